This design comes from an exercise in tuning for small area, a short achievable clock period and few clock cycles on the open sky130 flow, not from production work. At most, simulation tests tie the RTL to the original design; equivalence was not proved. The runs stand in the order in which they began. Some may have run side by side, so a run need not build on the results above it, and the first need not be the original design. Not every run is shown, and edits may drop behaviour that the tests do not exercise. For runs 4 to 7, 9 to 14, 21, 22 and 30, only the layout was checked, not whether the RTL still works. Power is estimated from default activity; no workload was simulated.

`config.mk`:
```
export PLATFORM = sky130hd
export DESIGN_NAME = twb_flash_engine
export DESIGN_NICKNAME = twb_flash_engine
export VERILOG_FILES = /design/flow/design.v
export SDC_FILE = /design/flow/constraint.sdc
export NUM_CORES = 4
export LEC_CHECK = 0
export CAP_MARGIN = 20
export CORE_MARGIN = 2
export CORE_UTILIZATION = 40
export SLEW_MARGIN = 20
```
`constraint.sdc`:
```
create_clock -name core_clock -period 11.0 [get_ports {clk}]
set_input_delay 2.2000 -clock core_clock [delete_from_list [all_inputs] [get_ports {clk}]]
set_output_delay 2.2000 -clock core_clock [all_outputs]
set_load 0.01 [all_outputs]
```
`design.v`:
```
module twb_flash_engine (
    input  wire        clk,
    input  wire        rst,
    input  wire        cmd_valid,
    output wire        cmd_ready,
    input  wire        cmd_verify,       
    input  wire [15:0] cmd_length,       
    input  wire [15:0] cmd_start_page,
    input  wire [7:0]  cmd_page_size,    
    input  wire        buf_valid,
    output wire        buf_ready,
    input  wire [7:0]  buf_data,
    output wire        tx_valid,
    input  wire        tx_ready,
    output wire [7:0]  tx_data,
    output wire        tx_last,
    input  wire        ack_valid,
    output wire        ack_ready,
    input  wire        ack_ok,
    input  wire        rx_valid,
    output wire        rx_ready,
    input  wire [7:0]  rx_data,
    output reg         rsp_valid,
    output reg  [2:0]  rsp_status,
    output reg  [15:0] rsp_page
);
    localparam [2:0] ST_OK      = 3'd0;
    localparam [2:0] ST_TRANS   = 3'd1;
    localparam [2:0] ST_NOTNEG  = 3'd3;
    localparam [2:0] ST_MISMATCH = 3'd5;
    localparam [3:0] S_IDLE  = 4'd0,
                     S_SETUP = 4'd1,
                     S_HDR   = 4'd2,
                     S_DATA  = 4'd3,
                     S_ACK   = 4'd4,
                     S_READ  = 4'd5,
                     S_CMP   = 4'd6,
                     S_NEXT  = 4'd7,
                     S_DONE  = 4'd8;
    function [15:0] crc16_upd;
        input [15:0] acc;
        input [7:0]  b;
        integer k;
        reg [15:0] c;
        begin
            c = acc ^ {8'h00, b};
            for (k = 0; k < 8; k = k + 1) begin
                if (c[0]) c = (c >> 1) ^ 16'hA001;
                else      c = c >> 1;
            end
            crc16_upd = c;
        end
    endfunction
    reg [3:0]  state;
    reg        verify;
    reg [15:0] length;
    reg [15:0] start_page;
    reg [7:0]  page_size;
    reg [16:0] page;         
    reg [1:0]  hdr_idx;
    reg [7:0]  byte_idx;     
    reg [16:0] img_pos;      
    reg [15:0] crc_rd;
    reg [15:0] crc_ex;
    reg [2:0]  result;
    wire [15:0] page_index = start_page + page[15:0];
    wire [23:0] page_addr  = page_index * page_size;    
    wire        pad        = (img_pos >= {1'b0, length});
    wire [7:0]  exp_byte   = pad ? 8'hFF : buf_data;
    wire        last_byte  = (byte_idx == page_size - 8'd1);
    reg [7:0] hdr_byte;
    always @(*) begin
        case (hdr_idx)
            2'd0: hdr_byte = 8'h02;
            2'd1: hdr_byte = 8'h01;
            2'd2: hdr_byte = page_addr[15:8];
            default: hdr_byte = page_addr[7:0];
        endcase
    end
    wire [7:0] rd_adj = rx_data;
    wire [7:0] ex_adj = (rx_data == 8'hFF) ? 8'hFF : exp_byte;
    assign cmd_ready = (state == S_IDLE);
    assign tx_valid  = (state == S_HDR) || (state == S_DATA && (pad || buf_valid));
    assign tx_data   = (state == S_HDR) ? hdr_byte : exp_byte;
    assign tx_last   = (state == S_HDR) ? (hdr_idx == 2'd3 && verify) : last_byte;
    assign buf_ready = (state == S_DATA && tx_ready && !pad) ||
                       (state == S_READ && rx_valid && !pad);
    assign ack_ready = (state == S_ACK);
    assign rx_ready  = (state == S_READ) && (pad || buf_valid);
    wire data_fire = (state == S_DATA) && tx_valid && tx_ready;
    wire read_fire = (state == S_READ) && rx_valid && rx_ready;
    always @(posedge clk) begin
        if (rst) begin
            state      <= S_IDLE;
            verify     <= 1'b0;
            length     <= 16'd0;
            start_page <= 16'd0;
            page_size  <= 8'd0;
            page       <= 17'd0;
            hdr_idx    <= 2'd0;
            byte_idx   <= 8'd0;
            img_pos    <= 17'd0;
            crc_rd     <= 16'd0;
            crc_ex     <= 16'd0;
            result     <= ST_OK;
            rsp_valid  <= 1'b0;
            rsp_status <= 3'd0;
            rsp_page   <= 16'd0;
        end else begin
            rsp_valid <= 1'b0;
            case (state)
                S_IDLE: begin
                    if (cmd_valid) begin
                        verify     <= cmd_verify;
                        length     <= cmd_length;
                        start_page <= cmd_start_page;
                        page_size  <= cmd_page_size;
                        state      <= S_SETUP;
                    end
                end
                S_SETUP: begin
                    page    <= 17'd0;
                    img_pos <= 17'd0;
                    hdr_idx <= 2'd0;
                    result  <= ST_OK;
                    if (page_size == 8'd0) begin
                        result <= ST_NOTNEG;
                        state  <= S_DONE;
                    end else if (length == 16'd0) begin
                        state  <= S_DONE;
                    end else begin
                        state  <= S_HDR;
                    end
                end
                S_HDR: begin
                    if (tx_ready) begin
                        hdr_idx <= hdr_idx + 2'd1;
                        if (hdr_idx == 2'd3) begin
                            byte_idx <= 8'd0;
                            state    <= verify ? S_ACK : S_DATA;
                        end
                    end
                end
                S_DATA: begin
                    if (data_fire) begin
                        byte_idx <= byte_idx + 8'd1;
                        img_pos  <= img_pos + 17'd1;
                        if (last_byte) state <= S_ACK;
                    end
                end
                S_ACK: begin
                    if (ack_valid) begin
                        if (!ack_ok) begin
                            result <= ST_TRANS;
                            state  <= S_DONE;
                        end else if (verify) begin
                            crc_rd <= 16'd0;
                            crc_ex <= 16'd0;
                            state  <= S_READ;
                        end else begin
                            state  <= S_NEXT;
                        end
                    end
                end
                S_READ: begin
                    if (read_fire) begin
                        crc_rd   <= crc16_upd(crc_rd, rd_adj);
                        crc_ex   <= crc16_upd(crc_ex, ex_adj);
                        byte_idx <= byte_idx + 8'd1;
                        img_pos  <= img_pos + 17'd1;
                        if (last_byte) state <= S_CMP;
                    end
                end
                S_CMP: begin
                    if (crc_rd != crc_ex) begin
                        result <= ST_MISMATCH;
                        state  <= S_DONE;
                    end else begin
                        state  <= S_NEXT;
                    end
                end
                S_NEXT: begin
                    hdr_idx <= 2'd0;
                    if (img_pos >= {1'b0, length}) begin
                        state <= S_DONE;
                    end else begin
                        page  <= page + 17'd1;
                        state <= S_HDR;
                    end
                end
                S_DONE: begin
                    rsp_valid  <= 1'b1;
                    rsp_status <= result;
                    rsp_page   <= (result == ST_OK || result == ST_NOTNEG) ? 16'd0 : page_index;
                    state      <= S_IDLE;
                end
                default: state <= S_IDLE;
            endcase
        end
    end
endmodule
```
`run.sh`:
```
#!/bin/bash
# synth_recipe.tcl (not shown) runs the flow's synth.tcl, then flattens the netlist and writes it again
# the make line also repeats each setting of config.mk as NAME=value (left out here)
make -C /OpenROAD-flow-scripts/flow DESIGN_CONFIG=/design/flow/config.mk WORK_HOME=/design/flow/orfs CLKGATE_MAP_FILE= SYNTH_SCRIPT=/design/flow/synth_recipe.tcl finish
```
==> results of run 1 <==
[metal layers]
| metal | global-route usage, % | up-vias | share of wire, % |
|---|---|---|---|
| met3 | 2.78 | 17 | 4.2 |
| met4 | 4.16 | 0 | 0.82 |
| met2 | 32.5 | 204 | 45 |
| li1 | - | 4633 | - |
| met5 | 0 | - | 0 |
| met1 | 28.7 | 4452 | 50 |
[worst register-to-register path: cells and delay by family, from the launching register on]
| family | cells | cell delay [ns] |
|---|---|---|
| and+or+nand+nor | 3 | 1.21 |
| AOI/OAI and AO/OA | 8 | 1.88 |
| DFF | 1 | 0.36 |
| buffers and inverters | 1 | 0.06 |
| adders and majority gates | 1 | 0.28 |
[cells by family (layout without fill, tap and decap cells)]
family	after synthesis	count (layout)
xor+xnor	139	139
buf+inv	177	259
simple gates	490	490
fa+ha+maj	125	125
flops	143	143
compound gates	258	258
mux	5	5
[power breakdown]
part           switching, mW  leakage [nW]  internal (mW)
sequential            0.0717          1.16          0.561
combinational          0.453          3.62          0.308
clock                  0.270         0.276          0.301
[layout make-up]
class,instances,area (um^2)
inverter,119,447
timing repair buffer,108,1050
tap,341,427
clock inverter,15,151
fill,2655,14100
sequential,143,2860
multi-input combinational,1017,7330
clock buffer,17,425
[metrics by stage]
| stage | setup slack [ns] | instances | instance area, um^2 | util, % | power, mW |
|---|---|---|---|---|---|
| finish | 1.23 | 1760 | 12700 | 47.4 | 1.96 |
| global route | 0.734 | 1760 | 12700 | 47.4 | 2.09 |
| CTS | 1.30 | 1760 | 12700 | 47.4 | 1.98 |
| detailed placement | 1.78 | 1728 | 12100 | 45.2 | 1.40 |
| global placement | 1.90 | 1728 | 12100 | 45.2 | 1.39 |
| floorplan | 2.92 | 1337 | 10800 | - | 1.14 |
[sequential cells by signal (all words and copies together) (netlist names)]
register / cells
hdr_idx: 2
start_page: 16
page_size: 8
rsp_valid: 1
rsp_status: 3
rsp_page: 16
length: 16
state: 4
page: 16
crc_rd: 16
result: 3
img_pos: 17
verify: 1
byte_idx: 8
crc_ex: 16
[how the worst max path moves through the flow]
stage	to	startpoint	cells after the start	slack, ns
finish	tx_data[7]	page[0]	27	1.23
global route	tx_data[7]	page[0]	27	0.73
CTS	tx_data[7]	page[0]	27	1.30
detailed placement	tx_data[7]	page[0]	27	1.78
global placement	tx_data[7]	page[0]	27	1.90
floorplan	tx_data[7]	page[0]	26	2.92
[cells in the mapped netlist, types with 17 or more instances]
cell	n
ha_1	64
nor2b_1	17
fa_1	61
dfxtp_1	143
xor2_1	32
a22oi_1	48
nor3_1	26
inv_1	119
nand2_1	166
a21oi_1	93
xnor2_1	104
and2_1	45
nor2_1	137
clkbuf_1	57
nand3_1	23
o21ai_0	36
==> results.yml, run 1 <==
global_route:
  grt_pass1_wl_mm: 46.2
  grt_usage_pct: 20.1
  grt_pass1_vias: 8938
  grt_max_degree: 74
  gr-total-overflow: 0
  antenna_found_initial: 0
layout:
  area_growth_pct: 17.0
  drive_gt1_share_pct: 4.44
  final_cell_mix: "nand2_1 (166), dfxtp_1 (143), nor2_1 (137)"
  antenna_cells: 0
  final_common_cell: "nand2_1"
  nets: 1596
floorplan:
  die_y_um: 169
  io_pins: 99
  core_area_um2: 26800
  start_util_pct: 40.5
  die-area_um2: 28500
  rows: 60
  die_w_um: 169
min_path:
  worstHoldStart: "start_page[12]"
  hold_end: "start_page[12]"
  min_path_type: "register to register"
  hold_depth: 2
sta:
  max_freq_mhz: 102
  worstMarginPinSlew_ns: 1.03
  period_needed_ns: 9.77
  fin_setup_tns_ns: 0
  post-route-period-util_pct: 88.8
  whs_ns: 0.459
  report.final.hold_viol_count: 0
  fin_skew_ns: 0.0178
  setup-violations-final: 0
  rsz0062_at_grt: "false"
  slew_viol_final: 0
  relSlewSlack_pct: 31.1
setup_path:
  rrSetupSlack_ns: 7.08
  cpPeakStageDelay_ns: 0.56
  cp-start-kind: "register"
  crit_arrival_ns: 7.57
  reg2reg_depth: 13
  critPathSlowestCell: "a21oi_1"
  crit_type: "register to output pin"
  crit_family: "adder cells"
  endpoint_kind: "output pin"
  path_buf_inv: 5
  reg2reg_to: "crc_ex[15]"
  worstPathRequired_ns: 8.80
  worstPathMaxFanout: 9
  cpMostUsedCell: "fa_1"
  reg2reg_from: "length[1]"
place:
  finalWeightedCongestion: 0.839
  hpwl_mm: 21.4
  io_buffer_count: 98
clock_network:
  insertion_delay_ns: 0.43
  post_cts_buffers: 0
  postCtsResizedCells: 0
  cts-buffers-inserted: 17
  cts_hold_buf: 0
  clockRootBuffer: "clkbuf_16"
  cts_sinks: 143
  clk_path_buf_depth: 2
  clkTransAtPathRegs_ns: 0.07
  cts_tree: "built"
  h-tree-depth: 4
route:
  wl_per_cell_um: 16.1
  num_vias: 9306
  viasPerCell: 5.29
  drc: 0
  ant_nets: 0
  routed_wl_mm: 28.3
  drt-initial-drc-count: 526
  drtPass1Iterations: 7
synthesis:
  synth_area_um2: 10800
  synthAdderAreaFrac_pct: 18.6
  synthMuxAreaShare_pct: 0.461
  syn-instance-count: 1337
  synth-xor-area-share_pct: 11.6
  synth_nets: 1527
  synthSimpleGateAreaFrac_pct: 21.2
  synth_edf_count: 0
  synth_comb_area_leader: "simple AND/OR/NAND/NOR gates"
  synth_largest_area_cell: "dfxtp_1"
  yosysWarnings: 1
  ys_ff_latch: 143
  synth-seq-area-share_pct: 26.4
  synth_ff_type: "dfxtp_1"
  synth.distinct_cells: 66
  synth_area_leaders: "dfxtp_1 (26%), fa_1 (11%), xnor2_1 (8.4%)"
  synth_compound_area_share_pct: 15.6
  synth-async-reset-ratio_pct: 0
  syn-mean-instance-area_um2: 8.11
  synth_top_area_share_pct: 26.4
job:
  cap_violations: 0
pwr:
  leakage_nw: 5.06
  irDropWorstVdd_mv: 0.127
  pwr_density_cell_nw_per_um2: 155
outcome:
  status: "no timing/DRC/antenna violations"
Testbench counts, summed over its fixed seeds: cycles 61,942.
==> run 2: changes to the inputs <==
==> design.v (replaced) <==
module twb_flash_engine (
    input  wire        clk,
    input  wire        rst,
    input  wire        cmd_valid,
    output wire        cmd_ready,
    input  wire        cmd_verify,       
    input  wire [15:0] cmd_length,       
    input  wire [15:0] cmd_start_page,
    input  wire [7:0]  cmd_page_size,    
    input  wire        buf_valid,
    output wire        buf_ready,
    input  wire [7:0]  buf_data,
    output wire        tx_valid,
    input  wire        tx_ready,
    output wire [7:0]  tx_data,
    output wire        tx_last,
    input  wire        ack_valid,
    output wire        ack_ready,
    input  wire        ack_ok,
    input  wire        rx_valid,
    output wire        rx_ready,
    input  wire [7:0]  rx_data,
    output reg         rsp_valid,
    output reg  [2:0]  rsp_status,
    output wire [15:0] rsp_page
);
    function [15:0] crc16_upd;
        input [15:0] acc;
        input [7:0]  b;
        integer k;
        reg [15:0] c;
        begin
            c = acc ^ {8'h00, b};
            for (k = 0; k < 8; k = k + 1) begin
                if (c[0]) c = (c >> 1) ^ 16'hA001;
                else      c = c >> 1;
            end
            crc16_upd = c;
        end
    endfunction
    reg        st_idle, st_hdr, st_data, st_ack, st_read;
    reg        verify;
    reg [7:0]  ps;
    reg [15:0] rem;          
    reg [7:0]  cnt;          
    reg [15:0] idx;          
    reg [15:0] addr;         
    reg [15:0] crc;          
    reg        mul;
    reg [3:0]  step;
    reg [1:0]  h;            
    reg [7:0]  o_data;
    reg        o_valid, o_last;
    reg [7:0]  s_data;
    reg        s_valid;
    reg        tx_valid_q, buf_ready_q, rx_ready_q;
    assign cmd_ready = st_idle;
    assign ack_ready = st_ack;
    assign tx_valid  = tx_valid_q;
    assign tx_data   = o_data;
    assign tx_last   = o_last;
    assign buf_ready = buf_ready_q;
    assign rx_ready  = rx_ready_q;
    assign rsp_page  = idx;
    wire cmd_fire = st_idle & cmd_valid;
    wire tx_fire  = tx_valid_q & tx_ready;
    wire rx_fire  = rx_ready_q & rx_valid;
    wire buf_fire = buf_ready_q & buf_valid;
    wire ack_fire = st_ack & ack_valid;
    wire lo_fire  = st_hdr & tx_fire & (h == 2'd3);
    wire consume  = (st_data & tx_fire) | rx_fire;
    wire end_w    = st_data & tx_fire & o_last;
    wire end_v    = rx_fire & o_last;
    wire rem_nz   = |rem;
    wire more     = rem_nz | s_valid;
    wire [7:0] d     = (rx_data == 8'hFF) ? 8'h00 : (rx_data ^ o_data);
    wire       match = (crc[15:8] == 8'h00) & (crc[7:0] == d);
    wire cnt_nz    = |cnt;
    wire load_slot = (st_data | st_read | st_ack | lo_fire) & cnt_nz &
                     (~o_valid | consume | lo_fire);
    wire src_avail = s_valid | buf_fire | ~rem_nz;
    wire load      = load_slot & src_avail;
    wire [7:0] src = s_valid ? s_data : (rem_nz ? buf_data : 8'hFF);
    wire [7:0] add_a = mul ? cnt : addr[7:0];
    wire [7:0] add_b = (mul & ~addr[0]) ? 8'h00 : ps;
    wire [8:0] sum   = add_a + add_b;
    wire adv_w  = ack_fire & ack_ok & ~verify & more;
    wire adv_v  = end_v & match & more;
    wire adv    = adv_w | adv_v;
    wire ok_end = (ack_fire & ack_ok & ~verify & ~more) | (end_v & match & ~more);
    wire tr_end = ack_fire & ~ack_ok;
    wire mm_end = end_v & ~match;
    wire ps_z   = (cmd_page_size == 8'd0);
    wire len_z  = (cmd_length == 16'd0);
    wire start  = cmd_fire & ~ps_z & ~len_z;
    reg        n_idle, n_hdr, n_data, n_ack, n_read;
    reg        n_mul;
    reg [3:0]  n_step;
    reg [15:0] n_addr;
    reg [7:0]  n_o;
    reg        n_ov, n_ol;
    reg        n_sv;
    reg [15:0] n_rem;
    always @(*) begin
        n_idle = st_idle; n_hdr = st_hdr; n_data = st_data; n_ack = st_ack; n_read = st_read;
        if (cmd_fire) begin
            n_idle = ~start; n_hdr = start;
        end
        if (lo_fire) begin
            n_hdr = 1'b0; n_data = ~verify; n_ack = verify;
        end
        if (end_w) begin
            n_data = 1'b0; n_ack = 1'b1;
        end
        if (ack_fire) begin
            n_ack  = 1'b0;
            n_read = ack_ok & verify;
            n_hdr  = adv_w;
            n_idle = ~ack_ok | (~verify & ~more);
        end
        if (end_v) begin
            n_read = 1'b0;
            n_hdr  = adv_v;
            n_idle = ~adv_v;
        end
        n_mul  = mul;
        n_step = step;
        if (start) begin
            n_mul = 1'b1; n_step = 4'd0;
        end else if (mul) begin
            n_step = step + 4'd1;
            if (step == 4'd15) n_mul = 1'b0;
        end
        n_addr = addr;
        if (start)    n_addr = cmd_start_page;
        else if (mul) n_addr = {sum[0], addr[15:1]};
        else if (adv) n_addr = {addr[15:8] + {7'd0, sum[8]}, sum[7:0]};
        n_o = o_data; n_ov = o_valid; n_ol = o_last;
        if (start) begin
            n_o = 8'h02; n_ov = 1'b1; n_ol = 1'b0;
        end else if (st_hdr & tx_fire & ~lo_fire) begin
            case (h)
                2'd0:    n_o = 8'h01;
                2'd1:    n_o = n_addr[15:8];
                default: begin n_o = addr[7:0]; n_ol = verify; end
            endcase
        end else if (load) begin
            n_o = src; n_ov = 1'b1; n_ol = (cnt == 8'd1);
        end else if (end_w | adv_v) begin
            n_o = 8'h02; n_ov = 1'b1; n_ol = 1'b0;
        end else if (consume | lo_fire) begin
            n_ov = 1'b0;
        end
        n_sv = start ? 1'b0 : (s_valid ? ~load : (buf_fire & ~load));
        n_rem = start ? cmd_length : (buf_fire ? rem - 16'd1 : rem);
    end
    wire n_rem_nz = start ? 1'b1 : (buf_fire ? (rem != 16'd1) : rem_nz);
    always @(posedge clk) begin
        if (rst) begin
            st_idle     <= 1'b1;
            st_hdr      <= 1'b0;
            st_data     <= 1'b0;
            st_ack      <= 1'b0;
            st_read     <= 1'b0;
            mul         <= 1'b0;
            o_valid     <= 1'b0;
            s_valid     <= 1'b0;
            tx_valid_q  <= 1'b0;
            buf_ready_q <= 1'b0;
            rx_ready_q  <= 1'b0;
            rsp_valid   <= 1'b0;
        end else begin
            st_idle     <= n_idle;
            st_hdr      <= n_hdr;
            st_data     <= n_data;
            st_ack      <= n_ack;
            st_read     <= n_read;
            mul         <= n_mul;
            o_valid     <= n_ov;
            s_valid     <= n_sv;
            tx_valid_q  <= (n_hdr & (~n_mul | (n_step >= 4'd14))) | (n_data & n_ov);
            buf_ready_q <= ~n_idle & ~n_sv & n_rem_nz;
            rx_ready_q  <= n_read & n_ov;
            rsp_valid   <= (cmd_fire & ~start) | ok_end | tr_end | mm_end;
        end
        step   <= n_step;
        addr   <= n_addr;
        o_data <= n_o;
        o_last <= n_ol;
        rem    <= n_rem;
        if (cmd_fire) begin
            verify <= cmd_verify;
            ps     <= cmd_page_size;
        end
        if (start | adv | (st_hdr & tx_fire & (h != 2'd3)))
            h <= start | adv ? 2'd0 : h + 2'd1;
        if (start)           cnt <= 8'd0;
        else if (mul)        cnt <= sum[8:1];
        else if (lo_fire)    cnt <= load ? cnt - 8'd1 : cnt;
        else if (st_hdr)     cnt <= ps;
        else if (load)       cnt <= cnt - 8'd1;
        if (buf_fire & ~(load & ~s_valid))
            s_data <= buf_data;
        if (rx_fire)       crc <= crc16_upd(crc, d);
        else if (~st_read) crc <= 16'd0;
        if (cmd_fire)                         idx <= start ? cmd_start_page : 16'd0;
        else if (adv)                         idx <= idx + 16'd1;
        else if (ok_end)                      idx <= 16'd0;
        if (cmd_fire)    rsp_status <= ps_z ? 3'd3 : 3'd0;
        else if (tr_end) rsp_status <= 3'd1;
        else if (mm_end) rsp_status <= 3'd5;
        else if (ok_end) rsp_status <= 3'd0;
    end
endmodule
==> run 2 against run 1 <==
Power decreased by 28%. Setup slack gained 4.3 ns. Routed wire length fell by 33%. Cell count decreased by 40%. Critical path depth down 14. Critical path type is now input pin to register. Largest cell class unchanged.
==> results.yml, run 2 <==
outcome:
  status: "no timing/DRC/antenna violations"
floorplan:
  rows: 48
  start_util_pct: 40.7
  core_area_um2: 17200
  die_y_um: 136
  die-area_um2: 18600
  die_w_um: 136
  io_pins: 99
route:
  wl_per_cell_um: 18.0
  routed_wl_mm: 19.1
  ant_nets: 0
  drtPass1Iterations: 5
  drt-initial-drc-count: 517
  drc: 0
  num_vias: 5922
  viasPerCell: 5.60
sta:
  fin_setup_tns_ns: 0
  slew_viol_final: 0
  setup_ws_ns: 5.54
  worstMarginPinSlew_ns: 0.933
  relSlewSlack_pct: 37.8
  report.final.hold_viol_count: 0
  fin_skew_ns: 0.00805
  period_needed_ns: 5.46
  max_freq_mhz: 183
  setup-violations-final: 0
  whs_ns: 0.515
  post-route-period-util_pct: 49.6
  rsz0062_at_grt: "false"
synthesis:
  synth_top_area_share_pct: 33.5
  synth_largest_area_cell: "edfxtp_1"
  netlist_top_cells_count: "nand2_1 (94), edfxtp_1 (78), nor2_1 (61)"
  synth_ff_type: "edfxtp_1"
  synth_area_leaders: "edfxtp_1 (33%), dfxtp_1 (12%), nand2_1 (5.0%)"
  synth_nets: 823
  syn-instance-count: 733
  yosysMostFrequentCell: "nand2_1"
  synth_area_um2: 6990
  synth.distinct_cells: 70
  synth-async-reset-ratio_pct: 0
  yosysWarnings: 1
  ys_ff_latch: 119
  syn-mean-instance-area_um2: 9.54
  synth_edf_count: 78
  synth-seq-area-share_pct: 45.2
pwr:
  pwr_density_cell_nw_per_um2: 162
  leakage_nw: 3.29
  irDropWorstVdd_mv: 0.116
place:
  dp_worst_setup_slack_ns: 5.17
  io_buffer_count: 98
  finalWeightedCongestion: 0.874
  hpwl_mm: 14.2
clock_network:
  cts_sinks: 119
  post_cts_buffers: 0
  clockRootBuffer: "clkbuf_16"
  cts_hold_buf: 0
  insertion_delay_ns: 0.43
  cts_tree: "built"
  h-tree-depth: 4
  clk_path_buf_depth: 2
  cts-buffers-inserted: 17
  postCtsResizedCells: 0
  clkTransAtPathRegs_ns: 0.06
setup_path:
  crit_arrival_ns: 5.78
  worstPathRequired_ns: 11.32
  cp-start-kind: "input pin"
  critPathSlowestCell: "clkdlybuf4s50_1"
  endpoint_kind: "register"
  worstPathMaxFanout: 13
  cpPeakStageDelay_ns: 0.51
  crit_type: "input pin to register"
  critical_path.cell_chain: "clkdlybuf4s50_1 -> nand4_1 -> or2_2 -> nand2_1 -> xor2_1 -> ha_1 -> and4b_1 -> nand4_2 -> a21o_1 -> or3_1 -> a31oi_1 -> a21boi_1 -> a2111oi_2"
global_route:
  use_met3_pct: 5.44
  gr-total-overflow: 0
  grt-busiest-layer: "met2"
  grt_max_degree: 57
  grt_usage_pct: 20.8
  antenna_found_initial: 0
  globalRouteMet1Util_pct: 27.8
  grt_pass1_wl_mm: 29.3
  grt_pass1_vias: 5617
  grt_use_met2_pct: 32.4
layout:
  nets: 910
  area_growth_pct: 25.7
  final_common_cell: "clkdlybuf4s50_1"
  drive_gt1_share_pct: 7.68
  antenna_cells: 0
  final_cell_mix: "clkdlybuf4s50_1 (98), nand2_1 (94), edfxtp_1 (78)"
job:
  cap_violations: 0
min_path:
  min_path_type: "register to register"
[run 2: cell types whose count changed in the layout (fill, tap and decap cells not counted), moves of 46 or more]
cell	delta
xnor2_1	-68
a21oi_1	-61
a22oi_1	-46
nand2_1	-72
fa_1	-60
edfxtp_1	+78
inv_1	-100
nor2_1	-76
dfxtp_1	-102
[run 2: worst paths after layout]
| path | start | endpoint | slack [ns] | depth (start not counted) |
|---|---|---|---|---|
| setup / recovery | rx_data[6] | o_data[3] | 5.54 | 13 |
| hold reg to reg | step[1] | step[1] | 0.51 | 2 |
| setup reg to reg | mul | o_data[2] | 6.69 | 20 |
| hold / removal | step[1] | step[1] | 0.51 | 2 |
[run 2: layout make-up]
type,instances,area (um^2)
Fill cell,1575,8390
Multi-Input combinational cell,562,3630
Sequential cell,119,3160
Timing Repair Buffer,101,1000
Clock buffer,18,439
Tap cell,225,282
Clock inverter,14,204
Inverter,19,71.3
[run 2: per-layer routing]
metal / routed length [um] / share of wire (%) / vias to the layer above
met4: 415 / 2.2 / 0
met3: 1020 / 5.4 / 35
met1: 8590 / 45 / 2841
met5: 0 / 0 / -
li1: - / - / 2861
met2: 9030 / 47 / 185
[run 2: stage by stage]
stage	area [um^2]	std cells	power, mW	util [%]
3_3_place_gp	8150	1026	0.816	47.4
6_report	8790	1058	1.42	51.2
3_5_place_dp	8150	1026	0.820	47.4
2_1_floorplan	6990	733	0.725	-
4_1_cts	8790	1058	1.43	51.2
5_1_grt	8790	1058	1.48	51.2
[run 2: kinds of logic after synthesis]
kind of cell	share of synthesized area (%)
AND/OR/NAND/NOR	21.4
multiplexers	1.86
XOR/XNOR	9.54
flip-flops	45.2
buffers and inverters	2.92
AO/OA/AOI/OAI	14.5
adder cells (fa/ha/maj)	4.58
[run 2: critical path, delay by kind of cell]
kind / cells / cell delay [ns]
buffers and inverters: 1 / 0.51
xor gates and xnor gates: 1 / 0.34
and+or+nand+nor: 6 / 1.52
adders and majority gates: 1 / 0.20
AOI/OAI and AO/OA: 4 / 1.00
[run 2: where the power goes]
| group | switching (mW) | total (mW) | internal, mW | leakage (nW) |
|---|---|---|---|---|
| Sequential | 0.0452 | 0.565 | 0.519 | 1.14 |
| Clock | 0.206 | 0.611 | 0.405 | 0.317 |
| Combinational | 0.131 | 0.249 | 0.118 | 1.83 |
Testbench counts for the RTL of run 2, summed over its fixed seeds: cycles 62,306.
==> run 3: changes to the inputs <==
==> flow/run.sh (new file) <==
#!/bin/bash
# Standard ORFS layout with small port buffers and a lighter clock tree.
set -euo pipefail
export BUFFER_PORTS_ARGS="-buffer_cell sky130_fd_sc_hd__buf_1"
export CTS_ARGS="-sink_clustering_enable -repair_clock_nets -dont_use_dummy_load -buf_list {sky130_fd_sc_hd__clkbuf_4 sky130_fd_sc_hd__clkbuf_8} -sink_clustering_size 24 -sink_clustering_max_diameter 80"
bash standard.sh > standard.log 2>&1
==> standard.sh (new file) <==
#!/bin/bash
# synth_recipe.tcl (not shown) runs the flow's synth.tcl, then flattens the netlist and writes it again
# the make line also repeats each setting of config.mk as NAME=value (left out here)
make -C /OpenROAD-flow-scripts/flow DESIGN_CONFIG=/design/flow/config.mk WORK_HOME=/design/flow/orfs CLKGATE_MAP_FILE= SYNTH_SCRIPT=/design/flow/synth_recipe.tcl "${@:-finish}"
removed: run.sh
==> run 3 against run 2 <==
Clock power fell by 53%. Still clean on timing, DRC and antenna. Largest cell class unchanged. Die area did not move. Utilization fell by 6.0 points. Setup slack improved by 0.42 ns. Power fell by 24%. Synthesized area did not move. Hold slack got worse by 0.0046 ns. Synthesized cell count did not move. Cell area fell by 12%. Routed wire length fell by 5.6%. Critical path type unchanged. Clock skew rose by 0.017 ns.
==> results.yml, run 3 <==
layout:
  drive_gt1_share_pct: 6.11
  final_common_cell: "buf_1"
  area_growth_pct: 11.1
  final_cell_mix: "buf_1 (98), nand2_1 (94), edfxtp_1 (78)"
  antenna_cells: 0
  nets: 910
  final_area_um2: 7770
sta:
  max_freq_mhz: 198
  fin_skew_ns: 0.0249
  rsz0062_at_grt: "false"
  fin_setup_tns_ns: 0
  post-route-period-util_pct: 45.8
  whs_ns: 0.510
  relSlewSlack_pct: 42.2
  report.final.hold_viol_count: 0
  period_needed_ns: 5.04
  setup-violations-final: 0
  slew_viol_final: 0
  worstMarginPinSlew_ns: 0.867
pwr:
  p_clk_share_pct: 26.9
  power_frac_comb_pct: 20.7
  pwr_density_cell_nw_per_um2: 139
  p_switching_mw: 0.326
  leakage_nw: 2.83
  internal_power_mw: 0.750
  seqPwrFrac_pct: 52.4
  irDropWorstVdd_mv: 0.0765
  swShare_pct: 30.3
clock_network:
  post_cts_buffers: 0
  insertion_delay_ns: 0.45
  clockRootBuffer: "clkbuf_8"
  cts-buffers-inserted: 17
  h-tree-depth: 4
  cts_tree: "built"
  postCtsResizedCells: 0
  cts_sinks: 119
  cts_hold_buf: 0
  clkTransAtPathRegs_ns: 0.06
  clk_path_buf_depth: 2
global_route:
  grt_pass1_vias: 5343
  grt_max_degree: 50
  grt_usage_pct: 19.9
  gr-total-overflow: 0
  antenna_found_initial: 0
  grt_pass1_wl_mm: 28.2
route:
  wl_per_cell_um: 17.3
  drtPass1Iterations: 5
  viasPerCell: 5.46
  num_vias: 5691
  drc: 0
  routed_wl_mm: 18.0
  drt-initial-drc-count: 420
  ant_nets: 0
synthesis:
  synth-seq-area-share_pct: 45.2
  synth_compound_area_share_pct: 14.5
  synth_area_um2: 6990
  ys_ff_latch: 119
  synth_area_leaders: "edfxtp_1 (33%), dfxtp_1 (12%), nand2_1 (5.0%)"
  synth_nets: 823
  synth-async-reset-ratio_pct: 0
  syn-mean-instance-area_um2: 9.54
  yosysMostFrequentCell: "nand2_1"
  synth_largest_area_cell: "edfxtp_1"
  yosysWarnings: 1
  synth_ff_type: "edfxtp_1"
  synthAdderAreaFrac_pct: 4.58
  synth_comb_area_leader: "simple AND/OR/NAND/NOR gates"
  syn-instance-count: 733
  synth-xor-area-share_pct: 9.54
  netlist_top_cells_count: "nand2_1 (94), edfxtp_1 (78), nor2_1 (61)"
  synth_edf_count: 78
  synthMuxAreaShare_pct: 1.86
  synth.distinct_cells: 70
  synthSimpleGateAreaFrac_pct: 21.4
  synth_top_area_share_pct: 33.5
min_path:
  worstHoldStart: "step[1]"
  hold_end: "step[1]"
  min_path_type: "register to register"
  hold_depth: 2
place:
  hpwl_mm: 13.5
  io_buffer_count: 98
  place_area_um2: 7530
  finalWeightedCongestion: 0.842
floorplan:
  die_w_um: 136
  die_y_um: 136
  start_util_pct: 40.7
  rows: 48
  core_area_um2: 17200
  die-area_um2: 18600
  io_pins: 99
setup_path:
  crit_type: "input pin to register"
  endpoint_kind: "register"
  rrSetupSlack_ns: 6.78
  worstPathMaxFanout: 13
  reg2reg_depth: 20
  reg2reg_to: "o_data[4]"
  worstPathRequired_ns: 11.33
  reg2reg_from: "mul"
  crit_arrival_ns: 5.37
  cp-startpoint: "rx_data[1]"
  cp-start-kind: "input pin"
outcome:
  status: "no timing/DRC/antenna violations"
job:
  cap_violations: 0
[run 3: changes by cell type in the layout (fill, tap and decap cells not counted), sizes merged]
cell           previous run  this run
buf                       3       101
clkdlybuf4s50            98         0
clkinv                    7         0
bufinv                    5         0
clkbuf                   18        17
clkinvlp                  1         0
inv                      20        19
[run 3: layout make-up]
| class | instances | area, um^2 |
|---|---|---|
| fill | 1741 | 9410 |
| multi-input combinational | 562 | 3630 |
| sequential | 119 | 3160 |
| timing repair buffer | 101 | 390 |
| tap | 225 | 282 |
| clock buffer | 17 | 234 |
| inverter | 19 | 71.3 |
[run 3: through the flow]
step / setup slack, ns / total power [mW] / std cells / utilization [%]
2_1_floorplan: 6.07 / 0.725 / 733 / -
3_3_place_gp: 5.64 / 0.795 / 1026 / 43.9
3_5_place_dp: 5.58 / 0.794 / 1026 / 43.9
4_1_cts: 6.00 / 1.08 / 1043 / 45.2
5_1_grt: 5.72 / 1.13 / 1043 / 45.2
6_report: 5.96 / 1.08 / 1043 / 45.2
[run 3: cell families (layout without fill, tap and decap cells)]
group	Yosys count	count (layout)
AO/OA/AOI/OAI	158	158
XOR/XNOR	73	73
adder cells (fa/ha/maj)	25	25
buffers and inverters	52	137
flip-flops	119	119
multiplexers	12	12
AND/OR/NAND/NOR	294	294
[run 3: power by group through the flow]
stage	Clock, mW	Sequential [mW]	Combinational (mW)
2_1_floorplan	0	0.561	0.165
3_3_place_gp	0	0.573	0.222
3_5_place_dp	0	0.572	0.223
4_1_cts	0.296	0.563	0.224
5_1_grt	0.316	0.568	0.251
6_report	0.289	0.564	0.223
[run 3: worst max-delay path by stage]
| stage | end | depth (start not counted) |
|---|---|---|
| 2_1_floorplan | o_data[3] | 13 |
| 3_3_place_gp | o_data[3] | 13 |
| 3_5_place_dp | idx[9] | 11 |
| 4_1_cts | o_data[3] | 13 |
| 5_1_grt | o_data[1] | 13 |
| 6_report | o_data[3] | 13 |
[run 3: critical path: stages]
cell and delay [ns]:
buf_1 0.13, nand4_1 0.15, or2_2 0.38, nand2_1 0.10
xor2_1 0.32, ha_1 0.21, and4b_1 0.24, nand4_2 0.26
a21o_1 0.41, or3_1 0.39, a31oi_1 0.17, a21boi_1 0.11
a2111oi_2 0.30
[run 3: layer usage]
layer	share of wire, %	up-vias	track usage (%)	routed length [um]
met1	48	2694	27.6	8630
met4	1.3	0	5.96	232
met5	0	-	0	0
met3	4.2	17	3.91	748
met2	47	135	31.4	8390
li1	-	2845	-	-
==> run 4: changes to the inputs <==
--- a/design.v
+++ b/design.v
@@ -26,18 +26,5 @@
 );
-    function [15:0] crc16_upd;
-        input [15:0] acc;
-        input [7:0]  b;
-        integer k;
-        reg [15:0] c;
-        begin
-            c = acc ^ {8'h00, b};
-            for (k = 0; k < 8; k = k + 1) begin
-                if (c[0]) c = (c >> 1) ^ 16'hA001;
-                else      c = c >> 1;
-            end
-            crc16_upd = c;
-        end
-    endfunction
     reg        st_idle, st_hdr, st_data, st_ack, st_read;
     reg        verify;
+    reg        first;        
     reg [7:0]  ps;
@@ -49,4 +36,2 @@
     reg        mul;
-    reg [3:0]  step;
-    reg [1:0]  h;            
     reg [7:0]  o_data;
@@ -56,2 +41,4 @@
     reg        tx_valid_q, buf_ready_q, rx_ready_q;
+    wire [3:0] step = crc[3:0];
+    wire [1:0] h    = crc[5:4];
     assign cmd_ready = st_idle;
@@ -69,3 +56,4 @@
     wire ack_fire = st_ack & ack_valid;
-    wire lo_fire  = st_hdr & tx_fire & (h == 2'd3);
+    wire hdr_fire = st_hdr & tx_fire;
+    wire lo_fire  = hdr_fire & (h == 2'd3);
     wire consume  = (st_data & tx_fire) | rx_fire;
@@ -75,9 +63,15 @@
     wire more     = rem_nz | s_valid;
-    wire [7:0] d     = (rx_data == 8'hFF) ? 8'h00 : (rx_data ^ o_data);
-    wire       match = (crc[15:8] == 8'h00) & (crc[7:0] == d);
+    wire       rx_ff  = &rx_data;
+    wire [7:0] co     = crc[7:0] ^ o_data;
+    wire [7:0] x      = rx_ff ? crc[7:0] : (co ^ rx_data);
+    wire       par    = rx_ff ? ^crc[7:0] : (^co ^ ^rx_data);
+    wire [15:0] crc_upd = {par, x[7] ^ par, x[7:2] ^ x[6:1], crc[15] ^ x[1] ^ x[0],
+                           crc[14] ^ x[0], crc[13:9], crc[8] ^ par};
+    wire       x_zero = rx_ff ? (crc[7:0] == 8'h00) : (co == rx_data);
+    wire       match  = (crc[15:8] == 8'h00) & x_zero;
     wire cnt_nz    = |cnt;
-    wire load_slot = (st_data | st_read | st_ack | lo_fire) & cnt_nz &
-                     (~o_valid | consume | lo_fire);
-    wire src_avail = s_valid | buf_fire | ~rem_nz;
-    wire load      = load_slot & src_avail;
+    wire in_page   = st_data | st_read | st_ack | (st_hdr & (h == 2'd3));
+    wire slot_free = ~o_valid | consume | lo_fire;
+    wire src_avail = s_valid | buf_valid | ~rem_nz;
+    wire load      = in_page & cnt_nz & slot_free & src_avail;
     wire [7:0] src = s_valid ? s_data : (rem_nz ? buf_data : 8'hFF);
@@ -86,6 +80,5 @@
     wire [8:0] sum   = add_a + add_b;
-    wire adv_w  = ack_fire & ack_ok & ~verify & more;
-    wire adv_v  = end_v & match & more;
-    wire adv    = adv_w | adv_v;
-    wire ok_end = (ack_fire & ack_ok & ~verify & ~more) | (end_v & match & ~more);
+    wire adv    = hdr_fire & (h == 2'd0) & ~first;
+    wire ok_w   = ack_fire & ack_ok & ~verify;
+    wire ok_end = (ok_w & ~more) | (end_v & match & ~more);
     wire tr_end = ack_fire & ~ack_ok;
@@ -97,3 +90,2 @@
     reg        n_mul;
-    reg [3:0]  n_step;
     reg [15:0] n_addr;
@@ -102,3 +94,3 @@
     reg        n_sv;
-    reg [15:0] n_rem;
+    reg [15:0] n_crc;
     always @(*) begin
@@ -117,3 +109,3 @@
             n_read = ack_ok & verify;
-            n_hdr  = adv_w;
+            n_hdr  = ok_w & more;
             n_idle = ~ack_ok | (~verify & ~more);
@@ -122,13 +114,6 @@
             n_read = 1'b0;
-            n_hdr  = adv_v;
-            n_idle = ~adv_v;
-        end
-        n_mul  = mul;
-        n_step = step;
-        if (start) begin
-            n_mul = 1'b1; n_step = 4'd0;
-        end else if (mul) begin
-            n_step = step + 4'd1;
-            if (step == 4'd15) n_mul = 1'b0;
-        end
+            n_hdr  = match & more;
+            n_idle = ~(match & more);
+        end
+        n_mul = start | (mul & (step != 4'd15));
         n_addr = addr;
@@ -138,13 +123,15 @@
         n_o = o_data; n_ov = o_valid; n_ol = o_last;
-        if (start) begin
+        if (st_idle) begin
             n_o = 8'h02; n_ov = 1'b1; n_ol = 1'b0;
-        end else if (st_hdr & tx_fire & ~lo_fire) begin
-            case (h)
-                2'd0:    n_o = 8'h01;
-                2'd1:    n_o = n_addr[15:8];
-                default: begin n_o = addr[7:0]; n_ol = verify; end
-            endcase
+        end else if (st_hdr & (h != 2'd3)) begin
+            if (tx_fire) begin
+                case (h)
+                    2'd0:    n_o = 8'h01;
+                    2'd1:    n_o = n_addr[15:8];
+                    default: begin n_o = addr[7:0]; n_ol = verify; end
+                endcase
+            end
         end else if (load) begin
             n_o = src; n_ov = 1'b1; n_ol = (cnt == 8'd1);
-        end else if (end_w | adv_v) begin
+        end else if (consume & ~cnt_nz) begin
             n_o = 8'h02; n_ov = 1'b1; n_ol = 1'b0;
@@ -153,4 +140,8 @@
         end
-        n_sv = start ? 1'b0 : (s_valid ? ~load : (buf_fire & ~load));
-        n_rem = start ? cmd_length : (buf_fire ? rem - 16'd1 : rem);
+        n_sv = st_idle ? 1'b0 : (s_valid ? ~load : (buf_fire & ~load));
+        n_crc = 16'd0;
+        if (st_read)
+            n_crc = rx_fire ? (o_last ? 16'd0 : crc_upd) : crc;
+        else if (st_hdr & ~lo_fire)
+            n_crc = {crc[15:6], h + {1'b0, tx_fire}, step + {3'd0, mul}};
     end
@@ -165,4 +156,2 @@
             mul         <= 1'b0;
-            o_valid     <= 1'b0;
-            s_valid     <= 1'b0;
             tx_valid_q  <= 1'b0;
@@ -178,5 +167,3 @@
             mul         <= n_mul;
-            o_valid     <= n_ov;
-            s_valid     <= n_sv;
-            tx_valid_q  <= (n_hdr & (~n_mul | (n_step >= 4'd14))) | (n_data & n_ov);
+            tx_valid_q  <= (n_hdr & (~n_mul | (n_crc[3:0] >= 4'd14))) | (n_data & n_ov);
             buf_ready_q <= ~n_idle & ~n_sv & n_rem_nz;
@@ -185,7 +172,10 @@
         end
-        step   <= n_step;
-        addr   <= n_addr;
-        o_data <= n_o;
-        o_last <= n_ol;
-        rem    <= n_rem;
+        addr    <= n_addr;
+        o_data  <= n_o;
+        o_valid <= n_ov;
+        o_last  <= n_ol;
+        s_valid <= n_sv;
+        crc     <= n_crc;
+        if (start)          rem <= cmd_length;
+        else if (buf_fire)  rem <= rem - 16'd1;
         if (cmd_fire) begin
@@ -194,8 +184,7 @@
         end
-        if (start | adv | (st_hdr & tx_fire & (h != 2'd3)))
-            h <= start | adv ? 2'd0 : h + 2'd1;
+        if (start)                   first <= 1'b1;
+        else if (hdr_fire & (h == 2'd0)) first <= 1'b0;
         if (start)           cnt <= 8'd0;
         else if (mul)        cnt <= sum[8:1];
-        else if (lo_fire)    cnt <= load ? cnt - 8'd1 : cnt;
-        else if (st_hdr)     cnt <= ps;
+        else if (st_hdr)     cnt <= (lo_fire & load) ? cnt - 8'd1 : ps;
         else if (load)       cnt <= cnt - 8'd1;
@@ -203,7 +192,5 @@
             s_data <= buf_data;
-        if (rx_fire)       crc <= crc16_upd(crc, d);
-        else if (~st_read) crc <= 16'd0;
-        if (cmd_fire)                         idx <= start ? cmd_start_page : 16'd0;
-        else if (adv)                         idx <= idx + 16'd1;
-        else if (ok_end)                      idx <= 16'd0;
+        if (cmd_fire)     idx <= start ? cmd_start_page : 16'd0;
+        else if (adv)     idx <= idx + 16'd1;
+        else if (ok_end)  idx <= 16'd0;
         if (cmd_fire)    rsp_status <= ps_z ? 3'd3 : 3'd0;
==> run 4 against run 3 <==
Clock skew grew 0.0068 ns. Critical path depth grew 8. Power up 5.0%. Routed wire length increased by 14%. Still clean. Synthesized cell count rose by 8.5%. Clock-buffer cell count stayed put.
==> results.yml, run 4 <==
synthesis:
  netlist_top_cells_count: "nand2_1 (94), edfxtp_1 (72), o21ai_0 (67)"
  yosysWarnings: 1
  synth-seq-area-share_pct: 40.0
  synth_area_um2: 7510
  synth_top_area_share_pct: 28.8
  ys_ff_latch: 114
  synth_ff_type: "edfxtp_1"
  syn-instance-count: 795
  synth.distinct_cells: 79
  synth_largest_area_cell: "edfxtp_1"
  syn-mean-instance-area_um2: 9.45
  synth-async-reset-ratio_pct: 0
  synth_edf_count: 72
  synth_area_leaders: "edfxtp_1 (29%), dfxtp_1 (11%), xnor2_1 (6.9%)"
  synth_nets: 892
  yosysMostFrequentCell: "nand2_1"
route:
  num_vias: 6216
  routed_wl_mm: 20.5
  drtPass1Iterations: 5
  drt-initial-drc-count: 401
  ant_nets: 0
  viasPerCell: 5.60
  wl_per_cell_um: 18.5
  drc: 0
clock_network:
  clkTransAtPathRegs_ns: 0.05
  cts_hold_buf: 0
  postCtsResizedCells: 0
  clk_path_buf_depth: 2
  insertion_delay_ns: 0.45
  cts_sinks: 114
  post_cts_buffers: 0
  cts-buffers-inserted: 17
  h-tree-depth: 4
  clockRootBuffer: "clkbuf_8"
  cts_tree: "built"
setup_path:
  cp-startpoint: "mul"
  crit_arrival_ns: 5.03
  critical_path.cell_chain: "buf_4 -> nand2b_1 -> and2_1 -> ha_1 -> inv_1 -> fa_1 -> nor2b_1 -> o21ai_0 -> a21boi_0 -> o21a_1 -> o21ai_0 -> a21bo_2 -> nand2_1 -> ha_1 -> inv_1 -> nor3_1 -> xor2_1 -> mux2i_1 -> o21ai_1 -> a221o_1 -> a221o_1"
  worstPathMaxFanout: 25
  reg2reg_from: "mul"
  cp-start-kind: "register"
  rrSetupSlack_ns: 6.29
  critPathSlowestCell: "dfxtp_1"
  reg2reg_to: "o_data[1]"
  reg2reg_depth: 21
  worstPathRequired_ns: 11.32
  crit_type: "register to register"
  critPathCapture: "o_data[1]"
  endpoint_kind: "register"
  cpPeakStageDelay_ns: 0.68
place:
  io_buffer_count: 98
  dp_worst_setup_slack_ns: 6.08
  hpwl_mm: 15.6
  place_area_um2: 8010
  finalWeightedCongestion: 0.854
pwr:
  power_mw: 1.13
  pwr_density_cell_nw_per_um2: 137
  p_switching_mw: 0.367
  leakage_nw: 2.94
  internal_power_mw: 0.762
  power_frac_comb_pct: 25.0
  irDropWorstVdd_mv: 0.0744
  swShare_pct: 32.5
  seqPwrFrac_pct: 49.4
  p_clk_share_pct: 25.6
sta:
  worstMarginPinSlew_ns: 0.993
  period_needed_ns: 4.71
  fin_setup_tns_ns: 0
  fin_skew_ns: 0.0317
  relSlewSlack_pct: 33.8
  setup_ws_ns: 6.29
  setup-violations-final: 0
  slew_viol_final: 0
  report.final.hold_viol_count: 0
  rsz0062_at_grt: "false"
  max_freq_mhz: 212
  post-route-period-util_pct: 42.8
global_route:
  grt_pass1_wl_mm: 32.3
  gr-total-overflow: 0
  antenna_found_initial: 0
  grt_max_degree: 45
  grt_usage_pct: 21.0
  grt_pass1_vias: 6057
floorplan:
  core_area_um2: 18600
  die-area_um2: 19900
  start_util_pct: 40.4
  die_w_um: 141
  io_pins: 99
  rows: 50
  die_y_um: 141
layout:
  nFillCells: 1831
  drive_gt1_share_pct: 5.48
  final_area_um2: 8250
  nets: 975
  antenna_cells: 0
  final_cell_mix: "buf_1 (98), nand2_1 (94), edfxtp_1 (72)"
  final_common_cell: "buf_1"
  area_growth_pct: 9.81
  finalCoreUtilization_pct: 44.4
job:
  cap_violations: 0
min_path:
  min_path_type: "register to register"
outcome:
  status: "no timing/DRC/antenna violations"
[run 4: cell count changes after synthesis, sizes merged, moves of 7 or more]
| cell | previous run | this run |
|---|---|---|
| xnor3 | 2 | 9 |
| nand3 | 34 | 21 |
| xnor2 | 36 | 59 |
| inv | 19 | 28 |
| nor4 | 14 | 22 |
| buf | 8 | 15 |
| and3 | 17 | 10 |
| ha | 24 | 31 |
| o21ai | 61 | 69 |
[run 4: logic make-up after synthesis]
kind of cell	after synthesis	share of synthesized area, %
AOI/OAI and AO/OA	181	15.5
xor gates and xnor gates	102	13.5
adders and majority gates	32	5.43
buffers and inverters	64	3.71
DFF	114	40.0
muxes	14	2.00
and+or+nand+nor	288	19.8
[run 4: worst min path at each step]
stage,from,depth (start not counted),to
final,st_ack,2,st_ack
after CTS,st_ack,2,st_ack
after global routing,st_ack,2,st_ack
after floorplan,crc[11],2,crc[3]
after detailed placement,st_ack,2,st_ack
after global placement,st_ack,2,st_ack
[run 4: layout make-up]
class | count | area (um^2) | area share, %
Clock buffer | 17 | 234 | 2.84
Timing Repair Buffer | 100 | 383 | 4.64
Inverter | 28 | 105 | 1.27
Sequential cell | 114 | 3000 | 36.4
Multi-Input combinational cell | 617 | 4230 | 51.3
Tap cell | 234 | 293 | 3.55
[run 4: metrics by stage]
step           std cells  hold WS, ns
4_1_cts             1110        0.534
3_5_place_dp        1093        0.526
3_3_place_gp        1093        0.527
5_1_grt             1110        0.577
2_1_floorplan        795        0.486
6_report            1110        0.538
[run 4: power groups by stage]
stage                     Sequential [mW]  Clock (mW)  Combinational [mW]
after floorplan                     0.546           0               0.219
after detailed placement            0.566           0               0.281
after CTS                           0.557       0.296               0.283
final                               0.558       0.289               0.282
after global routing                0.564       0.311               0.316
after global placement              0.567           0               0.281
[run 4: per-layer routing]
metal	wire, um	track usage (%)	vias up	share of wire, %
met5	0	0	-	0
met4	322	6.21	0	1.6
met3	861	4.38	24	4.2
met2	10100	35.6	159	49
met1	9170	27.1	2982	45
li1	-	-	3051	-
[run 4: worst max-delay path, delay by kind of cell (launching register included)]
| family | cells | cell delay [ns] |
|---|---|---|
| xor gates and xnor gates | 1 | 0.15 |
| AOI/OAI and AO/OA | 8 | 1.85 |
| DFF | 1 | 0.68 |
| muxes | 1 | 0.17 |
| and+or+nand+nor | 5 | 0.61 |
| buffers and inverters | 3 | 0.54 |
| adders and majority gates | 3 | 0.57 |
==> run 5: changes to the inputs <==
--- a/design.v
+++ b/design.v
@@ -64,8 +64,8 @@
     wire       rx_ff  = &rx_data;
-    wire [7:0] co     = crc[7:0] ^ o_data;
-    wire [7:0] x      = rx_ff ? crc[7:0] : (co ^ rx_data);
-    wire       par    = rx_ff ? ^crc[7:0] : (^co ^ ^rx_data);
+    wire [7:0] d      = rx_ff ? 8'h00 : (rx_data ^ o_data);
+    wire [7:0] x      = crc[7:0] ^ d;
+    wire       par    = ^x;
+    wire       x_zero = (x == 8'h00);
     wire [15:0] crc_upd = {par, x[7] ^ par, x[7:2] ^ x[6:1], crc[15] ^ x[1] ^ x[0],
                            crc[14] ^ x[0], crc[13:9], crc[8] ^ par};
-    wire       x_zero = rx_ff ? (crc[7:0] == 8'h00) : (co == rx_data);
     wire       match  = (crc[15:8] == 8'h00) & x_zero;
@@ -80,2 +80,3 @@
     wire [8:0] sum   = add_a + add_b;
+    wire [7:0] hi_src = mul ? {cnt[0] ^ (addr[0] & ps[0]), addr[15:9]} : addr[15:8];
     wire adv    = hdr_fire & (h == 2'd0) & ~first;
@@ -129,3 +130,3 @@
                     2'd0:    n_o = 8'h01;
-                    2'd1:    n_o = n_addr[15:8];
+                    2'd1:    n_o = hi_src;
                     default: begin n_o = addr[7:0]; n_ol = verify; end
==> run 5 against run 4 <==
Utilization up 0.92 points. Non-clock buffer count up 1. Routed wire length down 12%. Still clean. Die area down 6.3%. Cell count fell by 4.8%. Critical endpoint is now idx[14]. Hold slack lost 0.070 ns. Power is 3.1% higher. Critical path depth is 10 lower. Clock skew down 0.0066 ns.
==> results.yml, run 5 <==
floorplan:
  die-area_um2: 18600
  rows: 48
  die_y_um: 136
  start_util_pct: 40.7
  die_w_um: 136
  core_area_um2: 17200
  io_pins: 99
route:
  viasPerCell: 5.42
  drc: 0
  drt-initial-drc-count: 427
  routed_wl_mm: 18.1
  num_vias: 5727
  drtPass1Iterations: 5
  wl_per_cell_um: 17.1
  ant_nets: 0
sta:
  post-route-period-util_pct: 41.4
  period_needed_ns: 4.56
  max_freq_mhz: 220
  worstMarginPinSlew_ns: 0.896
  rsz0062_at_grt: "false"
  slew_viol_final: 0
  setup-violations-final: 0
  fin_setup_tns_ns: 0
  report.final.hold_viol_count: 0
  relSlewSlack_pct: 40.1
  whs_ns: 0.468
  setup_ws_ns: 6.44
  fin_skew_ns: 0.0251
layout:
  final_cell_mix: "buf_1 (98), nand2_1 (94), edfxtp_1 (80)"
  antenna_cells: 0
  finalCoreUtilization_pct: 45.3
  area_growth_pct: 11.2
  drive_gt1_share_pct: 5.29
  final_common_cell: "buf_1"
  instances_no_fill: 1057
  nFillCells: 1668
  nets: 923
  final_area_um2: 7810
setup_path:
  crit_type: "input pin to register"
  crit_arrival_ns: 4.67
  cp-start-kind: "input pin"
  critPathSlowestCell: "nor2_1"
  worstPathRequired_ns: 11.12
  cpMostUsedCell: "nor2_1"
  worstPathMaxFanout: 16
  cpPeakStageDelay_ns: 0.48
  path_buf_inv: 2
  critical_path.cell_chain: "buf_1 -> nand4_1 -> nor2_1 -> nor2_1 -> xnor2_1 -> ha_1 -> nor4b_1 -> and3_1 -> a21oi_1 -> o21ai_1 -> buf_4"
  crit_family: "simple AND/OR/NAND/NOR gates"
  rrSetupSlack_ns: 6.45
  endpoint_kind: "register"
  reg2reg_to: "addr[14]"
  reg2reg_depth: 15
  reg2reg_from: "mul"
clock_network:
  post_cts_buffers: 0
  clk_path_buf_depth: 2
  clockRootBuffer: "clkbuf_8"
  cts_sinks: 114
  insertion_delay_ns: 0.44
  postCtsResizedCells: 0
  cts_tree: "built"
  cts-buffers-inserted: 17
  h-tree-depth: 4
  clkTransAtPathRegs_ns: 0.06
  cts_hold_buf: 0
pwr:
  leakage_nw: 2.80
  pwr_density_cell_nw_per_um2: 149
  power_mw: 1.16
  irDropWorstVdd_mv: 0.0799
synthesis:
  synth_ff_type: "edfxtp_1"
  synthSimpleGateAreaFrac_pct: 19.7
  synth-async-reset-ratio_pct: 0
  synth_edf_count: 80
  syn-mean-instance-area_um2: 9.46
  synth_largest_area_cell: "edfxtp_1"
  synth_top_area_share_pct: 34.2
  synth_compound_area_share_pct: 16.5
  synth_area_um2: 7020
  synth-xor-area-share_pct: 9.23
  netlist_top_cells_count: "nand2_1 (94), edfxtp_1 (80), o21ai_0 (67)"
  ys_ff_latch: 114
  synth_comb_area_leader: "simple AND/OR/NAND/NOR gates"
  yosysWarnings: 1
  synthMuxAreaShare_pct: 3.42
  synthAdderAreaFrac_pct: 4.38
  synth-seq-area-share_pct: 43.9
  synth_area_leaders: "edfxtp_1 (34%), dfxtp_1 (9.7%), xnor2_1 (5.5%)"
  yosysMostFrequentCell: "nand2_1"
  syn-instance-count: 742
  synth.distinct_cells: 71
  synth_nets: 831
job:
  cap_violations: 0
global_route:
  grt_max_degree: 67
  gr-total-overflow: 0
  antenna_found_initial: 0
  grt_usage_pct: 20.2
  grt_pass1_vias: 5412
  grt_pass1_wl_mm: 28.8
place:
  hpwl_mm: 13.6
  io_buffer_count: 98
  dp_worst_setup_slack_ns: 6.00
  dp_cells: 1040
  finalWeightedCongestion: 0.852
  place_area_um2: 7580
min_path:
  worstHoldStart: "first"
  hold_depth: 2
  min_path_type: "register to register"
  hold_end: "first"
outcome:
  status: "no timing/DRC/antenna violations"
==> run 5: changes by cell type after synthesis, moves of 8 or more <==
cell	delta
ha_1	-8
xnor3_1	-9
mux2i_1	+9
edfxtp_1	+8
dfxtp_1	-8
xnor2_1	-15
==> run 5: metal layers <==
| metal | GRT usage [%] | wire length, um | share of wire, % |
|---|---|---|---|
| met5 | 0 | 0 | 0 |
| met4 | 6.08 | 289 | 1.6 |
| met3 | 3.81 | 812 | 4.5 |
| met2 | 31.4 | 8240 | 46 |
| met1 | 28.6 | 8740 | 48 |
==> run 5: report_power, final <==
part	leakage (nW)	switching (mW)	total [mW]	internal, mW
logic	1.60	0.171	0.306	0.135
registers	1.08	0.0597	0.575	0.516
clock network	0.122	0.148	0.283	0.135
total	2.80	0.378	1.16	0.786
==> run 5: worst reg2reg max path: cells and delay by family (launching register included) <==
| kind | cells | cell delay, ns |
|---|---|---|
| fa+ha+maj | 4 | 1.04 |
| compound gates | 5 | 1.01 |
| flops | 1 | 0.87 |
| buf+inv | 1 | 0.40 |
| simple gates | 4 | 0.71 |
| mux | 1 | 0.34 |
==> run 5: layout make-up <==
class,count,area [um^2],share of cell area (%)
clock buffer,17,234,3.00
timing repair buffer,101,390,5.00
sequential,114,3080,39.5
multi-input combinational,578,3740,47.9
inverter,22,82.6,1.06
tap,225,282,3.60
==> run 5: kinds of logic after synthesis <==
logic type,count (synthesis)
buffers and inverters,50
adder cells (fa/ha/maj),24
XOR/XNOR,74
multiplexers,23
flip-flops,114
AO/OA/AOI/OAI,180
AND/OR/NAND/NOR,277
==> run 5: how the worst max path moves through the flow <==
stage	start	to	depth (start not counted)	slack [ns]
after CTS	rx_data[4]	idx[3]	11	6.44
after floorplan	rx_data[6]	idx[0]	10	5.78
final	rx_data[4]	idx[14]	11	6.44
after global routing	rx_data[6]	idx[3]	11	6.16
after global placement	rx_data[6]	idx[12]	11	6.02
after detailed placement	rx_data[4]	idx[12]	11	6.00
==> run 6: changes to the inputs <==
--- a/flow/run.sh
+++ b/flow/run.sh
@@ -5,2 +5,3 @@
 export CTS_ARGS="-sink_clustering_enable -repair_clock_nets -dont_use_dummy_load -buf_list {sky130_fd_sc_hd__clkbuf_4 sky130_fd_sc_hd__clkbuf_8} -sink_clustering_size 24 -sink_clustering_max_diameter 80"
+export SETUP_SLACK_MARGIN=7.6
 bash standard.sh > standard.log 2>&1
==> run 6 against run 5 <==
Hold slack improved by 0.035 ns. Via count is 8.2% higher. Non-clock buffer count is 37 higher. Power is 7.2% higher. Clock-buffer cell count unchanged. Synthesized cell count unchanged. Cell area grew 14%. Routed wire length grew 15%. Setup slack better by 0.35 ns. Critical endpoint is now idx[6]. Largest cell class unchanged. Highest routed layer unchanged.
==> results.yml, run 6 <==
outcome:
  status: "no timing/DRC/antenna violations"
synthesis:
  synthMuxAreaShare_pct: 3.42
  synth_area_um2: 7020
  syn-instance-count: 742
  synth_largest_area_cell: "edfxtp_1"
  netlist_top_cells_count: "nand2_1 (94), edfxtp_1 (80), o21ai_0 (67)"
  synth_edf_count: 80
  synthAdderAreaFrac_pct: 4.38
  synth_top_area_share_pct: 34.2
  syn-mean-instance-area_um2: 9.46
  ys_ff_latch: 114
  synth.distinct_cells: 71
  synth_comb_area_leader: "simple AND/OR/NAND/NOR gates"
  yosysMostFrequentCell: "nand2_1"
  synth_ff_type: "edfxtp_1"
  synth_area_leaders: "edfxtp_1 (34%), dfxtp_1 (9.7%), xnor2_1 (5.5%)"
  synth-async-reset-ratio_pct: 0
  synth-seq-area-share_pct: 43.9
  synth-xor-area-share_pct: 9.23
  synth_nets: 831
  yosysWarnings: 1
  synth_compound_area_share_pct: 16.5
  synthSimpleGateAreaFrac_pct: 19.7
setup_path:
  crit_type: "input pin to register"
  crit_arrival_ns: 4.34
  endpoint_kind: "register"
  cp-start-kind: "input pin"
  worstPathRequired_ns: 11.14
  reg2reg_to: "addr[14]"
  rrSetupSlack_ns: 7.74
  reg2reg_depth: 15
  reg2reg_from: "addr[0]"
  worstPathMaxFanout: 16
layout:
  final_cell_mix: "buf_1 (83), edfxtp_1 (80), nand2_1 (73)"
  nets: 966
  antenna_cells: 0
  area_growth_pct: 26.4
  regArea_um2: 3090
  nFillCells: 1587
  drive_gt1_share_pct: 20.6
  multi_input_area_um2: 4280
  final_common_cell: "buf_1"
floorplan:
  start_util_pct: 40.7
  die_y_um: 136
  die-area_um2: 18600
  die_w_um: 136
  io_pins: 99
  rows: 48
  core_area_um2: 17200
route:
  viasPerCell: 5.64
  drt-initial-drc-count: 449
  num_vias: 6199
  drc: 0
  ant_nets: 0
  wl_per_cell_um: 19.0
  drtPass1Iterations: 7
  routed_wl_mm: 20.9
clock_network:
  cts_sinks: 114
  h-tree-depth: 4
  clkTransAtPathRegs_ns: 0.06
  insertion_delay_ns: 0.44
  clk_path_buf_depth: 2
  clockRootBuffer: "clkbuf_8"
  cts_tree: "built"
  cts-buffers-inserted: 17
pwr:
  internal_power_mw: 0.837
  seqPwrFrac_pct: 46.3
  power_frac_comb_pct: 31.3
  irDropWorstVdd_mv: 0.0613
  power_mw: 1.25
  p_clk_share_pct: 22.4
  pwr_density_cell_nw_per_um2: 141
  swShare_pct: 32.9
  p_switching_mw: 0.411
  leakage_nw: 3.22
global_route:
  antenna_found_initial: 0
  grt_max_degree: 23
  gr-total-overflow: 0
  grt_usage_pct: 22.1
  grt_pass1_vias: 5784
  grt_pass1_wl_mm: 31.4
sta:
  worstMarginPinSlew_ns: 0.807
  period_needed_ns: 4.21
  fin_setup_tns_ns: 0
  max_freq_mhz: 238
  post-route-period-util_pct: 38.2
  relSlewSlack_pct: 46.2
  rsz0062_at_grt: "true"
  whs_ns: 0.503
  report.final.hold_viol_count: 0
  slew_viol_final: 0
  setup-violations-final: 0
  fin_skew_ns: 0.0269
min_path:
  hold_depth: 2
  worstHoldStart: "first"
  min_path_type: "register to register"
  hold_end: "first"
place:
  hpwl_mm: 13.9
  finalWeightedCongestion: 0.894
  io_buffer_count: 98
job:
  cap_violations: 0
## run 6: cell counts after synthesis
Identical to the previous run, type by type.
## run 6: how the worst max path moves through the flow
| stage | slack [ns] | start | to |
|---|---|---|---|
| final | 6.79 | rx_data[4] | idx[6] |
| after global routing | 6.73 | rx_data[4] | idx[2] |
| after CTS | 6.98 | rx_data[3] | idx[0] |
| after detailed placement | 6.02 | rx_data[2] | idx[5] |
| after global placement | 6.08 | rx_data[6] | idx[3] |
| after floorplan | 6.82 | rx_data[6] | idx[0] |
## run 6: what timing repair did
item | in CTS | in global routing
cloned | 7 | 3
setup buffers | 25 | 10
pin swaps | 25 | 19
gates resized for setup | 46 | 69
setup endpoints to repair | 138 | 141
hold buffers | 0 | 0
## run 6: cell families after synthesis
group | after synthesis
buffers and inverters | 50
and+or+nand+nor | 277
muxes | 23
AOI/OAI and AO/OA | 180
xor gates and xnor gates | 74
adders and majority gates | 24
DFF | 114
## run 6: cell type report
class / instances / share of cell area [%]
flip-flops and latches: 114 / 34.8
repair buffers: 138 / 10.2
clock buffers: 17 / 2.64
inverters: 22 / 0.930
well taps: 225 / 3.17
multi-input cells: 584 / 48.2
## run 6: through the flow
stage	instance area, um^2	worst slack, ns	util [%]	instances
6_report	8870	6.79	51.5	1100
5_1_grt	8870	6.73	51.5	1100
3_3_place_gp	7770	6.08	45.1	1038
2_1_floorplan	7320	6.82	-	742
4_1_cts	8490	6.98	49.2	1087
3_5_place_dp	7770	6.02	45.1	1038
## run 6: worst max-delay path, stage by stage
cell	delay, ns
buf_1	0.16
nand4_1	0.27
buf_4	0.24
o21ai_4	0.13
xnor2_2	0.10
inv_1	0.07
ha_1	0.15
nor4bb_4	0.32
and3_4	0.25
a21oi_2	0.08
o21ai_4	0.19
buf_12	0.18
## run 6: metal layers
metal	GRT usage, %	vias up	routed length [um]
met3	4.74	31	1240
met1	30.1	2972	9640
met2	35.2	205	9590
met4	6.83	0	379
li1	-	2991	-
met5	0	-	0
## run 6: power by group through the flow
| stage | clock network, mW | registers (mW) | logic (mW) |
|---|---|---|---|
| after floorplan | 0 | 0.562 | 0.254 |
| after global routing | 0.303 | 0.583 | 0.428 |
| after CTS | 0.286 | 0.575 | 0.366 |
| after global placement | 0 | 0.582 | 0.314 |
| final | 0.280 | 0.577 | 0.391 |
| after detailed placement | 0 | 0.582 | 0.319 |
==> run 7: changes to the inputs <==
--- a/design.v
+++ b/design.v
@@ -26,3 +26,3 @@
 );
-    reg        st_idle, st_hdr, st_data, st_ack, st_read;
+    reg        st_idle, st_hdr, st_data, st_ack, st_read, st_fin;
     reg        verify;
@@ -41,4 +41,5 @@
     reg        tx_valid_q, buf_ready_q, rx_ready_q;
-    wire [3:0] step = crc[3:0];
-    wire [1:0] h    = crc[5:4];
+    wire [3:0] step  = crc[3:0];
+    wire [1:0] h     = crc[5:4];
+    wire       acarry = crc[8];
     assign cmd_ready = st_idle;
@@ -67,6 +68,5 @@
     wire       par    = ^x;
-    wire       x_zero = (x == 8'h00);
     wire [15:0] crc_upd = {par, x[7] ^ par, x[7:2] ^ x[6:1], crc[15] ^ x[1] ^ x[0],
                            crc[14] ^ x[0], crc[13:9], crc[8] ^ par};
-    wire       match  = (crc[15:8] == 8'h00) & x_zero;
+    wire       crc_z  = (crc == 16'h0000);
     wire cnt_nz    = |cnt;
@@ -81,7 +81,9 @@
     wire [7:0] hi_src = mul ? {cnt[0] ^ (addr[0] & ps[0]), addr[15:9]} : addr[15:8];
+    wire adv_lo = hdr_fire & (h == 2'd2);
+    wire adv_hi = st_hdr & (h == 2'd3) & acarry;
     wire adv    = hdr_fire & (h == 2'd0) & ~first;
     wire ok_w   = ack_fire & ack_ok & ~verify;
-    wire ok_end = (ok_w & ~more) | (end_v & match & ~more);
+    wire adv_f  = st_fin & crc_z & more;
+    wire ok_end = (ok_w & ~more) | (st_fin & crc_z & ~more);
     wire tr_end = ack_fire & ~ack_ok;
-    wire mm_end = end_v & ~match;
     wire ps_z   = (cmd_page_size == 8'd0);
@@ -89,5 +91,4 @@
     wire start  = cmd_fire & ~ps_z & ~len_z;
-    reg        n_idle, n_hdr, n_data, n_ack, n_read;
+    reg        n_idle, n_hdr, n_data, n_ack, n_read, n_fin;
     reg        n_mul;
-    reg [15:0] n_addr;
     reg [7:0]  n_o;
@@ -97,3 +98,4 @@
     always @(*) begin
-        n_idle = st_idle; n_hdr = st_hdr; n_data = st_data; n_ack = st_ack; n_read = st_read;
+        n_idle = st_idle | (st_fin & ~adv_f); n_hdr = st_hdr | adv_f; n_data = st_data; n_ack = st_ack;
+        n_read = st_read; n_fin = 1'b0;
         if (cmd_fire) begin
@@ -115,10 +117,5 @@
             n_read = 1'b0;
-            n_hdr  = match & more;
-            n_idle = ~(match & more);
+            n_fin  = 1'b1;
         end
         n_mul = start | (mul & (step != 4'd15));
-        n_addr = addr;
-        if (start)    n_addr = cmd_start_page;
-        else if (mul) n_addr = {sum[0], addr[15:1]};
-        else if (adv) n_addr = {addr[15:8] + {7'd0, sum[8]}, sum[7:0]};
         n_o = o_data; n_ov = o_valid; n_ol = o_last;
@@ -144,6 +141,19 @@
         if (st_read)
-            n_crc = rx_fire ? (o_last ? 16'd0 : crc_upd) : crc;
+            n_crc = rx_fire ? crc_upd : crc;
         else if (st_hdr & ~lo_fire)
-            n_crc = {crc[15:6], h + {1'b0, tx_fire}, step + {3'd0, mul}};
+            n_crc = {crc[15:9], adv_lo & sum[8], crc[7:6], h + {1'b0, tx_fire},
+                     step + {3'd0, mul}};
     end
+    reg [15:0] rem_bz, idx_c;
+    integer bi;
+    always @(*) begin
+        rem_bz[0] = 1'b1;
+        idx_c[0]  = 1'b1;
+        for (bi = 1; bi < 16; bi = bi + 1) begin
+            rem_bz[bi] = rem_bz[bi-1] & ~rem[bi-1];
+            idx_c[bi]  = idx_c[bi-1] & idx[bi-1];
+        end
+    end
+    wire [15:0] rem_dec = rem ^ rem_bz;
+    wire [15:0] idx_inc = idx ^ idx_c;
     wire n_rem_nz = start ? 1'b1 : (buf_fire ? (rem != 16'd1) : rem_nz);
@@ -156,2 +166,3 @@
             st_read     <= 1'b0;
+            st_fin      <= 1'b0;
             mul         <= 1'b0;
@@ -167,2 +178,3 @@
             st_read     <= n_read;
+            st_fin      <= n_fin;
             mul         <= n_mul;
@@ -171,5 +183,4 @@
             rx_ready_q  <= n_read & n_ov;
-            rsp_valid   <= (cmd_fire & ~start) | ok_end | tr_end | mm_end;
-        end
-        addr    <= n_addr;
+            rsp_valid   <= (cmd_fire & ~start) | (ok_w & ~more) | tr_end | (st_fin & ~adv_f);
+        end
         o_data  <= n_o;
@@ -179,4 +190,8 @@
         crc     <= n_crc;
+        if (start)         addr <= cmd_start_page;
+        else if (mul)      addr <= {sum[0], addr[15:1]};
+        else if (adv_lo)   addr[7:0] <= sum[7:0];
+        else if (adv_hi)   addr[15:8] <= addr[15:8] + 8'd1;
         if (start)          rem <= cmd_length;
-        else if (buf_fire)  rem <= rem - 16'd1;
+        else if (buf_fire)  rem <= rem_dec;
         if (cmd_fire) begin
@@ -185,3 +200,3 @@
         end
-        if (start)                   first <= 1'b1;
+        if (start)                       first <= 1'b1;
         else if (hdr_fire & (h == 2'd0)) first <= 1'b0;
@@ -194,3 +209,3 @@
         if (cmd_fire)     idx <= start ? cmd_start_page : 16'd0;
-        else if (adv)     idx <= idx + 16'd1;
+        else if (adv)     idx <= idx_inc;
         else if (ok_end)  idx <= 16'd0;
@@ -198,4 +213,4 @@
         else if (tr_end) rsp_status <= 3'd1;
-        else if (mm_end) rsp_status <= 3'd5;
-        else if (ok_end) rsp_status <= 3'd0;
+        else if (st_fin) rsp_status <= crc_z ? 3'd0 : 3'd5;   
+        else if (ok_w)   rsp_status <= 3'd0;
     end
--- a/flow/run.sh
+++ b/flow/run.sh
@@ -5,3 +5,2 @@
 export CTS_ARGS="-sink_clustering_enable -repair_clock_nets -dont_use_dummy_load -buf_list {sky130_fd_sc_hd__clkbuf_4 sky130_fd_sc_hd__clkbuf_8} -sink_clustering_size 24 -sink_clustering_max_diameter 80"
-export SETUP_SLACK_MARGIN=7.6
 bash standard.sh > standard.log 2>&1
==> run 7 against run 6 <==
Sequential cell count up 1. Clock power about the same. Sequential share of layout area up 5.1 points. Maximum frequency up 11%. Critical path type unchanged. Critical endpoint is now crc[14].
==> results.yml, run 7 <==
global_route:
  gr-total-overflow: 0
  grt_max_degree: 53
  antenna_found_initial: 0
  grt_usage_pct: 19.3
  grt_pass1_vias: 5279
  grt_pass1_wl_mm: 27.6
floorplan:
  io_pins: 99
  core_area_um2: 17200
  die-area_um2: 18500
  die_y_um: 136
  die_w_um: 136
  start_util_pct: 40.6
  rows: 48
layout:
  finalCoreUtilization_pct: 45.2
  area_growth_pct: 11.3
  nFillCells: 1746
  final_cell_mix: "buf_1 (98), nand2_1 (85), edfxtp_1 (80)"
  drive_gt1_share_pct: 5.66
  antenna_cells: 0
  nets: 925
  final_area_um2: 7770
  instances_no_fill: 1038
  final_common_cell: "buf_1"
synthesis:
  yosysMostFrequentCell: "nand2_1"
  syn-instance-count: 725
  yosysWarnings: 1
  synth_ff_type: "edfxtp_1"
  synth-seq-area-share_pct: 44.4
  synth_edf_count: 80
  synth_area_leaders: "edfxtp_1 (34%), dfxtp_1 (10%), ha_1 (7.9%)"
  ys_ff_latch: 115
  synth-async-reset-ratio_pct: 0
  synth_area_um2: 6980
  syn-mean-instance-area_um2: 9.63
  synth_nets: 835
  synth_top_area_share_pct: 34.4
  netlist_top_cells_count: "nand2_1 (85), edfxtp_1 (80), nor2_1 (71)"
  synth_largest_area_cell: "edfxtp_1"
  synth.distinct_cells: 73
sta:
  fin_skew_ns: 0.0199
  worstMarginPinSlew_ns: 0.900
  setup-violations-final: 0
  report.final.hold_viol_count: 0
  post-route-period-util_pct: 34.4
  relSlewSlack_pct: 40.0
  fin_setup_tns_ns: 0
  slew_viol_final: 0
  rsz0062_at_grt: "false"
  max_freq_mhz: 264
  period_needed_ns: 3.79
setup_path:
  worstPathMaxFanout: 18
  rrSetupSlack_ns: 7.39
  crit_family: "simple AND/OR/NAND/NOR gates"
  critical_path.cell_chain: "buf_1 -> nand4_1 -> nor2_1 -> nor2_1 -> xnor3_1 -> xnor2_1 -> nor2_1"
  crit_type: "input pin to register"
  cpPeakStageDelay_ns: 0.70
  reg2reg_to: "rem[15]"
  path_buf_inv: 1
  critPathSlowestCell: "nor2_1"
  worstPathRequired_ns: 11.15
  reg2reg_depth: 17
  cpMostUsedCell: "nor2_1"
  crit_arrival_ns: 3.94
  endpoint_kind: "register"
  cp-start-kind: "input pin"
  reg2reg_from: "rem[0]"
route:
  drc: 0
  num_vias: 5591
  routed_wl_mm: 17.5
  viasPerCell: 5.39
  ant_nets: 0
  drtPass1Iterations: 6
  drt-initial-drc-count: 463
  wl_per_cell_um: 16.8
pwr:
  pwr_density_cell_nw_per_um2: 144
  swShare_pct: 31.3
  internal_power_mw: 0.771
  p_clk_share_pct: 24.8
  irDropWorstVdd_mv: 0.0738
  leakage_nw: 2.92
  p_switching_mw: 0.351
  power_frac_comb_pct: 25.3
  seqPwrFrac_pct: 49.9
job:
  cap_violations: 0
outcome:
  status: "no timing/DRC/antenna violations"
clock_network:
  postCtsResizedCells: 0
  cts-buffers-inserted: 17
  clockRootBuffer: "clkbuf_8"
  clkTransAtPathRegs_ns: 0.05
  cts_hold_buf: 0
  h-tree-depth: 4
  insertion_delay_ns: 0.43
  clk_path_buf_depth: 2
  post_cts_buffers: 0
  cts_tree: "built"
  cts_sinks: 115
place:
  finalWeightedCongestion: 0.849
  io_buffer_count: 98
  hpwl_mm: 13.4
  place_area_um2: 7540
  dp_cells: 1021
min_path:
  hold_depth: 2
  worstHoldStart: "first"
  hold_end: "first"
  min_path_type: "register to register"
==> run 7: cell types whose count changed after synthesis, sizes merged, moves of 6 or more <==
cell | before | now
o21ai | 69 | 46
ha | 23 | 44
a21oi | 43 | 60
xor2 | 30 | 13
nor2 | 60 | 73
inv | 22 | 31
nand2 | 94 | 85
a211oi | 4 | 12
and2 | 18 | 11
a22oi | 7 | 1
and3 | 11 | 5
nand3 | 19 | 13
nand4 | 10 | 4
==> run 7: per-stage QoR <==
step,total power [mW],hold WS [ns],setup slack (ns)
after floorplan,0.766,0.435,6.90
after global placement,0.849,0.448,6.73
after detailed placement,0.851,0.446,6.78
after CTS,1.13,0.456,7.24
after global routing,1.19,0.478,7.05
final,1.12,0.458,7.21
==> run 7: area by class of cell <==
class / count / area (um^2) / share of cell area (%)
clock buffer: 17 / 234 / 3.01
inverter: 33 / 124 / 1.59
multi-input combinational: 546 / 3630 / 46.7
sequential: 115 / 3100 / 40.0
tap: 225 / 282 / 3.62
timing repair buffer: 102 / 398 / 5.12
==> run 7: worst register-to-register path, delay by kind of cell, from the launching register on <==
kind / cells / cell delay (ns)
xor gates and xnor gates: 1 / 0.12
AOI/OAI and AO/OA: 1 / 0.09
buffers and inverters: 1 / 0.06
adders and majority gates: 14 / 2.67
DFF: 1 / 0.39
==> run 7: worst max-delay path by stage <==
stage,startpoint,endpoint,depth (start not counted)
finish,rx_data[6],crc[14],7
global route,rx_data[1],crc[14],7
CTS,rx_data[6],crc[14],7
detailed placement,rx_data[6],crc[14],7
global placement,cmd_page_size[5],addr[8],6
floorplan,ack_ok,idx[0],4
==> run 7: kinds of logic (layout without fill, tap and decap cells) <==
| logic type | Yosys count | in the layout | share of synthesized area (%) |
|---|---|---|---|
| and+or+nand+nor | 247 | 247 | 16.7 |
| AOI/OAI and AO/OA | 178 | 178 | 16.8 |
| DFF | 115 | 115 | 44.4 |
| buffers and inverters | 64 | 152 | 3.58 |
| xor gates and xnor gates | 55 | 55 | 7.10 |
| adders and majority gates | 45 | 45 | 8.17 |
| muxes | 21 | 21 | 3.15 |
==> run 7: power by group through the flow <==
stage                     Clock (mW)  Combinational, mW  Sequential (mW)
after floorplan                    0              0.214            0.553
after global placement             0              0.281            0.569
after detailed placement           0              0.283            0.568
after CTS                      0.287              0.284            0.560
after global routing           0.303              0.320            0.565
final                          0.279              0.284            0.560
==> run 7: per-layer routing <==
metal  track usage [%]  wire length (um)
met1              26.0              8200
met2              31.1              8100
met3              4.36              1030
met4              5.50               151
met5                 0                 0
==> run 8: changes to the inputs <==
--- a/design.v
+++ b/design.v
@@ -70,2 +70,3 @@
                            crc[14] ^ x[0], crc[13:9], crc[8] ^ par};
+    wire       match  = (crc[15:8] == 8'h00) & (x == 8'h00);
     wire       crc_z  = (crc == 16'h0000);
@@ -85,4 +86,3 @@
     wire ok_w   = ack_fire & ack_ok & ~verify;
-    wire adv_f  = st_fin & crc_z & more;
-    wire ok_end = (ok_w & ~more) | (st_fin & crc_z & ~more);
+    wire ok_end = (ok_w & ~more) | (st_fin & crc_z);
     wire tr_end = ack_fire & ~ack_ok;
@@ -98,3 +98,3 @@
     always @(*) begin
-        n_idle = st_idle | (st_fin & ~adv_f); n_hdr = st_hdr | adv_f; n_data = st_data; n_ack = st_ack;
+        n_idle = st_idle | st_fin; n_hdr = st_hdr; n_data = st_data; n_ack = st_ack;
         n_read = st_read; n_fin = 1'b0;
@@ -117,3 +117,4 @@
             n_read = 1'b0;
-            n_fin  = 1'b1;
+            n_hdr  = match & more;
+            n_fin  = ~(match & more);
         end
@@ -146,14 +147,2 @@
     end
-    reg [15:0] rem_bz, idx_c;
-    integer bi;
-    always @(*) begin
-        rem_bz[0] = 1'b1;
-        idx_c[0]  = 1'b1;
-        for (bi = 1; bi < 16; bi = bi + 1) begin
-            rem_bz[bi] = rem_bz[bi-1] & ~rem[bi-1];
-            idx_c[bi]  = idx_c[bi-1] & idx[bi-1];
-        end
-    end
-    wire [15:0] rem_dec = rem ^ rem_bz;
-    wire [15:0] idx_inc = idx ^ idx_c;
     wire n_rem_nz = start ? 1'b1 : (buf_fire ? (rem != 16'd1) : rem_nz);
@@ -183,3 +172,3 @@
             rx_ready_q  <= n_read & n_ov;
-            rsp_valid   <= (cmd_fire & ~start) | (ok_w & ~more) | tr_end | (st_fin & ~adv_f);
+            rsp_valid   <= (cmd_fire & ~start) | (ok_w & ~more) | tr_end | st_fin;
         end
@@ -195,3 +184,3 @@
         if (start)          rem <= cmd_length;
-        else if (buf_fire)  rem <= rem_dec;
+        else if (buf_fire)  rem <= rem - 16'd1;
         if (cmd_fire) begin
@@ -209,3 +198,3 @@
         if (cmd_fire)     idx <= start ? cmd_start_page : 16'd0;
-        else if (adv)     idx <= idx_inc;
+        else if (adv)     idx <= idx + 16'd1;
         else if (ok_end)  idx <= 16'd0;
@@ -213,3 +202,3 @@
         else if (tr_end) rsp_status <= 3'd1;
-        else if (st_fin) rsp_status <= crc_z ? 3'd0 : 3'd5;   
+        else if (st_fin) rsp_status <= crc_z ? 3'd0 : 3'd5;
         else if (ok_w)   rsp_status <= 3'd0;
==> run 8 against run 7 <==
First-iteration DRC count grew 13%. Clock-buffer cell count is the same. Sequential power grew 3%.
==> results.yml, run 8 <==
outcome:
  status: "no timing/DRC/antenna violations"
layout:
  final_area_um2: 7860
  final_cell_mix: "buf_1 (98), nand2_1 (85), edfxtp_1 (80)"
  drive_gt1_share_pct: 4.39
  nets: 933
  multi_input_area_um2: 3770
  final_common_cell: "buf_1"
  instances_no_fill: 1068
  regArea_um2: 3100
  area_growth_pct: 10.8
  antenna_cells: 0
  nFillCells: 1790
place:
  dp_cells: 1051
  dp_worst_setup_slack_ns: 6.28
  place_area_um2: 7620
  hpwl_mm: 14.3
  finalWeightedCongestion: 0.897
  io_buffer_count: 98
route:
  routed_wl_mm: 19.0
  ant_nets: 0
  drt-initial-drc-count: 522
  num_vias: 6046
  wl_per_cell_um: 17.8
  viasPerCell: 5.66
  drc: 0
  drtPass1Iterations: 5
floorplan:
  die_w_um: 137
  die_y_um: 137
  die-area_um2: 18800
  io_pins: 99
  rows: 48
  core_area_um2: 17300
  start_util_pct: 41.0
clock_network:
  post_cts_buffers: 0
  clkTransAtPathRegs_ns: 0.06
  cts_hold_buf: 0
  h-tree-depth: 4
  cts-buffers-inserted: 17
  insertion_delay_ns: 0.45
  cts_sinks: 115
  cts_tree: "built"
  clockRootBuffer: "clkbuf_8"
  postCtsResizedCells: 0
  clk_path_buf_depth: 2
setup_path:
  worstPathRequired_ns: 11.34
  crit_arrival_ns: 4.63
  crit_type: "input pin to register"
  cp-startpoint: "rx_data[4]"
  worstPathMaxFanout: 11
  endpoint_kind: "register"
  reg2reg_from: "mul"
  rrSetupSlack_ns: 7.84
  cp-start-kind: "input pin"
synthesis:
  synth_area_leaders: "edfxtp_1 (34%), dfxtp_1 (9.9%), xnor2_1 (5.7%)"
  yosysMostFrequentCell: "nand2_1"
  synth_edf_count: 80
  synth_top_area_share_pct: 33.9
  synth_nets: 845
  synth.distinct_cells: 64
  synth_ff_type: "edfxtp_1"
  synth-seq-area-share_pct: 43.8
  ys_ff_latch: 115
  netlist_top_cells_count: "nand2_1 (85), edfxtp_1 (80), o21ai_0 (64)"
  syn-instance-count: 757
  synth_largest_area_cell: "edfxtp_1"
  syn-mean-instance-area_um2: 9.36
  yosysWarnings: 1
  synth_area_um2: 7090
  synth-async-reset-ratio_pct: 0
pwr:
  irDropWorstVdd_mv: 0.0809
  power_mw: 1.17
  pwr_density_cell_nw_per_um2: 149
  leakage_nw: 2.73
sta:
  fin_skew_ns: 0.0242
  relSlewSlack_pct: 33.3
  setup_ws_ns: 6.71
  rsz0062_at_grt: "false"
  setup-violations-final: 0
  report.final.hold_viol_count: 0
  worstMarginPinSlew_ns: 0.994
  max_freq_mhz: 233
  post-route-period-util_pct: 39.0
  period_needed_ns: 4.29
  fin_setup_tns_ns: 0
  slew_viol_final: 0
global_route:
  grt-busiest-layer: "met2"
  grt_pass1_vias: 5724
  antenna_found_initial: 0
  grt_max_degree: 63
  grt_use_met2_pct: 32.2
  grt_usage_pct: 21.3
  use_met3_pct: 4.70
  globalRouteMet1Util_pct: 29.8
  gr-total-overflow: 0
  grt_pass1_wl_mm: 30.4
min_path:
  min_path_type: "register to register"
  worstHoldStart: "first"
job:
  cap_violations: 0
run 8: changes by cell type after synthesis, moves of 14 or more:
| cell | delta |
|---|---|
| a21oi_1 | -16 |
| ha_1 | -22 |
| nor2_1 | -15 |
| nor3_1 | +16 |
| o21ai_0 | +22 |
| xor2_1 | +14 |
run 8: cell type report:
| cell class | instances | share of cell area (%) |
|---|---|---|
| tap | 225 | 3.58 |
| timing repair buffer | 101 | 4.97 |
| sequential | 115 | 39.5 |
| multi-input combinational | 589 | 48.0 |
| clock buffer | 17 | 2.98 |
| inverter | 21 | 1.00 |
run 8: path summary, 6_finish.rpt:
check | endpoint | depth (start not counted)
max | crc[0] | 11
min | first | 2
max reg2reg | crc[8] | 9
min reg2reg | first | 2
run 8: metrics by stage:
| stage | hold WS (ns) | util, % |
|---|---|---|
| finish | 0.473 | 45.4 |
| global route | 0.491 | 45.4 |
| CTS | 0.472 | 45.4 |
| detailed placement | 0.463 | 44.1 |
| global placement | 0.453 | 44.1 |
| floorplan | 0.435 | - |
run 8: where the power goes:
group / total, mW / internal [mW] / switching, mW
sequential: 0.574 / 0.518 / 0.0553
combinational: 0.318 / 0.137 / 0.180
clock: 0.281 / 0.135 / 0.146
total: 1.17 / 0.790 / 0.382
run 8: worst max-delay path, cell delays in order:
cell,delay (ns)
buf_1,0.13
nand4_1,0.15
nor2_1,0.51
nor2_1,0.13
xnor2_1,0.27
ha_1,0.30
xnor2_1,0.15
xnor2_1,0.34
xor2_1,0.17
o21ai_0,0.09
a22o_1,0.19
run 8: cells by family (layout without fill, tap and decap cells):
family / count (synthesis) / count (layout) / synth area share [%]
muxes: 23 / 23 / 3.41
buffers and inverters: 53 / 139 / 3.09
AOI/OAI and AO/OA: 189 / 189 / 17.2
and+or+nand+nor: 281 / 281 / 19.3
xor gates and xnor gates: 73 / 73 / 9.02
adders and majority gates: 23 / 23 / 4.17
DFF: 115 / 115 / 43.8
run 8: per-layer routing:
metal,share of wire (%),routed length [um]
met4,2.5,484
met2,45,8490
met3,5.4,1030
met5,0,0
met1,47,9020
Testbench counts for the RTL of run 8, summed over its fixed seeds: cycles 62,368.
==> run 9: changes to the inputs <==
--- a/design.v
+++ b/design.v
@@ -44,3 +44,4 @@
     wire       acarry = crc[8];
-    assign cmd_ready = st_idle;
+    reg        busy;         
+    assign cmd_ready = ~busy;
     assign ack_ready = st_ack;
@@ -70,3 +71,2 @@
                            crc[14] ^ x[0], crc[13:9], crc[8] ^ par};
-    wire       match  = (crc[15:8] == 8'h00) & (x == 8'h00);
     wire       crc_z  = (crc == 16'h0000);
@@ -86,3 +86,4 @@
     wire ok_w   = ack_fire & ack_ok & ~verify;
-    wire ok_end = (ok_w & ~more) | (st_fin & crc_z);
+    wire adv_f  = st_fin & crc_z & more;
+    wire ok_end = (ok_w & ~more) | (st_fin & crc_z & ~more);
     wire tr_end = ack_fire & ~ack_ok;
@@ -98,3 +99,3 @@
     always @(*) begin
-        n_idle = st_idle | st_fin; n_hdr = st_hdr; n_data = st_data; n_ack = st_ack;
+        n_idle = st_idle | (st_fin & ~adv_f); n_hdr = st_hdr | adv_f; n_data = st_data; n_ack = st_ack;
         n_read = st_read; n_fin = 1'b0;
@@ -117,4 +118,3 @@
             n_read = 1'b0;
-            n_hdr  = match & more;
-            n_fin  = ~(match & more);
+            n_fin  = 1'b1;
         end
@@ -147,2 +147,12 @@
     end
+    reg [15:0] rem_bz, idx_c;
+    integer bi;
+    always @(*) begin
+        for (bi = 0; bi < 16; bi = bi + 1) begin
+            rem_bz[bi] = ~|(rem & ((16'd1 << bi) - 16'd1));
+            idx_c[bi]  = &(idx | ~((16'd1 << bi) - 16'd1));
+        end
+    end
+    wire [15:0] rem_dec = rem ^ rem_bz;
+    wire [15:0] idx_inc = idx ^ idx_c;
     wire n_rem_nz = start ? 1'b1 : (buf_fire ? (rem != 16'd1) : rem_nz);
@@ -151,2 +161,3 @@
             st_idle     <= 1'b1;
+            busy        <= 1'b0;
             st_hdr      <= 1'b0;
@@ -163,2 +174,3 @@
             st_idle     <= n_idle;
+            busy        <= ~n_idle;
             st_hdr      <= n_hdr;
@@ -172,3 +184,3 @@
             rx_ready_q  <= n_read & n_ov;
-            rsp_valid   <= (cmd_fire & ~start) | (ok_w & ~more) | tr_end | st_fin;
+            rsp_valid   <= (cmd_fire & ~start) | (ok_w & ~more) | tr_end | (st_fin & ~adv_f);
         end
@@ -184,3 +196,3 @@
         if (start)          rem <= cmd_length;
-        else if (buf_fire)  rem <= rem - 16'd1;
+        else if (buf_fire)  rem <= rem_dec;
         if (cmd_fire) begin
@@ -198,3 +210,3 @@
         if (cmd_fire)     idx <= start ? cmd_start_page : 16'd0;
-        else if (adv)     idx <= idx + 16'd1;
+        else if (adv)     idx <= idx_inc;
         else if (ok_end)  idx <= 16'd0;
@@ -202,3 +214,3 @@
         else if (tr_end) rsp_status <= 3'd1;
-        else if (st_fin) rsp_status <= crc_z ? 3'd0 : 3'd5;
+        else if (st_fin) rsp_status <= crc_z ? 3'd0 : 3'd5;   
         else if (ok_w)   rsp_status <= 3'd0;
==> run 9 against run 8 <==
Power is essentially flat. Via count shrank 5.3%. Highest routed layer unchanged. Clock-buffer cell count stayed put. Still clean on timing, DRC and antenna. Sequential share of layout area increased by 0.87 points. Routed wire length is 6.0% lower. Cell count fell by 2.0%. Critical path depth shrank 3. Utilization is 0.38 points lower. Die area shrank 1.7%. Clock power barely moved. Setup slack worse by 0.021 ns.
==> results.yml, run 9 <==
outcome:
  status: "no timing/DRC/antenna violations"
layout:
  final_area_um2: 7740
  drive_gt1_share_pct: 5.11
  finalCoreUtilization_pct: 45.0
  nets: 914
  regArea_um2: 3120
  instances_no_fill: 1047
  multi_input_area_um2: 3600
  area_growth_pct: 11.1
  antenna_cells: 0
  nFillCells: 1717
  final_common_cell: "buf_1"
  final_cell_mix: "buf_1 (98), edfxtp_1 (80), nor2_1 (73)"
job:
  cap_violations: 0
setup_path:
  reg2reg_to: "crc[8]"
  critical_path.cell_chain: "buf_1 -> nand2_1 -> a21oi_1 -> and2_2 -> a211oi_1 -> a2111oi_0 -> a21oi_1 -> o22ai_1"
  crit_type: "input pin to register"
  critPathCapture: "tx_valid_q"
  worstPathRequired_ns: 11.34
  critPathSlowestCell: "and2_2"
  rrSetupSlack_ns: 7.64
  cpPeakStageDelay_ns: 0.88
  worstPathMaxFanout: 54
  endpoint_kind: "register"
  cpMostUsedCell: "a21oi_1"
  reg2reg_from: "mul"
  crit_arrival_ns: 4.65
  reg2reg_depth: 12
  cp-start-kind: "input pin"
  cp-startpoint: "cmd_valid"
synthesis:
  synth_ff_type: "edfxtp_1"
  synth_area_leaders: "edfxtp_1 (35%), dfxtp_1 (10%), xnor2_1 (6.0%)"
  synth_top_area_share_pct: 34.5
  yosysMostFrequentCell: "edfxtp_1"
  syn-mean-instance-area_um2: 9.46
  synth-async-reset-ratio_pct: 0
  synth_nets: 826
  yosysWarnings: 1
  synth.distinct_cells: 61
  synth-seq-area-share_pct: 44.9
  synth_area_um2: 6960
  synth_largest_area_cell: "edfxtp_1"
  ys_ff_latch: 116
  syn-instance-count: 736
  netlist_top_cells_count: "edfxtp_1 (80), nor2_1 (73), nand2_1 (67)"
  synth_edf_count: 80
place:
  dp_worst_setup_slack_ns: 6.24
  hpwl_mm: 13.4
  finalWeightedCongestion: 0.832
  dp_cells: 1030
  place_area_um2: 7500
  io_buffer_count: 98
global_route:
  grt_pass1_wl_mm: 28.0
  grt_usage_pct: 19.8
  antenna_found_initial: 0
  gr-total-overflow: 0
  grt_max_degree: 55
  use_met3_pct: 4.18
  globalRouteMet1Util_pct: 27.5
  grt-busiest-layer: "met2"
  grt_use_met2_pct: 30.6
  grt_pass1_vias: 5319
route:
  num_vias: 5723
  ant_nets: 0
  drtPass1Iterations: 5
  wl_per_cell_um: 17.1
  drc: 0
  routed_wl_mm: 17.9
  drt-initial-drc-count: 479
  viasPerCell: 5.47
sta:
  fin_setup_tns_ns: 0
  post-route-period-util_pct: 39.2
  worstMarginPinSlew_ns: 0.928
  period_needed_ns: 4.31
  setup_ws_ns: 6.69
  whs_ns: 0.474
  max_freq_mhz: 232
  fin_skew_ns: 0.0304
  report.final.hold_viol_count: 0
  slew_viol_final: 0
  setup-violations-final: 0
  rsz0062_at_grt: "false"
  relSlewSlack_pct: 37.6
floorplan:
  rows: 48
  io_pins: 99
  die_y_um: 136
  start_util_pct: 40.5
  die_w_um: 136
  core_area_um2: 17200
  die-area_um2: 18500
clock_network:
  post_cts_buffers: 0
  clockRootBuffer: "clkbuf_8"
  cts-buffers-inserted: 17
  clkTransAtPathRegs_ns: 0.06
  postCtsResizedCells: 0
  h-tree-depth: 4
  clk_path_buf_depth: 2
  insertion_delay_ns: 0.44
  cts_sinks: 116
  cts_tree: "built"
  cts_hold_buf: 0
pwr:
  leakage_nw: 2.81
  irDropWorstVdd_mv: 0.0755
  power_mw: 1.17
  pwr_density_cell_nw_per_um2: 152
min_path:
  min_path_type: "register to register"
-- run 9: cell count changes after synthesis, sizes merged, moves of 9 or more --
cell / change
nor2: +17
nand2: -16
nor4: -11
a21oi: +10
nor2b: -10
inv: +9
-- run 9: worst min-delay path by stage --
stage | start | to | slack [ns] | cells past startpoint
after floorplan | first | first | 0.44 | 2
after CTS | first | first | 0.48 | 2
after global placement | first | first | 0.46 | 2
final | first | first | 0.47 | 2
after detailed placement | first | first | 0.47 | 2
after global routing | first | first | 0.50 | 2
-- run 9: cells by family after synthesis --
group | Yosys count | synth area share, %
muxes | 27 | 4.06
xor gates and xnor gates | 80 | 10.3
buffers and inverters | 60 | 3.43
and+or+nand+nor | 249 | 17.0
DFF | 116 | 44.9
AOI/OAI and AO/OA | 179 | 15.8
adders and majority gates | 25 | 4.60
-- run 9: worst max-delay path: cells and delay by family --
kind / cells / cell delay [ns]
and+or+nand+nor: 2 / 1.01
AOI/OAI and AO/OA: 5 / 1.30
buffers and inverters: 1 / 0.11
-- run 9: metal layers --
metal | part of all wire [%] | up-vias
li1 | - | 2828
met1 | 48 | 2697
met2 | 45 | 173
met3 | 5.0 | 25
met4 | 2.3 | 0
met5 | 0 | -
-- run 9: report_power, final --
part           switching, mW  total (mW)  internal (mW)  leakage, nW
Combinational          0.182       0.316          0.134         1.59
Sequential            0.0514       0.574          0.522         1.10
Clock                  0.148       0.283          0.135        0.122
Total                  0.382        1.17          0.792         2.81
-- run 9: area by class of cell --
class                   count  share of cell area (%)
flip-flops and latches    116                    40.4
multi-input cells         560                    46.5
repair buffers            101                    5.05
well taps                 225                    3.64
clock buffers              17                    3.02
inverters                  28                    1.36
==> run 10: changes to the inputs <==
--- a/flow/run.sh
+++ b/flow/run.sh
@@ -5,2 +5,3 @@
 export CTS_ARGS="-sink_clustering_enable -repair_clock_nets -dont_use_dummy_load -buf_list {sky130_fd_sc_hd__clkbuf_4 sky130_fd_sc_hd__clkbuf_8} -sink_clustering_size 24 -sink_clustering_max_diameter 80"
+export SETUP_SLACK_MARGIN=7.5
 bash standard.sh > standard.log 2>&1
==> run 10 against run 9 <==
Synthesized cell count unchanged. Cell count up 1.2%. Synthesized area unchanged. Highest routed layer unchanged. Via count up 2.0%. Critical endpoint is now cnt[3]. Combinational power up 9.2%. Critical path depth unchanged. Clock-buffer cell count unchanged. Global-route usage up 1.0 points. Routed wire length up 6.3%. Hold slack worse by 0.0025 ns. First-iteration DRC count down 18%.
==> results.yml, run 10 <==
route:
  num_vias: 5839
  drt-initial-drc-count: 391
  drtPass1Iterations: 7
  wl_per_cell_um: 17.9
  ant_nets: 0
  viasPerCell: 5.51
  routed_wl_mm: 19.0
  drc: 0
setup_path:
  reg2reg_from: "mul"
  reg2reg_depth: 12
  crit_arrival_ns: 3.85
  crit_type: "input pin to register"
  cp-start-kind: "input pin"
  rrSetupSlack_ns: 7.77
  critPathSlowestCell: "nor4_4"
  endpoint_kind: "register"
  path_buf_inv: 2
  worstPathRequired_ns: 11.37
  cp.depth: 8
  cpPeakStageDelay_ns: 0.38
  reg2reg_to: "crc[8]"
  worstPathMaxFanout: 27
  critical_path.cell_chain: "buf_1 -> nor4_4 -> a21oi_4 -> buf_4 -> and2_2 -> a21oi_1 -> o21ai_0 -> a21oi_1"
  cpMostUsedCell: "a21oi_1"
  crit_family: "simple AND/OR/NAND/NOR gates"
floorplan:
  die_y_um: 136
  rows: 48
  die-area_um2: 18500
  io_pins: 99
  die_w_um: 136
  core_area_um2: 17200
  start_util_pct: 40.5
synthesis:
  synth_largest_area_cell: "edfxtp_1"
  synth_edf_count: 80
  synth-seq-area-share_pct: 44.9
  synth_area_leaders: "edfxtp_1 (35%), dfxtp_1 (10%), xnor2_1 (6.0%)"
  synth_top_area_share_pct: 34.5
  synth-async-reset-ratio_pct: 0
  yosysMostFrequentCell: "edfxtp_1"
  synth_area_um2: 6960
  synth.distinct_cells: 61
  syn-instance-count: 736
  yosysWarnings: 1
  ys_ff_latch: 116
  syn-mean-instance-area_um2: 9.46
  netlist_top_cells_count: "edfxtp_1 (80), nor2_1 (73), nand2_1 (67)"
  synth_nets: 826
  synth_ff_type: "edfxtp_1"
layout:
  antenna_cells: 0
  final_cell_mix: "buf_1 (93), edfxtp_1 (80), nor2_1 (70)"
  nFillCells: 1715
  area_growth_pct: 18.3
  instances_no_fill: 1060
  drive_gt1_share_pct: 13.1
  finalCoreUtilization_pct: 47.9
  nets: 927
  final_common_cell: "buf_1"
min_path:
  hold_end: "first"
  hold_depth: 2
  min_path_type: "register to register"
  worstHoldStart: "first"
global_route:
  grt_pass1_wl_mm: 29.6
  antenna_found_initial: 0
  grt_usage_pct: 20.8
  grt_max_degree: 54
  gr-total-overflow: 0
  grt_pass1_vias: 5524
clock_network:
  cts-buffers-inserted: 17
  clkTransAtPathRegs_ns: 0.06
  clockRootBuffer: "clkbuf_8"
  cts_tree: "built"
  cts_sinks: 116
  insertion_delay_ns: 0.45
  clk_path_buf_depth: 2
  h-tree-depth: 4
sta:
  rsz0062_at_grt: "true"
  max_freq_mhz: 287
  fin_setup_tns_ns: 0
  setup-violations-final: 0
  slew_viol_final: 0
  fin_skew_ns: 0.0259
  relSlewSlack_pct: 40.9
  period_needed_ns: 3.48
  post-route-period-util_pct: 31.6
  report.final.hold_viol_count: 0
  worstMarginPinSlew_ns: 0.880
outcome:
  status: "no timing/DRC/antenna violations"
pwr:
  leakage_nw: 2.99
  pwr_density_cell_nw_per_um2: 146
  irDropWorstVdd_mv: 0.0734
  power_mw: 1.20
job:
  cap_violations: 0
place:
  io_buffer_count: 98
  finalWeightedCongestion: 0.829
  dp_cells: 1030
  hpwl_mm: 13.7
## run 10: cell count changes in the layout (fill, tap and decap cells not counted), moves of 4 or more
cell	change
buf_4	+6
a21oi_2	+6
a211oi_2	+5
buf_1	-5
nor3_2	+4
a21oi_1	-8
clkbuf_2	+4
buf_6	+4
xnor2_2	+9
nor3_1	-4
xnor2_1	-10
nand2_1	-4
a211oi_1	-6
## run 10: how the worst max path moves through the flow
stage / startpoint / to
after floorplan: tx_ready / idx[0]
after detailed placement: cmd_length[8] / rem[9]
after global routing: cmd_page_size[5] / cnt[3]
after CTS: tx_ready / o_data[7]
final: cmd_page_size[5] / cnt[3]
after global placement: cmd_length[8] / rem[9]
## run 10: report_power, final
part	internal, mW	total [mW]	switching, mW
clock	0.135	0.285	0.150
sequential	0.522	0.575	0.0527
combinational	0.149	0.345	0.196
total	0.806	1.20	0.398
## run 10: layer usage
metal	up-vias	track usage, %	share of wire, %
met4	0	4.40	0.81
li1	2854	-	-
met2	164	32.2	46
met3	13	4.66	5.5
met1	2808	30.0	48
met5	-	0	0
## run 10: repair_timing
action,4_1_cts,5_1_grt
hold buffers,0,0
endpoints found under the setup margin,110,56
gates cloned,1,2
resized for setup,13,28
pin swaps,2,11
setup buffers,2,8
## run 10: area by class of cell
| class | count | area (um^2) | share of cell area (%) |
|---|---|---|---|
| Inverter | 28 | 105 | 1.28 |
| Tap cell | 225 | 282 | 3.42 |
| Timing Repair Buffer | 111 | 502 | 6.09 |
| Multi-Input combinational cell | 563 | 3990 | 48.4 |
| Clock buffer | 17 | 234 | 2.84 |
| Sequential cell | 116 | 3120 | 37.9 |
## run 10: logic make-up (layout without fill, tap and decap cells)
group / Yosys count / count (layout) / share of synthesized area [%]
xor+xnor: 80 / 80 / 10.3
fa+ha+maj: 25 / 25 / 4.60
flops: 116 / 116 / 44.9
mux: 27 / 27 / 4.06
buf+inv: 60 / 156 / 3.43
simple gates: 249 / 251 / 17.0
compound gates: 179 / 180 / 15.8
## run 10: metrics by stage
step	worst slack, ns	hold WS, ns	cell area [um^2]
global route	7.44	0.524	8230
global placement	6.42	0.457	7730
CTS	7.52	0.470	8040
finish	7.52	0.471	8230
detailed placement	6.50	0.463	7730
floorplan	7.06	0.445	7210
## run 10: worst reg2reg max path, cell delays in order, from the launching register on
cell and delay (ns):
dfxtp_2 0.32, buf_6 0.37, nand2_1 0.28, and2_1 0.24, ha_1 0.19, inv_1 0.07
fa_1 0.20, nor2b_1 0.06, o21a_1 0.18, o21ai_0 0.25, a21oi_1 0.12, a211oi_1 0.52
o22ai_1 0.17
==> run 11: changes to the inputs <==
--- a/design.v
+++ b/design.v
@@ -87,7 +87,6 @@
     wire adv_f  = st_fin & crc_z & more;
-    wire ok_end = (ok_w & ~more) | (st_fin & crc_z & ~more);
+    wire ok_end = (ok_w & ~more) | (st_fin & crc_z & ~more) | abort;
     wire tr_end = ack_fire & ~ack_ok;
-    wire ps_z   = (cmd_page_size == 8'd0);
-    wire len_z  = (cmd_length == 16'd0);
-    wire start  = cmd_fire & ~ps_z & ~len_z;
+    wire ps_z   = (ps == 8'd0);
+    wire abort  = st_hdr & mul & (step == 4'd0) & (ps_z | ~rem_nz);
     reg        n_idle, n_hdr, n_data, n_ack, n_read, n_fin;
@@ -102,3 +101,6 @@
         if (cmd_fire) begin
-            n_idle = ~start; n_hdr = start;
+            n_idle = 1'b0; n_hdr = 1'b1;
+        end
+        if (abort) begin
+            n_idle = 1'b1; n_hdr = 1'b0;
         end
@@ -120,3 +122,3 @@
         end
-        n_mul = start | (mul & (step != 4'd15));
+        n_mul = cmd_fire | (mul & (step != 4'd15) & ~abort);
         n_o = o_data; n_ov = o_valid; n_ol = o_last;
@@ -157,3 +159,3 @@
     wire [15:0] idx_inc = idx ^ idx_c;
-    wire n_rem_nz = start ? 1'b1 : (buf_fire ? (rem != 16'd1) : rem_nz);
+    wire n_rem_nz = cmd_fire ? 1'b0 : (buf_fire ? (rem != 16'd1) : rem_nz);
     always @(posedge clk) begin
@@ -184,3 +186,3 @@
             rx_ready_q  <= n_read & n_ov;
-            rsp_valid   <= (cmd_fire & ~start) | (ok_w & ~more) | tr_end | (st_fin & ~adv_f);
+            rsp_valid   <= abort | (ok_w & ~more) | tr_end | (st_fin & ~adv_f);
         end
@@ -191,3 +193,3 @@
         crc     <= n_crc;
-        if (start)         addr <= cmd_start_page;
+        if (cmd_fire)      addr <= cmd_start_page;
         else if (mul)      addr <= {sum[0], addr[15:1]};
@@ -195,3 +197,3 @@
         else if (adv_hi)   addr[15:8] <= addr[15:8] + 8'd1;
-        if (start)          rem <= cmd_length;
+        if (cmd_fire)       rem <= cmd_length;
         else if (buf_fire)  rem <= rem_dec;
@@ -201,5 +203,5 @@
         end
-        if (start)                       first <= 1'b1;
+        if (cmd_fire)                    first <= 1'b1;
         else if (hdr_fire & (h == 2'd0)) first <= 1'b0;
-        if (start)           cnt <= 8'd0;
+        if (cmd_fire)        cnt <= 8'd0;
         else if (mul)        cnt <= sum[8:1];
@@ -209,6 +211,6 @@
             s_data <= buf_data;
-        if (cmd_fire)     idx <= start ? cmd_start_page : 16'd0;
+        if (cmd_fire)     idx <= cmd_start_page;
         else if (adv)     idx <= idx_inc;
         else if (ok_end)  idx <= 16'd0;
-        if (cmd_fire)    rsp_status <= ps_z ? 3'd3 : 3'd0;
+        if (abort)       rsp_status <= ps_z ? 3'd3 : 3'd0;
         else if (tr_end) rsp_status <= 3'd1;
==> run 11 against run 10 <==
Clock-buffer cell count is the same. Setup slack got worse by 0.029 ns. Clock skew is 0.0046 ns higher. Sequential cell count is the same. Register-to-register slack improved by 0.16 ns. Clock power about the same. Critical endpoint is now o_data[6]. Highest routed layer unchanged.
==> results.yml, run 11 <==
route:
  wl_per_cell_um: 17.2
  num_vias: 6061
  viasPerCell: 5.55
  routed_wl_mm: 18.8
  drtPass1Iterations: 5
  drc: 0
  ant_nets: 0
  drt-initial-drc-count: 467
layout:
  drive_gt1_share_pct: 10.6
  final_common_cell: "buf_1"
  instances_no_fill: 1093
  antenna_cells: 0
  area_growth_pct: 16.8
  nets: 960
  final_cell_mix: "buf_1 (93), o21ai_0 (80), edfxtp_1 (80)"
  final_area_um2: 8310
  finalCoreUtilization_pct: 47.9
  nFillCells: 1688
setup_path:
  endpoint_kind: "register"
  reg2reg_depth: 13
  crit_type: "input pin to register"
  worstPathRequired_ns: 11.35
  crit_arrival_ns: 3.86
  cp-start-kind: "input pin"
  worstPathMaxFanout: 7
synthesis:
  synthSimpleGateAreaFrac_pct: 17.0
  synth_top_area_share_pct: 33.8
  synthMuxAreaShare_pct: 2.68
  synth-xor-area-share_pct: 9.33
  synth.distinct_cells: 59
  yosysMostFrequentCell: "o21ai_0"
  synth-seq-area-share_pct: 43.9
  synth_area_leaders: "edfxtp_1 (34%), dfxtp_1 (10%), xnor2_1 (5.8%)"
  ys_ff_latch: 116
  synth_nets: 865
  synth_area_um2: 7110
  syn-mean-instance-area_um2: 9.17
  synth_largest_area_cell: "edfxtp_1"
  synth_compound_area_share_pct: 18.6
  synthAdderAreaFrac_pct: 4.51
  synth_comb_area_leader: "compound AO/OA/AOI/OAI gates"
  synth_ff_type: "edfxtp_1"
  synth_edf_count: 80
  yosysWarnings: 1
  netlist_top_cells_count: "o21ai_0 (81), edfxtp_1 (80), nand2_1 (80)"
  synth-async-reset-ratio_pct: 0
  syn-instance-count: 775
floorplan:
  core_area_um2: 17400
  io_pins: 99
  die-area_um2: 18900
  die_y_um: 137
  rows: 48
  start_util_pct: 41.0
  die_w_um: 137
global_route:
  gr-total-overflow: 0
  grt_usage_pct: 21.1
  grt_pass1_vias: 5659
  grt_pass1_wl_mm: 30.3
  grt_max_degree: 79
  antenna_found_initial: 0
sta:
  fin_setup_tns_ns: 0
  worstMarginPinSlew_ns: 0.878
  slew_viol_final: 0
  fin_skew_ns: 0.0305
  report.final.hold_viol_count: 0
  max_freq_mhz: 285
  rsz0062_at_grt: "true"
  setup_ws_ns: 7.49
  period_needed_ns: 3.51
  post-route-period-util_pct: 31.9
  relSlewSlack_pct: 41.4
  setup-violations-final: 0
  whs_ns: 0.468
clock_network:
  h-tree-depth: 4
  cts-buffers-inserted: 17
  cts_tree: "built"
  clkTransAtPathRegs_ns: 0.06
  clockRootBuffer: "clkbuf_8"
  clk_path_buf_depth: 2
  cts_hold_buf: 0
  cts_sinks: 116
  insertion_delay_ns: 0.45
pwr:
  irDropWorstVdd_mv: 0.0795
  pwr_density_cell_nw_per_um2: 143
  power_mw: 1.18
  leakage_nw: 2.94
place:
  finalWeightedCongestion: 0.845
  dp_cells: 1063
  hpwl_mm: 13.8
  place_area_um2: 7780
  io_buffer_count: 98
  dp_worst_setup_slack_ns: 6.32
min_path:
  min_path_type: "register to register"
  hold_depth: 2
outcome:
  status: "no timing/DRC/antenna violations"
job:
  cap_violations: 0
[run 11: report_power, final]
part	internal (mW)	switching, mW	leakage (nW)	total (mW)
sequential	0.518	0.0526	1.09	0.571
combinational	0.149	0.180	1.73	0.329
clock	0.135	0.150	0.122	0.285
total	0.802	0.382	2.94	1.18
[run 11: critical path, stage by stage]
cell	delay (ns)
buf_8	0.08
nand2_8	0.05
o21a_1	0.19
a221o_2	0.39
a21o_4	0.24
a31oi_4	0.27
clkbuf_16	0.22
nor2_1	0.04
a211oi_1	0.17
[run 11: layer usage]
metal	vias up	global-route usage, %	share of wire, %
li1	2983	-	-
met1	2838	29.8	46
met2	215	31.3	45
met3	25	4.53	6.5
met4	0	8.36	2.0
met5	-	0	0
[run 11: path summary, 6_finish.rpt]
check                                 end  startpoint  slack (ns)
worst max-delay path            o_data[6]    tx_ready        7.49
worst min-delay path                first       first        0.47
worst max register to register     crc[8]         mul        7.93
worst min register to register      first       first        0.47
[run 11: cell families after synthesis]
family,count (synthesis)
simple gates,254
compound gates,220
flops,116
xor+xnor,74
buf+inv,68
fa+ha+maj,25
mux,18
[run 11: cell type report]
cell class              instances  area, um^2  share of cell area (%)
repair buffers                114         584                    7.03
well taps                     225         282                    3.39
clock buffers                  17         234                    2.82
flip-flops and latches        116        3120                    37.6
multi-input cells             591        3970                    47.8
inverters                      30         113                    1.36
[run 11: what timing repair did]
action | in CTS | in global routing
cloned | 0 | 1
pin swaps | 2 | 6
setup endpoints to repair | 47 | 55
setup buffers | 7 | 5
resized for setup | 16 | 24
==> run 12: changes to the inputs <==
--- a/flow/run.sh
+++ b/flow/run.sh
@@ -5,3 +5,2 @@
 export CTS_ARGS="-sink_clustering_enable -repair_clock_nets -dont_use_dummy_load -buf_list {sky130_fd_sc_hd__clkbuf_4 sky130_fd_sc_hd__clkbuf_8} -sink_clustering_size 24 -sink_clustering_max_diameter 80"
-export SETUP_SLACK_MARGIN=7.5
 bash standard.sh > standard.log 2>&1
==> run 12 against run 11 <==
Via count down 1.3%. Critical path depth decreased by 1. Hold slack lost 0.014 ns. Highest routed layer unchanged.
==> results.yml, run 12 <==
min_path:
  hold_depth: 2
  min_path_type: "register to register"
clock_network:
  clockRootBuffer: "clkbuf_8"
  clk_path_buf_depth: 2
  clkTransAtPathRegs_ns: 0.05
  cts_tree: "built"
  h-tree-depth: 4
  post_cts_buffers: 0
  insertion_delay_ns: 0.44
  cts_sinks: 116
  cts_hold_buf: 0
  postCtsResizedCells: 0
  cts-buffers-inserted: 17
layout:
  final_area_um2: 7850
  final_cell_mix: "buf_1 (98), o21ai_0 (81), nand2_1 (80), edfxtp_1 (80), a21oi_1 (72)"
  nFillCells: 1727
  nets: 948
  final_common_cell: "buf_1"
  antenna_cells: 0
  finalCoreUtilization_pct: 45.2
  area_growth_pct: 10.5
  drive_gt1_share_pct: 4.91
job:
  cap_violations: 0
global_route:
  grt_pass1_wl_mm: 29.4
  grt_usage_pct: 20.5
  grt_pass1_vias: 5757
  grt_max_degree: 79
  gr-total-overflow: 0
  antenna_found_initial: 0
setup_path:
  rrSetupSlack_ns: 7.65
  reg2reg_from: "mul"
  crit_type: "input pin to register"
  cp-startpoint: "tx_ready"
  worstPathMaxFanout: 18
  critPathCapture: "o_data[1]"
  reg2reg_depth: 13
  reg2reg_to: "addr[6]"
  crit_arrival_ns: 4.47
  endpoint_kind: "register"
  worstPathRequired_ns: 11.30
  cp-start-kind: "input pin"
pwr:
  pwr_density_cell_nw_per_um2: 148
  leakage_nw: 2.77
  irDropWorstVdd_mv: 0.0790
sta:
  rsz0062_at_grt: "false"
  relSlewSlack_pct: 26.1
  fin_skew_ns: 0.0274
  setup-violations-final: 0
  report.final.hold_viol_count: 0
  whs_ns: 0.454
  max_freq_mhz: 240
  fin_setup_tns_ns: 0
  post-route-period-util_pct: 37.8
  setup_ws_ns: 6.84
  period_needed_ns: 4.16
  slew_viol_final: 0
  worstMarginPinSlew_ns: 1.11
floorplan:
  die_w_um: 137
  die-area_um2: 18900
  io_pins: 99
  die_y_um: 137
  core_area_um2: 17400
  rows: 48
  start_util_pct: 41.0
place:
  io_buffer_count: 98
  hpwl_mm: 13.7
  finalWeightedCongestion: 0.888
  place_area_um2: 7620
  dp_worst_setup_slack_ns: 6.40
synthesis:
  synth_largest_area_cell: "edfxtp_1"
  yosysWarnings: 1
  yosysMostFrequentCell: "o21ai_0"
  syn-mean-instance-area_um2: 9.17
  synth-async-reset-ratio_pct: 0
  synth_top_area_share_pct: 33.8
  synth_area_um2: 7110
  synth_area_leaders: "edfxtp_1 (34%), dfxtp_1 (10%), xnor2_1 (5.8%)"
  synth_edf_count: 80
  netlist_top_cells_count: "o21ai_0 (81), edfxtp_1 (80), nand2_1 (80)"
  synth-seq-area-share_pct: 43.9
  synth_ff_type: "edfxtp_1"
  synth.distinct_cells: 59
  synth_nets: 865
  syn-instance-count: 775
  ys_ff_latch: 116
route:
  drc: 0
  routed_wl_mm: 18.6
  wl_per_cell_um: 17.2
  drt-initial-drc-count: 490
  ant_nets: 0
  viasPerCell: 5.54
  num_vias: 5985
  drtPass1Iterations: 5
outcome:
  status: "no timing/DRC/antenna violations"
## run 12: layer usage
| layer | global-route usage [%] | share of wire [%] | vias up |
|---|---|---|---|
| met1 | 26.7 | 45 | 2820 |
| met4 | 8.30 | 2.5 | 0 |
| met2 | 33.0 | 48 | 164 |
| met5 | 0 | 0 | - |
| li1 | - | - | 2973 |
| met3 | 4.53 | 4.6 | 28 |
## run 12: worst max-delay path, cell delays in order
cell and delay [ns]:
buf_1 0.10, nand2_1 0.17, o21a_1 0.24, a221o_2 0.44, a21o_1 0.41, a31oi_4 0.51
nor2b_1 0.08, or3_1 0.30
## run 12: stage by stage
| stage | std cells | total power, mW |
|---|---|---|
| global route | 1081 | 1.23 |
| finish | 1081 | 1.16 |
| floorplan | 775 | 0.794 |
| global placement | 1064 | 0.878 |
| detailed placement | 1064 | 0.882 |
| CTS | 1081 | 1.17 |
## run 12: final cells by class
class                   instances  area, um^2  area share, %
inverters                      30         113           1.43
repair buffers                102         398           5.07
well taps                     225         282           3.58
clock buffers                  17         234           2.98
flip-flops and latches        116        3120           39.8
multi-input cells             591        3700           47.2
## run 12: how the worst min path moves through the flow
stage	from	endpoint	slack (ns)
6_report	first	first	0.45
3_3_place_gp	first	first	0.44
5_1_grt	first	first	0.48
2_1_floorplan	first	first	0.43
4_1_cts	first	first	0.45
3_5_place_dp	first	first	0.44
## run 12: kinds of logic after synthesis
logic type	synth area share [%]
buffers and inverters	3.98
adder cells (fa/ha/maj)	4.51
AO/OA/AOI/OAI	18.6
multiplexers	2.68
XOR/XNOR	9.33
flip-flops	43.9
AND/OR/NAND/NOR	17.0
## run 12: where the power goes
part / leakage, nW / switching (mW) / total (mW) / internal, mW
logic: 1.56 / 0.171 / 0.303 / 0.132
clock network: 0.122 / 0.150 / 0.286 / 0.135
registers: 1.09 / 0.0518 / 0.570 / 0.518
total: 2.77 / 0.373 / 1.16 / 0.786
==> run 13: changes to the inputs <==
--- a/flow/run.sh
+++ b/flow/run.sh
@@ -5,2 +5,3 @@
 export CTS_ARGS="-sink_clustering_enable -repair_clock_nets -dont_use_dummy_load -buf_list {sky130_fd_sc_hd__clkbuf_4 sky130_fd_sc_hd__clkbuf_8} -sink_clustering_size 24 -sink_clustering_max_diameter 80"
+export SETUP_SLACK_MARGIN=7.8
 bash standard.sh > standard.log 2>&1
==> run 13 against run 12 <==
Maximum frequency increased by 20%. Non-clock buffer count grew 57. Setup slack better by 0.71 ns. Synthesized area did not move. Register-to-register slack better by 0.40 ns. Clock-buffer cell count did not move. Critical path depth down 1. Still clean on timing, DRC and antenna. First-iteration DRC count down 6.5%.
==> results.yml, run 13 <==
outcome:
  status: "no timing/DRC/antenna violations"
setup_path:
  reg2reg_depth: 13
  crit_arrival_ns: 3.76
  worstPathRequired_ns: 11.31
  critPathCapture: "o_data[1]"
  worstPathMaxFanout: 5
  crit_family: "compound AO/OA/AOI/OAI gates"
  cpPeakStageDelay_ns: 0.38
  rrSetupSlack_ns: 8.05
  crit_type: "input pin to register"
  reg2reg_from: "mul"
  endpoint_kind: "register"
  cp-start-kind: "input pin"
  critical_path.cell_chain: "buf_8 -> nand2_8 -> o21a_1 -> a221o_2 -> a21o_4 -> o311a_1 -> or3_1"
  reg2reg_to: "crc[8]"
  cp.depth: 7
  path_buf_inv: 1
  critPathSlowestCell: "a221o_2"
  cp-startpoint: "tx_ready"
clock_network:
  cts_tree: "built"
  clk_path_buf_depth: 2
  clockRootBuffer: "clkbuf_8"
  h-tree-depth: 4
  cts-buffers-inserted: 17
  cts_hold_buf: 0
  clkTransAtPathRegs_ns: 0.06
  cts_sinks: 116
  insertion_delay_ns: 0.44
min_path:
  min_path_type: "register to register"
global_route:
  antenna_found_initial: 0
  gr-total-overflow: 0
  grt_usage_pct: 22.4
  grt_pass1_wl_mm: 32.2
  grt_pass1_vias: 5996
  grt_max_degree: 76
place:
  hpwl_mm: 13.8
  dp_worst_setup_slack_ns: 6.31
  io_buffer_count: 98
  dp_cells: 1063
  finalWeightedCongestion: 0.875
sta:
  post-route-period-util_pct: 31.4
  slew_viol_final: 0
  fin_setup_tns_ns: 0
  setup-violations-final: 0
  rsz0062_at_grt: "true"
  relSlewSlack_pct: 33.8
  whs_ns: 0.473
  max_freq_mhz: 289
  fin_skew_ns: 0.0184
  setup_ws_ns: 7.54
  report.final.hold_viol_count: 0
  period_needed_ns: 3.46
  worstMarginPinSlew_ns: 0.992
synthesis:
  synth_ff_type: "edfxtp_1"
  yosysWarnings: 1
  synth_largest_area_cell: "edfxtp_1"
  synth_nets: 865
  synth_edf_count: 80
  synth-seq-area-share_pct: 43.9
  synth-async-reset-ratio_pct: 0
  netlist_top_cells_count: "o21ai_0 (81), edfxtp_1 (80), nand2_1 (80)"
  syn-instance-count: 775
  ys_ff_latch: 116
  synth_area_leaders: "edfxtp_1 (34%), dfxtp_1 (10%), xnor2_1 (5.8%)"
  synth.distinct_cells: 59
  synth_area_um2: 7110
  syn-mean-instance-area_um2: 9.17
  synth_top_area_share_pct: 33.8
  yosysMostFrequentCell: "o21ai_0"
floorplan:
  start_util_pct: 41.0
  io_pins: 99
  rows: 48
  die_w_um: 137
  die-area_um2: 18900
  core_area_um2: 17400
  die_y_um: 137
pwr:
  pwr_density_cell_nw_per_um2: 136
  irDropWorstVdd_mv: 0.0706
  leakage_nw: 3.39
route:
  viasPerCell: 5.68
  drc: 0
  drt-initial-drc-count: 458
  ant_nets: 0
  routed_wl_mm: 20.8
  wl_per_cell_um: 18.2
  num_vias: 6467
  drtPass1Iterations: 5
layout:
  finalCoreUtilization_pct: 52.5
  antenna_cells: 0
  final_cell_mix: "edfxtp_1 (80), o21ai_0 (76), nand2_1 (74)"
  area_growth_pct: 28.1
  final_common_cell: "edfxtp_1"
  drive_gt1_share_pct: 23.0
  nets: 1006
  instances_no_fill: 1139
job:
  cap_violations: 0
run 13: cell counts after synthesis:
Identical to the previous run, type by type.
run 13: worst min-delay path by stage:
stage,endpoint,start,cells past startpoint,slack [ns]
2_1_floorplan,first,first,2,0.43
3_3_place_gp,first,first,2,0.44
3_5_place_dp,first,first,2,0.46
4_1_cts,first,first,2,0.47
5_1_grt,first,first,2,0.52
6_report,first,first,2,0.47
run 13: power breakdown:
| part | leakage, nW | switching [mW] | internal, mW |
|---|---|---|---|
| Combinational | 2.17 | 0.203 | 0.181 |
| Sequential | 1.10 | 0.0534 | 0.517 |
| Clock | 0.122 | 0.150 | 0.135 |
run 13: final cells by class:
cell class	instances	area (um^2)
flip-flops and latches	116	3170
clock buffers	17	234
well taps	225	282
repair buffers	159	1080
fillers	1584	8250
inverters	30	120
multi-input cells	592	4230
run 13: per-layer routing:
layer	vias to the layer above	wire length, um	global-route usage, %
met2	269	9670	34.9
met5	-	0	0
met3	37	1350	3.97
met4	0	483	8.48
met1	3070	9270	30.9
li1	3091	-	-
run 13: what timing repair did:
item,4_1_cts,5_1_grt
cloned,3,0
setup endpoints to repair,134,105
pin swaps,33,12
setup buffers,38,17
gates resized for setup,100,52
endpoints found under the hold margin,0,0
run 13: worst register-to-register path: stages, from the launching register on:
cell and delay, ns:
dfxtp_2 0.39, buf_12 0.29, nand2_1 0.24, and2_1 0.21, ha_1 0.20, inv_1 0.07
fa_1 0.19, nor2b_1 0.05, o21a_1 0.19, o21ai_0 0.17, a21oi_1 0.13, o21a_1 0.20
nor2_1 0.20, o32ai_1 0.13
run 13: metrics by stage:
stage / total power, mW / instance area [um^2]
after floorplan: 0.802 / 7350
after global placement: 0.887 / 7800
after detailed placement: 0.890 / 7800
after CTS: 1.22 / 8780
after global routing: 1.31 / 9110
final: 1.24 / 9110
run 13: cells by family after synthesis:
group	after synthesis	synth area share (%)
AOI/OAI and AO/OA	220	18.6
xor gates and xnor gates	74	9.33
adders and majority gates	25	4.51
buffers and inverters	68	3.98
DFF	116	43.9
muxes	18	2.68
and+or+nand+nor	254	17.0
==> run 14: changes to the inputs <==
--- a/flow/run.sh
+++ b/flow/run.sh
@@ -5,3 +5,3 @@
 export CTS_ARGS="-sink_clustering_enable -repair_clock_nets -dont_use_dummy_load -buf_list {sky130_fd_sc_hd__clkbuf_4 sky130_fd_sc_hd__clkbuf_8} -sink_clustering_size 24 -sink_clustering_max_diameter 80"
-export SETUP_SLACK_MARGIN=7.8
+export SETUP_SLACK_MARGIN=7.2
 bash standard.sh > standard.log 2>&1
==> run 14 against run 13 <==
Still clean on timing, DRC and antenna. Sequential share of layout area increased by 4.7 points. Maximum frequency decreased by 6.0%. Non-clock buffer count decreased by 53. Register-to-register slack improved by 0.14 ns. Sequential cell count unchanged. Synthesized cell count unchanged. Setup slack got worse by 0.22 ns. Clock power increased by 2%. Synthesized area unchanged. Combinational power decreased by 21%. Critical endpoint unchanged.
==> results.yml, run 14 <==
synthesis:
  synth_top_area_share_pct: 33.8
  syn-instance-count: 775
  yosysWarnings: 1
  synth-async-reset-ratio_pct: 0
  synth-seq-area-share_pct: 43.9
  yosysMostFrequentCell: "o21ai_0"
  syn-mean-instance-area_um2: 9.17
  synth_edf_count: 80
  ys_ff_latch: 116
  synth_largest_area_cell: "edfxtp_1"
  synth_nets: 865
  netlist_top_cells_count: "o21ai_0 (81), edfxtp_1 (80), nand2_1 (80)"
  synth_area_leaders: "edfxtp_1 (34%), dfxtp_1 (10%), xnor2_1 (5.8%)"
  synth_area_um2: 7110
  synth.distinct_cells: 59
  synth_ff_type: "edfxtp_1"
global_route:
  grt_pass1_vias: 5487
  grt-busiest-layer: "met2"
  grt_use_met2_pct: 32.5
  grt_usage_pct: 20.3
  globalRouteMet1Util_pct: 27.0
  antenna_found_initial: 0
  use_met3_pct: 3.64
  grt_max_degree: 69
  grt_pass1_wl_mm: 29.0
  gr-total-overflow: 0
sta:
  setup-violations-final: 0
  rsz0062_at_grt: "false"
  report.final.hold_viol_count: 0
  fin_setup_tns_ns: 0
  max_freq_mhz: 272
  post-route-period-util_pct: 33.4
  fin_skew_ns: 0.0236
  period_needed_ns: 3.68
  slew_viol_final: 0
  relSlewSlack_pct: 34.2
  worstMarginPinSlew_ns: 0.986
pwr:
  pwr_density_cell_nw_per_um2: 147
  leakage_nw: 2.79
  irDropWorstVdd_mv: 0.0928
  p_clk_share_pct: 24.9
  power_mw: 1.17
  seqPwrFrac_pct: 49.0
  p_switching_mw: 0.378
  swShare_pct: 32.4
  power_frac_comb_pct: 26.1
  internal_power_mw: 0.787
min_path:
  min_path_type: "register to register"
  worstHoldStart: "first"
clock_network:
  clk_path_buf_depth: 2
  clkTransAtPathRegs_ns: 0.06
  cts_sinks: 116
  cts-buffers-inserted: 17
  clockRootBuffer: "clkbuf_8"
  insertion_delay_ns: 0.46
  cts_tree: "built"
  h-tree-depth: 4
route:
  num_vias: 5945
  drtPass1Iterations: 5
  ant_nets: 0
  drc: 0
  drt-initial-drc-count: 464
  routed_wl_mm: 18.7
  viasPerCell: 5.48
  wl_per_cell_um: 17.3
layout:
  area_growth_pct: 11.5
  nets: 952
  final_cell_mix: "buf_1 (98), o21ai_0 (81), edfxtp_1 (80)"
  final_common_cell: "buf_1"
  final_area_um2: 7930
  antenna_cells: 0
  drive_gt1_share_pct: 6.05
  instances_no_fill: 1085
setup_path:
  critical_path.cell_chain: "buf_1 -> nand2_8 -> o21a_1 -> a221o_2 -> a21o_4 -> o311a_1 -> or3_1"
  crit_family: "compound AO/OA/AOI/OAI gates"
  cpPeakStageDelay_ns: 0.38
  cp-start-kind: "input pin"
  crit_type: "input pin to register"
  endpoint_kind: "register"
  worstPathRequired_ns: 11.33
  worstPathMaxFanout: 18
  critPathSlowestCell: "a221o_2"
  path_buf_inv: 1
  reg2reg_from: "rem[3]"
  cp-startpoint: "tx_ready"
  crit_arrival_ns: 4.00
place:
  place_area_um2: 7640
  io_buffer_count: 98
  hpwl_mm: 13.7
  dp_cells: 1064
  finalWeightedCongestion: 0.894
floorplan:
  die-area_um2: 18900
  core_area_um2: 17400
  die_w_um: 137
  io_pins: 99
  rows: 48
  start_util_pct: 41.0
  die_y_um: 137
job:
  cap_violations: 0
outcome:
  status: "no timing/DRC/antenna violations"
## run 14: cell counts after synthesis
Identical to the previous run, type by type.
## run 14: kinds of logic (layout without fill, tap and decap cells)
group,count (synthesis),in the layout,share of synthesized area (%)
AO/OA/AOI/OAI,220,220,18.6
AND/OR/NAND/NOR,254,254,17.0
buffers and inverters,68,153,3.98
adder cells (fa/ha/maj),25,25,4.51
flip-flops,116,116,43.9
multiplexers,18,18,2.68
XOR/XNOR,74,74,9.33
## run 14: area by class of cell
class	count	area, um^2
tap	225	282
clock buffer	17	234
inverter	30	113
sequential	116	3120
multi-input combinational	591	3750
timing repair buffer	106	428
fill	1690	9430
## run 14: power groups by stage
stage	Sequential, mW	Clock (mW)	Combinational [mW]
CTS	0.570	0.297	0.304
global route	0.576	0.315	0.344
floorplan	0.560	0	0.235
finish	0.571	0.290	0.304
detailed placement	0.579	0	0.301
global placement	0.579	0	0.299
## run 14: worst reg2reg max path: cells and delay by family (launching register included)
kind             cells  cell delay, ns
AND/OR/NAND/NOR      3            1.15
flip-flops           1            0.43
AO/OA/AOI/OAI        1            0.84
## run 14: path summary, 6_finish.rpt
path,end,slack (ns),cells past startpoint
setup / recovery,o_data[1],7.32,7
setup reg to reg,idx[14],8.19,4
hold reg to reg,first,0.45,2
hold / removal,first,0.45,2
## run 14: repair_timing
action                                  4_1_cts  5_1_grt
setup buffers                                 2        1
endpoints found under the setup margin       10        5
hold buffers                                  0        0
pin swaps                                     1        1
resized for setup                             3        2
## run 14: per-stage QoR
step                utilization (%)  hold slack (ns)  setup WS [ns]
floorplan                         -            0.426           7.06
global placement               44.0            0.437           6.50
detailed placement             44.0            0.438           6.45
CTS                            45.6            0.447           7.25
global route                   45.7            0.497           7.25
finish                         45.7            0.448           7.32
## run 14: metal layers
layer / vias to the layer above / wire [um]
met5: - / 0
met4: 0 / 469
met3: 28 / 760
met2: 145 / 8980
met1: 2797 / 8510
li1: 2975 / -
==> run 15: changes to the inputs <==
--- a/design.v
+++ b/design.v
@@ -28,3 +28,2 @@
     reg        verify;
-    reg        first;        
     reg [7:0]  ps;
@@ -74,5 +73,5 @@
     wire in_page   = st_data | st_read | st_ack | (st_hdr & (h == 2'd3));
-    wire slot_free = ~o_valid | consume | lo_fire;
+    wire ev        = consume | lo_fire;
     wire src_avail = s_valid | buf_valid | ~rem_nz;
-    wire load      = in_page & cnt_nz & slot_free & src_avail;
+    wire load      = in_page & cnt_nz & (ev | ~o_valid) & src_avail;
     wire [7:0] src = s_valid ? s_data : (rem_nz ? buf_data : 8'hFF);
@@ -84,3 +83,3 @@
     wire adv_hi = st_hdr & (h == 2'd3) & acarry;
-    wire adv    = hdr_fire & (h == 2'd0) & ~first;
+    wire adv    = adv_f | (ok_w & more);
     wire ok_w   = ack_fire & ack_ok & ~verify;
@@ -123,3 +122,2 @@
         n_mul = cmd_fire | (mul & (step != 4'd15) & ~abort);
-        n_o = o_data; n_ov = o_valid; n_ol = o_last;
         if (st_idle) begin
@@ -127,15 +125,19 @@
         end else if (st_hdr & (h != 2'd3)) begin
-            if (tx_fire) begin
-                case (h)
-                    2'd0:    n_o = 8'h01;
-                    2'd1:    n_o = hi_src;
-                    default: begin n_o = addr[7:0]; n_ol = verify; end
-                endcase
+            n_ov = 1'b1;
+            case (h)
+                2'd0:    begin n_o = 8'h01;    n_ol = 1'b0; end
+                2'd1:    begin n_o = hi_src;   n_ol = 1'b0; end
+                default: begin n_o = addr[7:0]; n_ol = verify; end
+            endcase
+            if (~tx_fire) begin
+                n_o = o_data; n_ol = o_last;
             end
-        end else if (load) begin
-            n_o = src; n_ov = 1'b1; n_ol = (cnt == 8'd1);
-        end else if (consume & ~cnt_nz) begin
-            n_o = 8'h02; n_ov = 1'b1; n_ol = 1'b0;
-        end else if (consume | lo_fire) begin
-            n_ov = 1'b0;
+        end else if (ev) begin
+            n_o  = cnt_nz ? src : 8'h02;
+            n_ov = ~cnt_nz | src_avail;
+            n_ol = cnt_nz & (cnt == 8'd1);
+        end else begin
+            n_o  = o_valid ? o_data : src;
+            n_ov = o_valid | src_avail;
+            n_ol = o_valid ? o_last : (cnt == 8'd1);
         end
@@ -203,4 +205,2 @@
         end
-        if (cmd_fire)                    first <= 1'b1;
-        else if (hdr_fire & (h == 2'd0)) first <= 1'b0;
         if (cmd_fire)        cnt <= 8'd0;
==> run 15 against run 14 <==
Hold slack improved by 0.10 ns. Synthesized cell count fell by 4.6%. Clock power hardly changed. Largest cell class unchanged. First-iteration DRC count rose by 4.5%.
==> results.yml, run 15 <==
outcome:
  status: "no timing/DRC/antenna violations"
setup_path:
  reg2reg_depth: 10
  cpPeakStageDelay_ns: 0.75
  worstPathMaxFanout: 8
  crit_family: "compound AO/OA/AOI/OAI gates"
  critPathSlowestCell: "a21oi_1"
  endpoint_kind: "register"
  critical_path.cell_chain: "buf_1 -> a32oi_1 -> o211ai_1 -> nor3b_2 -> a21oi_1"
  worstPathRequired_ns: 11.07
  reg2reg_to: "crc[8]"
  crit_arrival_ns: 3.80
  cp-start-kind: "input pin"
  rrSetupSlack_ns: 7.53
  reg2reg_from: "mul"
  path_buf_inv: 1
  crit_type: "input pin to register"
sta:
  fin_setup_tns_ns: 0
  period_needed_ns: 3.73
  relSlewSlack_pct: 38.2
  fin_skew_ns: 0.0295
  rsz0062_at_grt: "true"
  report.final.hold_viol_count: 0
  max_freq_mhz: 268
  setup-violations-final: 0
  worstMarginPinSlew_ns: 0.927
  post-route-period-util_pct: 33.9
  slew_viol_final: 0
  whs_ns: 0.547
clock_network:
  clkTransAtPathRegs_ns: 0.07
  cts_tree: "built"
  insertion_delay_ns: 0.44
  cts_sinks: 115
  h-tree-depth: 4
  clk_path_buf_depth: 2
  clockRootBuffer: "clkbuf_8"
  cts_hold_buf: 0
  cts-buffers-inserted: 17
layout:
  area_growth_pct: 11.7
  drive_gt1_share_pct: 6.55
  nFillCells: 1669
  final_common_cell: "buf_1"
  finalCoreUtilization_pct: 45.4
  final_cell_mix: "buf_1 (98), edfxtp_1 (80), nand2_1 (68)"
  antenna_cells: 0
  nets: 917
  instances_no_fill: 1050
min_path:
  hold_depth: 2
  min_path_type: "register to register"
  worstHoldStart: "o_data[5]"
  hold_end: "o_data[5]"
floorplan:
  io_pins: 99
  core_area_um2: 17200
  die-area_um2: 18600
  start_util_pct: 40.7
  die_w_um: 136
  rows: 48
  die_y_um: 136
synthesis:
  synth_top_area_share_pct: 34.3
  synthSimpleGateAreaFrac_pct: 17.3
  netlist_top_cells_count: "edfxtp_1 (80), nand2_1 (68), nor2_1 (66)"
  synth_nets: 829
  yosysWarnings: 1
  synthAdderAreaFrac_pct: 4.57
  synth_edf_count: 80
  syn-mean-instance-area_um2: 9.48
  synth_area_um2: 7010
  yosysMostFrequentCell: "edfxtp_1"
  synthMuxAreaShare_pct: 4.50
  synth_comb_area_leader: "simple AND/OR/NAND/NOR gates"
  synth_ff_type: "edfxtp_1"
  synth-async-reset-ratio_pct: 0
  synth-xor-area-share_pct: 9.55
  synth.distinct_cells: 72
  synth_area_leaders: "edfxtp_1 (34%), dfxtp_1 (10%), xnor2_1 (6.2%)"
  synth_compound_area_share_pct: 16.5
  synth_largest_area_cell: "edfxtp_1"
  ys_ff_latch: 115
  synth-seq-area-share_pct: 44.3
  syn-instance-count: 739
place:
  finalWeightedCongestion: 0.919
  dp_cells: 1032
  io_buffer_count: 98
  hpwl_mm: 13.6
global_route:
  antenna_found_initial: 0
  grt_pass1_vias: 5512
  grt_max_degree: 65
  gr-total-overflow: 0
  grt_pass1_wl_mm: 29.8
  grt_usage_pct: 20.9
pwr:
  pwr_density_cell_nw_per_um2: 145
  leakage_nw: 2.76
  irDropWorstVdd_mv: 0.0739
route:
  drtPass1Iterations: 5
  num_vias: 5815
  wl_per_cell_um: 17.6
  viasPerCell: 5.54
  ant_nets: 0
  routed_wl_mm: 18.5
  drt-initial-drc-count: 485
  drc: 0
job:
  cap_violations: 0
[run 15: cell type report]
type	count	area (um^2)	area share, %
Sequential cell	115	3100	39.7
Timing Repair Buffer	103	413	5.28
Multi-Input combinational cell	567	3710	47.4
Inverter	23	86.3	1.10
Clock buffer	17	234	2.99
Tap cell	225	282	3.60
[run 15: cell families after synthesis]
| logic type | after synthesis |
|---|---|
| AOI/OAI and AO/OA | 192 |
| and+or+nand+nor | 246 |
| DFF | 115 |
| xor gates and xnor gates | 74 |
| buffers and inverters | 57 |
| adders and majority gates | 25 |
| muxes | 30 |
[run 15: power by group]
part,switching (mW),internal [mW]
registers,0.0516,0.513
clock network,0.154,0.135
logic,0.159,0.126
total,0.364,0.775
[run 15: worst max-delay path by stage]
stage | startpoint | cells after the start | to | slack [ns]
floorplan | cmd_valid | 6 | addr[0] | 7.28
global placement | tx_ready | 7 | cnt[7] | 6.74
detailed placement | tx_ready | 7 | cnt[7] | 6.67
CTS | tx_ready | 8 | tx_valid_q | 7.23
global route | tx_ready | 5 | s_data[6] | 7.18
finish | tx_ready | 5 | s_data[6] | 7.27
[run 15: layer usage]
metal | part of all wire, % | track usage (%)
met1 | 48 | 29.6
met2 | 45 | 31.5
met5 | 0 | 0
met4 | 1.9 | 6.77
met3 | 5.9 | 4.70
[run 15: worst register-to-register path, delay by kind of cell (launching register included)]
kind                       cells  cell delay, ns
AOI/OAI and AO/OA              6            1.17
adders and majority gates      1            0.33
buffers and inverters          1            0.42
DFF                            1            0.72
muxes                          1            0.40
and+or+nand+nor                1            0.14
[run 15: stage by stage]
| step | power (mW) | worst slack [ns] | cell area (um^2) |
|---|---|---|---|
| 4_1_cts | 1.14 | 7.23 | 7790 |
| 6_report | 1.14 | 7.27 | 7830 |
| 2_1_floorplan | 0.771 | 7.28 | 7010 |
| 5_1_grt | 1.21 | 7.18 | 7830 |
| 3_3_place_gp | 0.854 | 6.74 | 7550 |
| 3_5_place_dp | 0.854 | 6.67 | 7550 |
[run 15: repair_timing]
action                                  4_1_cts  5_1_grt
gates resized for setup                       2        6
hold endpoints to repair                      0        0
setup buffers                                 0        1
endpoints found under the setup margin        9       45
pin swaps                                     0        1
Testbench counts for the RTL of run 15, summed over its fixed seeds: cycles 62,558.
==> run 16: changes to the inputs <==
--- a/flow/run.sh
+++ b/flow/run.sh
@@ -5,3 +5,3 @@
 export CTS_ARGS="-sink_clustering_enable -repair_clock_nets -dont_use_dummy_load -buf_list {sky130_fd_sc_hd__clkbuf_4 sky130_fd_sc_hd__clkbuf_8} -sink_clustering_size 24 -sink_clustering_max_diameter 80"
-export SETUP_SLACK_MARGIN=7.2
+export SETUP_SLACK_MARGIN=7.4
 bash standard.sh > standard.log 2>&1
==> run 16 against run 15 <==
Hold slack got worse by 0.016 ns. Die area stayed put. Global-route usage shrank 0.35 points. Sequential power is essentially flat. First-iteration DRC count is 17% lower. Power is essentially flat. Non-clock buffer count rose by 6. Sequential share of layout area down 0.62 points. Cell area is 1.7% higher. Sequential cell count unchanged.
==> results.yml, run 16 <==
synthesis:
  synth_area_um2: 7010
  synth.distinct_cells: 72
  synth_ff_type: "edfxtp_1"
  synth_top_area_share_pct: 34.3
  netlist_top_cells_count: "edfxtp_1 (80), nand2_1 (68), nor2_1 (66)"
  synth_area_leaders: "edfxtp_1 (34%), dfxtp_1 (10%), xnor2_1 (6.2%)"
  syn-mean-instance-area_um2: 9.48
  synth-async-reset-ratio_pct: 0
  yosysWarnings: 1
  synth_nets: 829
  ys_ff_latch: 115
  synth-seq-area-share_pct: 44.3
  syn-instance-count: 739
  synth_largest_area_cell: "edfxtp_1"
  synth_edf_count: 80
  yosysMostFrequentCell: "edfxtp_1"
layout:
  regArea_um2: 3110
  nFillCells: 1725
  final_cell_mix: "buf_1 (97), edfxtp_1 (80), nand2_1 (68)"
  nets: 923
  final_area_um2: 7960
  multi_input_area_um2: 3770
  final_common_cell: "buf_1"
  area_growth_pct: 13.5
  finalCoreUtilization_pct: 46.2
  antenna_cells: 0
  drive_gt1_share_pct: 8.18
min_path:
  hold_end: "o_data[6]"
  hold_depth: 2
  worstHoldStart: "o_data[6]"
  min_path_type: "register to register"
sta:
  slew_viol_final: 0
  setup-violations-final: 0
  worstMarginPinSlew_ns: 0.678
  max_freq_mhz: 282
  rsz0062_at_grt: "false"
  period_needed_ns: 3.55
  fin_setup_tns_ns: 0
  report.final.hold_viol_count: 0
  fin_skew_ns: 0.0210
  relSlewSlack_pct: 54.7
  post-route-period-util_pct: 32.3
  whs_ns: 0.531
floorplan:
  die_y_um: 136
  io_pins: 99
  rows: 48
  core_area_um2: 17200
  start_util_pct: 40.7
  die-area_um2: 18600
  die_w_um: 136
clock_network:
  clkTransAtPathRegs_ns: 0.06
  cts_sinks: 115
  cts_hold_buf: 0
  clockRootBuffer: "clkbuf_8"
  insertion_delay_ns: 0.45
  cts_tree: "built"
  h-tree-depth: 4
  cts-buffers-inserted: 17
  clk_path_buf_depth: 2
pwr:
  leakage_nw: 2.81
  irDropWorstVdd_mv: 0.0879
  pwr_density_cell_nw_per_um2: 143
setup_path:
  worstPathMaxFanout: 8
  cp-start-kind: "input pin"
  reg2reg_to: "cnt[7]"
  reg2reg_from: "mul"
  crit_type: "input pin to register"
  rrSetupSlack_ns: 7.58
  endpoint_kind: "register"
  crit_arrival_ns: 3.63
  worstPathRequired_ns: 11.08
  cp-startpoint: "tx_ready"
  reg2reg_depth: 10
route:
  routed_wl_mm: 18.5
  ant_nets: 0
  viasPerCell: 5.56
  drc: 0
  drt-initial-drc-count: 402
  wl_per_cell_um: 17.5
  num_vias: 5868
  drtPass1Iterations: 5
global_route:
  grt_usage_pct: 20.5
  antenna_found_initial: 0
  grt_pass1_wl_mm: 29.4
  grt_max_degree: 65
  gr-total-overflow: 0
  grt_pass1_vias: 5565
job:
  cap_violations: 0
place:
  place_area_um2: 7570
  io_buffer_count: 98
  hpwl_mm: 13.5
  finalWeightedCongestion: 0.859
outcome:
  status: "no timing/DRC/antenna violations"
## run 16: cell counts after synthesis
Identical to the previous run, type by type.
## run 16: cell type report
type                            count  area share (%)
Clock buffer                       17            2.94
Sequential cell                   115            39.0
Timing Repair Buffer              109            5.98
Multi-Input combinational cell    567            47.4
Inverter                           23            1.09
Tap cell                          225            3.54
## run 16: metal layers
layer / part of all wire [%] / GRT usage [%] / wire length (um) / vias to the layer above
met3: 5.1 / 4.29 / 947 / 32
met5: 0 / 0 / 0 / -
met2: 44 / 31.5 / 8180 / 181
met4: 1.9 / 7.35 / 343 / 0
met1: 49 / 28.6 / 8990 / 2781
li1: - / - / - / 2874
## run 16: logic make-up after synthesis
group	count (synthesis)	synth area share, %
muxes	30	4.50
xor gates and xnor gates	74	9.55
and+or+nand+nor	246	17.3
adders and majority gates	25	4.57
buffers and inverters	57	3.25
AOI/OAI and AO/OA	192	16.5
DFF	115	44.3
## run 16: metrics by stage
| step | power [mW] | worst slack (ns) | cells |
|---|---|---|---|
| 3_5_place_dp | 0.855 | 6.71 | 1032 |
| 5_1_grt | 1.20 | 7.38 | 1056 |
| 4_1_cts | 1.14 | 7.39 | 1050 |
| 3_3_place_gp | 0.853 | 6.78 | 1032 |
| 6_report | 1.14 | 7.45 | 1056 |
| 2_1_floorplan | 0.772 | 7.42 | 739 |
## run 16: worst max-delay path by stage
| stage | to | slack [ns] | depth (start not counted) |
|---|---|---|---|
| floorplan | cnt[6] | 7.42 | 7 |
| global placement | idx[6] | 6.78 | 7 |
| detailed placement | idx[6] | 6.71 | 7 |
| CTS | cnt[6] | 7.39 | 8 |
| global route | s_data[0] | 7.38 | 6 |
| finish | s_data[0] | 7.45 | 6 |
## run 16: repair_timing
item                       4_1_cts  5_1_grt
setup endpoints to repair       69       53
pin swaps                        1        2
setup buffers                    1        6
hold endpoints to repair         0        0
resized for setup               10       10
## run 16: worst max-delay path: stages
cell and delay (ns):
clkbuf_2 0.13, a32oi_1 0.33, o211ai_1 0.19, nor3b_4 0.20, buf_4 0.16, a21oi_2 0.43
## run 16: power by group
part / internal, mW / switching, mW / leakage [nW] / total [mW]
logic: 0.128 / 0.162 / 1.61 / 0.289
registers: 0.513 / 0.0506 / 1.08 / 0.564
clock network: 0.135 / 0.151 / 0.122 / 0.286
==> run 17: changes to the inputs <==
--- a/design.v
+++ b/design.v
@@ -35,2 +35,3 @@
     reg        mul;
+    reg        nmul;         
     reg [7:0]  o_data;
@@ -77,4 +78,4 @@
     wire [7:0] src = s_valid ? s_data : (rem_nz ? buf_data : 8'hFF);
-    wire [7:0] add_a = mul ? cnt : addr[7:0];
-    wire [7:0] add_b = (mul & ~addr[0]) ? 8'h00 : ps;
+    wire [7:0] add_a = nmul ? addr[7:0] : cnt;
+    wire [7:0] add_b = (~nmul & ~addr[0]) ? 8'h00 : ps;
     wire [8:0] sum   = add_a + add_b;
@@ -172,2 +173,3 @@
             mul         <= 1'b0;
+            nmul        <= 1'b1;
             tx_valid_q  <= 1'b0;
@@ -185,2 +187,3 @@
             mul         <= n_mul;
+            nmul        <= ~n_mul;
             tx_valid_q  <= (n_hdr & (~n_mul | (n_crc[3:0] >= 4'd14))) | (n_data & n_ov);
@@ -209,3 +212,3 @@
         else if (load)       cnt <= cnt - 8'd1;
-        if (buf_fire & ~(load & ~s_valid))
+        if (~s_valid)        
             s_data <= buf_data;
--- a/flow/run.sh
+++ b/flow/run.sh
@@ -5,3 +5,3 @@
 export CTS_ARGS="-sink_clustering_enable -repair_clock_nets -dont_use_dummy_load -buf_list {sky130_fd_sc_hd__clkbuf_4 sky130_fd_sc_hd__clkbuf_8} -sink_clustering_size 24 -sink_clustering_max_diameter 80"
-export SETUP_SLACK_MARGIN=7.4
+export SETUP_SLACK_MARGIN=7.8
 bash standard.sh > standard.log 2>&1
==> run 17 against run 16 <==
Still clean. Synthesized area up 0.46%. Critical path depth grew 2. Via count increased by 6.1%. Register-to-register slack improved by 0.52 ns. Clock-buffer cell count did not move. Maximum frequency is 6.6% higher. Hold slack worse by 0.010 ns. Setup slack gained 0.22 ns. Die area increased by 0.45%. First-iteration DRC count grew 17%. Cell area is 14% higher. Critical path type unchanged. Critical endpoint is now crc[14].
==> results.yml, run 17 <==
outcome:
  status: "no timing/DRC/antenna violations"
layout:
  nFillCells: 1575
  final_common_cell: "edfxtp_1"
  nets: 991
  multi_input_area_um2: 4080
  regArea_um2: 3170
  finalCoreUtilization_pct: 52.5
  drive_gt1_share_pct: 23.8
  instances_no_fill: 1124
  area_growth_pct: 28.4
  antenna_cells: 0
  final_cell_mix: "edfxtp_1 (80), nand2_1 (77), buf_1 (67)"
route:
  drc: 0
  viasPerCell: 5.54
  routed_wl_mm: 20.4
  ant_nets: 0
  wl_per_cell_um: 18.1
  num_vias: 6228
  drt-initial-drc-count: 472
  drtPass1Iterations: 5
pwr:
  p_switching_mw: 0.402
  leakage_nw: 3.48
  seqPwrFrac_pct: 46.1
  internal_power_mw: 0.833
  swShare_pct: 32.6
  p_clk_share_pct: 23.6
  power_mw: 1.24
  pwr_density_cell_nw_per_um2: 137
  irDropWorstVdd_mv: 0.0728
  power_frac_comb_pct: 30.3
synthesis:
  synth_ff_type: "edfxtp_1"
  synth.distinct_cells: 73
  synth_edf_count: 80
  netlist_top_cells_count: "nand2_1 (83), edfxtp_1 (80), nor2_1 (72), o21ai_0 (72), xnor2_1 (50)"
  yosysWarnings: 1
  synth_nets: 831
  synth-async-reset-ratio_pct: 0
  syn-mean-instance-area_um2: 9.50
  yosysMostFrequentCell: "nand2_1"
  synth_largest_area_cell: "edfxtp_1"
  synth-seq-area-share_pct: 44.3
  synth_area_leaders: "edfxtp_1 (34%), dfxtp_1 (10%), xnor2_1 (6.2%)"
  ys_ff_latch: 116
  synth_area_um2: 7040
  syn-instance-count: 741
  synth_top_area_share_pct: 34.1
setup_path:
  cp-start-kind: "input pin"
  rrSetupSlack_ns: 8.10
  worstPathMaxFanout: 2
  crit_type: "input pin to register"
  endpoint_kind: "register"
  crit_arrival_ns: 3.50
  worstPathRequired_ns: 11.17
global_route:
  grt_usage_pct: 22.8
  grt_pass1_vias: 6001
  gr-total-overflow: 0
  grt_pass1_wl_mm: 32.3
  antenna_found_initial: 0
  grt_max_degree: 41
job:
  cap_violations: 0
place:
  hpwl_mm: 13.7
  dp_cells: 1034
  finalWeightedCongestion: 0.832
  io_buffer_count: 98
min_path:
  min_path_type: "register to register"
floorplan:
  start_util_pct: 40.9
  io_pins: 99
  die_w_um: 137
  die-area_um2: 18700
  rows: 48
  die_y_um: 137
  core_area_um2: 17200
clock_network:
  clockRootBuffer: "clkbuf_8"
  clk_path_buf_depth: 2
  cts-buffers-inserted: 17
  cts_tree: "built"
  insertion_delay_ns: 0.45
  cts_sinks: 116
  h-tree-depth: 4
  clkTransAtPathRegs_ns: 0.07
  cts_hold_buf: 0
sta:
  setup-violations-final: 0
  whs_ns: 0.521
  relSlewSlack_pct: 46.6
  post-route-period-util_pct: 30.3
  period_needed_ns: 3.33
  rsz0062_at_grt: "true"
  worstMarginPinSlew_ns: 0.796
  fin_skew_ns: 0.0234
  report.final.hold_viol_count: 0
  fin_setup_tns_ns: 0
  max_freq_mhz: 300
  slew_viol_final: 0
-- run 17: cell families (layout without fill, tap and decap cells) --
| kind of cell | after synthesis | in the layout | synth area share, % |
|---|---|---|---|
| DFF | 116 | 116 | 44.3 |
| and+or+nand+nor | 257 | 258 | 18.0 |
| xor gates and xnor gates | 73 | 73 | 9.38 |
| AOI/OAI and AO/OA | 192 | 192 | 17.5 |
| adders and majority gates | 25 | 25 | 4.55 |
| muxes | 19 | 19 | 2.86 |
| buffers and inverters | 59 | 216 | 3.39 |
-- run 17: worst paths after layout --
check | cells after the start | endpoint | start
max reg2reg | 9 | buf_ready_q | rem[0]
max | 8 | crc[14] | rx_data[3]
min reg2reg | 1 | o_data[1] | o_data[1]
min | 1 | o_data[1] | o_data[1]
-- run 17: power groups by stage --
stage / combinational, mW / clock, mW / sequential (mW)
2_1_floorplan: 0.243 / 0 / 0.562
6_report: 0.374 / 0.291 / 0.570
4_1_cts: 0.351 / 0.297 / 0.571
5_1_grt: 0.415 / 0.315 / 0.576
3_3_place_gp: 0.310 / 0 / 0.581
3_5_place_dp: 0.312 / 0 / 0.581
-- run 17: area by class of cell --
class	instances	share of cell area, %
multi-input combinational	567	45.2
sequential	116	35.1
timing repair buffer	173	13.0
tap	225	3.11
clock buffer	17	2.59
inverter	26	1.08
-- run 17: repair_timing --
| action | in CTS | in global routing |
|---|---|---|
| gates cloned | 3 | 1 |
| pin swaps | 30 | 21 |
| gates resized for setup | 96 | 33 |
| endpoints found under the setup margin | 108 | 73 |
| setup buffers | 40 | 29 |
| hold endpoints to repair | 0 | 0 |
-- run 17: critical path, cell delays in order --
cell,delay (ns)
buf_6,0.11
xnor2_4,0.15
xnor2_2,0.26
xnor2_2,0.17
xnor2_2,0.15
mux2i_1,0.27
xnor2_1,0.14
nor2_1,0.05
-- run 17: routing by layer --
layer	part of all wire, %	global-route usage (%)
met1	45	31.1
met2	46	35.6
met3	5.7	3.93
met4	2.9	9.43
met5	0	0
-- run 17: per-stage QoR --
step / area, um^2 / setup WS (ns)
detailed placement: 7750 / 6.79
global placement: 7750 / 6.83
finish: 9040 / 7.67
floorplan: 7260 / 7.42
CTS: 8720 / 7.69
global route: 9040 / 7.62
Testbench counts for the RTL of run 17, summed over its fixed seeds: cycles 62,558.
==> run 18: changes to the inputs <==
--- a/flow/run.sh
+++ b/flow/run.sh
@@ -5,3 +5,3 @@
 export CTS_ARGS="-sink_clustering_enable -repair_clock_nets -dont_use_dummy_load -buf_list {sky130_fd_sc_hd__clkbuf_4 sky130_fd_sc_hd__clkbuf_8} -sink_clustering_size 24 -sink_clustering_max_diameter 80"
-export SETUP_SLACK_MARGIN=7.8
+export SETUP_SLACK_MARGIN=7.6
 bash standard.sh > standard.log 2>&1
==> run 18 against run 17 <==
Still clean. Combinational power decreased by 12%. First-iteration DRC count increased by 11%. Sequential power increased by 0.9%. Cell area decreased by 8.9%. Non-clock buffer count decreased by 55. Clock-buffer cell count unchanged. Hold slack improved by 0.031 ns. Critical path type unchanged.
==> results.yml, run 18 <==
min_path:
  worstHoldStart: "cnt[6]"
  hold_depth: 2
  min_path_type: "register to register"
  hold_end: "cnt[6]"
global_route:
  grt_pass1_wl_mm: 29.9
  antenna_found_initial: 0
  grt_pass1_vias: 5588
  gr-total-overflow: 0
  grt_usage_pct: 20.9
  grt_max_degree: 51
setup_path:
  crit_arrival_ns: 3.70
  endpoint_kind: "register"
  reg2reg_from: "nmul"
  reg2reg_depth: 12
  worstPathRequired_ns: 11.30
  worstPathMaxFanout: 4
  cp-start-kind: "input pin"
  rrSetupSlack_ns: 7.92
  crit_type: "input pin to register"
  reg2reg_to: "crc[8]"
synthesis:
  synth_area_leaders: "edfxtp_1 (34%), dfxtp_1 (10%), xnor2_1 (6.2%)"
  synthMuxAreaShare_pct: 2.86
  yosysWarnings: 1
  syn-instance-count: 741
  synth_edf_count: 80
  syn-mean-instance-area_um2: 9.50
  synth-xor-area-share_pct: 9.38
  synth_comb_area_leader: "simple AND/OR/NAND/NOR gates"
  synth-async-reset-ratio_pct: 0
  synthAdderAreaFrac_pct: 4.55
  synth_largest_area_cell: "edfxtp_1"
  synth-seq-area-share_pct: 44.3
  yosysMostFrequentCell: "nand2_1"
  synth_compound_area_share_pct: 17.5
  synth.distinct_cells: 73
  synth_top_area_share_pct: 34.1
  synth_area_um2: 7040
  synthSimpleGateAreaFrac_pct: 18.0
  synth_nets: 831
  synth_ff_type: "edfxtp_1"
  netlist_top_cells_count: "nand2_1 (83), edfxtp_1 (80), nor2_1 (72), o21ai_0 (72), xnor2_1 (50)"
  ys_ff_latch: 116
floorplan:
  start_util_pct: 40.9
  rows: 48
  io_pins: 99
  die_y_um: 137
  die_w_um: 137
  core_area_um2: 17200
  die-area_um2: 18700
clock_network:
  h-tree-depth: 4
  cts_sinks: 116
  cts_tree: "built"
  clk_path_buf_depth: 2
  insertion_delay_ns: 0.45
  clkTransAtPathRegs_ns: 0.05
  clockRootBuffer: "clkbuf_8"
  cts_hold_buf: 0
  cts-buffers-inserted: 17
layout:
  drive_gt1_share_pct: 11.9
  final_cell_mix: "buf_1 (94), edfxtp_1 (80), nand2_1 (79)"
  antenna_cells: 0
  nFillCells: 1639
  nets: 935
  final_common_cell: "buf_1"
  instances_no_fill: 1068
  area_growth_pct: 17.0
pwr:
  pwr_density_cell_nw_per_um2: 145
  leakage_nw: 3.01
  irDropWorstVdd_mv: 0.0817
  power_mw: 1.19
sta:
  period_needed_ns: 3.40
  rsz0062_at_grt: "true"
  report.final.hold_viol_count: 0
  fin_setup_tns_ns: 0
  relSlewSlack_pct: 40.4
  max_freq_mhz: 294
  worstMarginPinSlew_ns: 0.894
  setup-violations-final: 0
  slew_viol_final: 0
  setup_ws_ns: 7.60
  fin_skew_ns: 0.0277
  post-route-period-util_pct: 30.9
route:
  drtPass1Iterations: 5
  wl_per_cell_um: 17.7
  ant_nets: 0
  routed_wl_mm: 18.9
  drt-initial-drc-count: 525
  drc: 0
  viasPerCell: 5.50
  num_vias: 5872
outcome:
  status: "no timing/DRC/antenna violations"
place:
  finalWeightedCongestion: 0.851
  hpwl_mm: 13.9
  dp_cells: 1034
  io_buffer_count: 98
  dp_worst_setup_slack_ns: 6.60
job:
  cap_violations: 0
==> run 18: kinds of logic after synthesis <==
group                    after synthesis
AND/OR/NAND/NOR                      257
flip-flops                           116
AO/OA/AOI/OAI                        192
buffers and inverters                 59
adder cells (fa/ha/maj)               25
XOR/XNOR                              73
multiplexers                          19
==> run 18: per-stage QoR <==
stage	hold WS (ns)	util (%)	area, um^2
4_1_cts	0.546	46.6	8030
3_3_place_gp	0.539	44.5	7680
2_1_floorplan	0.485	-	7160
6_report	0.552	47.8	8240
5_1_grt	0.578	47.8	8240
3_5_place_dp	0.545	44.5	7680
==> run 18: area by class of cell <==
class	count	area (um^2)	share of cell area (%)
repair buffers	118	592	7.18
flip-flops and latches	116	3120	37.9
well taps	225	282	3.42
inverters	26	100	1.21
multi-input cells	566	3910	47.4
clock buffers	17	234	2.84
==> run 18: where the power goes <==
| part | internal, mW | total (mW) | switching (mW) |
|---|---|---|---|
| Combinational | 0.149 | 0.329 | 0.179 |
| Clock | 0.135 | 0.288 | 0.153 |
| Sequential | 0.519 | 0.575 | 0.0554 |
==> run 18: what timing repair did <==
action	CTS	global route
setup buffers	5	11
cloned	0	1
pin swaps	4	15
resized for setup	20	22
setup endpoints to repair	53	48
==> run 18: routing by layer <==
metal	up-vias	wire length, um	share of wire, %	GRT usage (%)
li1	2897	-	-	-
met3	26	1050	5.5	4.63
met5	-	0	0	0
met1	2771	8970	47	29.6
met4	0	351	1.9	6.42
met2	178	8520	45	31.9
==> run 18: worst max path at each step <==
stage | start | endpoint | slack [ns]
final | tx_ready | cnt[4] | 7.60
after global routing | tx_ready | cnt[1] | 7.53
after CTS | tx_ready | cnt[1] | 7.57
after detailed placement | cmd_valid | addr[13] | 6.60
after global placement | cmd_valid | addr[12] | 6.72
after floorplan | rx_data[0] | crc[14] | 7.42
==> run 18: critical path, stage by stage <==
cell and delay (ns):
buf_8 0.09, nand4_4 0.11, o211a_4 0.31, a211oi_4 0.17, buf_4 0.15, buf_6 0.11, nand2_4 0.05, buf_4 0.15
a311oi_2 0.24, a21oi_1 0.10
==> run 19: changes to the inputs <==
==> flow/run.sh (replaced) <==
#!/bin/bash
# Standard ORFS layout with small port buffers and a lighter clock tree.
set -euo pipefail
export BUFFER_PORTS_ARGS="-buffer_cell sky130_fd_sc_hd__buf_1"
export CTS_ARGS="-sink_clustering_enable -repair_clock_nets -dont_use_dummy_load -buf_list {sky130_fd_sc_hd__clkbuf_4} -sink_clustering_size 24 -sink_clustering_max_diameter 80"
export SETUP_SLACK_MARGIN=7.4
bash standard.sh > standard.log 2>&1
==> run 19 against run 18 <==
Clock skew rose by 0.023 ns. Setup slack got worse by 0.15 ns. Power fell by 8.3%. Sequential cell count did not move. Routed wire length fell by 3.5%. Die area did not move. Utilization fell by 2.5 points. Critical path depth fell by 3. Sequential share of layout area rose by 2.1 points. Critical path type unchanged.
==> results.yml, run 19 <==
outcome:
  status: "no timing/DRC/antenna violations"
pwr:
  seqPwrFrac_pct: 52.3
  power_frac_comb_pct: 28.3
  internal_power_mw: 0.725
  p_clk_share_pct: 19.4
  leakage_nw: 2.82
  swShare_pct: 33.6
  p_switching_mw: 0.367
  irDropWorstVdd_mv: 0.0663
  pwr_density_cell_nw_per_um2: 140
layout:
  finalCoreUtilization_pct: 45.3
  final_cell_mix: "buf_1 (97), nand2_1 (83), edfxtp_1 (80)"
  nFillCells: 1691
  nets: 920
  final_area_um2: 7800
  area_growth_pct: 10.8
  multi_input_area_um2: 3760
  instances_no_fill: 1054
  final_common_cell: "buf_1"
  regArea_um2: 3120
  drive_gt1_share_pct: 7.61
synthesis:
  synth_top_area_share_pct: 34.1
  synth-seq-area-share_pct: 44.3
  netlist_top_cells_count: "nand2_1 (83), edfxtp_1 (80), nor2_1 (72), o21ai_0 (72), xnor2_1 (50)"
  ys_ff_latch: 116
  synth_area_um2: 7040
  synth_largest_area_cell: "edfxtp_1"
  synth_area_leaders: "edfxtp_1 (34%), dfxtp_1 (10%), xnor2_1 (6.2%)"
  synth_nets: 831
  yosysMostFrequentCell: "nand2_1"
  synth_edf_count: 80
  syn-mean-instance-area_um2: 9.50
  yosysWarnings: 1
  synth-async-reset-ratio_pct: 0
  synth.distinct_cells: 73
  synth_ff_type: "edfxtp_1"
  syn-instance-count: 741
floorplan:
  io_pins: 99
  die-area_um2: 18700
  start_util_pct: 40.9
  rows: 48
  die_w_um: 137
  die_y_um: 137
  core_area_um2: 17200
sta:
  slew_viol_final: 0
  setup-violations-final: 0
  worstMarginPinSlew_ns: 0.932
  post-route-period-util_pct: 32.3
  fin_setup_tns_ns: 0
  max_freq_mhz: 282
  relSlewSlack_pct: 37.8
  fin_skew_ns: 0.0510
  period_needed_ns: 3.55
  report.final.hold_viol_count: 0
  rsz0062_at_grt: "true"
clock_network:
  cts-buffers-inserted: 17
  insertion_delay_ns: 0.56
  h-tree-depth: 4
  cts_tree: "built"
  cts_hold_buf: 0
  clk_path_buf_depth: 2
  clockRootBuffer: "clkbuf_4"
  clkTransAtPathRegs_ns: 0.07
  cts_sinks: 116
route:
  wl_met3_mm: 1.20
  drc: 0
  wl_met1_mm: 8.62
  routed_wl_mm: 18.2
  top_layer_used: "met4"
  viasPerCell: 5.51
  drt-initial-drc-count: 499
  num_vias: 5809
  met2_length_mm: 8.06
  ant_nets: 0
  drtPass1Iterations: 5
  wl_per_cell_um: 17.3
global_route:
  grt_pass1_vias: 5436
  gr-total-overflow: 0
  grt_max_degree: 51
  grt_usage_pct: 20.3
  antenna_found_initial: 1
  grt_pass1_wl_mm: 29.0
setup_path:
  worstPathRequired_ns: 11.18
  cp-start-kind: "input pin"
  crit_arrival_ns: 3.73
  crit_type: "input pin to register"
  endpoint_kind: "register"
  worstPathMaxFanout: 50
place:
  hpwl_mm: 13.8
  io_buffer_count: 98
  dp_cells: 1034
  place_area_um2: 7630
  finalWeightedCongestion: 0.810
min_path:
  min_path_type: "register to register"
job:
  cap_violations: 0
==> run 19: cell type report <==
type                    count  area share, %
flip-flops and latches    116           40.0
diodes                      1         0.0321
well taps                 225           3.61
repair buffers            103           5.31
multi-input cells         566           48.2
clock buffers              17           1.64
inverters                  26           1.25
==> run 19: stage by stage <==
stage	hold slack [ns]	power, mW	setup WS, ns
after global routing	0.573	1.16	7.31
after global placement	0.521	0.886	6.68
after CTS	0.534	1.10	7.41
after floorplan	0.485	0.800	7.40
after detailed placement	0.524	0.888	6.59
final	0.546	1.09	7.45
==> run 19: kinds of logic after synthesis <==
group / after synthesis / share of synthesized area [%]
compound gates: 192 / 17.5
xor+xnor: 73 / 9.38
fa+ha+maj: 25 / 4.55
buf+inv: 59 / 3.39
flops: 116 / 44.3
mux: 19 / 2.86
simple gates: 257 / 18.0
==> run 19: worst paths after layout <==
check | start | endpoint | slack, ns | cells past startpoint
hold / removal | cnt[6] | cnt[6] | 0.55 | 2
setup / recovery | cmd_valid | addr[3] | 7.45 | 7
setup reg to reg | nmul | crc[8] | 7.94 | 12
hold reg to reg | cnt[6] | cnt[6] | 0.55 | 2
==> run 19: what timing repair did <==
item | CTS | global route
setup endpoints to repair | 27 | 35
gates resized for setup | 4 | 4
setup buffers | 0 | 2
pin swaps | 0 | 1
==> run 19: critical path, stage by stage <==
cell	delay, ns
buf_1	0.11
nand2_1	0.07
buf_6	0.21
inv_2	0.28
buf_6	0.34
nor2_1	0.16
nand2_1	0.32
==> run 19: routing by layer <==
metal	global-route usage (%)	vias up
li1	-	2865
met1	28.9	2720
met2	30.4	203
met3	4.81	21
met4	6.77	0
met5	0	-
==> run 19: power groups by stage <==
stage	clock, mW	combinational (mW)	sequential, mW
finish	0.212	0.309	0.571
global placement	0	0.306	0.581
detailed placement	0	0.308	0.580
global route	0.234	0.346	0.577
CTS	0.218	0.310	0.570
floorplan	0	0.238	0.562
==> run 20: changes to the inputs <==
==> flow/run.sh (replaced) <==
#!/bin/bash
# Standard ORFS layout with small port buffers and a lighter clock tree.
set -euo pipefail
export BUFFER_PORTS_ARGS="-buffer_cell sky130_fd_sc_hd__buf_1"
export CTS_ARGS="-sink_clustering_enable -repair_clock_nets -dont_use_dummy_load -buf_list {sky130_fd_sc_hd__clkbuf_4 sky130_fd_sc_hd__clkbuf_8} -sink_clustering_size 24 -sink_clustering_max_diameter 80"
export SETUP_SLACK_MARGIN=7.4
bash standard.sh > standard.log 2>&1
==> run 20 against run 19 <==
Maximum frequency rose by 1.5%. Largest power group unchanged. Highest routed layer unchanged. First-iteration DRC count decreased by 7.8%. Still clean on timing, DRC and antenna. Power up 6.9%. Register-to-register slack hardly changed.
==> results.yml, run 20 <==
layout:
  final_cell_mix: "buf_1 (97), nand2_1 (82), edfxtp_1 (80)"
  drive_gt1_share_pct: 8.34
  final_area_um2: 7940
  antenna_cells: 0
  final_common_cell: "buf_1"
  nets: 919
  area_growth_pct: 12.8
synthesis:
  synth_nets: 831
  synth_edf_count: 80
  netlist_top_cells_count: "nand2_1 (83), edfxtp_1 (80), nor2_1 (72), o21ai_0 (72), xnor2_1 (50)"
  synth_area_leaders: "edfxtp_1 (34%), dfxtp_1 (10%), xnor2_1 (6.2%)"
  synth_largest_area_cell: "edfxtp_1"
  synth-seq-area-share_pct: 44.3
  syn-mean-instance-area_um2: 9.50
  yosysMostFrequentCell: "nand2_1"
  synth-async-reset-ratio_pct: 0
  syn-instance-count: 741
  synth_area_um2: 7040
  ys_ff_latch: 116
  synth.distinct_cells: 73
  synth_ff_type: "edfxtp_1"
  synth_top_area_share_pct: 34.1
  yosysWarnings: 1
route:
  drc: 0
  num_vias: 5806
  drt-initial-drc-count: 460
  top_layer_used: "met4"
  routed_wl_mm: 18.2
  drtPass1Iterations: 5
  wl_met3_mm: 1.06
  met2_length_mm: 8.09
  wl_per_cell_um: 17.3
  viasPerCell: 5.52
  ant_nets: 0
  wl_met1_mm: 8.79
job:
  cap_violations: 0
place:
  hpwl_mm: 13.8
  finalWeightedCongestion: 0.810
  io_buffer_count: 98
  place_area_um2: 7630
sta:
  period_needed_ns: 3.50
  worstMarginPinSlew_ns: 0.930
  report.final.hold_viol_count: 0
  max_freq_mhz: 286
  post-route-period-util_pct: 31.8
  rsz0062_at_grt: "false"
  slew_viol_final: 0
  setup-violations-final: 0
  fin_setup_tns_ns: 0
  fin_skew_ns: 0.0343
  relSlewSlack_pct: 38.0
clock_network:
  cts_sinks: 116
  cts-buffers-inserted: 17
  clockRootBuffer: "clkbuf_8"
  h-tree-depth: 4
  clkTransAtPathRegs_ns: 0.05
  insertion_delay_ns: 0.45
  cts_tree: "built"
  clk_path_buf_depth: 2
global_route:
  antenna_found_initial: 0
  grt_max_degree: 51
  grt_pass1_vias: 5459
  grt_usage_pct: 20.4
  grt_pass1_wl_mm: 29.0
  gr-total-overflow: 0
floorplan:
  die-area_um2: 18700
  start_util_pct: 40.9
  io_pins: 99
  die_w_um: 137
  die_y_um: 137
  rows: 48
  core_area_um2: 17200
pwr:
  irDropWorstVdd_mv: 0.0834
  leakage_nw: 2.87
  pwr_density_cell_nw_per_um2: 147
outcome:
  status: "no timing/DRC/antenna violations"
setup_path:
  crit_arrival_ns: 3.82
  endpoint_kind: "register"
  crit_type: "input pin to register"
  worstPathMaxFanout: 10
  worstPathRequired_ns: 11.32
  cp-start-kind: "input pin"
min_path:
  min_path_type: "register to register"
==> run 20: cell count changes in the layout (fill, tap and decap cells not counted), moves of 2 or more <==
cell,change
clkbuf_4,-17
clkbuf_8,+17
nor2_1,-2
nor2_2,+2
==> run 20: logic make-up (layout without fill, tap and decap cells) <==
logic type / Yosys count / after routing / synth area share [%]
AND/OR/NAND/NOR: 257 / 257 / 18.0
AO/OA/AOI/OAI: 192 / 192 / 17.5
flip-flops: 116 / 116 / 44.3
XOR/XNOR: 73 / 73 / 9.38
buffers and inverters: 59 / 145 / 3.39
adder cells (fa/ha/maj): 25 / 25 / 4.55
multiplexers: 19 / 19 / 2.86
==> run 20: path summary, 6_finish.rpt <==
kind,end,slack (ns),from,cells after the start
setup / recovery,tx_valid_q,7.50,tx_ready,7
hold / removal,cnt[6],0.54,cnt[6],2
setup reg to reg,addr[6],7.93,nmul,12
hold reg to reg,cnt[6],0.54,cnt[6],2
==> run 20: report_power, final <==
part           switching, mW  internal, mW  total [mW]  leakage [nW]
clock network          0.149         0.135       0.284         0.122
registers             0.0524         0.519       0.572          1.10
logic                  0.174         0.137       0.311          1.65
total                  0.375         0.792        1.17          2.87
==> run 20: layer usage <==
metal	vias to the layer above	global-route usage (%)
li1	2855	-
met1	2731	29.1
met2	202	30.4
met3	18	4.89
met4	0	6.71
met5	-	0
==> run 20: cell type report <==
| class | count | area [um^2] |
|---|---|---|
| fillers | 1679 | 9290 |
| multi-input cells | 566 | 3790 |
| flip-flops and latches | 116 | 3120 |
| repair buffers | 102 | 410 |
| well taps | 225 | 282 |
| clock buffers | 17 | 234 |
| inverters | 26 | 100 |
==> run 20: stage by stage <==
| stage | std cells | hold WS [ns] | total power, mW | worst slack, ns | util, % |
|---|---|---|---|---|---|
| final | 1052 | 0.538 | 1.17 | 7.50 | 46.1 |
| after global routing | 1052 | 0.570 | 1.23 | 7.40 | 46.1 |
| after CTS | 1052 | 0.530 | 1.18 | 7.44 | 45.9 |
| after detailed placement | 1034 | 0.524 | 0.888 | 6.59 | 44.3 |
| after global placement | 1034 | 0.521 | 0.886 | 6.68 | 44.3 |
| after floorplan | 741 | 0.485 | 0.800 | 7.40 | - |
==> run 20: worst max-delay path, stage by stage <==
cell and delay (ns):
buf_2 0.14, a32oi_2 0.33, nand2_1 0.16, a21boi_4 0.33, nor4b_2 0.34, inv_1 0.10, a22o_1 0.22
==> run 20: timing repair <==
item | CTS | global route
gates resized for setup | 10 | 10
hold buffers | 0 | 0
setup endpoints to repair | 39 | 29
setup buffers | 1 | 0
pin swaps | 1 | 2
==> run 21: changes to the inputs <==
--- a/design.v
+++ b/design.v
@@ -90,3 +90,3 @@
     wire ps_z   = (ps == 8'd0);
-    wire abort  = st_hdr & mul & (step == 4'd0) & (ps_z | ~rem_nz);
+    wire abort  = st_hdr & mul & (step == 4'd1) & (ps_z | ~rem_nz);
     reg        n_idle, n_hdr, n_data, n_ack, n_read, n_fin;
@@ -145,3 +145,3 @@
         n_sv = st_idle ? 1'b0 : (s_valid ? ~load : (buf_fire & ~load));
-        n_crc = 16'd0;
+        n_crc = {15'd0, cmd_fire};    
         if (st_read)
@@ -198,3 +198,3 @@
         crc     <= n_crc;
-        if (cmd_fire)      addr <= cmd_start_page;
+        if (cmd_fire)      addr <= {cmd_start_page[0] & cmd_page_size[0], cmd_start_page[15:1]};
         else if (mul)      addr <= {sum[0], addr[15:1]};
@@ -208,3 +208,3 @@
         end
-        if (cmd_fire)        cnt <= 8'd0;
+        if (cmd_fire)        cnt <= cmd_start_page[0] ? {1'b0, cmd_page_size[7:1]} : 8'd0;
         else if (mul)        cnt <= sum[8:1];
==> run 21 against run 20 <==
Clock-buffer cell count is the same. Cell count decreased by 1.5%. Power is 2.4% lower. Clock skew down 0.0015 ns. Critical endpoint is now cnt[2]. Utilization shrank 0.066 points. Synthesized area grew 0.62%. Global-route usage fell by 0.79 points. Setup slack better by 0.020 ns. Hold slack worse by 0.0059 ns. Clock power is 2% lower. Routed wire length shrank 3.6%. Largest cell class unchanged.
==> results.yml, run 21 <==
outcome:
  status: "no timing/DRC/antenna violations"
synthesis:
  ys_ff_latch: 116
  synth-seq-area-share_pct: 45.2
  yosysWarnings: 1
  syn-instance-count: 727
  syn-mean-instance-area_um2: 9.75
  synth_top_area_share_pct: 37.3
  netlist_top_cells_count: "edfxtp_1 (88), nand2_1 (87), nor2_1 (58)"
  yosysMostFrequentCell: "edfxtp_1"
  synth_nets: 817
  synth_largest_area_cell: "edfxtp_1"
  synth_edf_count: 88
  synth_ff_type: "edfxtp_1"
  synth_area_leaders: "edfxtp_1 (37%), dfxtp_1 (7.9%), xnor2_1 (6.2%)"
  synth.distinct_cells: 72
  synth_area_um2: 7090
  synth-async-reset-ratio_pct: 0
layout:
  area_growth_pct: 12.3
  nFillCells: 1710
  finalCoreUtilization_pct: 46.0
  regArea_um2: 3200
  final_common_cell: "buf_1"
  multi_input_area_um2: 3720
  antenna_cells: 0
  nets: 903
  drive_gt1_share_pct: 9.49
  final_cell_mix: "buf_1 (98), edfxtp_1 (88), nand2_1 (83)"
  final_area_um2: 7960
pwr:
  pwr_density_cell_nw_per_um2: 143
  irDropWorstVdd_mv: 0.0811
  leakage_nw: 2.85
sta:
  report.final.hold_viol_count: 0
  setup_ws_ns: 7.52
  slew_viol_final: 0
  relSlewSlack_pct: 35.6
  period_needed_ns: 3.48
  fin_setup_tns_ns: 0
  setup-violations-final: 0
  whs_ns: 0.532
  max_freq_mhz: 288
  worstMarginPinSlew_ns: 0.966
  post-route-period-util_pct: 31.6
  rsz0062_at_grt: "false"
  fin_skew_ns: 0.0328
setup_path:
  worstPathRequired_ns: 11.13
  worstPathMaxFanout: 8
  endpoint_kind: "register"
  cp-startpoint: "tx_ready"
  critPathSlowestCell: "a2111o_1"
  cpPeakStageDelay_ns: 0.59
  crit_arrival_ns: 3.61
  cp-start-kind: "input pin"
  rrSetupSlack_ns: 7.93
  crit_type: "input pin to register"
  critical_path.cell_chain: "buf_1 -> nand2_2 -> inv_4 -> a21oi_2 -> nand2_1 -> o41ai_2 -> a21oi_1 -> a2111o_1"
  reg2reg_from: "nmul"
route:
  ant_nets: 0
  routed_wl_mm: 17.6
  drt-initial-drc-count: 307
  drc: 0
  wl_per_cell_um: 17.0
  drtPass1Iterations: 5
  viasPerCell: 5.41
  num_vias: 5602
global_route:
  use_met3_pct: 4.11
  grt_use_met2_pct: 30.0
  grt_max_degree: 52
  antenna_found_initial: 0
  globalRouteMet1Util_pct: 27.9
  grt-busiest-layer: "met2"
  gr-total-overflow: 0
  grt_pass1_wl_mm: 28.2
  grt_pass1_vias: 5402
  grt_usage_pct: 19.6
job:
  cap_violations: 0
floorplan:
  core_area_um2: 17300
  die_w_um: 137
  start_util_pct: 41.0
  rows: 48
  die-area_um2: 18800
  die_y_um: 137
  io_pins: 99
place:
  io_buffer_count: 98
  dp_worst_setup_slack_ns: 6.63
  hpwl_mm: 13.4
  finalWeightedCongestion: 0.827
  place_area_um2: 7650
clock_network:
  cts_sinks: 116
  cts-buffers-inserted: 17
  cts_tree: "built"
  clk_path_buf_depth: 2
  h-tree-depth: 4
  clkTransAtPathRegs_ns: 0.06
  insertion_delay_ns: 0.44
  clockRootBuffer: "clkbuf_8"
min_path:
  min_path_type: "register to register"
  worstHoldStart: "o_data[4]"
==> run 21: cell count changes after synthesis, sizes merged, moves of 6 or more <==
cell and delta:
dfxtp -8, edfxtp +8, nor2 -13, nor3 +11, o21ai -10, o22a +6, o31a -8
==> run 21: layout make-up <==
class	count	area share [%]
Timing Repair Buffer	102	5.25
Multi-Input combinational cell	550	46.7
Tap cell	225	3.54
Sequential cell	116	40.3
Clock buffer	17	2.94
Inverter	26	1.32
==> run 21: timing repair <==
action / 4_1_cts / 5_1_grt
setup buffers: 0 / 1
pin swaps: 0 / 3
gates resized for setup: 4 / 10
setup endpoints to repair: 65 / 58
hold buffers: 0 / 0
==> run 21: per-stage QoR <==
step	cells	total power, mW
global route	1036	1.21
global placement	1018	0.863
floorplan	727	0.785
detailed placement	1018	0.866
CTS	1035	1.15
finish	1036	1.14
==> run 21: metal layers <==
layer / up-vias / routed length [um]
met1: 2646 / 8500
met3: 18 / 824
met2: 147 / 8000
li1: 2791 / -
met5: - / 0
met4: 0 / 273
==> run 21: final timing paths <==
path	cells after the start	end
setup reg to reg	13	crc[8]
setup / recovery	8	cnt[2]
hold reg to reg	2	o_data[4]
hold / removal	2	o_data[4]
==> run 21: cell families after synthesis <==
group,Yosys count,synth area share (%)
simple gates,250,17.5
compound gates,177,16.2
flops,116,45.2
xor+xnor,75,9.59
buf+inv,61,3.62
fa+ha+maj,25,4.52
mux,23,3.41
==> run 21: worst max-delay path, delay by kind of cell <==
family	cells	cell delay (ns)
AO/OA/AOI/OAI	4	0.97
buffers and inverters	2	0.16
AND/OR/NAND/NOR	2	0.27
==> run 21: report_power, final <==
part	internal [mW]	switching (mW)	total, mW
clock network	0.135	0.144	0.279
registers	0.527	0.0510	0.578
logic	0.126	0.156	0.282
total	0.789	0.351	1.14
==> run 22: changes to the inputs <==
--- a/design.v
+++ b/design.v
@@ -23,3 +23,3 @@
     output reg         rsp_valid,
-    output reg  [2:0]  rsp_status,
+    output wire [2:0]  rsp_status,
     output wire [15:0] rsp_page
@@ -53,2 +53,3 @@
     assign rsp_page  = idx;
+    assign rsp_status = crc[2:0];
     wire cmd_fire = st_idle & cmd_valid;
@@ -145,5 +146,7 @@
         n_sv = st_idle ? 1'b0 : (s_valid ? ~load : (buf_fire & ~load));
-        n_crc = {15'd0, cmd_fire};    
+        n_crc = {13'd0, st_fin & ~crc_z, 1'b0, (st_fin & ~crc_z) | tr_end | cmd_fire};
         if (st_read)
             n_crc = rx_fire ? crc_upd : crc;
+        else if (abort)
+            n_crc = {14'd0, ps_z, ps_z};
         else if (st_hdr & ~lo_fire)
@@ -217,6 +220,2 @@
         else if (ok_end)  idx <= 16'd0;
-        if (abort)       rsp_status <= ps_z ? 3'd3 : 3'd0;
-        else if (tr_end) rsp_status <= 3'd1;
-        else if (st_fin) rsp_status <= crc_z ? 3'd0 : 3'd5;   
-        else if (ok_w)   rsp_status <= 3'd0;
     end
==> run 22 against run 21 <==
Synthesized area decreased by 4.1%. Sequential share of layout area fell by 0.39 points. Critical path depth increased by 1. First-iteration DRC count is 18% higher. Maximum frequency is 1.9% lower. Cell count is 2.7% lower. Routed wire length up 0.20%. Register-to-register slack lost 0.19 ns.
==> results.yml, run 22 <==
synthesis:
  synthAdderAreaFrac_pct: 4.72
  yosysWarnings: 1
  synth_area_leaders: "edfxtp_1 (38%), dfxtp_1 (8.3%), xnor2_1 (7.1%)"
  netlist_top_cells_count: "edfxtp_1 (85), nand2_1 (76), nor2_1 (64)"
  synth_largest_area_cell: "edfxtp_1"
  synth_compound_area_share_pct: 16.1
  synth-xor-area-share_pct: 9.54
  synth_comb_area_leader: "simple AND/OR/NAND/NOR gates"
  ys_ff_latch: 113
  synth_edf_count: 85
  synthMuxAreaShare_pct: 3.11
  yosysMostFrequentCell: "edfxtp_1"
  synth-async-reset-ratio_pct: 0
  synthSimpleGateAreaFrac_pct: 17.2
  synth.distinct_cells: 63
  synth_ff_type: "edfxtp_1"
  syn-mean-instance-area_um2: 9.73
  synth_top_area_share_pct: 37.6
  synth_area_um2: 6790
  syn-instance-count: 698
  synth-seq-area-share_pct: 45.8
  synth_nets: 788
sta:
  worstMarginPinSlew_ns: 0.782
  period_needed_ns: 3.54
  post-route-period-util_pct: 32.2
  whs_ns: 0.562
  report.final.hold_viol_count: 0
  slew_viol_final: 0
  setup-violations-final: 0
  fin_skew_ns: 0.0256
  max_freq_mhz: 282
  fin_setup_tns_ns: 0
  relSlewSlack_pct: 47.8
  rsz0062_at_grt: "true"
clock_network:
  cts_tree: "built"
  insertion_delay_ns: 0.45
  h-tree-depth: 4
  cts_hold_buf: 0
  clkTransAtPathRegs_ns: 0.05
  cts_sinks: 113
  cts-buffers-inserted: 17
  clockRootBuffer: "clkbuf_8"
  clk_path_buf_depth: 2
pwr:
  swShare_pct: 32.5
  irDropWorstVdd_mv: 0.0812
  p_switching_mw: 0.388
  internal_power_mw: 0.805
  power_frac_comb_pct: 27.8
  pwr_density_cell_nw_per_um2: 153
  p_clk_share_pct: 23.7
  leakage_nw: 2.85
  seqPwrFrac_pct: 48.5
place:
  dp_cells: 984
  hpwl_mm: 13.3
  finalWeightedCongestion: 0.873
  place_area_um2: 7420
  io_buffer_count: 98
global_route:
  grt_pass1_wl_mm: 28.8
  grt_pass1_vias: 5640
  grt_usage_pct: 20.3
  antenna_found_initial: 0
  gr-total-overflow: 0
  grt_max_degree: 75
setup_path:
  crit_arrival_ns: 3.87
  path_buf_inv: 2
  critical_path.cell_chain: "clkbuf_2 -> nand2_8 -> inv_6 -> nand4_1 -> nand2_2 -> a211oi_4 -> a221o_1 -> a31o_2 -> a22o_1"
  crit_type: "input pin to register"
  worstPathMaxFanout: 7
  crit_family: "compound AO/OA/AOI/OAI gates"
  cpPeakStageDelay_ns: 0.38
  critPathSlowestCell: "a221o_1"
  cp-start-kind: "input pin"
  endpoint_kind: "register"
  worstPathRequired_ns: 11.32
layout:
  antenna_cells: 0
  drive_gt1_share_pct: 11.2
  final_cell_mix: "buf_1 (90), edfxtp_1 (85), nand2_1 (73)"
  area_growth_pct: 15.0
  nFillCells: 1643
  final_area_um2: 7810
  final_common_cell: "buf_1"
  instances_no_fill: 1008
  nets: 880
route:
  routed_wl_mm: 17.6
  ant_nets: 0
  drc: 0
  wl_per_cell_um: 17.5
  viasPerCell: 5.52
  drtPass1Iterations: 5
  num_vias: 5560
  drt-initial-drc-count: 362
floorplan:
  die-area_um2: 18000
  start_util_pct: 41.0
  io_pins: 99
  die_w_um: 134
  core_area_um2: 16600
  rows: 47
  die_y_um: 134
min_path:
  min_path_type: "register to register"
outcome:
  status: "no timing/DRC/antenna violations"
job:
  cap_violations: 0
## run 22: cell count changes in the layout (fill, tap and decap cells not counted), moves of 6 or more
cell      before  now
a221oi_1       6    0
xnor2_2        6   14
o21ai_2       10    0
nor3_1        23   10
buf_4          1    7
o22a_1         6    0
o221ai_1       1   10
o21ai_0       48   55
clkbuf_2       0    8
buf_1         98   90
nand2_1       83   73
## run 22: power groups by stage
stage	Sequential, mW	Combinational [mW]	Clock [mW]
4_1_cts	0.578	0.325	0.289
6_report	0.579	0.331	0.283
5_1_grt	0.585	0.373	0.304
2_1_floorplan	0.565	0.246	0
3_5_place_dp	0.586	0.316	0
3_3_place_gp	0.584	0.309	0
## run 22: cells by family (layout without fill, tap and decap cells)
family / count (synthesis) / in the layout
AND/OR/NAND/NOR: 238 / 238
AO/OA/AOI/OAI: 173 / 173
flip-flops: 113 / 113
XOR/XNOR: 74 / 74
buffers and inverters: 55 / 145
adder cells (fa/ha/maj): 25 / 25
multiplexers: 20 / 20
## run 22: metrics by stage
stage               utilization (%)  setup slack, ns  power (mW)
floorplan                         -             7.33       0.811
detailed placement             44.7             6.49       0.903
CTS                            46.5             7.36        1.19
finish                         47.1             7.46        1.19
global placement               44.7             6.56       0.894
global route                   47.1             7.26        1.26
## run 22: tightest hold or removal path, stage by stage, from the launching register on
cell and delay, ns:
edfxtp_1 0.35, nand2_1 0.06, nand3_1 0.10
## run 22: what timing repair did
item,in CTS,in global routing
setup buffers,5,2
gates resized for setup,4,18
pin swaps,2,10
endpoints found under the setup margin,89,46
## run 22: final cells by class
class | count | area [um^2] | area share (%)
multi-input cells | 530 | 3650 | 46.7
repair buffers | 106 | 450 | 5.77
well taps | 220 | 275 | 3.53
flip-flops and latches | 113 | 3110 | 39.9
inverters | 22 | 90.1 | 1.15
clock buffers | 17 | 234 | 3.00
## run 22: path summary, 6_finish.rpt
path                                from          to  slack (ns)  cells past startpoint
worst max-delay path            tx_ready  tx_valid_q        7.46                      9
worst max register to register      nmul      cnt[7]        7.74                     11
worst min-delay path             crc[11]      crc[3]        0.56                      2
worst min register to register   crc[11]      crc[3]        0.56                      2
## run 22: layer usage
metal | routed length, um | vias to the layer above | part of all wire (%) | track usage (%)
met5 | 0 | - | 0 | 0
met4 | 346 | 0 | 2.0 | 8.01
met3 | 724 | 25 | 4.1 | 3.93
met2 | 8330 | 144 | 47 | 32.3
met1 | 8230 | 2679 | 47 | 27.3
li1 | - | 2712 | - | -
==> run 23: changes to the inputs <==
--- a/design.v
+++ b/design.v
@@ -45,3 +45,4 @@
     reg        busy;         
-    assign cmd_ready = ~busy;
+    assign cmd_ready = st_idle;
+    wire       idle = ~busy;
     assign ack_ready = st_ack;
@@ -54,3 +55,3 @@
     assign rsp_status = crc[2:0];
-    wire cmd_fire = st_idle & cmd_valid;
+    wire cmd_fire = idle & cmd_valid;
     wire tx_fire  = tx_valid_q & tx_ready;
@@ -99,3 +100,3 @@
     always @(*) begin
-        n_idle = st_idle | (st_fin & ~adv_f); n_hdr = st_hdr | adv_f; n_data = st_data; n_ack = st_ack;
+        n_idle = idle | (st_fin & ~adv_f); n_hdr = st_hdr | adv_f; n_data = st_data; n_ack = st_ack;
         n_read = st_read; n_fin = 1'b0;
@@ -124,3 +125,3 @@
         n_mul = cmd_fire | (mul & (step != 4'd15) & ~abort);
-        if (st_idle) begin
+        if (idle) begin
             n_o = 8'h02; n_ov = 1'b1; n_ol = 1'b0;
@@ -145,3 +146,3 @@
         end
-        n_sv = st_idle ? 1'b0 : (s_valid ? ~load : (buf_fire & ~load));
+        n_sv = idle ? 1'b0 : (s_valid ? ~load : (buf_fire & ~load));
         n_crc = {13'd0, st_fin & ~crc_z, 1'b0, (st_fin & ~crc_z) | tr_end | cmd_fire};
@@ -165,2 +166,8 @@
     wire [15:0] idx_inc = idx ^ idx_c;
+    wire hdr_go  = ~mul | ((step >= 4'd13) & ~abort);    
+    wire tv_fire = st_hdr ? ((h == 2'd3) ? ~verify & src_avail : hdr_go)
+                          : (~o_last & src_avail);
+    wire tv_hold = st_hdr ? ((h == 2'd3) | hdr_go)
+                 : st_data ? (o_valid | src_avail)
+                 : (ok_w & more) | adv_f;
     wire n_rem_nz = cmd_fire ? 1'b0 : (buf_fire ? (rem != 16'd1) : rem_nz);
@@ -191,3 +198,3 @@
             nmul        <= ~n_mul;
-            tx_valid_q  <= (n_hdr & (~n_mul | (n_crc[3:0] >= 4'd14))) | (n_data & n_ov);
+            tx_valid_q  <= tx_fire ? tv_fire : tv_hold;
             buf_ready_q <= ~n_idle & ~n_sv & n_rem_nz;
--- a/flow/run.sh
+++ b/flow/run.sh
@@ -5,3 +5,3 @@
 export CTS_ARGS="-sink_clustering_enable -repair_clock_nets -dont_use_dummy_load -buf_list {sky130_fd_sc_hd__clkbuf_4 sky130_fd_sc_hd__clkbuf_8} -sink_clustering_size 24 -sink_clustering_max_diameter 80"
-export SETUP_SLACK_MARGIN=7.4
+export SETUP_SLACK_MARGIN=7.6
 bash standard.sh > standard.log 2>&1
==> run 23 against run 22 <==
Still clean on timing, DRC and antenna. Routed wire length rose by 6.2%. Maximum frequency rose by 4.4%. Cell area rose by 4.0%. Setup slack improved by 0.15 ns. Utilization barely moved. Power fell by 5.6%. Critical path depth fell by 1. Synthesized cell count rose by 4.6%. Critical endpoint is now crc[14]. Largest power group unchanged.
==> results.yml, run 23 <==
pwr:
  power_frac_comb_pct: 25.3
  internal_power_mw: 0.770
  power_mw: 1.13
  seqPwrFrac_pct: 49.5
  swShare_pct: 31.6
  p_switching_mw: 0.356
  leakage_nw: 2.95
  p_clk_share_pct: 25.2
  irDropWorstVdd_mv: 0.0673
  pwr_density_cell_nw_per_um2: 139
synthesis:
  synth_ff_type: "edfxtp_1"
  synth_area_leaders: "edfxtp_1 (38%), dfxtp_1 (6.9%), xnor2_1 (6.3%)"
  syn-mean-instance-area_um2: 9.59
  synth_edf_count: 89
  syn-instance-count: 730
  synth_top_area_share_pct: 38.2
  yosysWarnings: 1
  synth_nets: 820
  netlist_top_cells_count: "edfxtp_1 (89), nand2_1 (82), o21ai_0 (66)"
  synth_area_um2: 7000
  synth.distinct_cells: 68
  synth-seq-area-share_pct: 45.0
  synth_largest_area_cell: "edfxtp_1"
  yosysMostFrequentCell: "edfxtp_1"
  ys_ff_latch: 113
  synth-async-reset-ratio_pct: 0
job:
  cap_violations: 0
global_route:
  grt_pass1_vias: 5658
  gr-total-overflow: 0
  grt_max_degree: 57
  grt_usage_pct: 21.0
  antenna_found_initial: 0
  grt_pass1_wl_mm: 29.8
sta:
  fin_setup_tns_ns: 0
  worstMarginPinSlew_ns: 0.907
  report.final.hold_viol_count: 0
  slew_viol_final: 0
  period_needed_ns: 3.39
  post-route-period-util_pct: 30.8
  whs_ns: 0.542
  max_freq_mhz: 295
  setup-violations-final: 0
  relSlewSlack_pct: 39.4
  fin_skew_ns: 0.0186
  rsz0062_at_grt: "true"
setup_path:
  critPathSlowestCell: "xnor2_1"
  cp-start-kind: "input pin"
  critical_path.cell_chain: "buf_1 -> xnor2_2 -> xnor2_2 -> xnor2_1 -> xnor2_1 -> xnor2_1 -> o21ba_2 -> o21a_1"
  cpPeakStageDelay_ns: 0.26
  crit_arrival_ns: 3.60
  worstPathRequired_ns: 11.20
  crit_family: "XOR/XNOR gates"
  crit_type: "input pin to register"
  path_buf_inv: 1
  worstPathMaxFanout: 2
  endpoint_kind: "register"
  cpMostUsedCell: "xnor2_1"
route:
  viasPerCell: 5.52
  num_vias: 5783
  drt-initial-drc-count: 528
  ant_nets: 0
  wl_met1_mm: 8.69
  met2_length_mm: 8.62
  drc: 0
  routed_wl_mm: 18.7
  wl_per_cell_um: 17.9
  wl_met3_mm: 1.02
  top_layer_used: "met4"
  drtPass1Iterations: 5
clock_network:
  cts_tree: "built"
  insertion_delay_ns: 0.45
  cts_sinks: 113
  cts-buffers-inserted: 17
  clk_path_buf_depth: 2
  cts_hold_buf: 0
  clkTransAtPathRegs_ns: 0.07
  clockRootBuffer: "clkbuf_8"
  h-tree-depth: 4
place:
  place_area_um2: 7630
  finalWeightedCongestion: 0.870
  hpwl_mm: 13.9
  io_buffer_count: 98
layout:
  final_common_cell: "buf_1"
  regArea_um2: 3150
  drive_gt1_share_pct: 12.2
  antenna_cells: 0
  final_area_um2: 8120
  nFillCells: 1685
  finalCoreUtilization_pct: 47.1
  multi_input_area_um2: 3810
  nets: 915
  area_growth_pct: 15.9
  final_cell_mix: "buf_1 (93), edfxtp_1 (89), nand2_1 (76)"
floorplan:
  die_y_um: 136
  core_area_um2: 17200
  die-area_um2: 18600
  start_util_pct: 40.6
  die_w_um: 136
  rows: 48
  io_pins: 99
outcome:
  status: "no timing/DRC/antenna violations"
min_path:
  min_path_type: "register to register"
==> run 23: stage by stage <==
stage               cells  setup WS, ns
floorplan             730          7.38
global placement     1019          6.56
detailed placement   1019          6.51
CTS                  1043          7.60
global route         1048          7.50
finish               1048          7.61
==> run 23: per-layer routing <==
metal  global-route usage, %  vias up
li1                        -     2841
met1                    29.0     2741
met2                    32.4      177
met3                    4.03       24
met4                    8.56        0
met5                       0        -
==> run 23: worst paths after layout <==
| kind | from | endpoint | cells past startpoint | slack, ns |
|---|---|---|---|---|
| max reg2reg | addr[0] | addr[6] | 12 | 7.83 |
| min | st_data | st_data | 2 | 0.54 |
| min reg2reg | st_data | st_data | 2 | 0.54 |
| max | rx_data[5] | crc[14] | 8 | 7.61 |
==> run 23: cell type report <==
class                      count  area share [%]
timing repair buffer         113            6.50
multi-input combinational    554            47.0
clock buffer                  17            2.88
sequential                   113            38.9
tap                          225            3.47
inverter                      26            1.29
==> run 23: power groups by stage <==
stage	combinational, mW	clock (mW)	sequential (mW)
2_1_floorplan	0.204	0	0.548
5_1_grt	0.321	0.306	0.561
4_1_cts	0.280	0.290	0.556
3_3_place_gp	0.267	0	0.566
6_report	0.285	0.284	0.557
3_5_place_dp	0.270	0	0.566
==> run 23: logic make-up (layout without fill, tap and decap cells) <==
family / after synthesis / after routing / synth area share, %
AO/OA/AOI/OAI: 189 / 189 / 16.6
XOR/XNOR: 76 / 76 / 9.81
adder cells (fa/ha/maj): 25 / 25 / 4.57
buffers and inverters: 63 / 156 / 3.80
flip-flops: 113 / 113 / 45.0
multiplexers: 17 / 17 / 2.57
AND/OR/NAND/NOR: 247 / 247 / 17.6
==> run 23: what timing repair did <==
action | CTS | global route
resized for setup | 16 | 22
setup buffers | 7 | 5
setup endpoints to repair | 80 | 48
pin swaps | 8 | 14
==> run 23: tightest hold or removal path: stages (launching register included) <==
cell	delay [ns]
dfxtp_1	0.35
inv_1	0.08
a211oi_1	0.06
Testbench counts for the RTL of run 23, summed over its fixed seeds: cycles 62,430.
==> run 24: changes to the inputs <==
--- a/flow/run.sh
+++ b/flow/run.sh
@@ -5,3 +5,3 @@
 export CTS_ARGS="-sink_clustering_enable -repair_clock_nets -dont_use_dummy_load -buf_list {sky130_fd_sc_hd__clkbuf_4 sky130_fd_sc_hd__clkbuf_8} -sink_clustering_size 24 -sink_clustering_max_diameter 80"
-export SETUP_SLACK_MARGIN=7.6
+export SETUP_SLACK_MARGIN=7.4
 bash standard.sh > standard.log 2>&1
==> run 24 against run 23 <==
Still clean. Cell area down 2.9%. Combinational power down 7%. Sequential power about the same. Largest power group unchanged. Highest routed layer unchanged.
==> results.yml, run 24 <==
synthesis:
  syn-instance-count: 730
  synth_nets: 820
  ys_ff_latch: 113
  synth_area_um2: 7000
  synth_ff_type: "edfxtp_1"
  synth_area_leaders: "edfxtp_1 (38%), dfxtp_1 (6.9%), xnor2_1 (6.3%)"
  synth_largest_area_cell: "edfxtp_1"
  synth-async-reset-ratio_pct: 0
  syn-mean-instance-area_um2: 9.59
  yosysMostFrequentCell: "edfxtp_1"
  synth_edf_count: 89
  yosysWarnings: 1
  synth-seq-area-share_pct: 45.0
  synth.distinct_cells: 68
  netlist_top_cells_count: "edfxtp_1 (89), nand2_1 (82), o21ai_0 (66)"
  synth_top_area_share_pct: 38.2
sta:
  report.final.hold_viol_count: 0
  fin_setup_tns_ns: 0
  post-route-period-util_pct: 31.4
  whs_ns: 0.575
  max_freq_mhz: 289
  fin_skew_ns: 0.0262
  relSlewSlack_pct: 39.4
  period_needed_ns: 3.46
  worstMarginPinSlew_ns: 0.908
  slew_viol_final: 0
  rsz0062_at_grt: "false"
  setup-violations-final: 0
place:
  io_buffer_count: 98
  finalWeightedCongestion: 0.978
  dp_cells: 1019
  hpwl_mm: 13.8
  place_area_um2: 7580
setup_path:
  rrSetupSlack_ns: 8.11
  worstPathRequired_ns: 11.19
  cp-start-kind: "input pin"
  cpMostUsedCell: "xnor2_1"
  crit_type: "input pin to register"
  worstPathMaxFanout: 3
  critPathSlowestCell: "xnor2_1"
  crit_arrival_ns: 3.64
  endpoint_kind: "register"
  cpPeakStageDelay_ns: 0.24
  critical_path.cell_chain: "buf_1 -> xnor2_4 -> xor2_2 -> xnor2_1 -> xnor2_1 -> xnor2_1 -> o21ba_2 -> o21a_1"
clock_network:
  insertion_delay_ns: 0.46
  cts_hold_buf: 0
  cts_tree: "built"
  cts-buffers-inserted: 17
  cts_sinks: 113
  h-tree-depth: 4
  clkTransAtPathRegs_ns: 0.06
  clockRootBuffer: "clkbuf_8"
  clk_path_buf_depth: 2
layout:
  final_area_um2: 7880
  final_cell_mix: "buf_1 (98), edfxtp_1 (89), nand2_1 (81)"
  instances_no_fill: 1037
  drive_gt1_share_pct: 9.24
  final_common_cell: "buf_1"
  nFillCells: 1663
  antenna_cells: 0
  nets: 904
  area_growth_pct: 12.5
floorplan:
  die-area_um2: 18600
  die_w_um: 136
  die_y_um: 136
  io_pins: 99
  start_util_pct: 40.6
  core_area_um2: 17200
  rows: 48
global_route:
  antenna_found_initial: 0
  grt_max_degree: 82
  grt_pass1_wl_mm: 29.9
  gr-total-overflow: 0
  grt_pass1_vias: 5510
  grt_usage_pct: 21.3
route:
  routed_wl_mm: 18.7
  drt-initial-drc-count: 415
  drtPass1Iterations: 4
  num_vias: 5686
  ant_nets: 0
  viasPerCell: 5.48
  drc: 0
  wl_per_cell_um: 18.0
outcome:
  status: "no timing/DRC/antenna violations"
job:
  cap_violations: 0
pwr:
  pwr_density_cell_nw_per_um2: 141
  irDropWorstVdd_mv: 0.0812
  power_mw: 1.11
  leakage_nw: 2.82
min_path:
  min_path_type: "register to register"
-- run 24: per-layer routing --
metal / global-route usage (%) / up-vias / part of all wire, % / routed length (um)
li1: - / 2811 / - / -
met1: 29.0 / 2696 / 45 / 8480
met2: 33.3 / 154 / 48 / 8890
met3: 4.10 / 25 / 4.6 / 867
met4: 8.33 / 0 / 2.3 / 422
met5: 0 / - / 0 / 0
-- run 24: worst max-delay path: cells and delay by family --
kind / cells / cell delay, ns
buffers and inverters: 1 / 0.21
AOI/OAI and AO/OA: 2 / 0.39
xor gates and xnor gates: 5 / 0.85
-- run 24: final timing paths --
check	from	endpoint	cells past startpoint
max reg2reg	addr[0]	crc[8]	12
min	st_data	st_data	2
min reg2reg	st_data	st_data	2
max	rx_data[1]	crc[14]	8
-- run 24: what timing repair did --
action | CTS | global route
gates resized for setup | 1 | 10
endpoints found under the hold margin | 0 | 0
pin swaps | 0 | 2
endpoints found under the setup margin | 4 | 37
setup buffers | 0 | 1
-- run 24: logic make-up (layout without fill, tap and decap cells) --
family / Yosys count / count (layout) / synth area share [%]
compound gates: 189 / 189 / 16.6
xor+xnor: 76 / 76 / 9.81
fa+ha+maj: 25 / 25 / 4.57
buf+inv: 63 / 145 / 3.80
flops: 113 / 113 / 45.0
mux: 17 / 17 / 2.57
simple gates: 247 / 247 / 17.6
-- run 24: cell type report --
type                       count  area [um^2]  share of cell area (%)
clock buffer                  17          234                    2.97
inverter                      26         97.6                    1.24
multi-input combinational    554         3710                    47.1
sequential                   113         3150                    40.0
tap                          225          282                    3.57
timing repair buffer         102          404                    5.13
-- run 24: stage by stage --
stage	util, %	setup slack (ns)
floorplan	-	7.38
global placement	44.0	6.65
detailed placement	44.0	6.88
CTS	45.4	7.41
global route	45.7	7.40
finish	45.7	7.54
-- run 24: power breakdown --
group,switching [mW],internal [mW]
registers,0.0455,0.513
logic,0.152,0.114
clock network,0.151,0.135
==> run 25: changes to the inputs <==
--- a/config.mk
+++ b/config.mk
@@ -9,3 +9,4 @@
 export CORE_MARGIN = 2
-export CORE_UTILIZATION = 40
+export CORE_UTILIZATION = 65
+export PLACE_DENSITY = 0.8
 export SLEW_MARGIN = 20
==> run 25 against run 24 <==
Maximum frequency down 3.7%. Cell area down 1.2%. Sequential cell count unchanged. Critical path type unchanged. Register-to-register slack worse by 0.13 ns.
==> results.yml, run 25 <==
route:
  ant_nets: 0
  routed_wl_mm: 18.8
  drc: 0
  num_vias: 6047
  drtPass1Iterations: 5
  wl_per_cell_um: 19.8
  drt-initial-drc-count: 486
  viasPerCell: 6.37
setup_path:
  worstPathMaxFanout: 3
  endpoint_kind: "register"
  crit_type: "input pin to register"
  crit_family: "XOR/XNOR gates"
  cpMostUsedCell: "xnor2_1"
  cpPeakStageDelay_ns: 0.31
  path_buf_inv: 1
  worstPathRequired_ns: 11.19
  crit_arrival_ns: 3.78
  critical_path.cell_chain: "buf_1 -> xnor2_4 -> xor2_2 -> xnor2_1 -> xnor2_1 -> xnor2_1 -> o21ba_2 -> o21a_1"
  cp-start-kind: "input pin"
  critPathSlowestCell: "xnor2_1"
global_route:
  grt_usage_pct: 33.9
  grt_pass1_wl_mm: 29.9
  grt_pass1_vias: 5919
  antenna_found_initial: 0
  gr-total-overflow: 0
  grt_max_degree: 47
synthesis:
  synth-seq-area-share_pct: 45.0
  yosysMostFrequentCell: "edfxtp_1"
  synth_edf_count: 89
  synth_largest_area_cell: "edfxtp_1"
  syn-instance-count: 730
  synth_nets: 820
  ys_ff_latch: 113
  synth-async-reset-ratio_pct: 0
  syn-mean-instance-area_um2: 9.59
  synth.distinct_cells: 68
  synth_top_area_share_pct: 38.2
  synth_ff_type: "edfxtp_1"
  yosysWarnings: 1
  synth_area_leaders: "edfxtp_1 (38%), dfxtp_1 (6.9%), xnor2_1 (6.3%)"
  synth_area_um2: 7000
  netlist_top_cells_count: "edfxtp_1 (89), nand2_1 (82), o21ai_0 (66)"
outcome:
  status: "no timing/DRC/antenna violations"
sta:
  period_needed_ns: 3.59
  relSlewSlack_pct: 35.1
  fin_skew_ns: 0.0264
  worstMarginPinSlew_ns: 0.972
  max_freq_mhz: 279
  rsz0062_at_grt: "false"
  whs_ns: 0.542
  fin_setup_tns_ns: 0
  slew_viol_final: 0
  setup-violations-final: 0
  report.final.hold_viol_count: 0
  post-route-period-util_pct: 32.6
layout:
  nFillCells: 794
  area_growth_pct: 11.1
  drive_gt1_share_pct: 9.35
  regArea_um2: 3150
  final_cell_mix: "buf_1 (98), edfxtp_1 (89), nand2_1 (80)"
  antenna_cells: 0
  multi_input_area_um2: 3710
  nets: 905
  final_common_cell: "buf_1"
pwr:
  irDropWorstVdd_mv: 0.131
  power_mw: 1.12
  leakage_nw: 2.81
  pwr_density_cell_nw_per_um2: 143
min_path:
  min_path_type: "register to register"
floorplan:
  start_util_pct: 67.2
  die-area_um2: 11600
  die_y_um: 108
  die_w_um: 108
  core_area_um2: 10400
  rows: 37
  io_pins: 99
clock_network:
  clkTransAtPathRegs_ns: 0.06
  insertion_delay_ns: 0.45
  clockRootBuffer: "clkbuf_8"
  cts_tree: "built"
  cts_hold_buf: 0
  cts-buffers-inserted: 17
  clk_path_buf_depth: 2
  h-tree-depth: 4
  cts_sinks: 113
place:
  io_buffer_count: 98
  hpwl_mm: 14.2
  finalWeightedCongestion: 0.957
job:
  cap_violations: 0
## run 25: final timing paths
check	start	endpoint	slack, ns	depth (start not counted)
setup / recovery	rx_data[1]	crc[14]	7.41	8
hold / removal	st_data	st_data	0.54	2
setup reg to reg	nmul	addr[6]	7.98	12
hold reg to reg	st_data	st_data	0.54	2
## run 25: through the flow
| stage | instance area, um^2 | setup slack (ns) | cells | util (%) |
|---|---|---|---|---|
| 4_1_cts | 7730 | 7.41 | 947 | 74.2 |
| 5_1_grt | 7780 | 7.33 | 949 | 74.7 |
| 6_report | 7780 | 7.41 | 949 | 74.7 |
| 3_5_place_dp | 7470 | 6.36 | 930 | 71.7 |
| 2_1_floorplan | 7080 | 7.38 | 730 | - |
| 3_3_place_gp | 7470 | 6.50 | 930 | 71.7 |
## run 25: cells by family after synthesis
logic type / count (synthesis) / synth area share [%]
adder cells (fa/ha/maj): 25 / 4.57
AND/OR/NAND/NOR: 247 / 17.6
flip-flops: 113 / 45.0
XOR/XNOR: 76 / 9.81
buffers and inverters: 63 / 3.80
multiplexers: 17 / 2.57
AO/OA/AOI/OAI: 189 / 16.6
## run 25: worst min-delay path: stages (launching register included)
cell	delay, ns
dfxtp_1	0.35
inv_1	0.08
a211oi_1	0.06
## run 25: cell type report
cell class / count / area share (%)
timing repair buffer: 102 / 5.21
sequential: 113 / 40.5
multi-input combinational: 555 / 47.7
inverter: 26 / 1.41
tap: 136 / 2.19
clock buffer: 17 / 3.01
## run 25: where the power goes
part | switching (mW) | internal (mW)
clock | 0.142 | 0.135
combinational | 0.164 | 0.115
sequential | 0.0466 | 0.513
## run 25: timing repair
action	4_1_cts	5_1_grt
pin swaps	0	1
cloned	0	1
setup buffers	0	1
setup endpoints to repair	34	50
gates resized for setup	8	9
## run 25: layer usage
layer | vias to the layer above | wire length, um | track usage (%)
li1 | 2823 | - | -
met1 | 2878 | 7620 | 44.0
met2 | 294 | 8880 | 53.1
met3 | 52 | 1590 | 8.29
met4 | 0 | 690 | 17.1
met5 | - | 0 | 0
==> run 26: changes to the inputs <==
--- a/design.v
+++ b/design.v
@@ -147,3 +147,3 @@
         n_sv = idle ? 1'b0 : (s_valid ? ~load : (buf_fire & ~load));
-        n_crc = {13'd0, st_fin & ~crc_z, 1'b0, (st_fin & ~crc_z) | tr_end | cmd_fire};
+        n_crc = {6'd0, adv, 6'd0, st_fin & ~crc_z, 1'b0, (st_fin & ~crc_z) | tr_end | cmd_fire};
         if (st_read)
@@ -153,6 +153,7 @@
         else if (st_hdr & ~lo_fire)
-            n_crc = {crc[15:9], adv_lo & sum[8], crc[7:6], h + {1'b0, tx_fire},
+            n_crc = {crc[15:10], tx_fire ? idx_nib[4] : crc[9], adv_lo & sum[8], crc[7:6],
+                     h + {1'b0, tx_fire},
                      step + {3'd0, mul}};
     end
-    reg [15:0] rem_bz, idx_c;
+    reg [15:0] rem_bz;
     integer bi;
@@ -161,3 +162,2 @@
             rem_bz[bi] = ~|(rem & ((16'd1 << bi) - 16'd1));
-            idx_c[bi]  = &(idx | ~((16'd1 << bi) - 16'd1));
         end
@@ -165,3 +165,3 @@
     wire [15:0] rem_dec = rem ^ rem_bz;
-    wire [15:0] idx_inc = idx ^ idx_c;
+    wire [4:0]  idx_nib = {1'b0, idx[3:0]} + {4'd0, crc[9]};
     wire hdr_go  = ~mul | ((step >= 4'd13) & ~abort);    
@@ -225,3 +225,3 @@
         if (cmd_fire)     idx <= cmd_start_page;
-        else if (adv)     idx <= idx_inc;
+        else if (hdr_fire) idx <= {idx_nib[3:0], idx[15:4]};
         else if (ok_end)  idx <= 16'd0;
--- a/flow/run.sh
+++ b/flow/run.sh
@@ -5,3 +5,3 @@
 export CTS_ARGS="-sink_clustering_enable -repair_clock_nets -dont_use_dummy_load -buf_list {sky130_fd_sc_hd__clkbuf_4 sky130_fd_sc_hd__clkbuf_8} -sink_clustering_size 24 -sink_clustering_max_diameter 80"
-export SETUP_SLACK_MARGIN=7.4
+export SETUP_SLACK_MARGIN=7.6
 bash standard.sh > standard.log 2>&1
--- a/config.mk
+++ b/config.mk
@@ -9,4 +9,3 @@
 export CORE_MARGIN = 2
-export CORE_UTILIZATION = 65
-export PLACE_DENSITY = 0.8
+export CORE_UTILIZATION = 40
 export SLEW_MARGIN = 20
==> run 26 against run 25 <==
Critical path depth increased by 1. Clock power increased by 2%. Combinational power increased by 12%. Cell area increased by 2.8%. Critical endpoint is now cnt[4]. Clock skew increased by 0.00093 ns.
==> results.yml, run 26 <==
synthesis:
  synth-seq-area-share_pct: 46.2
  netlist_top_cells_count: "nand2_1 (90), edfxtp_1 (89), o21ai_0 (74)"
  synth_ff_type: "edfxtp_1"
  synth_nets: 804
  synth.distinct_cells: 67
  synth_top_area_share_pct: 39.2
  yosysMostFrequentCell: "nand2_1"
  synth_largest_area_cell: "edfxtp_1"
  synth-async-reset-ratio_pct: 0
  synth_area_um2: 6820
  syn-instance-count: 716
  synth_area_leaders: "edfxtp_1 (39%), dfxtp_1 (7.0%), xnor2_1 (6.4%)"
  synth_edf_count: 89
  ys_ff_latch: 113
  syn-mean-instance-area_um2: 9.53
  yosysWarnings: 1
floorplan:
  die_y_um: 135
  die_w_um: 135
  die-area_um2: 18100
  rows: 47
  start_util_pct: 41.0
  core_area_um2: 16600
  io_pins: 99
layout:
  final_common_cell: "buf_1"
  antenna_cells: 0
  drive_gt1_share_pct: 12.3
  area_growth_pct: 17.3
  final_cell_mix: "buf_1 (91), edfxtp_1 (89), nand2_1 (88)"
  nets: 903
route:
  ant_nets: 0
  drc: 0
  drtPass1Iterations: 4
  num_vias: 5813
  viasPerCell: 5.63
  routed_wl_mm: 18.9
  wl_per_cell_um: 18.3
  drt-initial-drc-count: 395
setup_path:
  critical_path.cell_chain: "buf_8 -> a32oi_2 -> nand2_1 -> o211ai_1 -> buf_4 -> o41ai_4 -> mux2_4 -> o22ai_2 -> nor2_2"
  worstPathRequired_ns: 11.20
  crit_family: "compound AO/OA/AOI/OAI gates"
  crit_arrival_ns: 3.69
  critPathSlowestCell: "o41ai_4"
  crit_type: "input pin to register"
  worstPathMaxFanout: 4
  endpoint_kind: "register"
  cp-start-kind: "input pin"
  path_buf_inv: 2
  cpPeakStageDelay_ns: 0.39
sta:
  whs_ns: 0.552
  setup-violations-final: 0
  rsz0062_at_grt: "true"
  max_freq_mhz: 286
  fin_skew_ns: 0.0273
  slew_viol_final: 0
  report.final.hold_viol_count: 0
  post-route-period-util_pct: 31.7
  period_needed_ns: 3.49
  relSlewSlack_pct: 43.2
  worstMarginPinSlew_ns: 0.844
  fin_setup_tns_ns: 0
pwr:
  internal_power_mw: 0.789
  pwr_density_cell_nw_per_um2: 144
  leakage_nw: 2.97
  p_switching_mw: 0.364
  irDropWorstVdd_mv: 0.0790
  p_clk_share_pct: 24.5
  seqPwrFrac_pct: 48.5
  swShare_pct: 31.6
  power_frac_comb_pct: 27.0
place:
  io_buffer_count: 98
  hpwl_mm: 14.1
  finalWeightedCongestion: 0.909
min_path:
  min_path_type: "register to register"
clock_network:
  cts_hold_buf: 0
  insertion_delay_ns: 0.45
  clk_path_buf_depth: 2
  h-tree-depth: 4
  cts-buffers-inserted: 17
  clockRootBuffer: "clkbuf_8"
  cts_sinks: 113
  cts_tree: "built"
  clkTransAtPathRegs_ns: 0.06
global_route:
  gr-total-overflow: 0
  grt_pass1_wl_mm: 30.1
  grt_max_degree: 74
  grt_usage_pct: 21.5
  grt_pass1_vias: 5712
  antenna_found_initial: 1
outcome:
  status: "no timing/DRC/antenna violations"
job:
  cap_violations: 0
-- run 26: final cells by class --
cell class | instances | area (um^2)
well taps | 220 | 275
fillers | 1602 | 8640
repair buffers | 119 | 564
flip-flops and latches | 113 | 3150
inverters | 22 | 85.1
clock buffers | 17 | 234
multi-input cells | 542 | 3690
-- run 26: final timing paths --
check	startpoint	end	slack (ns)	cells past startpoint
max	tx_ready	cnt[4]	7.51	9
min	st_ack	st_ack	0.55	2
max reg2reg	rem[0]	cnt[4]	7.83	9
min reg2reg	st_ack	st_ack	0.55	2
-- run 26: metal layers --
metal  up-vias  global-route usage, %  wire length (um)
li1       2780                      -                 -
met1      2783                   29.1              8490
met2       211                   33.7              8780
met3        37                   5.33              1250
met4         2                   7.25               386
met5         -                      0                15
-- run 26: kinds of logic (layout without fill, tap and decap cells) --
logic type | count (synthesis) | count (layout) | share of synthesized area, %
AOI/OAI and AO/OA | 179 | 179 | 15.8
xor gates and xnor gates | 71 | 71 | 9.54
adders and majority gates | 23 | 23 | 4.33
buffers and inverters | 61 | 158 | 3.65
DFF | 113 | 113 | 46.2
muxes | 16 | 16 | 2.59
and+or+nand+nor | 253 | 253 | 17.8
-- run 26: power by group through the flow --
stage	clock network, mW	logic, mW	registers, mW
after floorplan	0	0.222	0.550
after global placement	0	0.283	0.568
after detailed placement	0	0.290	0.569
after CTS	0.290	0.298	0.558
after global routing	0.307	0.346	0.563
final	0.282	0.312	0.559
-- run 26: per-stage QoR --
step,total power [mW],util (%),setup slack (ns),instances,area [um^2]
2_1_floorplan,0.772,-,7.26,716,7020
6_report,1.15,48.1,7.51,1033,8000
3_3_place_gp,0.851,45.2,6.63,998,7520
3_5_place_dp,0.858,45.2,6.52,998,7520
4_1_cts,1.15,47.4,7.58,1029,7880
5_1_grt,1.22,48.1,7.48,1033,8000
-- run 26: repair_timing --
item	CTS	global route
setup buffers	14	4
gates resized for setup	7	23
pin swaps	9	9
gates cloned	0	0
endpoints found under the setup margin	62	53
-- run 26: tightest hold or removal path, stage by stage (launching register included) --
cell and delay, ns:
dfxtp_1 0.34, o21ai_0 0.09, a211oi_1 0.07
Testbench counts for the RTL of run 26, summed over its fixed seeds: cycles 62,430.
==> run 27: changes to the inputs <==
--- a/flow/run.sh
+++ b/flow/run.sh
@@ -5,3 +5,3 @@
 export CTS_ARGS="-sink_clustering_enable -repair_clock_nets -dont_use_dummy_load -buf_list {sky130_fd_sc_hd__clkbuf_4 sky130_fd_sc_hd__clkbuf_8} -sink_clustering_size 24 -sink_clustering_max_diameter 80"
-export SETUP_SLACK_MARGIN=7.6
+export SETUP_SLACK_MARGIN=7.4
 bash standard.sh > standard.log 2>&1
==> run 27 against run 26 <==
Still clean on timing, DRC and antenna. Setup slack got worse by 0.030 ns. Power shrank 1.5%. Maximum frequency down 0.84%. Die area is the same. Via count shrank 1.0%. First-iteration DRC count grew 29%. Routed wire length fell by 0.60%. Combinational power decreased by 7.4%. Register-to-register slack lost 0.13 ns. Clock skew down 0.0011 ns. Highest routed layer is now met4.
==> results.yml, run 27 <==
route:
  routed_wl_mm: 18.8
  ant_nets: 0
  drt-initial-drc-count: 510
  wl_per_cell_um: 18.4
  drtPass1Iterations: 7
  viasPerCell: 5.63
  drc: 0
  num_vias: 5752
global_route:
  gr-total-overflow: 0
  grt_usage_pct: 21.5
  grt_pass1_vias: 5623
  grt_pass1_wl_mm: 30.1
  antenna_found_initial: 0
  grt_max_degree: 46
pwr:
  irDropWorstVdd_mv: 0.0715
  power_frac_comb_pct: 25.5
  p_switching_mw: 0.359
  pwr_density_cell_nw_per_um2: 147
  seqPwrFrac_pct: 49.4
  internal_power_mw: 0.777
  swShare_pct: 31.6
  leakage_nw: 2.83
  power_mw: 1.14
  p_clk_share_pct: 25.1
layout:
  final_common_cell: "buf_1"
  finalCoreUtilization_pct: 46.5
  final_cell_mix: "buf_1 (97), nand2_1 (89), edfxtp_1 (89)"
  area_growth_pct: 13.5
  antenna_cells: 0
  drive_gt1_share_pct: 8.60
  nets: 892
  nFillCells: 1634
synthesis:
  yosysWarnings: 1
  ys_ff_latch: 113
  yosysMostFrequentCell: "nand2_1"
  synth_area_um2: 6820
  syn-instance-count: 716
  syn-mean-instance-area_um2: 9.53
  synth_edf_count: 89
  synth-seq-area-share_pct: 46.2
  netlist_top_cells_count: "nand2_1 (90), edfxtp_1 (89), o21ai_0 (74)"
  synth_area_leaders: "edfxtp_1 (39%), dfxtp_1 (7.0%), xnor2_1 (6.4%)"
  synth_top_area_share_pct: 39.2
  synth.distinct_cells: 67
  synth_largest_area_cell: "edfxtp_1"
  synth_ff_type: "edfxtp_1"
  synth_nets: 804
  synth-async-reset-ratio_pct: 0
clock_network:
  cts_hold_buf: 0
  clkTransAtPathRegs_ns: 0.07
  clk_path_buf_depth: 2
  cts_sinks: 113
  cts-buffers-inserted: 17
  h-tree-depth: 4
  insertion_delay_ns: 0.45
  cts_tree: "built"
  clockRootBuffer: "clkbuf_8"
sta:
  max_freq_mhz: 284
  fin_setup_tns_ns: 0
  worstMarginPinSlew_ns: 0.878
  relSlewSlack_pct: 41.0
  setup-violations-final: 0
  period_needed_ns: 3.52
  fin_skew_ns: 0.0261
  rsz0062_at_grt: "true"
  report.final.hold_viol_count: 0
  slew_viol_final: 0
  whs_ns: 0.557
  post-route-period-util_pct: 32.0
min_path:
  min_path_type: "register to register"
  worstHoldStart: "idx[15]"
floorplan:
  die-area_um2: 18100
  die_y_um: 135
  io_pins: 99
  die_w_um: 135
  core_area_um2: 16600
  start_util_pct: 41.0
  rows: 47
job:
  cap_violations: 0
setup_path:
  crit_arrival_ns: 3.72
  crit_type: "input pin to register"
  endpoint_kind: "register"
  cp-start-kind: "input pin"
  critical_path.cell_chain: "clkbuf_2 -> a32oi_2 -> nand2_2 -> o211ai_1 -> buf_4 -> o41ai_4 -> buf_4 -> mux2_4 -> o22ai_2 -> nor2_2"
  worstPathRequired_ns: 11.20
  cp-startpoint: "tx_ready"
  cpMostUsedCell: "buf_4"
  cpPeakStageDelay_ns: 0.30
  critPathSlowestCell: "mux2_4"
  worstPathMaxFanout: 4
  reg2reg_from: "rem[0]"
place:
  hpwl_mm: 14.0
  finalWeightedCongestion: 0.907
  io_buffer_count: 98
outcome:
  status: "no timing/DRC/antenna violations"
## run 27: area by class of cell
type                       instances  area (um^2)  area share, %
multi-input combinational        542         3540           45.7
timing repair buffer             108          452           5.84
inverter                          22         87.6           1.13
tap                              220          275           3.56
sequential                       113         3150           40.7
clock buffer                      17          234           3.02
## run 27: repair_timing
action                                  4_1_cts  5_1_grt
setup buffers                                 4        2
resized for setup                             6        8
endpoints found under the setup margin       40       35
pin swaps                                     2        2
## run 27: worst paths after layout
check | end | slack (ns) | depth (start not counted)
min reg2reg | idx[11] | 0.56 | 2
min | idx[11] | 0.56 | 2
max | cnt[4] | 7.48 | 10
max reg2reg | crc[15] | 7.70 | 7
## run 27: cells by family after synthesis
logic type	count (synthesis)	synth area share [%]
AO/OA/AOI/OAI	179	15.8
XOR/XNOR	71	9.54
adder cells (fa/ha/maj)	23	4.33
buffers and inverters	61	3.65
flip-flops	113	46.2
multiplexers	16	2.59
AND/OR/NAND/NOR	253	17.8
## run 27: critical path, delay by kind of cell
kind | cells | cell delay, ns
muxes | 1 | 0.30
AOI/OAI and AO/OA | 4 | 0.62
and+or+nand+nor | 2 | 0.13
buffers and inverters | 3 | 0.47
## run 27: routing by layer
metal,GRT usage [%],vias up,part of all wire (%)
li1,-,2749,-
met1,30.1,2758,45
met2,33.6,223,46
met3,5.48,22,7.7
met4,5.38,0,1.4
met5,0,-,0
## run 27: power groups by stage
| stage | Combinational, mW | Sequential (mW) | Clock (mW) |
|---|---|---|---|
| 6_report | 0.289 | 0.561 | 0.285 |
| 5_1_grt | 0.323 | 0.567 | 0.308 |
| 4_1_cts | 0.287 | 0.560 | 0.291 |
| 3_5_place_dp | 0.284 | 0.569 | 0 |
| 3_3_place_gp | 0.280 | 0.568 | 0 |
| 2_1_floorplan | 0.218 | 0.550 | 0 |
## run 27: through the flow
stage,area (um^2),worst slack (ns),instances
4_1_cts,7690,7.34,1020
5_1_grt,7740,7.40,1022
3_5_place_dp,7400,6.53,999
3_3_place_gp,7400,6.65,999
2_1_floorplan,6900,7.26,716
6_report,7740,7.48,1022
==> run 28: changes to the inputs <==
--- a/flow/run.sh
+++ b/flow/run.sh
@@ -5,3 +5,3 @@
 export CTS_ARGS="-sink_clustering_enable -repair_clock_nets -dont_use_dummy_load -buf_list {sky130_fd_sc_hd__clkbuf_4 sky130_fd_sc_hd__clkbuf_8} -sink_clustering_size 24 -sink_clustering_max_diameter 80"
-export SETUP_SLACK_MARGIN=7.4
+export SETUP_SLACK_MARGIN=7.6
 bash standard.sh > standard.log 2>&1
--- a/config.mk
+++ b/config.mk
@@ -11 +11,2 @@
 export SLEW_MARGIN = 20
+export TNS_END_PERCENT = 5
==> run 28 against run 27 <==
Utilization up 0.20 points. First-iteration DRC count down 12%. Combinational power up 3%. Cell count up 0.29%. Highest routed layer unchanged. Still clean on timing, DRC and antenna.
==> results.yml, run 28 <==
synthesis:
  synth_top_area_share_pct: 39.2
  ys_ff_latch: 113
  synth_compound_area_share_pct: 15.8
  netlist_top_cells_count: "nand2_1 (90), edfxtp_1 (89), o21ai_0 (74)"
  yosysWarnings: 1
  synthAdderAreaFrac_pct: 4.33
  synth_ff_type: "edfxtp_1"
  synth_largest_area_cell: "edfxtp_1"
  synth.distinct_cells: 67
  synthMuxAreaShare_pct: 2.59
  syn-mean-instance-area_um2: 9.53
  synthSimpleGateAreaFrac_pct: 17.8
  syn-instance-count: 716
  synth-async-reset-ratio_pct: 0
  synth_comb_area_leader: "simple AND/OR/NAND/NOR gates"
  synth_nets: 804
  synth_edf_count: 89
  yosysMostFrequentCell: "nand2_1"
  synth_area_leaders: "edfxtp_1 (39%), dfxtp_1 (7.0%), xnor2_1 (6.4%)"
  synth-seq-area-share_pct: 46.2
  synth_area_um2: 6820
  synth-xor-area-share_pct: 9.54
route:
  drtPass1Iterations: 5
  num_vias: 5831
  routed_wl_mm: 19.1
  wl_per_cell_um: 18.6
  ant_nets: 0
  viasPerCell: 5.69
  drc: 0
  drt-initial-drc-count: 449
clock_network:
  h-tree-depth: 4
  insertion_delay_ns: 0.44
  clk_path_buf_depth: 2
  cts-buffers-inserted: 17
  cts_tree: "built"
  cts_sinks: 113
  clkTransAtPathRegs_ns: 0.06
  clockRootBuffer: "clkbuf_8"
  cts_hold_buf: 0
place:
  place_area_um2: 7360
  io_buffer_count: 98
  finalWeightedCongestion: 0.934
  hpwl_mm: 14.2
setup_path:
  crit_arrival_ns: 3.77
  reg2reg_from: "rem[0]"
  cp-start-kind: "input pin"
  worstPathMaxFanout: 4
  rrSetupSlack_ns: 7.71
  worstPathRequired_ns: 11.19
  crit_type: "input pin to register"
  endpoint_kind: "register"
  reg2reg_to: "cnt[4]"
  reg2reg_depth: 10
floorplan:
  start_util_pct: 41.0
  rows: 47
  die-area_um2: 18100
  die_w_um: 135
  core_area_um2: 16600
  die_y_um: 135
  io_pins: 99
layout:
  finalCoreUtilization_pct: 46.7
  nets: 895
  drive_gt1_share_pct: 9.19
  area_growth_pct: 13.9
  final_cell_mix: "buf_1 (96), nand2_1 (90), edfxtp_1 (89)"
  final_common_cell: "buf_1"
  final_area_um2: 7770
  antenna_cells: 0
job:
  cap_violations: 0
sta:
  report.final.hold_viol_count: 0
  slew_viol_final: 0
  period_needed_ns: 3.58
  rsz0062_at_grt: "true"
  max_freq_mhz: 280
  setup-violations-final: 0
  worstMarginPinSlew_ns: 1.04
  fin_skew_ns: 0.0314
  relSlewSlack_pct: 30.9
  fin_setup_tns_ns: 0
  post-route-period-util_pct: 32.5
min_path:
  hold_depth: 2
  hold_end: "s_valid"
  worstHoldStart: "s_valid"
  min_path_type: "register to register"
global_route:
  grt_pass1_wl_mm: 30.2
  antenna_found_initial: 0
  grt_usage_pct: 21.7
  grt_pass1_vias: 5748
  grt_max_degree: 57
  gr-total-overflow: 0
pwr:
  leakage_nw: 2.86
  irDropWorstVdd_mv: 0.0826
  pwr_density_cell_nw_per_um2: 147
outcome:
  status: "no timing/DRC/antenna violations"
==> run 28: cell types whose count changed in the layout (fill, tap and decap cells not counted), sizes merged <==
cell | before | now
buf | 107 | 110
==> run 28: metrics by stage <==
stage | total power, mW | instances | hold slack, ns | setup slack [ns]
6_report | 1.15 | 1025 | 0.573 | 7.42
5_1_grt | 1.21 | 1025 | 0.592 | 7.38
4_1_cts | 1.15 | 1023 | 0.567 | 7.53
3_5_place_dp | 0.861 | 998 | 0.558 | 6.58
3_3_place_gp | 0.852 | 998 | 0.549 | 6.66
2_1_floorplan | 0.771 | 716 | 0.463 | 7.26
==> run 28: final cells by class <==
cell class	instances	area, um^2
repair buffers	111	483
well taps	220	275
inverters	22	85.1
flip-flops and latches	113	3150
multi-input cells	542	3540
fillers	1608	8870
clock buffers	17	234
==> run 28: worst max-delay path: stages <==
cell,delay [ns]
buf_8,0.11
a32oi_2,0.21
nand2_1,0.09
o211ai_1,0.20
buf_4,0.16
o41ai_4,0.05
buf_4,0.21
mux2_4,0.30
o22ai_2,0.17
nor2_2,0.05
==> run 28: worst max-delay path by stage <==
stage / start / to / slack, ns / cells after the start
2_1_floorplan: tx_ready / cnt[4] / 7.26 / 7
3_3_place_gp: tx_ready / cnt[4] / 6.66 / 8
3_5_place_dp: tx_ready / cnt[4] / 6.58 / 8
4_1_cts: cmd_valid / cnt[6] / 7.53 / 7
5_1_grt: tx_ready / cnt[4] / 7.38 / 10
6_report: tx_ready / cnt[4] / 7.42 / 10
==> run 28: cell families after synthesis <==
group / Yosys count
AND/OR/NAND/NOR: 253
AO/OA/AOI/OAI: 179
flip-flops: 113
XOR/XNOR: 71
buffers and inverters: 61
adder cells (fa/ha/maj): 23
multiplexers: 16
==> run 28: what timing repair did <==
action	in CTS	in global routing
cloned	1	0
resized for setup	19	13
pin swaps	5	5
endpoints found under the setup margin	80	93
setup buffers	7	2
==> run 28: power breakdown <==
part	leakage, nW	switching, mW	internal, mW
Sequential	1.10	0.0493	0.515
Combinational	1.63	0.166	0.132
Clock	0.122	0.149	0.135
Total	2.86	0.364	0.782
==> run 28: per-layer routing <==
metal | part of all wire [%] | vias to the layer above | track usage (%)
met2 | 45 | 211 | 34.0
li1 | - | 2771 | -
met4 | 2.0 | 0 | 7.49
met1 | 45 | 2823 | 29.6
met5 | 0 | - | 0
met3 | 7.2 | 26 | 5.14
==> run 29: changes to the inputs <==
--- a/flow/run.sh
+++ b/flow/run.sh
@@ -5,3 +5,3 @@
 export CTS_ARGS="-sink_clustering_enable -repair_clock_nets -dont_use_dummy_load -buf_list {sky130_fd_sc_hd__clkbuf_4 sky130_fd_sc_hd__clkbuf_8} -sink_clustering_size 24 -sink_clustering_max_diameter 80"
-export SETUP_SLACK_MARGIN=7.6
+export SETUP_SLACK_MARGIN=8.0
 bash standard.sh > standard.log 2>&1
==> run 29 against run 28 <==
Hold slack got worse by 0.013 ns. Sequential share of layout area decreased by 1.5 points. Synthesized area unchanged. Clock power about the same. Largest cell class unchanged. Maximum frequency increased by 2.7%. Routed wire length increased by 2.8%. Critical endpoint unchanged. Synthesized cell count unchanged.
==> results.yml, run 29 <==
clock_network:
  cts-buffers-inserted: 17
  clockRootBuffer: "clkbuf_8"
  cts_tree: "built"
  insertion_delay_ns: 0.45
  clk_path_buf_depth: 2
  cts_sinks: 113
  h-tree-depth: 4
  clkTransAtPathRegs_ns: 0.06
  cts_hold_buf: 0
min_path:
  min_path_type: "register to register"
setup_path:
  critical_path.cell_chain: "buf_8 -> a32oi_2 -> nand2_1 -> o211ai_1 -> buf_4 -> o41ai_4 -> mux2_4 -> o22ai_2 -> nor2_2"
  worstPathRequired_ns: 11.19
  cpPeakStageDelay_ns: 0.37
  worstPathMaxFanout: 3
  crit_type: "input pin to register"
  critPathSlowestCell: "o41ai_4"
  crit_arrival_ns: 3.68
  crit_family: "compound AO/OA/AOI/OAI gates"
  endpoint_kind: "register"
  path_buf_inv: 2
  cp-start-kind: "input pin"
global_route:
  grt_usage_pct: 21.9
  grt_max_degree: 46
  grt_pass1_wl_mm: 30.4
  gr-total-overflow: 0
  grt_pass1_vias: 5632
  antenna_found_initial: 0
floorplan:
  die_w_um: 135
  die_y_um: 135
  start_util_pct: 41.0
  io_pins: 99
  die-area_um2: 18100
  core_area_um2: 16600
  rows: 47
sta:
  setup_ws_ns: 7.52
  period_needed_ns: 3.48
  max_freq_mhz: 287
  slew_viol_final: 0
  rsz0062_at_grt: "true"
  fin_setup_tns_ns: 0
  fin_skew_ns: 0.0328
  worstMarginPinSlew_ns: 0.814
  relSlewSlack_pct: 45.2
  post-route-period-util_pct: 31.7
  report.final.hold_viol_count: 0
  setup-violations-final: 0
synthesis:
  yosysMostFrequentCell: "nand2_1"
  yosysWarnings: 1
  synth-seq-area-share_pct: 46.2
  synth_largest_area_cell: "edfxtp_1"
  synth_area_leaders: "edfxtp_1 (39%), dfxtp_1 (7.0%), xnor2_1 (6.4%)"
  netlist_top_cells_count: "nand2_1 (90), edfxtp_1 (89), o21ai_0 (74)"
  syn-instance-count: 716
  synth-async-reset-ratio_pct: 0
  synth_ff_type: "edfxtp_1"
  synth_area_um2: 6820
  syn-mean-instance-area_um2: 9.53
  synth_edf_count: 89
  synth_nets: 804
  synth_top_area_share_pct: 39.2
  synth.distinct_cells: 67
  ys_ff_latch: 113
layout:
  nets: 909
  antenna_cells: 0
  instances_no_fill: 1039
  area_growth_pct: 18.3
  final_cell_mix: "buf_1 (92), nand2_1 (89), edfxtp_1 (89)"
  finalCoreUtilization_pct: 48.5
  final_common_cell: "buf_1"
  drive_gt1_share_pct: 12.2
route:
  wl_per_cell_um: 18.9
  ant_nets: 0
  routed_wl_mm: 19.6
  drt-initial-drc-count: 608
  viasPerCell: 5.74
  drc: 0
  drtPass1Iterations: 5
  num_vias: 5961
job:
  cap_violations: 0
place:
  hpwl_mm: 14.2
  finalWeightedCongestion: 0.925
  dp_worst_setup_slack_ns: 6.57
  dp_cells: 999
  io_buffer_count: 98
pwr:
  power_mw: 1.16
  pwr_density_cell_nw_per_um2: 143
  irDropWorstVdd_mv: 0.0890
  leakage_nw: 2.98
outcome:
  status: "no timing/DRC/antenna violations"
run 29: cell counts after synthesis:
No cell type changed its count.
run 29: cell families (layout without fill, tap and decap cells):
family,after synthesis,in the layout,synth area share (%)
buffers and inverters,61,164,3.65
XOR/XNOR,71,71,9.54
multiplexers,16,16,2.59
AO/OA/AOI/OAI,179,179,15.8
AND/OR/NAND/NOR,253,253,17.8
flip-flops,113,113,46.2
adder cells (fa/ha/maj),23,23,4.33
run 29: metal layers:
layer,GRT usage [%],wire length (um)
met1,30.9,8990
met2,33.7,8990
met3,5.67,1370
met5,0,0
met4,5.79,237
run 29: power breakdown:
part	switching, mW	leakage [nW]	internal (mW)	total, mW
registers	0.0451	1.10	0.515	0.560
logic	0.173	1.76	0.141	0.314
clock network	0.148	0.122	0.135	0.283
run 29: area by class of cell:
class	count	area (um^2)
Tap cell	220	275
Fill cell	1585	8570
Inverter	22	87.6
Timing Repair Buffer	125	649
Multi-Input combinational cell	542	3670
Clock buffer	17	234
Sequential cell	113	3150
run 29: final timing paths:
| path | from | endpoint | slack [ns] | cells past startpoint |
|---|---|---|---|---|
| worst max register to register | rem[0] | cnt[4] | 7.66 | 9 |
| worst min-delay path | idx[15] | idx[11] | 0.56 | 2 |
| worst min register to register | idx[15] | idx[11] | 0.56 | 2 |
| worst max-delay path | tx_ready | cnt[4] | 7.52 | 9 |
run 29: repair_timing:
action,CTS,global route
resized for setup,26,34
setup buffers,10,13
endpoints found under the setup margin,186,172
pin swaps,11,14
run 29: per-stage QoR:
| stage | hold slack, ns | instance area [um^2] |
|---|---|---|
| after global placement | 0.547 | 7410 |
| after floorplan | 0.463 | 6910 |
| final | 0.560 | 8070 |
| after CTS | 0.564 | 7840 |
| after detailed placement | 0.558 | 7410 |
| after global routing | 0.591 | 8070 |
run 29: tightest hold or removal path: cells and delay by family, from the launching register on:
family / cells / cell delay [ns]
flops: 1 / 0.35
simple gates: 2 / 0.10
==> run 30: changes to the inputs <==
--- a/design.v
+++ b/design.v
@@ -172,2 +172,5 @@
                  : (ok_w & more) | adv_f;
+    wire [7:0] cnt_nl = cmd_fire ? (cmd_start_page[0] ? {1'b0, cmd_page_size[7:1]} : 8'd0)
+                      : mul      ? sum[8:1]
+                      : st_hdr   ? ps : cnt;
     wire n_rem_nz = cmd_fire ? 1'b0 : (buf_fire ? (rem != 16'd1) : rem_nz);
@@ -218,6 +221,3 @@
         end
-        if (cmd_fire)        cnt <= cmd_start_page[0] ? {1'b0, cmd_page_size[7:1]} : 8'd0;
-        else if (mul)        cnt <= sum[8:1];
-        else if (st_hdr)     cnt <= (lo_fire & load) ? cnt - 8'd1 : ps;
-        else if (load)       cnt <= cnt - 8'd1;
+        cnt <= load ? cnt - 8'd1 : cnt_nl;
         if (~s_valid)        
--- a/flow/run.sh
+++ b/flow/run.sh
@@ -5,3 +5,3 @@
 export CTS_ARGS="-sink_clustering_enable -repair_clock_nets -dont_use_dummy_load -buf_list {sky130_fd_sc_hd__clkbuf_4 sky130_fd_sc_hd__clkbuf_8} -sink_clustering_size 24 -sink_clustering_max_diameter 80"
-export SETUP_SLACK_MARGIN=8.0
+export SETUP_SLACK_MARGIN=7.4
 bash standard.sh > standard.log 2>&1
--- a/config.mk
+++ b/config.mk
@@ -11,2 +11 @@
 export SLEW_MARGIN = 20
-export TNS_END_PERCENT = 5
==> run 30 against run 29 <==
Global-route usage is 1.2 points lower. Sequential power is 1% lower. Combinational power fell by 17%. Maximum frequency is 2.4% lower. Power decreased by 5.4%. Synthesized area up 0.57%. Synthesized cell count down 1.5%.
==> results.yml, run 30 <==
place:
  hpwl_mm: 13.8
  finalWeightedCongestion: 0.915
  io_buffer_count: 98
global_route:
  grt_max_degree: 66
  grt_pass1_vias: 5679
  antenna_found_initial: 0
  gr-total-overflow: 0
  grt_usage_pct: 20.7
  grt_pass1_wl_mm: 29.1
synthesis:
  synth_largest_area_cell: "edfxtp_1"
  synth_area_um2: 6860
  synth_top_area_share_pct: 39.0
  yosysWarnings: 1
  syn-mean-instance-area_um2: 9.73
  syn-instance-count: 705
  synth_area_leaders: "edfxtp_1 (39%), dfxtp_1 (7.0%), xnor2_1 (5.6%)"
  synth_ff_type: "edfxtp_1"
  synth-seq-area-share_pct: 46.0
  yosysMostFrequentCell: "nand2_1"
  netlist_top_cells_count: "nand2_1 (95), edfxtp_1 (89), o21ai_0 (62)"
  synth_edf_count: 89
  synth.distinct_cells: 66
  synth_nets: 793
  synth-async-reset-ratio_pct: 0
  ys_ff_latch: 113
sta:
  relSlewSlack_pct: 46.2
  whs_ns: 0.549
  rsz0062_at_grt: "true"
  worstMarginPinSlew_ns: 0.799
  slew_viol_final: 0
  fin_setup_tns_ns: 0
  max_freq_mhz: 280
  setup-violations-final: 0
  fin_skew_ns: 0.0254
  post-route-period-util_pct: 32.4
  report.final.hold_viol_count: 0
  period_needed_ns: 3.57
min_path:
  min_path_type: "register to register"
  worstHoldStart: "st_ack"
setup_path:
  cpPeakStageDelay_ns: 0.61
  crit_arrival_ns: 3.72
  worstPathRequired_ns: 11.16
  reg2reg_from: "nmul"
  critPathSlowestCell: "or4_4"
  endpoint_kind: "register"
  rrSetupSlack_ns: 7.72
  worstPathMaxFanout: 16
  critical_path.cell_chain: "buf_1 -> nand2_4 -> inv_2 -> a21boi_2 -> nand3_1 -> nand2_2 -> nor2_4 -> or4_4"
  crit_family: "simple AND/OR/NAND/NOR gates"
  crit_type: "input pin to register"
  cp-start-kind: "input pin"
  cp-startpoint: "tx_ready"
  path_buf_inv: 2
layout:
  area_growth_pct: 12.5
  drive_gt1_share_pct: 8.26
  nets: 877
  antenna_cells: 0
  final_common_cell: "buf_1"
  final_cell_mix: "buf_1 (98), nand2_1 (91), edfxtp_1 (89)"
route:
  viasPerCell: 5.73
  num_vias: 5773
  routed_wl_mm: 18.4
  drtPass1Iterations: 5
  drt-initial-drc-count: 525
  ant_nets: 0
  drc: 0
  wl_per_cell_um: 18.3
clock_network:
  clockRootBuffer: "clkbuf_8"
  cts_tree: "built"
  h-tree-depth: 4
  cts_sinks: 113
  insertion_delay_ns: 0.44
  clk_path_buf_depth: 2
  cts-buffers-inserted: 17
  clkTransAtPathRegs_ns: 0.06
  cts_hold_buf: 0
floorplan:
  die-area_um2: 18200
  core_area_um2: 16700
  rows: 47
  die_w_um: 135
  start_util_pct: 41.1
  io_pins: 99
  die_y_um: 135
pwr:
  leakage_nw: 2.79
  irDropWorstVdd_mv: 0.0775
  pwr_density_cell_nw_per_um2: 142
outcome:
  status: "no timing/DRC/antenna violations"
job:
  cap_violations: 0
==> run 30: cell count changes in the layout (fill, tap and decap cells not counted), moves of 5 or more <==
cell      delta
a211oi_1     +5
a31oi_1     +10
buf_1        +6
buf_4       -20
mux2i_1     +12
nand3_1     -11
nor4_1       -8
o21ai_0     -12
o21ai_1      +6
o22ai_1      -7
==> run 30: final cells by class <==
cell class              instances  area [um^2]
repair buffers                103          418
clock buffers                  17          234
well taps                     220          275
inverters                      19         76.3
fillers                      1661         8990
flip-flops and latches        113         3150
multi-input cells             535         3560
==> run 30: final timing paths <==
check | endpoint | cells after the start
setup / recovery | cnt[2] | 8
hold / removal | st_ack | 2
setup reg to reg | cnt[5] | 11
hold reg to reg | st_ack | 2
==> run 30: kinds of logic (layout without fill, tap and decap cells) <==
kind of cell	count (synthesis)	count (layout)	synth area share (%)
flip-flops	113	113	46.0
buffers and inverters	57	139	3.48
AO/OA/AOI/OAI	184	184	16.5
AND/OR/NAND/NOR	237	237	16.7
adder cells (fa/ha/maj)	23	23	4.30
multiplexers	27	27	4.10
XOR/XNOR	64	64	8.88
==> run 30: layer usage <==
metal	wire (um)	part of all wire, %	track usage, %	vias up
li1	-	-	-	2736
met1	7920	43	26.6	2799
met2	8920	48	34.5	209
met3	1160	6.3	4.39	29
met4	418	2.3	7.58	0
met5	0	0	0	-
==> run 30: repair_timing <==
action | CTS | global route
setup buffers | 1 | 2
pin swaps | 1 | 3
endpoints found under the setup margin | 108 | 36
gates resized for setup | 12 | 6
==> run 30: power breakdown <==
part	total [mW]	internal (mW)	switching, mW
clock	0.281	0.135	0.146
sequential	0.553	0.510	0.0428
combinational	0.260	0.115	0.145
==> run 30: metrics by stage <==
step	setup slack (ns)	power, mW	cells	util [%]	cell area, um^2
CTS	7.43	1.10	1005	46.0	7680
detailed placement	6.19	0.816	987	44.3	7390
floorplan	7.40	0.742	705	-	6900
global route	7.39	1.15	1007	46.2	7710
global placement	6.31	0.809	987	44.3	7390
finish	7.43	1.09	1007	46.2	7710
==> run 30: tightest hold or removal path: stages (launching register included) <==
cell      delay, ns
dfxtp_1        0.35
nand2_1        0.08
a211oi_1       0.07

separate check: timing with driven ports:
How much do the figures lean on ideal ports? The routed layouts below were timed once more, with nothing changed but the port constraints.
Step 1 sets driving cells, clkbuf_16 on the clock port and buf_2 on the other inputs (assumed; they add their load-dependent delay and slew).
Step 2, shift: input delay + t, output delay - t, t = (earliest + latest rising clock arrival at the registers) / 2. This alone moves slack from input paths to output paths.
Three values: ideal ports, drivers, drivers and shift; two values: the first two.
run | t (ns) | setup slack, ns | slew at the worst register clock pin (ns) | worst data-port slew with drivers (ns) | cell pins on the clock port's net
run 1 | 0.473 | 1.232 / 1.185 / 1.658 | 0.07 / 0.07 | 0.05 | 1
run 2 | 0.468 | 5.540 / 5.557 / 5.089 | 0.06 / 0.06 | 0.05 | 1
run 3 | 0.473 | 5.958 / 5.972 / 5.499 | 0.07 / 0.07 | 0.07 | 1
run 4 | 0.479 | 6.287 / 6.287 / 6.059 | 0.09 / 0.09 | 0.05 | 1
run 5 | 0.470 | 6.444 / 6.451 / 5.989 | 0.07 / 0.07 | 0.06 | 1
run 6 | 0.467 | 6.794 / 6.801 / 6.335 | 0.08 / 0.08 | 0.05 | 1
run 7 | 0.461 | 7.214 / 7.228 / 6.767 | 0.07 / 0.07 | 0.05 | 1
run 8 | 0.477 | 6.708 / 6.722 / 6.245 | 0.07 / 0.07 | 0.04 | 1
run 9 | 0.465 | 6.688 / 6.696 / 6.231 | 0.08 / 0.08 | 0.04 | 1
run 10 | 0.474 | 7.519 / 7.536 / 7.062 | 0.08 / 0.08 | 0.04 | 1
run 11 | 0.478 | 7.490 / 7.476 / 6.999 | 0.07 / 0.07 | 0.05 | 1
run 12 | 0.463 | 6.837 / 6.832 / 6.369 | 0.08 / 0.08 | 0.05 | 1
run 13 | 0.465 | 7.544 / 7.530 / 7.065 | 0.07 / 0.07 | 0.05 | 1
run 14 | 0.485 | 7.325 / 7.341 / 6.856 | 0.08 / 0.08 | 0.05 | 1
run 15 | 0.468 | 7.267 / 7.280 / 6.812 | 0.08 / 0.08 | 0.04 | 1
run 16 | 0.474 | 7.450 / 7.466 / 6.993 | 0.07 / 0.07 | 0.04 | 1
run 17 | 0.478 | 7.670 / 7.674 / 7.196 | 0.08 / 0.08 | 0.06 | 1
run 18 | 0.477 | 7.601 / 7.587 / 7.110 | 0.08 / 0.08 | 0.05 | 1
run 19 | 0.570 | 7.451 / 7.460 / 6.891 | 0.12 / 0.12 | 0.04 | 1
run 20 | 0.474 | 7.503 / 7.520 / 7.046 | 0.08 / 0.08 | 0.04 | 1
run 21 | 0.464 | 7.524 / 7.543 / 7.080 | 0.07 / 0.07 | 0.05 | 1
run 22 | 0.474 | 7.457 / 7.468 / 6.994 | 0.07 / 0.07 | 0.05 | 1
run 23 | 0.475 | 7.608 / 7.611 / 7.136 | 0.07 / 0.07 | 0.05 | 1
run 24 | 0.486 | 7.544 / 7.524 / 7.074 | 0.08 / 0.08 | 0.05 | 1
run 25 | 0.477 | 7.413 / 7.426 / 6.949 | 0.07 / 0.07 | 0.04 | 1
run 26 | 0.476 | 7.508 / 7.494 / 7.019 | 0.08 / 0.08 | 0.06 | 1
run 27 | 0.479 | 7.478 / 7.496 / 7.017 | 0.07 / 0.07 | 0.06 | 1
run 28 | 0.461 | 7.424 / 7.422 / 6.961 | 0.07 / 0.07 | 0.05 | 1
run 29 | 0.480 | 7.518 / 7.506 / 7.026 | 0.08 / 0.08 | 0.06 | 1
run 30 | 0.466 | 7.434 / 7.445 / 6.980 | 0.07 / 0.07 | 0.05 | 1
After both steps setup and hold are still met in every run listed. For run 19, which loses most, drivers alone change the setup slack by +0.009 ns; drivers and shift together by -0.560 ns.
